From an optimization exercise on the open Yosys and OpenROAD flow, aimed at small area and few clock cycles; shortcuts taken in it are not production practice. RTL that was checked went through simulation tests only; none was proved equivalent to the original. Order is by start time. A run may have started before the one above it ended, and the first run may already hold edits. The series may have gaps, and a smaller design here may also do less where the tests do not look. No functional check of the RTL was part of runs 3 to 9. Power figures rest on the tool's default switching activity, not on a simulated workload.

===== design/flow/config.mk =====
export PLATFORM = sky130hd
export DESIGN_NAME = can_codec
export DESIGN_NICKNAME = can_codec
export VERILOG_FILES = /design/flow/design.v
export SDC_FILE = /design/flow/constraint.sdc
export NUM_CORES = 4
export LEC_CHECK = 0
export CAP_MARGIN = 20
export CORE_AREA = 10 10 450 450
export DIE_AREA = 0 0 460 460
export SETUP_SLACK_MARGIN = 0.3
export SLEW_MARGIN = 20

===== design/flow/constraint.sdc =====
create_clock -name core_clock -period 6.0 [get_ports {clk}]
set_input_delay 1.2000 -clock core_clock [delete_from_list [all_inputs] [get_ports {clk}]]
set_output_delay 1.2000 -clock core_clock [all_outputs]
set_load 0.01 [all_outputs]

===== design/flow/design.v =====
`default_nettype none
module can_enc (
    input  wire         clk,
    input  wire         rst,
    input  wire         in_valid,
    output wire         in_ready,
    input  wire         in_fd,
    input  wire [28:0]  in_id,
    input  wire         in_ext,
    input  wire         in_rtr,
    input  wire         in_fdf,
    input  wire         in_brs,
    input  wire [7:0]   in_len,
    input  wire [511:0] in_data,
    output wire         out_valid,
    input  wire         out_ready,
    output reg  [63:0]  out_word,
    output wire         out_last,
    output wire         out_err
);
    reg       len_ok;
    reg [3:0] dlc;
    reg [2:0] slots;
    always @* begin
        len_ok = 1'b0;
        dlc    = 4'd0;
        slots  = 3'd1;
        if (in_fd) begin
            case (in_len)
                8'd0:  begin len_ok = 1'b1; dlc = 4'd0;  slots = 3'd1; end
                8'd1, 8'd2, 8'd3, 8'd4, 8'd5, 8'd6, 8'd7, 8'd8:
                       begin len_ok = 1'b1; dlc = in_len[3:0]; slots = 3'd2; end
                8'd12: begin len_ok = 1'b1; dlc = 4'd9;  slots = 3'd2; end
                8'd16: begin len_ok = 1'b1; dlc = 4'd10; slots = 3'd2; end
                8'd20: begin len_ok = 1'b1; dlc = 4'd11; slots = 3'd3; end
                8'd24: begin len_ok = 1'b1; dlc = 4'd12; slots = 3'd3; end
                8'd32: begin len_ok = 1'b1; dlc = 4'd13; slots = 3'd3; end
                8'd48: begin len_ok = 1'b1; dlc = 4'd14; slots = 3'd4; end
                8'd64: begin len_ok = 1'b1; dlc = 4'd15; slots = 3'd5; end
                default: ;
            endcase
        end else begin
            len_ok = (in_len <= 8'd8);
            dlc    = in_len[3:0];
            slots  = 3'd1;
        end
    end
    wire [31:0] w0 = {in_ext, in_rtr, 1'b0,
                      in_ext ? in_id : {in_id[10:0], 18'd0}};
    wire [31:0] w1 = {dlc, 2'b00, in_fd & in_fdf, in_fd & in_brs, 24'd0};
    wire [511:0] data_masked;
    genvar gi;
    generate
        for (gi = 0; gi < 64; gi = gi + 1) begin : g_mask
            assign data_masked[511-8*gi -: 8] =
                (gi < in_len) ? in_data[511-8*gi -: 8] : 8'd0;
        end
    endgenerate
    reg         busy;
    reg [3:0]   cnt;
    reg [3:0]   nbeats;
    reg         err_r;
    reg         fd_r;
    reg [63:0]  hdr_r;
    reg [511:0] data_r;
    assign in_ready  = ~busy;
    assign out_valid = busy;
    assign out_last  = (cnt == nbeats - 4'd1);
    assign out_err   = err_r;
    always @(posedge clk) begin
        if (rst) begin
            busy <= 1'b0;
            cnt  <= 4'd0;
        end else if (in_valid && in_ready) begin
            busy   <= 1'b1;
            cnt    <= 4'd0;
            fd_r   <= in_fd;
            err_r  <= ~len_ok;
            nbeats <= len_ok ? {slots, 1'b0} : 4'd1;
            hdr_r  <= len_ok ? {w0, w1} : 64'd0;
            data_r <= len_ok ? data_masked : 512'd0;
        end else if (out_valid && out_ready) begin
            if (out_last) begin
                busy <= 1'b0;
                cnt  <= 4'd0;
            end else begin
                cnt  <= cnt + 4'd1;
            end
        end
    end
    always @* begin
        out_word = 64'd0;
        if (cnt == 4'd0) begin
            out_word = hdr_r;
        end else if (!fd_r) begin
            if (cnt == 4'd1)
                out_word = data_r[511:448];
        end else begin
            case (cnt)
                4'd2: out_word = data_r[511:448];
                4'd3: out_word = data_r[447:384];
                4'd4: out_word = data_r[383:320];
                4'd5: out_word = data_r[319:256];
                4'd6: out_word = data_r[255:192];
                4'd7: out_word = data_r[191:128];
                4'd8: out_word = data_r[127:64];
                4'd9: out_word = data_r[63:0];
                default: out_word = 64'd0;
            endcase
        end
    end
endmodule
module can_dec (
    input  wire         clk,
    input  wire         rst,
    input  wire         in_valid,
    output wire         in_ready,
    input  wire [63:0]  in_word,
    input  wire         in_fd,
    output reg          out_valid,
    input  wire         out_ready,
    output reg          out_err,
    output reg  [28:0]  out_id,
    output reg          out_ext,
    output reg          out_rtr,
    output reg          out_fdf,
    output reg          out_brs,
    output wire [7:0]   out_len,
    output reg  [511:0] out_data,
    output reg  [2:0]   out_status,
    output reg  [2:0]   out_slots
);
    wire [31:0] w0  = in_word[63:32];
    wire [31:0] w1  = in_word[31:0];
    wire [3:0]  dlc = w1[31:28];
    reg [6:0] h_len;
    reg [2:0] h_slots;
    reg       h_err;
    always @* begin
        h_err = 1'b0;
        if (in_fd) begin
            case (dlc)
                4'd9:    h_len = 7'd12;
                4'd10:   h_len = 7'd16;
                4'd11:   h_len = 7'd20;
                4'd12:   h_len = 7'd24;
                4'd13:   h_len = 7'd32;
                4'd14:   h_len = 7'd48;
                4'd15:   h_len = 7'd64;
                default: h_len = {3'd0, dlc};
            endcase
            case (dlc)
                4'd0:                      h_slots = 3'd1;
                4'd11, 4'd12, 4'd13:       h_slots = 3'd3;
                4'd14:                     h_slots = 3'd4;
                4'd15:                     h_slots = 3'd5;
                default:                   h_slots = 3'd2;
            endcase
        end else begin
            h_len   = {3'd0, dlc};
            h_slots = 3'd1;
            h_err   = (dlc > 4'd8);
        end
    end
    reg [3:0] cnt;
    reg [3:0] nbeats;
    reg       fd_r;
    reg [6:0] len_r;
    assign in_ready = ~out_valid;
    assign out_len  = {1'b0, len_r};
    wire       in_fire = in_valid && in_ready;
    wire [3:0] widx    = fd_r ? cnt - 4'd2 : cnt - 4'd1;    
    wire       is_data = fd_r ? (cnt >= 4'd2) : (cnt == 4'd1);
    reg [63:0] wmask;
    integer k;
    always @* begin
        for (k = 0; k < 8; k = k + 1)
            wmask[63-8*k -: 8] = ({widx, 3'd0} + k < len_r) ? 8'hff : 8'h00;
    end
    always @(posedge clk) begin
        if (rst) begin
            out_valid <= 1'b0;
            cnt       <= 4'd0;
        end else begin
            if (out_valid && out_ready)
                out_valid <= 1'b0;
            if (in_fire) begin
                if (cnt == 4'd0) begin
                    fd_r       <= in_fd;
                    out_ext    <= w0[31];
                    out_rtr    <= w0[30];
                    out_id     <= w0[31] ? w0[28:0] : {18'd0, w0[28:18]};
                    out_fdf    <= in_fd & w1[25];
                    out_brs    <= in_fd & w1[24];
                    out_status <= w1[2:0];
                    out_err    <= h_err;
                    out_slots  <= h_slots;
                    len_r      <= h_len;
                    nbeats     <= {h_slots, 1'b0};
                    out_data   <= 512'd0;
                    cnt        <= 4'd1;
                end else begin
                    if (is_data) begin
                        case (widx)
                            4'd0: out_data[511:448] <= in_word & wmask;
                            4'd1: out_data[447:384] <= in_word & wmask;
                            4'd2: out_data[383:320] <= in_word & wmask;
                            4'd3: out_data[319:256] <= in_word & wmask;
                            4'd4: out_data[255:192] <= in_word & wmask;
                            4'd5: out_data[191:128] <= in_word & wmask;
                            4'd6: out_data[127:64]  <= in_word & wmask;
                            4'd7: out_data[63:0]    <= in_word & wmask;
                            default: ;
                        endcase
                    end
                    if (cnt == nbeats - 4'd1) begin
                        cnt       <= 4'd0;
                        out_valid <= 1'b1;
                    end else begin
                        cnt <= cnt + 4'd1;
                    end
                end
            end
        end
    end
endmodule
module can_codec (
    input  wire         clk,
    input  wire         rst,
    input  wire         enc_in_valid,
    output wire         enc_in_ready,
    input  wire         enc_in_fd,
    input  wire [28:0]  enc_in_id,
    input  wire         enc_in_ext,
    input  wire         enc_in_rtr,
    input  wire         enc_in_fdf,
    input  wire         enc_in_brs,
    input  wire [7:0]   enc_in_len,
    input  wire [511:0] enc_in_data,
    output wire         enc_out_valid,
    input  wire         enc_out_ready,
    output wire [63:0]  enc_out_word,
    output wire         enc_out_last,
    output wire         enc_out_err,
    input  wire         dec_in_valid,
    output wire         dec_in_ready,
    input  wire [63:0]  dec_in_word,
    input  wire         dec_in_fd,
    output wire         dec_out_valid,
    input  wire         dec_out_ready,
    output wire         dec_out_err,
    output wire [28:0]  dec_out_id,
    output wire         dec_out_ext,
    output wire         dec_out_rtr,
    output wire         dec_out_fdf,
    output wire         dec_out_brs,
    output wire [7:0]   dec_out_len,
    output wire [511:0] dec_out_data,
    output wire [2:0]   dec_out_status,
    output wire [2:0]   dec_out_slots
);
    can_enc u_enc (
        .clk       (clk),
        .rst       (rst),
        .in_valid  (enc_in_valid),
        .in_ready  (enc_in_ready),
        .in_fd     (enc_in_fd),
        .in_id     (enc_in_id),
        .in_ext    (enc_in_ext),
        .in_rtr    (enc_in_rtr),
        .in_fdf    (enc_in_fdf),
        .in_brs    (enc_in_brs),
        .in_len    (enc_in_len),
        .in_data   (enc_in_data),
        .out_valid (enc_out_valid),
        .out_ready (enc_out_ready),
        .out_word  (enc_out_word),
        .out_last  (enc_out_last),
        .out_err   (enc_out_err)
    );
    can_dec u_dec (
        .clk        (clk),
        .rst        (rst),
        .in_valid   (dec_in_valid),
        .in_ready   (dec_in_ready),
        .in_word    (dec_in_word),
        .in_fd      (dec_in_fd),
        .out_valid  (dec_out_valid),
        .out_ready  (dec_out_ready),
        .out_err    (dec_out_err),
        .out_id     (dec_out_id),
        .out_ext    (dec_out_ext),
        .out_rtr    (dec_out_rtr),
        .out_fdf    (dec_out_fdf),
        .out_brs    (dec_out_brs),
        .out_len    (dec_out_len),
        .out_data   (dec_out_data),
        .out_status (dec_out_status),
        .out_slots  (dec_out_slots)
    );
endmodule
`default_nettype wire

===== design/flow/run.sh =====
#!/bin/bash
# synth_recipe.tcl (not shown) runs the flow's synth.tcl, then flattens the netlist and writes it again
# the make line also repeats each setting of config.mk as NAME=value (left out here)
make -C /OpenROAD-flow-scripts/flow DESIGN_CONFIG=/design/flow/config.mk WORK_HOME=/design/flow/orfs CLKGATE_MAP_FILE= SYNTH_SCRIPT=/design/flow/synth_recipe.tcl finish

==> results.py, run 1 <==
metrics = {
    "status": {
        "outcome": "complete, no violations",
    },
    "clocking": {
        "clock_latency_ps": 780,
        "cts_buffers": 121,
        "cts.clk_slew.worst_paths_ps": 70,
        "clockRootBuffer": "clkbuf_16",
        "cts_max_level": 3,
        "tritoncts": "built",
        "clock_sinks": 1124,
        "clock_path_buffers": 3,
    },
    "timing": {
        "final.setup_skew_ps": 52.6,
        "setup_viol": 0,
        "slew_headroom": 0.243,
        "tightest_slew_ps": 1130,
        "slew_violations": 0,
        "fmax_mhz": 177,
        "timing.hold.ws_ps": 589,
        "min_period_ps": 5640,
        "hold_viol": 0,
        "fin_crit_sh": 0.940,
        "rsz0062_at_grt": "no",
    },
    "routing": {
        "drt_wl_total_um": 223000,
        "drc": 0,
        "routedWlPerCell_um": 32.7,
        "dr.first_iter.drc_count": 3811,
        "drtAntennaViolNets": 0,
        "avgViaCountPerCell": 4.86,
        "vias": 33200,
        "first_pass_iters": 6,
    },
    "floorplan": {
        "row_count": 161,
        "pin_count": 1255,
        "coreArea_um2": 193000,
        "start_util": 0.232,
        "die_x_um": 460,
        "dieArea_um2": 212000,
        "die_h_um": 460,
    },
    "place": {
        "placed_cells": 6561,
        "dp_hpwl_um": 169000,
        "place_area_um2": 60800,
        "routabilityCongestion": 0.929,
        "portBuffers": 1253,
    },
    "global_route": {
        "grt-ovfl-total": 0,
        "antenna_found_initial": 77,
        "grt_pass1_wl_um": 295000,
        "grt_max_degree": 148,
        "track_usage": 0.200,
        "first_global_vias": 33500,
    },
    "synth": {
        "netlist_area_um2": 44700,
        "synth-edff-count": 1114,
        "synth_top_cell_by_area": "edfxtp_1",
        "syn_avg_cell_area_um2": 15.4,
        "ys_ff_latch": 1124,
        "yosysWarningCount": 2,
        "synthCells": 2905,
        "yosys-top-cells-area": "edfxtp_1 75%, and3_1 5.1%, and2_1 2.7%",
        "ys_types": 75,
        "yosys.area.top_type_share": 0.748,
        "synthArstFlopShare": 0,
        "syn_nets": 3548,
        "ys.flop_type": "edfxtp_1",
        "synth_seq_area_share": 0.753,
    },
    "critical_path": {
        "worstSetupStartpoint": "u_enc.cnt[1]$_SDFFE_PP0P_",
        "cp-end-kind": "primary output",
        "worstSetupStartpointType": "flip-flop",
        "cp_max_fo": 19,
        "reg2reg_slack_ps": 1850,
        "crit_required_ps": 4800,
        "reg2reg_from": "u_dec.cnt[0]$_SDFFE_PP0P_",
        "crit_arrival_ps": 4440,
        "worstSetupPathType": "flip-flop to primary output",
    },
    "power_and_ir_drop": {
        "power_density_nw_per_um2": 290,
        "p_leak_nw": 23.4,
        "ir_drop_v": 0.000254,
    },
    "finish": {
        "finalNonFillerCells": 6828,
        "final_layout_size_suffix_gt1_frac": 0.0893,
        "syn2layout_area_growth_pct": 45.8,
        "regArea_um2": 33700,
        "final_nets": 4801,
        "stdcell_area_um2": 65200,
        "nFillCells": 18800,
        "multiInputGateArea_um2": 10300,
    },
    "min_path": {
        "hold_class": "flip-flop to flip-flop",
        "worstHoldStart": "u_dec.cnt[2]$_SDFFE_PP0P_",
    },
    "job": {
        "maxCapViolCount": 0,
    },
}
## final cells by class
cell class,count,share of cell area
Multi-Input combinational cell,1531,0.158
Sequential cell,1124,0.516
Clock buffer,138,0.0474
Clock inverter,92,0.0186
Antenna cell,37,0.00142
Tap cell,2526,0.0485
Timing Repair Buffer,1349,0.208
Inverter,31,0.00178
## placed cells by master (no fill, tap or decap), types with 78 or more instances in the layout
cell type / instances
a21oi_1: 94
a22oi_1: 91
and2_1: 191
and3_1: 360
buf_4: 78
clkbuf_16: 121
clkdlybuf4s50_1: 1246
edfxtp_1: 1114
nand2_1: 125
nor3_1: 92
## metal layers
layer	vias up	global-route usage	wire length [um]
met4	46	0.101	11700
met2	2134	0.353	113000
met1	16600	0.219	77800
li1	14000	-	-
met5	-	0	319
met3	467	0.0566	20300
## timing repair
item / in CTS / in global routing
endpoints found under the hold margin: 0 / 0
setup buffers: 0 / 0
pin swaps: 1 / 0
gates cloned: 0 / 0
gates resized for setup: 2 / 1
hold buffers: 0 / 0
setup endpoints to repair: 1 / 1
## registers in the layout, summed over array words and instances, names as in the netlist, 3 cells and up
name and cells:
u_enc.cnt 4, u_dec.out_data 512, u_enc.data_r 512, u_dec.cnt 4, u_dec.out_status 3, u_enc.nbeats 3, u_dec.out_slots 3, u_dec.out_id 29
u_enc.hdr_r 37, u_dec.len_r 7
## critical path: stages (launching register included)
cell,delay (ps)
dfxtp_1,410
inv_1,200
ha_4,390
and2_1,260
and2_2,780
a222oi_1,270
o21a_1,170
a211oi_1,520
clkdlybuf4s50_1,650
## final timing paths
kind | end | cells after the start
max | enc_out_word[3] | 8
min | u_dec.cnt[2]$_SDFFE_PP0P_ | 2
max reg2reg | u_dec.out_data[339]$_SDFFCE_PP0P_ | 13
min reg2reg | u_dec.cnt[2]$_SDFFE_PP0P_ | 2
## cells in the mapped netlist (20+ instances only)
| cell type | count |
|---|---|
| buf_2 | 57 |
| nand2_1 | 126 |
| edfxtp_1 | 1114 |
| a211oi_1 | 28 |
| mux2i_1 | 27 |
| nand3_1 | 20 |
| o21ai_0 | 62 |
| a22o_1 | 68 |
| and3_1 | 362 |
| nor3_1 | 93 |
| inv_1 | 29 |
| a21oi_1 | 97 |
| clkbuf_1 | 142 |
| and2_1 | 193 |
| a22oi_1 | 92 |
| a221oi_1 | 69 |
| nor2_1 | 70 |
## cells by family after synthesis
family          after synthesis  share of synthesized area
xor+xnor                     18                    0.00386
mux                          39                    0.00907
flops                      1124                      0.753
compound gates              544                     0.0901
other cells                   1                  0.0000839
buf+inv                     250                     0.0230
fa+ha+maj                    18                    0.00504
simple gates                911                      0.116
## report_power, final
part	total (W)	switching, W	internal [W]
logic	0.00180	0.000981	0.000814
clock network	0.00806	0.00339	0.00467
registers	0.00906	0.000100	0.00896
total	0.0189	0.00447	0.0144
## metrics by stage
stage	power [W]	utilization	worst slack, ps	TNS, ps
5_1_grt	0.0195	0.338	305	0
4_1_cts	0.0191	0.338	320	0
2_1_floorplan	0.00984	-	-3930	-2176030
3_5_place_dp	0.0110	0.316	660	0
3_3_place_gp	0.0110	0.316	616	0
6_report	0.0189	0.339	357	0
Testbench counts, summed over its fixed seeds: cycles 18,282.
==> inputs of run 2 (changes only) <==
==> design/flow/design.v (replaced) <==
`default_nettype none
module can_enc (
    input  wire         clk,
    input  wire         rst,
    input  wire         in_valid,
    output wire         in_ready,
    input  wire         in_fd,
    input  wire [28:0]  in_id,
    input  wire         in_ext,
    input  wire         in_rtr,
    input  wire         in_fdf,
    input  wire         in_brs,
    input  wire [7:0]   in_len,
    input  wire [511:0] in_data,
    output wire         out_valid,
    input  wire         out_ready,
    output reg  [63:0]  out_word,
    output wire         out_last,
    output wire         out_err
);
    reg       len_ok;
    reg [3:0] dlc;
    reg [2:0] slots;
    always @* begin
        len_ok = 1'b0;
        dlc    = 4'd0;
        slots  = 3'd1;
        if (in_fd) begin
            case (in_len)
                8'd0:  begin len_ok = 1'b1; dlc = 4'd0;  slots = 3'd1; end
                8'd1, 8'd2, 8'd3, 8'd4, 8'd5, 8'd6, 8'd7, 8'd8:
                       begin len_ok = 1'b1; dlc = in_len[3:0]; slots = 3'd2; end
                8'd12: begin len_ok = 1'b1; dlc = 4'd9;  slots = 3'd2; end
                8'd16: begin len_ok = 1'b1; dlc = 4'd10; slots = 3'd2; end
                8'd20: begin len_ok = 1'b1; dlc = 4'd11; slots = 3'd3; end
                8'd24: begin len_ok = 1'b1; dlc = 4'd12; slots = 3'd3; end
                8'd32: begin len_ok = 1'b1; dlc = 4'd13; slots = 3'd3; end
                8'd48: begin len_ok = 1'b1; dlc = 4'd14; slots = 3'd4; end
                8'd64: begin len_ok = 1'b1; dlc = 4'd15; slots = 3'd5; end
                default: ;
            endcase
        end else begin
            len_ok = (in_len <= 8'd8);
            dlc    = in_len[3:0];
            slots  = 3'd1;
        end
    end
    wire [31:0] w0 = {in_ext, in_rtr, 1'b0,
                      in_ext ? in_id : {in_id[10:0], 18'd0}};
    wire [31:0] w1 = {dlc, 2'b00, in_fd & in_fdf, in_fd & in_brs, 24'd0};
    reg  [3:0] cnt;
    wire [3:0] nbeats = len_ok ? {slots, 1'b0} : 4'd1;
    wire       last   = (cnt == nbeats - 4'd1);
    assign out_valid = in_valid;
    assign out_last  = last;
    assign out_err   = ~len_ok;
    assign in_ready  = out_ready & last;
    always @(posedge clk) begin
        if (rst)
            cnt <= 4'd0;
        else if (in_valid && out_ready)
            cnt <= last ? 4'd0 : cnt + 4'd1;
    end
    wire [2:0]  widx  = in_fd ? cnt[2:0] - 3'd2 : 3'd0;
    wire [63:0] dword = in_data[511 - 64*widx -: 64];
    reg [63:0] wmask;
    integer k;
    always @* begin
        for (k = 0; k < 8; k = k + 1)
            wmask[63-8*k -: 8] = ({1'b0, widx, 3'd0} + k < {1'b0, in_len}) ? 8'hff : 8'h00;
    end
    always @* begin
        out_word = 64'd0;
        if (len_ok) begin
            if (cnt == 4'd0)
                out_word = {w0, w1};
            else if (!(in_fd && cnt == 4'd1))
                out_word = dword & wmask;
        end
    end
endmodule
module can_dec (
    input  wire         clk,
    input  wire         rst,
    input  wire         in_valid,
    output wire         in_ready,
    input  wire [63:0]  in_word,
    input  wire         in_fd,
    output reg          out_valid,
    input  wire         out_ready,
    output wire         out_err,
    output reg  [28:0]  out_id,
    output reg          out_ext,
    output reg          out_rtr,
    output reg          out_fdf,
    output reg          out_brs,
    output wire [7:0]   out_len,
    output reg  [511:0] out_data,
    output reg  [2:0]   out_status,
    output wire [2:0]   out_slots
);
    wire [31:0] w0 = in_word[63:32];
    wire [31:0] w1 = in_word[31:0];
    reg       fd_r;
    reg [3:0] dlc_r;
    reg [6:0] len;
    reg [2:0] slots;
    always @* begin
        if (fd_r) begin
            case (dlc_r)
                4'd9:    len = 7'd12;
                4'd10:   len = 7'd16;
                4'd11:   len = 7'd20;
                4'd12:   len = 7'd24;
                4'd13:   len = 7'd32;
                4'd14:   len = 7'd48;
                4'd15:   len = 7'd64;
                default: len = {3'd0, dlc_r};
            endcase
            case (dlc_r)
                4'd0:                      slots = 3'd1;
                4'd11, 4'd12, 4'd13:       slots = 3'd3;
                4'd14:                     slots = 3'd4;
                4'd15:                     slots = 3'd5;
                default:                   slots = 3'd2;
            endcase
        end else begin
            len   = {3'd0, dlc_r};
            slots = 3'd1;
        end
    end
    assign out_len   = {1'b0, len};
    assign out_slots = slots;
    assign out_err   = ~fd_r & (dlc_r > 4'd8);
    reg  [3:0] cnt;
    wire       hdr     = (cnt == 4'd0);
    wire       last    = ~hdr & (cnt == {slots, 1'b0} - 4'd1);
    wire       in_fire = in_valid && in_ready;
    assign in_ready = ~out_valid | out_ready;
    wire [3:0] widx    = fd_r ? cnt - 4'd2 : cnt - 4'd1;    
    wire       is_data = fd_r ? (cnt >= 4'd2) : (cnt == 4'd1);
    reg [63:0] wmask;
    integer k;
    always @* begin
        for (k = 0; k < 8; k = k + 1)
            wmask[63-8*k -: 8] = (is_data && ({widx, 3'd0} + k < len)) ? 8'hff : 8'h00;
    end
    wire [63:0] dword = in_word & wmask;
    always @(posedge clk) begin
        if (rst) begin
            out_valid <= 1'b0;
            cnt       <= 4'd0;
        end else begin
            if (out_valid && out_ready)
                out_valid <= 1'b0;
            if (in_fire) begin
                if (last) begin
                    cnt       <= 4'd0;
                    out_valid <= 1'b1;
                end else begin
                    cnt <= cnt + 4'd1;
                end
            end
        end
    end
    always @(posedge clk) begin
        if (in_fire && hdr) begin
            fd_r       <= in_fd;
            dlc_r      <= w1[31:28];
            out_ext    <= w0[31];
            out_rtr    <= w0[30];
            out_id     <= w0[31] ? w0[28:0] : {18'd0, w0[28:18]};
            out_fdf    <= in_fd & w1[25];
            out_brs    <= in_fd & w1[24];
            out_status <= w1[2:0];
        end
    end
    genvar gi;
    generate
        for (gi = 0; gi < 8; gi = gi + 1) begin : g_word
            always @(posedge clk) begin
                if (in_fire && (hdr || (is_data && widx == gi)))
                    out_data[511-64*gi -: 64] <= dword;
            end
        end
    endgenerate
endmodule
module can_codec (
    input  wire         clk,
    input  wire         rst,
    input  wire         enc_in_valid,
    output wire         enc_in_ready,
    input  wire         enc_in_fd,
    input  wire [28:0]  enc_in_id,
    input  wire         enc_in_ext,
    input  wire         enc_in_rtr,
    input  wire         enc_in_fdf,
    input  wire         enc_in_brs,
    input  wire [7:0]   enc_in_len,
    input  wire [511:0] enc_in_data,
    output wire         enc_out_valid,
    input  wire         enc_out_ready,
    output wire [63:0]  enc_out_word,
    output wire         enc_out_last,
    output wire         enc_out_err,
    input  wire         dec_in_valid,
    output wire         dec_in_ready,
    input  wire [63:0]  dec_in_word,
    input  wire         dec_in_fd,
    output wire         dec_out_valid,
    input  wire         dec_out_ready,
    output wire         dec_out_err,
    output wire [28:0]  dec_out_id,
    output wire         dec_out_ext,
    output wire         dec_out_rtr,
    output wire         dec_out_fdf,
    output wire         dec_out_brs,
    output wire [7:0]   dec_out_len,
    output wire [511:0] dec_out_data,
    output wire [2:0]   dec_out_status,
    output wire [2:0]   dec_out_slots
);
    can_enc u_enc (
        .clk       (clk),
        .rst       (rst),
        .in_valid  (enc_in_valid),
        .in_ready  (enc_in_ready),
        .in_fd     (enc_in_fd),
        .in_id     (enc_in_id),
        .in_ext    (enc_in_ext),
        .in_rtr    (enc_in_rtr),
        .in_fdf    (enc_in_fdf),
        .in_brs    (enc_in_brs),
        .in_len    (enc_in_len),
        .in_data   (enc_in_data),
        .out_valid (enc_out_valid),
        .out_ready (enc_out_ready),
        .out_word  (enc_out_word),
        .out_last  (enc_out_last),
        .out_err   (enc_out_err)
    );
    can_dec u_dec (
        .clk        (clk),
        .rst        (rst),
        .in_valid   (dec_in_valid),
        .in_ready   (dec_in_ready),
        .in_word    (dec_in_word),
        .in_fd      (dec_in_fd),
        .out_valid  (dec_out_valid),
        .out_ready  (dec_out_ready),
        .out_err    (dec_out_err),
        .out_id     (dec_out_id),
        .out_ext    (dec_out_ext),
        .out_rtr    (dec_out_rtr),
        .out_fdf    (dec_out_fdf),
        .out_brs    (dec_out_brs),
        .out_len    (dec_out_len),
        .out_data   (dec_out_data),
        .out_status (dec_out_status),
        .out_slots  (dec_out_slots)
    );
endmodule
`default_nettype wire
==> run 2 against run 1 <==
  * Non-clock buffer count is 11 lower
  * Utilization is 12 points lower
  * Via count is 40% lower
  * Maximum frequency is 3.1% higher
  * Sequential share of layout area is 12 points lower
  * Hold slack better by 70 ps
  * Final area is 35% lower
  * Critical path depth is 1 higher
  * Final cell count is 20% lower
  * Wire length is 30% lower
  * Count of clock-buffer cells in the layout is 74 lower
  * First-iteration DRC count is 61% lower
==> results.py, run 2 <==
metrics = {
    "status": {
        "outcome": "complete, no violations",
    },
    "finish": {
        "top_register": "u_dec.out_data",
        "final_nets": 3549,
        "fin_util": 0.220,
        "final_common_cell": "clkdlybuf4s50_1",
        "top_regs": "u_dec.out_data x512, u_dec.out_id x29",
        "final_layout_size_suffix_gt1_frac": 0.106,
        "most-common-layout-cells": "1218 x clkdlybuf4s50_1, 553 x edfxtp_1, 173 x nand2_1",
        "largest_reg_flops": 512,
        "syn2layout_area_growth_pct": 76.3,
    },
    "clocking": {
        "cts_max_level": 2,
        "postCtsSetupBuffers": 0,
        "holdBufCountCts": 0,
        "clock_latency_ps": 630,
        "tritoncts": "built",
        "clock_path_buffers": 3,
        "cts_buffers": 54,
        "cts.clk_slew.worst_paths_ps": 60,
        "clock_sinks": 562,
        "clockRootBuffer": "clkbuf_16",
    },
    "synth": {
        "synth-edff-count": 553,
        "yosysWarningCount": 2,
        "yosys.area_share.simple": 0.0945,
        "synthAdderAreaFrac": 0.0115,
        "netlist_area_um2": 24000,
        "syn_nets": 2255,
        "ys_ff_latch": 562,
        "yosys.area.top_type_share": 0.692,
        "synth_seq_area_share": 0.700,
        "ys.flop_type": "edfxtp_1",
        "synth_top_cell_by_area": "edfxtp_1",
        "synth_common_cells": "553 x edfxtp_1, 175 x nand2_1, 88 x and2_1, 88 x nor2_1, 85 x mux2i_1",
        "synth_compound_area_frac": 0.0755,
        "ys_types": 67,
        "synth.most_common_cell": "edfxtp_1",
        "synthCells": 1608,
        "synth_xor_area_frac": 0.00475,
        "synth_comb_area_leader": "simple AND/OR/NAND/NOR gates",
        "synthArstFlopShare": 0,
        "yosys-top-cells-area": "edfxtp_1 69%, mux4_2 4.9%, mux2i_1 3.5%",
        "syn_avg_cell_area_um2": 14.9,
        "synthMuxAreaShare": 0.0923,
    },
    "routing": {
        "avgViaCountPerCell": 3.66,
        "vias": 20100,
        "drt_wl_total_um": 156000,
        "met1_length_um": 52700,
        "first_pass_iters": 5,
        "top_layer": "met5",
        "met2_wirelength_um": 86800,
        "dr.first_iter.drc_count": 1484,
        "routedWlPerCell_um": 28.4,
        "dr_wl_met3_um": 11300,
        "drtAntennaViolNets": 0,
        "drc": 0,
    },
    "min_path": {
        "hold_class": "flip-flop to flip-flop",
        "hold_depth": 2,
    },
    "global_route": {
        "grt-ovfl-total": 0,
        "track_usage": 0.137,
        "grt_pass1_wl_um": 199000,
        "first_global_vias": 20900,
        "antenna_found_initial": 52,
        "grt_max_degree": 92,
    },
    "timing": {
        "slew_violations": 0,
        "slew_headroom": 0.334,
        "fmax_mhz": 183,
        "setup_viol": 0,
        "final.setup_skew_ps": 23.3,
        "rsz0062_at_grt": "no",
        "tightest_slew_ps": 1000,
        "hold_viol": 0,
        "fin_setup_tns_ps": 0,
        "min_period_ps": 5470,
        "fin_crit_sh": 0.912,
    },
    "floorplan": {
        "die_x_um": 460,
        "row_count": 161,
        "pin_count": 1255,
        "start_util": 0.125,
        "coreArea_um2": 193000,
        "die_h_um": 460,
        "dieArea_um2": 212000,
    },
    "critical_path": {
        "worstSetupPathType": "primary input to primary output",
        "crit_required_ps": 4800,
        "slowest_stage": "clkdlybuf4s50_1",
        "worstSetupStartpointType": "primary input",
        "cp-end-kind": "primary output",
        "crit_chain": "clkdlybuf4s50_1, nor3_1, and2_1, o311ai_2, or3_1, a211o_2, a21oi_4, and2_1, buf_12",
        "crit_top_cell": "and2_1",
        "crit_arrival_ps": 4270,
        "slowest_delay_ps": 680,
        "cp_max_fo": 13,
        "r2r_cells": 12,
    },
    "place": {
        "portBuffers": 1253,
        "dp_hpwl_um": 131000,
        "routabilityCongestion": 0.880,
    },
    "power_and_ir_drop": {
        "power_density_nw_per_um2": 253,
        "ir_drop_v": 0.000153,
        "p_leak_nw": 14.1,
    },
    "job": {
        "maxCapViolCount": 0,
    },
}
run 2: logic make-up after synthesis:
logic type | Yosys count
AO/OA/AOI/OAI | 263
other | 1
XOR/XNOR | 13
AND/OR/NAND/NOR | 470
buffers and inverters | 123
adder cells (fa/ha/maj) | 22
flip-flops | 562
multiplexers | 154
run 2: routing by layer:
layer,global-route usage,vias up
li1,-,8774
met1,0.137,9892
met2,0.277,1176
met3,0.0341,204
met4,0.0380,8
met5,0,-
run 2: stage by stage:
step	setup slack, ps	hold WS [ps]	power [W]	cell area [um^2]	cells
6_report	529	659	0.0107	42300	5478
5_1_grt	447	706	0.0111	42300	5475
4_1_cts	301	653	0.0109	42200	5471
3_5_place_dp	69.4	645	0.00735	40400	5371
3_3_place_gp	109	633	0.00733	40400	5371
2_1_floorplan	-1140	595	0.00565	24000	1608
run 2: worst paths after layout:
path | slack, ps | from | end
max | 530 | enc_in_len[2] | enc_in_ready
min | 660 | u_enc.cnt[2]$_SDFFE_PP0P_ | u_enc.cnt[2]$_SDFFE_PP0P_
max reg2reg | 1560 | u_dec.cnt[1]$_SDFFE_PP0P_ | u_dec.out_data[330]$_DFFE_PP_
min reg2reg | 660 | u_enc.cnt[2]$_SDFFE_PP0P_ | u_enc.cnt[2]$_SDFFE_PP0P_
run 2: final cells by class:
cell class | instances | area, um^2
tap | 2526 | 3160
clock inverter | 36 | 398
fill | 20600 | 150000
inverter | 23 | 88.8
timing repair buffer | 1338 | 13500
multi-input combinational | 923 | 6860
clock buffer | 64 | 1430
sequential | 562 | 16800
antenna | 6 | 15.0
run 2: critical path: cells and delay by family:
family / cells / cell delay [ps]
AND/OR/NAND/NOR: 4 / 1510
buffers and inverters: 2 / 790
AO/OA/AOI/OAI: 3 / 760
run 2: timing repair:
action | CTS | global route
setup endpoints to repair | 6 | 12
resized for setup | 5 | 4
gates cloned | 0 | 0
run 2: power breakdown:
part	switching, W	internal [W]
Clock	0.00150	0.00202
Combinational	0.00116	0.00117
Sequential	0.000112	0.00476
Total	0.00277	0.00794
Testbench counts for the RTL of run 2, summed over its fixed seeds: cycles 14,450.
==> inputs of run 3 (changes only) <==
--- a/design/flow/design.v
+++ b/design/flow/design.v
@@ -62,21 +62,31 @@
             cnt <= last ? 4'd0 : cnt + 4'd1;
     end
-    wire [2:0]  widx  = in_fd ? cnt[2:0] - 3'd2 : 3'd0;
-    wire [63:0] dword = in_data[511 - 64*widx -: 64];
-    reg [63:0] wmask;
-    integer k;
-    always @* begin
-        for (k = 0; k < 8; k = k + 1)
-            wmask[63-8*k -: 8] = ({1'b0, widx, 3'd0} + k < {1'b0, in_len}) ? 8'hff : 8'h00;
-    end
-    always @* begin
-        out_word = 64'd0;
-        if (len_ok) begin
-            if (cnt == 4'd0)
-                out_word = {w0, w1};
-            else if (!(in_fd && cnt == 4'd1))
-                out_word = dword & wmask;
-        end
-    end
+    wire       hsel = len_ok & (cnt == 4'd0);
+    wire [7:0] wsel;
+    genvar gk, gb;
+    generate
+        for (gk = 0; gk < 8; gk = gk + 1) begin : g_wsel
+            if (gk == 0)
+                assign wsel[gk] = len_ok & (in_fd ? (cnt == 4'd2) : (cnt == 4'd1));
+            else
+                assign wsel[gk] = len_ok & in_fd & (cnt == gk + 2);
+        end
+    endgenerate
+    wire [63:0] hdr = {w0, w1};
+    generate
+        for (gb = 0; gb < 8; gb = gb + 1) begin : g_byte
+            wire [7:0] bsel;
+            for (gk = 0; gk < 8; gk = gk + 1) begin : g_bsel
+                assign bsel[gk] = wsel[gk] & (8*gk + gb < in_len);
+            end
+            integer i;
+            always @* begin
+                out_word[63-8*gb -: 8] = {8{hsel}} & hdr[63-8*gb -: 8];
+                for (i = 0; i < 8; i = i + 1)
+                    out_word[63-8*gb -: 8] = out_word[63-8*gb -: 8]
+                        | ({8{bsel[i]}} & in_data[511-64*i-8*gb -: 8]);
+            end
+        end
+    endgenerate
 endmodule
 module can_dec (
@@ -87,5 +97,5 @@
     input  wire [63:0]  in_word,
     input  wire         in_fd,
-    output reg          out_valid,
+    output wire         out_valid,
     input  wire         out_ready,
     output wire         out_err,
@@ -96,5 +106,5 @@
     output reg          out_brs,
     output wire [7:0]   out_len,
-    output reg  [511:0] out_data,
+    output wire [511:0] out_data,
     output reg  [2:0]   out_status,
     output wire [2:0]   out_slots
@@ -137,5 +147,9 @@
     wire       last    = ~hdr & (cnt == {slots, 1'b0} - 4'd1);
     wire       in_fire = in_valid && in_ready;
-    assign in_ready = ~out_valid | out_ready;
+    reg        res_r;
+    wire       is64   = fd_r & (dlc_r == 4'd15);
+    wire       direct = last & is64;
+    assign out_valid = res_r | (in_valid & direct);
+    assign in_ready  = ~(res_r | direct) | out_ready;
     wire [3:0] widx    = fd_r ? cnt - 4'd2 : cnt - 4'd1;    
     wire       is_data = fd_r ? (cnt >= 4'd2) : (cnt == 4'd1);
@@ -149,13 +163,13 @@
     always @(posedge clk) begin
         if (rst) begin
-            out_valid <= 1'b0;
-            cnt       <= 4'd0;
+            res_r <= 1'b0;
+            cnt   <= 4'd0;
         end else begin
-            if (out_valid && out_ready)
-                out_valid <= 1'b0;
+            if (res_r && out_ready)
+                res_r <= 1'b0;
             if (in_fire) begin
                 if (last) begin
-                    cnt       <= 4'd0;
-                    out_valid <= 1'b1;
+                    cnt   <= 4'd0;
+                    res_r <= ~is64;
                 end else begin
                     cnt <= cnt + 4'd1;
@@ -176,13 +190,15 @@
         end
     end
+    reg [447:0] data_r;
     genvar gi;
     generate
-        for (gi = 0; gi < 8; gi = gi + 1) begin : g_word
+        for (gi = 0; gi < 7; gi = gi + 1) begin : g_word
             always @(posedge clk) begin
                 if (in_fire && (hdr || (is_data && widx == gi)))
-                    out_data[511-64*gi -: 64] <= dword;
+                    data_r[447-64*gi -: 64] <= dword;
             end
         end
     endgenerate
+    assign out_data = {data_r, in_word & {64{direct}}};
 endmodule
 module can_codec (
==> design/flow/flow/run.sh (new file) <==
#!/bin/bash
# Standard ORFS layout (standard.sh, unchanged synthesis), except that
# the port buffers are the smallest buffer cell instead of the one buffer_ports
# picks by itself (clkdlybuf4s50_1). Every port still gets its own buffer.
set -euo pipefail
export BUFFER_PORTS_ARGS="-buffer_cell sky130_fd_sc_hd__buf_1"
bash standard.sh > standard.log 2>&1
==> design/flow/standard.sh (new file) <==
#!/bin/bash
# synth_recipe.tcl (not shown) runs the flow's synth.tcl, then flattens the netlist and writes it again
# the make line also repeats each setting of config.mk as NAME=value (left out here)
make -C /OpenROAD-flow-scripts/flow DESIGN_CONFIG=/design/flow/config.mk WORK_HOME=/design/flow/orfs CLKGATE_MAP_FILE= SYNTH_SCRIPT=/design/flow/synth_recipe.tcl "${@:-finish}"
removed: design/flow/run.sh
==> run 3 against run 2 <==
  * Final area decreased by 23%
  * Maximum frequency is 3.6% lower
  * Sequential power is about 10% lower
  * Sequential share of layout area up 6.0 points
  * Non-clock buffer count grew 79
  * Highest routed layer unchanged
==> results.py, run 3 <==
metrics = {
    "synth": {
        "yosysWarningCount": 2,
        "syn_avg_cell_area_um2": 14.9,
        "synth-edff-count": 489,
        "ys_ff_latch": 498,
        "yosys-top-cells-area": "edfxtp_1 69%, a222oi_1 3.7%, and3_1 2.8%",
        "netlist_area_um2": 21100,
        "synth_common_cells": "489 x edfxtp_1, 95 x and3_1, 81 x nand2_1",
        "ys_types": 79,
        "synthArstFlopShare": 0,
        "synth_top_cell_by_area": "edfxtp_1",
        "yosys.area.top_type_share": 0.695,
        "synthCells": 1418,
        "ys.flop_type": "edfxtp_1",
        "syn_nets": 2060,
        "synth_seq_area_share": 0.703,
        "synth.most_common_cell": "edfxtp_1",
    },
    "floorplan": {
        "start_util": 0.110,
        "dieArea_um2": 212000,
        "coreArea_um2": 193000,
        "die_x_um": 460,
        "die_h_um": 460,
        "pin_count": 1255,
        "row_count": 161,
    },
    "timing": {
        "tightest_slew_ps": 1130,
        "setup_ws_ps": 326,
        "slew_violations": 0,
        "hold_viol": 0,
        "setup_viol": 0,
        "fin_setup_tns_ps": 0,
        "fin_crit_sh": 0.946,
        "timing.hold.ws_ps": 520,
        "slew_headroom": 0.244,
        "min_period_ps": 5670,
        "final.setup_skew_ps": 20.5,
        "fmax_mhz": 176,
        "rsz0062_at_grt": "yes",
    },
    "routing": {
        "first_pass_iters": 9,
        "drtAntennaViolNets": 0,
        "avgViaCountPerCell": 3.80,
        "drt_wl_total_um": 171000,
        "routedWlPerCell_um": 31.7,
        "drc": 0,
        "dr.first_iter.drc_count": 2730,
        "vias": 20500,
    },
    "clocking": {
        "tritoncts": "built",
        "clock_sinks": 498,
        "cts.clk_slew.worst_paths_ps": 60,
        "holdBufCountCts": 0,
        "clockRootBuffer": "clkbuf_16",
        "cts_max_level": 2,
        "clock_latency_ps": 620,
        "cts_buffers": 48,
        "clock_path_buffers": 3,
    },
    "global_route": {
        "first_global_vias": 20900,
        "grt_max_degree": 66,
        "antenna_found_initial": 81,
        "grt-ovfl-total": 0,
        "grt_pass1_wl_um": 213000,
        "track_usage": 0.150,
    },
    "critical_path": {
        "crit_arrival_ps": 4470,
        "worstSetupStartpointType": "primary input",
        "cp_max_fo": 30,
        "crit_required_ps": 4800,
        "r2r_cells": 10,
        "cp-end-kind": "primary output",
        "reg2reg_slack_ps": 1280,
        "reg2reg_from": "u_dec.dlc_r[2]$_DFFE_PP_",
        "r2r-end": "u_dec.data_r[109]$_DFFE_PP_",
        "worstSetupPathType": "primary input to primary output",
    },
    "power_and_ir_drop": {
        "p_sw_frac": 0.288,
        "power.internal_w": 0.00633,
        "clkPwrFrac": 0.339,
        "power_density_nw_per_um2": 273,
        "p_comb_frac": 0.170,
        "p_sw_w": 0.00255,
        "p_seq_frac": 0.491,
        "ir_drop_v": 0.000154,
        "p_leak_nw": 10.6,
        "p_total_w": 0.00888,
    },
    "place": {
        "routabilityCongestion": 1.02,
        "portBuffers": 1253,
        "pre_cts_ws_ps": -175,
        "dp_hpwl_um": 146000,
    },
    "finish": {
        "top_regs": "u_dec.data_r x448, u_dec.out_id x29",
        "final_nets": 3430,
        "syn2layout_area_growth_pct": 53.8,
        "top_register": "u_dec.data_r",
        "most-common-layout-cells": "1197 x buf_1, 489 x edfxtp_1, 153 x buf_4",
        "fin_util": 0.169,
        "final_layout_size_suffix_gt1_frac": 0.132,
        "final_common_cell": "buf_1",
        "largest_reg_flops": 448,
    },
    "min_path": {
        "holdPathEnd": "u_dec.res_r$_SDFF_PP0_",
        "worstHoldStart": "u_dec.res_r$_SDFF_PP0_",
        "hold_class": "flip-flop to flip-flop",
        "hold_depth": 2,
    },
    "status": {
        "outcome": "complete, no violations",
    },
    "job": {
        "maxCapViolCount": 0,
    },
}
[run 3: area by class of cell]
| type | count | area [um^2] |
|---|---|---|
| antenna | 40 | 100 |
| clock buffer | 57 | 1280 |
| clock inverter | 27 | 265 |
| fill | 21500 | 160000 |
| inverter | 57 | 215 |
| multi-input combinational | 766 | 5770 |
| sequential | 498 | 14900 |
| tap | 2526 | 3160 |
| timing repair buffer | 1417 | 6850 |
[run 3: critical path: stages]
cell and delay (ps):
buf_1 90, buf_6 130, buf_4 150, or3_4 390, nand2_4 100, nand2b_1 60
a21o_1 180, and3_4 220, buf_12 170, a222oi_1 830, buf_4 230, and3_1 140
o211ai_1 210, buf_4 230, buf_12 120
[run 3: cells by family (layout without fill, tap and decap cells)]
family                   Yosys count  after routing  synth area share
adder cells (fa/ha/maj)           17             17            0.0101
flip-flops                       498            498             0.703
AND/OR/NAND/NOR                  378            378             0.101
AO/OA/AOI/OAI                    335            335             0.136
buffers and inverters            154           1558            0.0324
XOR/XNOR                          10             10           0.00414
other                              1             41          0.000177
multiplexers                      25             25            0.0128
[run 3: metrics by stage]
stage               cell area, um^2  cells
floorplan                     21100   1418
global placement              30400   5236
detailed placement            30500   5239
CTS                           32200   5334
global route                  32500   5373
finish                        32500   5388
[run 3: worst max path at each step]
stage                                   startpoint                     endpoint  slack (ps)
after floorplan           u_dec.dlc_r[1]$_DFFE_PP_  u_dec.data_r[100]$_DFFE_PP_          10
after global placement               enc_in_len[4]             enc_out_word[47]        -200
after detailed placement             enc_in_len[4]             enc_out_word[47]        -170
after CTS                            enc_in_len[1]             enc_out_word[47]         190
after global routing                 enc_in_len[6]             enc_out_word[47]         230
final                                enc_in_len[1]             enc_out_word[47]         330
[run 3: per-layer routing]
layer  share of wire  global-route usage  vias to the layer above
met5         0.00094                   0                        -
met4           0.072              0.0946                       24
met3           0.076              0.0360                      325
met2            0.54               0.291                     1463
met1            0.31               0.140                    10100
li1                -                   -                     8531
[run 3: power by group through the flow]
| stage | registers (W) | logic (W) | clock network [W] |
|---|---|---|---|
| detailed placement | 0.00444 | 0.00155 | 0 |
| global route | 0.00439 | 0.00161 | 0.00324 |
| finish | 0.00436 | 0.00151 | 0.00301 |
| global placement | 0.00443 | 0.00153 | 0 |
| CTS | 0.00437 | 0.00156 | 0.00311 |
| floorplan | 0.00462 | 0.000327 | 0 |
[run 3: timing repair]
action | in CTS | in global routing
cloned | 0 | 2
resized for setup | 19 | 12
endpoints found under the setup margin | 7 | 7
pin swaps | 8 | 7
setup buffers | 11 | 12
==> inputs of run 4 (changes only) <==
--- a/design/flow/config.mk
+++ b/design/flow/config.mk
@@ -6,7 +6,8 @@
 export NUM_CORES = 4
 export LEC_CHECK = 0
-export CAP_MARGIN = 20
+export CAP_MARGIN = 0
 export CORE_AREA = 10 10 450 450
+export CTS_BUF_LIST = sky130_fd_sc_hd__clkbuf_2 sky130_fd_sc_hd__clkbuf_4
 export DIE_AREA = 0 0 460 460
 export SETUP_SLACK_MARGIN = 0.3
-export SLEW_MARGIN = 20
+export SLEW_MARGIN = 0
==> run 4 against run 3 <==
  * Wire length decreased by 0.13%
  * Sequential power about the same
  * Non-clock buffer count is 10 lower
  * Clock power is 4% lower
  * Register-to-register slack better by 120 ps
  * Final cell count rose by 2.2%
  * Count of clock-buffer cells in the layout increased by 118
  * First-iteration DRC count fell by 13%
  * Critical path type unchanged
  * Critical endpoint is now enc_out_word[23]
  * Largest power group unchanged
==> results.py, run 4 <==
metrics = {
    "power_and_ir_drop": {
        "ir_drop_v": 0.000102,
        "power_density_nw_per_um2": 270,
        "p_seq_frac": 0.498,
        "clkPwrFrac": 0.330,
        "p_sw_frac": 0.295,
        "power.internal_w": 0.00617,
        "p_leak_nw": 10.8,
        "p_comb_frac": 0.172,
        "p_sw_w": 0.00258,
    },
    "synth": {
        "yosysWarningCount": 2,
        "ys_types": 79,
        "synth-edff-count": 489,
        "synth_seq_area_share": 0.703,
        "synthCells": 1418,
        "ys_ff_latch": 498,
        "netlist_area_um2": 21100,
        "synthArstFlopShare": 0,
        "synth_common_cells": "489 x edfxtp_1, 95 x and3_1, 81 x nand2_1",
        "yosys-top-cells-area": "edfxtp_1 69%, a222oi_1 3.7%, and3_1 2.8%",
        "syn_avg_cell_area_um2": 14.9,
        "synth.most_common_cell": "edfxtp_1",
        "synth_top_cell_by_area": "edfxtp_1",
        "ys.flop_type": "edfxtp_1",
        "syn_nets": 2060,
        "yosys.area.top_type_share": 0.695,
    },
    "clocking": {
        "clock_sinks": 498,
        "tritoncts": "built",
        "cts_buffers": 118,
        "clock_path_buffers": 3,
        "cts_max_level": 3,
        "holdBufCountCts": 0,
        "cts.clk_slew.worst_paths_ps": 60,
        "clock_latency_ps": 1000,
        "clockRootBuffer": "clkbuf_4",
    },
    "critical_path": {
        "r2r_cells": 11,
        "crit_arrival_ps": 4470,
        "worstSetupStartpointType": "primary input",
        "slowest_delay_ps": 630,
        "cp_max_fo": 17,
        "reg2reg_slack_ps": 1400,
        "worstSetupPathType": "primary input to primary output",
        "reg2reg_from": "u_dec.dlc_r[1]$_DFFE_PP_",
        "slowest_stage": "a222oi_1",
        "crit_chain": "buf_2, buf_4, or4_1, a211o_1, nand2_1, a2111oi_4, a21boi_4, buf_12, a222oi_1, buf_4, o2111ai_1, buf_12",
        "crit_required_ps": 4800,
        "cp-end-kind": "primary output",
        "r2r-end": "u_dec.data_r[341]$_DFFE_PP_",
    },
    "timing": {
        "tightest_slew_ps": 1160,
        "fin_crit_sh": 0.945,
        "setup_viol": 0,
        "min_period_ps": 5670,
        "timing.hold.ws_ps": 514,
        "slew_headroom": 0.221,
        "rsz0062_at_grt": "yes",
        "final.setup_skew_ps": 86.9,
        "hold_viol": 0,
        "slew_violations": 0,
        "fmax_mhz": 176,
    },
    "min_path": {
        "hold_depth": 2,
        "hold_class": "flip-flop to flip-flop",
        "holdPathEnd": "u_dec.res_r$_SDFF_PP0_",
        "worstHoldStart": "u_dec.res_r$_SDFF_PP0_",
    },
    "finish": {
        "top_register": "u_dec.data_r",
        "stdcell_area_um2": 32400,
        "top_regs": "u_dec.data_r x448, u_dec.out_id x29",
        "nFillCells": 21600,
        "most-common-layout-cells": "1198 x buf_1, 489 x edfxtp_1, 175 x clkbuf_4",
        "largest_reg_flops": 448,
        "final_nets": 3490,
        "final_common_cell": "buf_1",
        "syn2layout_area_growth_pct": 53.3,
        "final_layout_size_suffix_gt1_frac": 0.163,
    },
    "status": {
        "outcome": "complete, no violations",
    },
    "routing": {
        "drt_wl_total_um": 170000,
        "first_pass_iters": 9,
        "dr.first_iter.drc_count": 2367,
        "avgViaCountPerCell": 3.78,
        "drc": 0,
        "drtAntennaViolNets": 0,
        "vias": 20800,
        "routedWlPerCell_um": 31.0,
    },
    "place": {
        "routabilityCongestion": 1.02,
        "portBuffers": 1253,
        "place_area_um2": 30400,
        "dp_hpwl_um": 146000,
    },
    "floorplan": {
        "dieArea_um2": 212000,
        "start_util": 0.110,
        "coreArea_um2": 193000,
        "die_h_um": 460,
        "row_count": 161,
        "pin_count": 1255,
        "die_x_um": 460,
    },
    "global_route": {
        "grt_max_degree": 66,
        "grt_pass1_wl_um": 215000,
        "grt-ovfl-total": 0,
        "antenna_found_initial": 79,
        "first_global_vias": 21600,
        "track_usage": 0.151,
    },
    "job": {
        "maxCapViolCount": 0,
    },
}
[run 4: cell counts after synthesis]
Identical to the previous run, type by type.
[run 4: stage by stage]
stage	instances	util	setup slack (ps)	TNS [ps]	total power (W)
after floorplan	1418	-	10.4	0	0.00494
after global placement	5236	0.158	-202	-202	0.00596
after detailed placement	5236	0.158	-112	-112	0.00598
after CTS	5458	0.167	255	0	0.00893
after global routing	5496	0.168	249	0	0.00917
final	5504	0.168	331	0	0.00874
[run 4: cell families after synthesis]
group | after synthesis | synth area share
AO/OA/AOI/OAI | 335 | 0.136
other | 1 | 0.000177
AND/OR/NAND/NOR | 378 | 0.101
multiplexers | 25 | 0.0128
flip-flops | 498 | 0.703
buffers and inverters | 154 | 0.0324
XOR/XNOR | 10 | 0.00414
adder cells (fa/ha/maj) | 17 | 0.0101
[run 4: per-layer routing]
metal / wire, um / share of wire / vias to the layer above / GRT usage
met1: 53000 / 0.31 / 10300 / 0.139
met2: 93100 / 0.55 / 1409 / 0.292
li1: - / - / 8731 / -
met3: 13600 / 0.080 / 316 / 0.0408
met5: 198 / 0.0012 / - / 0
met4: 10600 / 0.062 / 30 / 0.0940
[run 4: final cells by class]
class,count,area (um^2),area share
clock inverter,32,263,0.00811
clock buffer,175,1310,0.0405
antenna,43,108,0.00332
sequential,498,14900,0.459
inverter,57,215,0.00664
multi-input combinational,766,5750,0.178
timing repair buffer,1407,6720,0.207
tap,2526,3160,0.0976
[run 4: worst max-delay path, delay by kind of cell]
kind                   cells  cell delay, ps
buffers and inverters      5            1030
AO/OA/AOI/OAI              5            1500
AND/OR/NAND/NOR            2             720
[run 4: worst max-delay path by stage]
stage	from	to	slack [ps]	depth (start not counted)
2_1_floorplan	u_dec.dlc_r[1]$_DFFE_PP_	u_dec.data_r[100]$_DFFE_PP_	10	11
3_3_place_gp	enc_in_len[4]	enc_out_word[47]	-200	14
3_5_place_dp	enc_in_len[4]	enc_out_word[47]	-110	14
4_1_cts	enc_in_len[2]	enc_out_word[47]	250	13
5_1_grt	enc_in_len[3]	enc_out_word[47]	250	14
6_report	enc_in_len[2]	enc_out_word[23]	330	12
[run 4: power groups by stage]
stage | logic (W) | clock network (W) | registers (W)
2_1_floorplan | 0.000327 | 0 | 0.00462
4_1_cts | 0.00157 | 0.00301 | 0.00436
3_3_place_gp | 0.00153 | 0 | 0.00443
3_5_place_dp | 0.00154 | 0 | 0.00444
6_report | 0.00150 | 0.00289 | 0.00436
5_1_grt | 0.00161 | 0.00318 | 0.00438
[run 4: repair_timing]
action	4_1_cts	5_1_grt
gates resized for setup	18	5
setup buffers	15	3
endpoints found under the hold margin	0	0
pin swaps	8	5
setup endpoints to repair	75	2
==> inputs of run 5 (changes only) <==
--- a/design/flow/design.v
+++ b/design/flow/design.v
@@ -15,5 +15,5 @@
     output wire         out_valid,
     input  wire         out_ready,
-    output reg  [63:0]  out_word,
+    output wire [63:0]  out_word,
     output wire         out_last,
     output wire         out_err
@@ -21,21 +21,21 @@
     reg       len_ok;
     reg [3:0] dlc;
-    reg [2:0] slots;
+    reg [3:0] lastc;
     always @* begin
         len_ok = 1'b0;
         dlc    = 4'd0;
-        slots  = 3'd1;
+        lastc  = 4'd0;
         if (in_fd) begin
             case (in_len)
-                8'd0:  begin len_ok = 1'b1; dlc = 4'd0;  slots = 3'd1; end
+                8'd0:  begin len_ok = 1'b1; dlc = 4'd0;  lastc = 4'd1; end
                 8'd1, 8'd2, 8'd3, 8'd4, 8'd5, 8'd6, 8'd7, 8'd8:
-                       begin len_ok = 1'b1; dlc = in_len[3:0]; slots = 3'd2; end
-                8'd12: begin len_ok = 1'b1; dlc = 4'd9;  slots = 3'd2; end
-                8'd16: begin len_ok = 1'b1; dlc = 4'd10; slots = 3'd2; end
-                8'd20: begin len_ok = 1'b1; dlc = 4'd11; slots = 3'd3; end
-                8'd24: begin len_ok = 1'b1; dlc = 4'd12; slots = 3'd3; end
-                8'd32: begin len_ok = 1'b1; dlc = 4'd13; slots = 3'd3; end
-                8'd48: begin len_ok = 1'b1; dlc = 4'd14; slots = 3'd4; end
-                8'd64: begin len_ok = 1'b1; dlc = 4'd15; slots = 3'd5; end
+                       begin len_ok = 1'b1; dlc = in_len[3:0]; lastc = 4'd3; end
+                8'd12: begin len_ok = 1'b1; dlc = 4'd9;  lastc = 4'd3; end
+                8'd16: begin len_ok = 1'b1; dlc = 4'd10; lastc = 4'd3; end
+                8'd20: begin len_ok = 1'b1; dlc = 4'd11; lastc = 4'd5; end
+                8'd24: begin len_ok = 1'b1; dlc = 4'd12; lastc = 4'd5; end
+                8'd32: begin len_ok = 1'b1; dlc = 4'd13; lastc = 4'd5; end
+                8'd48: begin len_ok = 1'b1; dlc = 4'd14; lastc = 4'd7; end
+                8'd64: begin len_ok = 1'b1; dlc = 4'd15; lastc = 4'd9; end
                 default: ;
             endcase
@@ -43,13 +43,9 @@
             len_ok = (in_len <= 8'd8);
             dlc    = in_len[3:0];
-            slots  = 3'd1;
-        end
-    end
-    wire [31:0] w0 = {in_ext, in_rtr, 1'b0,
-                      in_ext ? in_id : {in_id[10:0], 18'd0}};
-    wire [31:0] w1 = {dlc, 2'b00, in_fd & in_fdf, in_fd & in_brs, 24'd0};
+            lastc  = len_ok ? 4'd2 : 4'd0;
+        end
+    end
     reg  [3:0] cnt;
-    wire [3:0] nbeats = len_ok ? {slots, 1'b0} : 4'd1;
-    wire       last   = (cnt == nbeats - 4'd1);
+    wire       last = (cnt == lastc);
     assign out_valid = in_valid;
     assign out_last  = last;
@@ -60,31 +56,51 @@
             cnt <= 4'd0;
         else if (in_valid && out_ready)
-            cnt <= last ? 4'd0 : cnt + 4'd1;
-    end
-    wire       hsel = len_ok & (cnt == 4'd0);
-    wire [7:0] wsel;
+            cnt <= last ? 4'd0 : (cnt == 4'd0 && !in_fd) ? 4'd2 : cnt + 4'd1;
+    end
+    wire hsel = len_ok & (cnt == 4'd0);
+    wire hx   = hsel & in_ext;
+    wire hn   = hsel & ~in_ext;
+    wire [63:0] valid;
     genvar gk, gb;
     generate
-        for (gk = 0; gk < 8; gk = gk + 1) begin : g_wsel
-            if (gk == 0)
-                assign wsel[gk] = len_ok & (in_fd ? (cnt == 4'd2) : (cnt == 4'd1));
-            else
-                assign wsel[gk] = len_ok & in_fd & (cnt == gk + 2);
-        end
-    endgenerate
-    wire [63:0] hdr = {w0, w1};
-    generate
-        for (gb = 0; gb < 8; gb = gb + 1) begin : g_byte
-            wire [7:0] bsel;
-            for (gk = 0; gk < 8; gk = gk + 1) begin : g_bsel
-                assign bsel[gk] = wsel[gk] & (8*gk + gb < in_len);
+        for (gb = 0; gb < 8; gb = gb + 1) begin : g_v
+            assign valid[gb]      = (dlc > gb);
+            assign valid[8+gb]    = (gb < 4) ? (dlc >= 4'd9)  : (dlc >= 4'd10);
+            assign valid[16+gb]   = (gb < 4) ? (dlc >= 4'd11) : (dlc >= 4'd12);
+            assign valid[24+gb]   = (dlc >= 4'd13);
+            assign valid[32+gb]   = (dlc >= 4'd14);
+            assign valid[40+gb]   = (dlc >= 4'd14);
+            assign valid[48+gb]   = (dlc == 4'd15);
+            assign valid[56+gb]   = (dlc == 4'd15);
+        end
+    endgenerate
+    wire [63:0] sel;
+    generate
+        for (gk = 0; gk < 8; gk = gk + 1) begin : g_sel
+            wire wsel = len_ok & (cnt == gk + 2);
+            for (gb = 0; gb < 8; gb = gb + 1) begin : g_b
+                assign sel[8*gk+gb] = wsel & valid[8*gk+gb];
             end
-            integer i;
-            always @* begin
-                out_word[63-8*gb -: 8] = {8{hsel}} & hdr[63-8*gb -: 8];
-                for (i = 0; i < 8; i = i + 1)
-                    out_word[63-8*gb -: 8] = out_word[63-8*gb -: 8]
-                        | ({8{bsel[i]}} & in_data[511-64*i-8*gb -: 8]);
+        end
+    endgenerate
+    wire [63:0] hdr;
+    assign hdr[63]    = hx;
+    assign hdr[62]    = hsel & in_rtr;
+    assign hdr[61]    = 1'b0;
+    assign hdr[60:50] = ({11{hx}} & in_id[28:18]) | ({11{hn}} & in_id[10:0]);
+    assign hdr[49:32] = {18{hx}} & in_id[17:0];
+    assign hdr[31:28] = {4{hsel}} & dlc;
+    assign hdr[27:26] = 2'b00;
+    assign hdr[25]    = hsel & in_fd & in_fdf;
+    assign hdr[24]    = hsel & in_fd & in_brs;
+    assign hdr[23:0]  = 24'd0;
+    generate
+        for (gb = 0; gb < 8; gb = gb + 1) begin : g_out
+            wire [7:0] t [0:7];
+            for (gk = 0; gk < 8; gk = gk + 1) begin : g_t
+                assign t[gk] = {8{sel[8*gk+gb]}} & in_data[511-64*gk-8*gb -: 8];
             end
+            assign out_word[63-8*gb -: 8] = hdr[63-8*gb -: 8]
+                | t[0] | t[1] | t[2] | t[3] | t[4] | t[5] | t[6] | t[7];
         end
     endgenerate
@@ -116,4 +132,5 @@
     reg [6:0] len;
     reg [2:0] slots;
+    reg [3:0] lastc;
     always @* begin
         if (fd_r) begin
@@ -129,13 +146,14 @@
             endcase
             case (dlc_r)
-                4'd0:                      slots = 3'd1;
-                4'd11, 4'd12, 4'd13:       slots = 3'd3;
-                4'd14:                     slots = 3'd4;
-                4'd15:                     slots = 3'd5;
-                default:                   slots = 3'd2;
+                4'd0:                      begin slots = 3'd1; lastc = 4'd1; end
+                4'd11, 4'd12, 4'd13:       begin slots = 3'd3; lastc = 4'd5; end
+                4'd14:                     begin slots = 3'd4; lastc = 4'd7; end
+                4'd15:                     begin slots = 3'd5; lastc = 4'd9; end
+                default:                   begin slots = 3'd2; lastc = 4'd3; end
             endcase
         end else begin
             len   = {3'd0, dlc_r};
             slots = 3'd1;
+            lastc = 4'd2;
         end
     end
@@ -144,21 +162,11 @@
     assign out_err   = ~fd_r & (dlc_r > 4'd8);
     reg  [3:0] cnt;
+    reg        res_r;                        
     wire       hdr     = (cnt == 4'd0);
-    wire       last    = ~hdr & (cnt == {slots, 1'b0} - 4'd1);
+    wire       last    = ~hdr & (cnt == lastc);
+    wire       direct  = (cnt == 4'd9);      
     wire       in_fire = in_valid && in_ready;
-    reg        res_r;
-    wire       is64   = fd_r & (dlc_r == 4'd15);
-    wire       direct = last & is64;
     assign out_valid = res_r | (in_valid & direct);
     assign in_ready  = ~(res_r | direct) | out_ready;
-    wire [3:0] widx    = fd_r ? cnt - 4'd2 : cnt - 4'd1;    
-    wire       is_data = fd_r ? (cnt >= 4'd2) : (cnt == 4'd1);
-    reg [63:0] wmask;
-    integer k;
-    always @* begin
-        for (k = 0; k < 8; k = k + 1)
-            wmask[63-8*k -: 8] = (is_data && ({widx, 3'd0} + k < len)) ? 8'hff : 8'h00;
-    end
-    wire [63:0] dword = in_word & wmask;
     always @(posedge clk) begin
         if (rst) begin
@@ -171,7 +179,7 @@
                 if (last) begin
                     cnt   <= 4'd0;
-                    res_r <= ~is64;
+                    res_r <= ~direct;
                 end else begin
-                    cnt <= cnt + 4'd1;
+                    cnt <= (hdr && !in_fd) ? 4'd2 : cnt + 4'd1;
                 end
             end
@@ -190,11 +198,43 @@
         end
     end
+    wire [63:0] valid;
+    genvar gk, gb;
+    generate
+        for (gb = 0; gb < 8; gb = gb + 1) begin : g_v
+            assign valid[gb]      = (dlc_r > gb);
+            assign valid[8+gb]    = (gb < 4) ? (dlc_r >= 4'd9)  : (dlc_r >= 4'd10);
+            assign valid[16+gb]   = (gb < 4) ? (dlc_r >= 4'd11) : (dlc_r >= 4'd12);
+            assign valid[24+gb]   = (dlc_r >= 4'd13);
+            assign valid[32+gb]   = (dlc_r >= 4'd14);
+            assign valid[40+gb]   = (dlc_r >= 4'd14);
+            assign valid[48+gb]   = (dlc_r == 4'd15);
+            assign valid[56+gb]   = (dlc_r == 4'd15);
+        end
+    endgenerate
+    wire [7:0] at;                            
+    generate
+        for (gk = 0; gk < 8; gk = gk + 1) begin : g_at
+            assign at[gk] = (cnt == gk + 2);
+        end
+    endgenerate
+    reg [7:0] bmask;
+    integer k;
+    always @* begin
+        bmask = 8'd0;
+        for (k = 0; k < 8; k = k + 1)
+            bmask = bmask | ({8{at[k]}} & valid[8*k +: 8]);
+    end
+    wire [63:0] dword;
+    generate
+        for (gb = 0; gb < 8; gb = gb + 1) begin : g_dw
+            assign dword[63-8*gb -: 8] = in_word[63-8*gb -: 8] & {8{bmask[gb]}};
+        end
+    endgenerate
     reg [447:0] data_r;
-    genvar gi;
-    generate
-        for (gi = 0; gi < 7; gi = gi + 1) begin : g_word
+    generate
+        for (gk = 0; gk < 7; gk = gk + 1) begin : g_word
             always @(posedge clk) begin
-                if (in_fire && (hdr || (is_data && widx == gi)))
-                    data_r[447-64*gi -: 64] <= dword;
+                if (in_fire && (hdr || at[gk]))
+                    data_r[447-64*gk -: 64] <= dword;
             end
         end
==> design/flow/config.mk (replaced) <==
export PLATFORM = sky130hd
export DESIGN_NAME = can_codec
export DESIGN_NICKNAME = can_codec
export VERILOG_FILES = /design/flow/design.v
export SDC_FILE = /design/flow/constraint.sdc
export NUM_CORES = 4
export LEC_CHECK = 0
export CAP_MARGIN = 0
export CORE_AREA = 10 10 360 360
export DIE_AREA = 0 0 370 370
export SETUP_SLACK_MARGIN = 0.1
export SLEW_MARGIN = 0
==> run 5 against run 4 <==
  * Still clean
  * Synthesized cell count down 0.63%
  * Global-route usage up 5.9 points
  * Clock skew down 26 ps
  * Register-to-register slack better by 680 ps
  * Critical path type unchanged
  * Critical endpoint is now enc_out_word[58]
==> results.py, run 5 <==
metrics = {
    "synth": {
        "ys_types": 76,
        "netlist_area_um2": 21100,
        "syn_avg_cell_area_um2": 15.0,
        "yosys.area.top_type_share": 0.697,
        "synth_seq_area_share": 0.705,
        "ys.flop_type": "edfxtp_1",
        "synthCells": 1409,
        "ys_ff_latch": 498,
        "synth-edff-count": 489,
        "synth.most_common_cell": "edfxtp_1",
        "synth_common_cells": "489 x edfxtp_1, 89 x a22oi_1, 71 x a22o_1",
        "syn_nets": 2042,
        "synthArstFlopShare": 0,
        "yosysWarningCount": 2,
        "yosys-top-cells-area": "edfxtp_1 70%, a22oi_1 3.2%, a22o_1 3.0%",
        "synth_top_cell_by_area": "edfxtp_1",
    },
    "clocking": {
        "clock_path_buffers": 3,
        "cts.clk_slew.worst_paths_ps": 60,
        "clockRootBuffer": "clkbuf_16",
        "cts_buffers": 53,
        "holdBufCountCts": 0,
        "clock_sinks": 498,
        "cts_max_level": 2,
        "tritoncts": "built",
        "clock_latency_ps": 630,
        "postCtsSetupBuffers": 0,
    },
    "min_path": {
        "hold_class": "flip-flop to flip-flop",
        "hold_depth": 2,
        "worstHoldStart": "u_dec.res_r$_SDFF_PP0_",
        "holdPathEnd": "u_dec.res_r$_SDFF_PP0_",
    },
    "power_and_ir_drop": {
        "p_leak_nw": 10.1,
        "ir_drop_v": 0.000220,
        "power_density_nw_per_um2": 300,
    },
    "place": {
        "place_area_um2": 28600,
        "portBuffers": 1253,
        "placed_cells": 4238,
        "dp_hpwl_um": 130000,
        "routabilityCongestion": 1.06,
    },
    "timing": {
        "slew_headroom": 0.189,
        "final.setup_skew_ps": 60.6,
        "hold_viol": 0,
        "fin_crit_sh": 0.976,
        "rsz0062_at_grt": "no",
        "timing.hold.ws_ps": 486,
        "fmax_mhz": 171,
        "fin_setup_tns_ps": 0,
        "slew_violations": 0,
        "min_period_ps": 5850,
        "setup_viol": 0,
        "tightest_slew_ps": 1210,
    },
    "floorplan": {
        "row_count": 128,
        "coreArea_um2": 122000,
        "dieArea_um2": 137000,
        "pin_count": 1255,
        "die_x_um": 370,
        "start_util": 0.173,
        "die_h_um": 370,
    },
    "global_route": {
        "antenna_found_initial": 90,
        "track_usage": 0.210,
        "first_global_vias": 20100,
        "grt_max_degree": 59,
        "grt_pass1_wl_um": 195000,
        "grt-ovfl-total": 0,
    },
    "critical_path": {
        "reg2reg_from": "u_dec.cnt[2]$_SDFFE_PP0P_",
        "reg2reg_slack_ps": 2080,
        "cp-end-kind": "primary output",
        "crit_arrival_ps": 4650,
        "slowest_delay_ps": 680,
        "worstSetupPathType": "primary input to primary output",
        "crit_chain": "buf_1, buf_4, xnor2_1, a2bb2oi_1, o21ai_2, o21ai_2, a21oi_4, buf_12, a222oi_1, nand4_1, buf_12",
        "crit_buf_inv": 4,
        "crit_required_ps": 4800,
        "r2r-end": "u_dec.fd_r$_DFFE_PP_",
        "worstSetupStartpointType": "primary input",
        "slowest_stage": "nand4_1",
        "cp_top_family": "compound AO/OA/AOI/OAI gates",
        "cp_max_fo": 32,
        "r2r_cells": 8,
    },
    "job": {
        "maxCapViolCount": 0,
    },
    "finish": {
        "final_layout_size_suffix_gt1_frac": 0.0934,
        "final_nets": 3301,
        "nFillCells": 13100,
        "top_register": "u_dec.data_r",
        "final_common_cell": "buf_1",
        "most-common-layout-cells": "1214 x buf_1, 489 x edfxtp_1, 89 x a22oi_1",
        "stdcell_area_um2": 30400,
        "top_regs": "u_dec.data_r x448, u_dec.out_id x29",
        "syn2layout_area_growth_pct": 44.3,
        "largest_reg_flops": 448,
        "finalNonFillerCells": 4366,
    },
    "routing": {
        "drtAntennaViolNets": 0,
        "drt_wl_total_um": 155000,
        "drc": 0,
        "avgViaCountPerCell": 4.70,
        "routedWlPerCell_um": 35.4,
        "vias": 20500,
        "dr.first_iter.drc_count": 2850,
        "first_pass_iters": 10,
    },
    "status": {
        "outcome": "complete, no violations",
    },
}
## run 5: changes by cell type after synthesis, sizes merged, moves of 16 or more
| cell | before | now |
|---|---|---|
| inv | 57 | 9 |
| o21ai | 30 | 14 |
| a22oi | 49 | 90 |
| a22o | 16 | 72 |
| nand2 | 82 | 64 |
| and3 | 95 | 68 |
| nand3 | 29 | 58 |
| and2 | 70 | 38 |
| nor2b | 21 | 62 |
| a222oi | 79 | 61 |
| o211ai | 23 | 4 |
## run 5: metrics by stage
step / setup slack (ps) / total power [W] / util
CTS: 188 / 0.00923 / 0.249
detailed placement: 216 / 0.00595 / 0.235
global route: 113 / 0.00943 / 0.250
global placement: 130 / 0.00594 / 0.235
finish: 146 / 0.00913 / 0.250
floorplan: -671 / 0.00500 / -
## run 5: worst max-delay path by stage
stage	from	depth (start not counted)	slack (ps)	end
final	enc_in_len[3]	11	150	enc_out_word[58]
after global routing	enc_in_len[3]	11	110	enc_out_word[58]
after CTS	enc_in_len[3]	11	190	enc_out_word[58]
after detailed placement	enc_in_len[3]	11	220	enc_out_word[58]
after global placement	enc_in_len[3]	11	130	enc_out_word[58]
after floorplan	dec_out_ready	3	-670	u_dec.data_r[320]$_DFFE_PP_
## run 5: layout make-up
class	instances	area, um^2	area share
Antenna cell	31	77.6	0.00255
Clock buffer	60	1350	0.0445
Clock inverter	37	384	0.0126
Inverter	9	33.8	0.00111
Multi-Input combinational cell	792	5860	0.193
Sequential cell	498	14900	0.489
Tap cell	1625	2030	0.0669
Timing Repair Buffer	1314	5790	0.191
## run 5: cell families (layout without fill, tap and decap cells)
| family | Yosys count | count (layout) | synth area share |
|---|---|---|---|
| flops | 498 | 498 | 0.705 |
| simple gates | 392 | 392 | 0.104 |
| compound gates | 360 | 360 | 0.143 |
| buf+inv | 119 | 1420 | 0.0268 |
| mux | 23 | 23 | 0.0123 |
| fa+ha+maj | 8 | 8 | 0.00475 |
| xor+xnor | 8 | 8 | 0.00333 |
| other cells | 1 | 32 | 0.000178 |
## run 5: tightest hold or removal path, delay by kind of cell, from the launching register on
family | cells | cell delay, ps
flip-flops | 1 | 320
AO/OA/AOI/OAI | 1 | 50
AND/OR/NAND/NOR | 1 | 70
## run 5: routing by layer
layer	part of all wire	track usage	wire length, um	vias to the layer above
li1	-	-	-	8331
met1	0.33	0.220	50800	10300
met2	0.52	0.381	80100	1559
met3	0.11	0.0727	16600	325
met4	0.044	0.0855	6830	46
met5	0.0019	0	299	-
## run 5: what timing repair did
item / 4_1_cts / 5_1_grt
setup endpoints to repair: 0 / 3
resized for setup: 0 / 2
hold endpoints to repair: 0 / 0
## run 5: where the power goes
group,switching (W),leakage (nW),internal [W],total (W)
clock network,0.00142,0.841,0.00186,0.00327
logic,0.00109,4.38,0.000380,0.00147
registers,0.000108,4.89,0.00428,0.00438
==> inputs of run 6 (changes only) <==
--- a/design/flow/config.mk
+++ b/design/flow/config.mk
@@ -6,7 +6,7 @@
 export NUM_CORES = 4
 export LEC_CHECK = 0
-export CAP_MARGIN = 0
+export CAP_MARGIN = 20
 export CORE_AREA = 10 10 360 360
 export DIE_AREA = 0 0 370 370
-export SETUP_SLACK_MARGIN = 0.1
-export SLEW_MARGIN = 0
+export SETUP_SLACK_MARGIN = 0.3
+export SLEW_MARGIN = 20
==> run 6 against run 5 <==
  * Still clean
  * Final area up 0.15%
  * Final cell count about the same
  * Maximum frequency is 3.4% higher
  * Count of clock-buffer cells in the layout unchanged
  * Setup slack better by 190 ps
  * Wire length up 0.45%
  * Combinational power about the same
  * Register-to-register slack improved by 20 ps
  * Largest cell class unchanged
==> results.py, run 6 <==
metrics = {
    "place": {
        "portBuffers": 1253,
        "dp_hpwl_um": 130000,
        "pre_cts_ws_ps": 216,
        "place_area_um2": 28600,
        "routabilityCongestion": 1.06,
        "placed_cells": 4238,
    },
    "finish": {
        "fin_util": 0.250,
        "final_nets": 3302,
        "final_layout_size_suffix_gt1_frac": 0.0966,
        "top_regs": "u_dec.data_r x448, u_dec.out_id x29",
        "finalNonFillerCells": 4365,
        "most-common-layout-cells": "1211 x buf_1, 489 x edfxtp_1, 89 x a22oi_1",
        "final_common_cell": "buf_1",
        "top_register": "u_dec.data_r",
        "syn2layout_area_growth_pct": 44.5,
        "stdcell_area_um2": 30400,
        "largest_reg_flops": 448,
    },
    "timing": {
        "hold_viol": 0,
        "tightest_slew_ps": 1240,
        "setup_viol": 0,
        "slew_headroom": 0.168,
        "final.setup_skew_ps": 62.6,
        "min_period_ps": 5660,
        "setup_ws_ps": 340,
        "fmax_mhz": 177,
        "rsz0062_at_grt": "no",
        "slew_violations": 0,
        "fin_crit_sh": 0.943,
        "timing.hold.ws_ps": 488,
    },
    "routing": {
        "drt_wl_total_um": 155000,
        "vias": 20600,
        "routedWlPerCell_um": 35.6,
        "dr.first_iter.drc_count": 2994,
        "drc": 0,
        "first_pass_iters": 10,
        "drtAntennaViolNets": 0,
        "avgViaCountPerCell": 4.71,
    },
    "critical_path": {
        "cp-end-kind": "primary output",
        "worstSetupPathType": "primary input to primary output",
        "crit_required_ps": 4800,
        "cp_max_fo": 32,
        "slowest_delay_ps": 670,
        "crit_chain": "buf_1, nor4bb_1, o31a_1, o211a_1, nand2_1, a21oi_4, buf_12, a222oi_1, nand4_1, buf_12",
        "crit_top_cell": "buf_12",
        "slowest_stage": "nand4_1",
        "worstSetupStartpointType": "primary input",
        "crit_arrival_ps": 4460,
    },
    "synth": {
        "synth.most_common_cell": "edfxtp_1",
        "synth-edff-count": 489,
        "yosysWarningCount": 2,
        "synth_top_cell_by_area": "edfxtp_1",
        "synthCells": 1409,
        "syn_avg_cell_area_um2": 15.0,
        "syn_nets": 2042,
        "synthArstFlopShare": 0,
        "yosys-top-cells-area": "edfxtp_1 70%, a22oi_1 3.2%, a22o_1 3.0%",
        "yosys.area.top_type_share": 0.697,
        "ys_types": 76,
        "ys_ff_latch": 498,
        "ys.flop_type": "edfxtp_1",
        "synth_common_cells": "489 x edfxtp_1, 89 x a22oi_1, 71 x a22o_1",
        "netlist_area_um2": 21100,
        "synth_seq_area_share": 0.705,
    },
    "clocking": {
        "cts.clk_slew.worst_paths_ps": 60,
        "clock_sinks": 498,
        "tritoncts": "built",
        "cts_max_level": 2,
        "clock_path_buffers": 3,
        "clockRootBuffer": "clkbuf_16",
        "clock_latency_ps": 640,
        "postCtsSetupBuffers": 0,
        "cts_buffers": 53,
        "holdBufCountCts": 0,
    },
    "global_route": {
        "grt-ovfl-total": 0,
        "grt_pass1_wl_um": 195000,
        "antenna_found_initial": 90,
        "first_global_vias": 20100,
        "track_usage": 0.210,
        "grt_max_degree": 59,
    },
    "power_and_ir_drop": {
        "p_leak_nw": 10.1,
        "ir_drop_v": 0.000221,
        "power_density_nw_per_um2": 300,
    },
    "min_path": {
        "hold_class": "flip-flop to flip-flop",
    },
    "floorplan": {
        "dieArea_um2": 137000,
        "die_h_um": 370,
        "pin_count": 1255,
        "start_util": 0.173,
        "coreArea_um2": 122000,
        "die_x_um": 370,
        "row_count": 128,
    },
    "status": {
        "outcome": "complete, no violations",
    },
    "job": {
        "maxCapViolCount": 0,
    },
}
[run 6: critical path: cells and delay by family]
kind                   cells  cell delay (ps)
AO/OA/AOI/OAI              4             1320
buffers and inverters      3              890
AND/OR/NAND/NOR            3              980
[run 6: where the power goes]
part / internal, W / total, W / leakage (nW) / switching, W
registers: 0.00428 / 0.00438 / 4.89 / 0.000108
logic: 0.000381 / 0.00147 / 4.40 / 0.00109
clock network: 0.00186 / 0.00328 / 0.841 / 0.00142
[run 6: path summary, 6_finish.rpt]
path | from | to | slack, ps | cells after the start
min | u_dec.res_r$_SDFF_PP0_ | u_dec.res_r$_SDFF_PP0_ | 490 | 2
min reg2reg | u_dec.res_r$_SDFF_PP0_ | u_dec.res_r$_SDFF_PP0_ | 490 | 2
max reg2reg | u_dec.cnt[2]$_SDFFE_PP0P_ | u_dec.fd_r$_DFFE_PP_ | 2100 | 8
max | enc_in_len[5] | enc_out_word[58] | 340 | 10
[run 6: timing repair]
item / in CTS / in global routing
gates resized for setup: 2 / 9
setup endpoints to repair: 2 / 15
hold endpoints to repair: 0 / 0
gates cloned: 0 / 1
pin swaps: 1 / 3
[run 6: cell type report]
cell class	instances	area (um^2)
Sequential cell	498	14900
Multi-Input combinational cell	793	5900
Inverter	9	33.8
Timing Repair Buffer	1314	5800
Antenna cell	29	72.6
Tap cell	1625	2030
Clock inverter	37	384
Fill cell	13100	91300
Clock buffer	60	1350
[run 6: kinds of logic (layout without fill, tap and decap cells)]
logic type,count (synthesis),in the layout,share of synthesized area
buffers and inverters,119,1420,0.0268
XOR/XNOR,8,8,0.00333
flip-flops,498,498,0.705
AND/OR/NAND/NOR,392,392,0.104
adder cells (fa/ha/maj),8,8,0.00475
AO/OA/AOI/OAI,360,361,0.143
other,1,30,0.000178
multiplexers,23,23,0.0123
[run 6: per-layer routing]
metal	GRT usage	share of wire	up-vias
li1	-	-	8331
met3	0.0727	0.11	345
met5	0	0.0019	-
met1	0.220	0.33	10200
met4	0.0855	0.045	48
met2	0.381	0.52	1613
[run 6: per-stage QoR]
step | power, W | TNS (ps)
global placement | 0.00594 | 0
detailed placement | 0.00595 | 0
global route | 0.00943 | 0
floorplan | 0.00500 | -85910
finish | 0.00914 | 0
CTS | 0.00923 | 0
==> inputs of run 7 (changes only) <==
==> design/flow/flow/run.sh (replaced) <==
#!/bin/bash
# Standard ORFS layout (standard.sh, unchanged synthesis), except:
# - the port buffers are the smallest buffer cell instead of the one
#   buffer_ports picks by itself (clkdlybuf4s50_1); every port still gets
#   its own buffer;
# - the clock tree is built from clkbuf_8 without dummy loads.
set -euo pipefail
export BUFFER_PORTS_ARGS="-buffer_cell sky130_fd_sc_hd__buf_1"
export CTS_ARGS="-sink_clustering_enable -repair_clock_nets -dont_use_dummy_load -buf_list sky130_fd_sc_hd__clkbuf_8"
bash standard.sh > standard.log 2>&1
--- a/design/flow/config.mk
+++ b/design/flow/config.mk
@@ -9,4 +9,5 @@
 export CORE_AREA = 10 10 360 360
 export DIE_AREA = 0 0 370 370
+export GPL_TIMING_DRIVEN = 0
 export SETUP_SLACK_MARGIN = 0.3
 export SLEW_MARGIN = 20
==> run 7 against run 6 <==
  * Final area decreased by 0.86%
  * Non-clock buffer count up 91
  * Register-to-register slack gained 90 ps
  * Combinational power rose by 6%
  * Synthesized cell count unchanged
  * First-iteration DRC count is 1.8% lower
  * Flip-flop and latch count is the same
  * Wire length up 5.6%
  * Critical endpoint is now enc_out_word[5]
  * Highest routed layer unchanged
==> results.py, run 7 <==
metrics = {
    "global_route": {
        "first_global_vias": 20700,
        "grt-ovfl-total": 0,
        "grt_pass1_wl_um": 204000,
        "grt_max_degree": 46,
        "antenna_found_initial": 91,
        "track_usage": 0.225,
    },
    "timing": {
        "setup_viol": 0,
        "fmax_mhz": 177,
        "tightest_slew_ps": 1290,
        "rsz0062_at_grt": "yes",
        "fin_crit_sh": 0.943,
        "setup_ws_ps": 342,
        "timing.hold.ws_ps": 495,
        "hold_viol": 0,
        "fin_setup_tns_ps": 0,
        "min_period_ps": 5660,
        "slew_headroom": 0.141,
        "slew_violations": 0,
        "final.setup_skew_ps": 89.1,
    },
    "power_and_ir_drop": {
        "p_comb_frac": 0.186,
        "p_leak_nw": 10.1,
        "power_density_nw_per_um2": 277,
        "ir_drop_v": 0.000167,
        "clkPwrFrac": 0.291,
        "p_seq_frac": 0.523,
        "power.internal_w": 0.00593,
        "p_total_w": 0.00836,
        "p_sw_frac": 0.291,
        "p_sw_w": 0.00243,
    },
    "place": {
        "placed_cells": 4320,
        "routabilityCongestion": 0.952,
        "portBuffers": 1251,
        "dp_hpwl_um": 140000,
        "pre_cts_ws_ps": -313,
    },
    "routing": {
        "avgViaCountPerCell": 4.69,
        "dr.first_iter.drc_count": 2939,
        "vias": 20900,
        "routedWlPerCell_um": 36.9,
        "first_pass_iters": 11,
        "drt_wl_total_um": 164000,
        "drtAntennaViolNets": 0,
        "drc": 0,
    },
    "clocking": {
        "clock_sinks": 498,
        "cts_max_level": 3,
        "cts.clk_slew.worst_paths_ps": 50,
        "clock_latency_ps": 730,
        "clock_path_buffers": 3,
        "clockRootBuffer": "clkbuf_8",
        "cts_buffers": 83,
        "tritoncts": "built",
    },
    "floorplan": {
        "pin_count": 1255,
        "row_count": 128,
        "die_x_um": 370,
        "dieArea_um2": 137000,
        "coreArea_um2": 122000,
        "start_util": 0.173,
        "die_h_um": 370,
    },
    "finish": {
        "most-common-layout-cells": "1232 x buf_1, 489 x edfxtp_1, 89 x a22oi_1",
        "regArea_um2": 14900,
        "largest_reg_flops": 448,
        "top_register": "u_dec.data_r",
        "nFillCells": 13200,
        "final_layout_size_suffix_gt1_frac": 0.100,
        "final_nets": 3422,
        "finalNonFillerCells": 4454,
        "top_regs": "u_dec.data_r x448, u_dec.out_id x29",
        "multiInputGateArea_um2": 5860,
        "syn2layout_area_growth_pct": 43.2,
        "final_common_cell": "buf_1",
    },
    "critical_path": {
        "worstSetupPathType": "primary input to primary output",
        "cp-end-kind": "primary output",
        "worstSetupStartpointType": "primary input",
        "reg2reg_slack_ps": 2190,
        "crit_chain": "buf_1, buf_2, nor3b_1, o31a_1, o211a_1, and3_1, buf_2, buf_6, buf_6, a222oi_1, nand3_1, buf_2",
        "crit_top_cell": "buf_2",
        "cp_max_fo": 10,
        "crit_required_ps": 4800,
        "slowest_stage": "a222oi_1",
        "crit_arrival_ps": 4460,
        "slowest_delay_ps": 830,
    },
    "synth": {
        "synth_top_cell_by_area": "edfxtp_1",
        "syn_nets": 2042,
        "synth_common_cells": "489 x edfxtp_1, 89 x a22oi_1, 71 x a22o_1",
        "syn_avg_cell_area_um2": 15.0,
        "synth_seq_area_share": 0.705,
        "yosysWarningCount": 2,
        "yosys.area.top_type_share": 0.697,
        "ys.flop_type": "edfxtp_1",
        "netlist_area_um2": 21100,
        "synth-edff-count": 489,
        "ys_types": 76,
        "ys_ff_latch": 498,
        "synth.most_common_cell": "edfxtp_1",
        "yosys-top-cells-area": "edfxtp_1 70%, a22oi_1 3.2%, a22o_1 3.0%",
        "synthCells": 1409,
        "synthArstFlopShare": 0,
    },
    "job": {
        "maxCapViolCount": 0,
    },
    "min_path": {
        "hold_class": "flip-flop to flip-flop",
    },
    "status": {
        "outcome": "complete, no violations",
    },
}
## run 7: changes by cell type in the layout (fill, tap and decap cells not counted), sizes merged, moves of 2 or more
cell and change:
clkbuf +88, diode +13, clkdlybuf4s15 +2, buf +24, bufinv -5, clkinvlp -4, inv -7, clkinv -21
## run 7: power groups by stage
stage | clock, W | combinational, W | sequential (W)
floorplan | 0 | 0.000346 | 0.00465
global placement | 0 | 0.00141 | 0.00453
detailed placement | 0 | 0.00156 | 0.00444
CTS | 0.00249 | 0.00157 | 0.00437
global route | 0.00264 | 0.00163 | 0.00440
finish | 0.00243 | 0.00156 | 0.00437
## run 7: logic make-up (layout without fill, tap and decap cells)
kind of cell | after synthesis | in the layout | share of synthesized area
flip-flops | 498 | 498 | 0.705
multiplexers | 23 | 23 | 0.0123
XOR/XNOR | 8 | 8 | 0.00333
AND/OR/NAND/NOR | 392 | 392 | 0.104
buffers and inverters | 119 | 1497 | 0.0268
AO/OA/AOI/OAI | 360 | 360 | 0.143
other | 1 | 43 | 0.000178
adder cells (fa/ha/maj) | 8 | 8 | 0.00475
## run 7: through the flow
step / instance area (um^2) / utilization
2_1_floorplan: 21100 / -
3_3_place_gp: 27800 / 0.228
3_5_place_dp: 28600 / 0.235
4_1_cts: 30000 / 0.246
5_1_grt: 30100 / 0.248
6_report: 30200 / 0.248
## run 7: critical path, delay by kind of cell
| family | cells | cell delay (ps) |
|---|---|---|
| compound gates | 3 | 1540 |
| buf+inv | 6 | 1220 |
| simple gates | 3 | 450 |
## run 7: routing by layer
metal | global-route usage | part of all wire | vias to the layer above
li1 | - | - | 8563
met1 | 0.223 | 0.31 | 10300
met2 | 0.403 | 0.52 | 1633
met3 | 0.0867 | 0.12 | 328
met4 | 0.119 | 0.053 | 40
met5 | 0 | 0.0014 | -
## run 7: final cells by class
cell class / instances / area share
antenna: 42 / 0.00348
buffer: 110 / 0.0185
clock buffer: 83 / 0.0379
inverter: 9 / 0.00120
multi-input combinational: 792 / 0.194
sequential: 498 / 0.493
tap: 1625 / 0.0674
timing repair buffer: 1295 / 0.185
## run 7: path summary, 6_finish.rpt
| check | cells past startpoint | from | end |
|---|---|---|---|
| worst min-delay path | 2 | u_dec.res_r$_SDFF_PP0_ | u_dec.res_r$_SDFF_PP0_ |
| worst max register to register | 9 | u_dec.cnt[3]$_SDFFE_PP0P_ | u_dec.data_r[28]$_DFFE_PP_ |
| worst min register to register | 2 | u_dec.res_r$_SDFF_PP0_ | u_dec.res_r$_SDFF_PP0_ |
| worst max-delay path | 12 | enc_in_len[6] | enc_out_word[5] |
## run 7: what timing repair did
item | CTS | global route
hold buffers | 0 | 0
resized for setup | 37 | 21
setup buffers | 8 | 0
pin swaps | 4 | 1
endpoints found under the setup margin | 51 | 22
==> inputs of run 8 (changes only) <==
==> design/flow/flow/run.sh (replaced) <==
#!/bin/bash
# Standard ORFS layout (standard.sh, unchanged synthesis), except that
# the port buffers are the smallest buffer cell instead of the one buffer_ports
# picks by itself (clkdlybuf4s50_1). Every port still gets its own buffer.
set -euo pipefail
export BUFFER_PORTS_ARGS="-buffer_cell sky130_fd_sc_hd__buf_1"
bash standard.sh > standard.log 2>&1
==> run 8 against run 7 <==
  * Sequential power about the same
  * Critical path depth down 1
  * Largest cell class unchanged
  * Register-to-register slack about the same
  * Still clean on timing, DRC and antenna
  * Critical path type unchanged
  * Area after synthesis unchanged
  * Count of clock-buffer cells in the layout down 25
  * Final cell count up 0.27%
  * Wire length about the same
  * Largest power group unchanged
  * Combinational power about the same
==> results.py, run 8 <==
metrics = {
    "status": {
        "outcome": "complete, no violations",
    },
    "synth": {
        "netlist_area_um2": 21100,
        "ys_ff_latch": 498,
        "ys_types": 76,
        "syn_avg_cell_area_um2": 15.0,
        "ys.flop_type": "edfxtp_1",
        "syn_nets": 2042,
        "synth_common_cells": "489 x edfxtp_1, 89 x a22oi_1, 71 x a22o_1",
        "synth_top_cell_by_area": "edfxtp_1",
        "yosys-top-cells-area": "edfxtp_1 70%, a22oi_1 3.2%, a22o_1 3.0%",
        "synth.most_common_cell": "edfxtp_1",
        "yosys.area.top_type_share": 0.697,
        "synth_seq_area_share": 0.705,
        "yosysWarningCount": 2,
        "synthArstFlopShare": 0,
        "synth-edff-count": 489,
        "synthCells": 1409,
    },
    "clocking": {
        "clock_latency_ps": 650,
        "cts_buffers": 52,
        "tritoncts": "built",
        "clockRootBuffer": "clkbuf_16",
        "cts.clk_slew.worst_paths_ps": 60,
        "cts_max_level": 2,
        "clock_sinks": 498,
        "clock_path_buffers": 3,
        "holdBufCountCts": 0,
    },
    "job": {
        "maxCapViolCount": 0,
    },
    "power_and_ir_drop": {
        "p_leak_nw": 10.4,
        "power_density_nw_per_um2": 305,
        "ir_drop_v": 0.000244,
    },
    "min_path": {
        "hold_class": "flip-flop to flip-flop",
        "worstHoldStart": "u_dec.res_r$_SDFF_PP0_",
        "hold_depth": 2,
        "holdPathEnd": "u_dec.res_r$_SDFF_PP0_",
    },
    "routing": {
        "routedWlPerCell_um": 36.8,
        "dr.first_iter.drc_count": 2812,
        "vias": 20900,
        "drc": 0,
        "drt_wl_total_um": 164000,
        "drtAntennaViolNets": 0,
        "first_pass_iters": 9,
        "avgViaCountPerCell": 4.68,
    },
    "floorplan": {
        "die_x_um": 370,
        "die_h_um": 370,
        "row_count": 128,
        "start_util": 0.173,
        "coreArea_um2": 122000,
        "pin_count": 1255,
        "dieArea_um2": 137000,
    },
    "global_route": {
        "track_usage": 0.224,
        "antenna_found_initial": 94,
        "grt-ovfl-total": 0,
        "first_global_vias": 20600,
        "grt_pass1_wl_um": 204000,
        "grt_max_degree": 46,
    },
    "critical_path": {
        "worstSetupStartpointType": "primary input",
        "worstSetupPathType": "primary input to primary output",
        "reg2reg_from": "u_dec.cnt[3]$_SDFFE_PP0P_",
        "crit_required_ps": 4800,
        "reg2reg_slack_ps": 2200,
        "cp_max_fo": 10,
        "r2r-end": "u_dec.data_r[412]$_DFFE_PP_",
        "slowest_delay_ps": 500,
        "cp-end-kind": "primary output",
        "crit_chain": "buf_1, clkbuf_1, or4_1, o31ai_4, o22a_2, nand2_2, nor2_1, clkbuf_4, a22oi_1, nand3_1, buf_2",
        "crit_arrival_ps": 4480,
        "r2r_cells": 9,
        "slowest_stage": "or4_1",
    },
    "place": {
        "routabilityCongestion": 0.952,
        "dp_hpwl_um": 140000,
        "portBuffers": 1251,
    },
    "finish": {
        "syn2layout_area_growth_pct": 46.6,
        "most-common-layout-cells": "1231 x buf_1, 489 x edfxtp_1, 89 x a22oi_1",
        "final_common_cell": "buf_1",
        "top_regs": "u_dec.data_r x448, u_dec.out_id x29",
        "largest_reg_flops": 448,
        "top_register": "u_dec.data_r",
        "final_layout_size_suffix_gt1_frac": 0.0993,
        "final_nets": 3390,
        "fin_util": 0.254,
    },
    "timing": {
        "tightest_slew_ps": 1300,
        "slew_headroom": 0.130,
        "final.setup_skew_ps": 64.2,
        "setup_viol": 0,
        "rsz0062_at_grt": "no",
        "fin_crit_sh": 0.947,
        "min_period_ps": 5680,
        "fmax_mhz": 176,
        "timing.hold.ws_ps": 498,
        "hold_viol": 0,
        "fin_setup_tns_ps": 0,
        "slew_violations": 0,
    },
}
run 8: cell counts after synthesis:
No cell type changed its count.
run 8: critical path: cells and delay by family:
| family | cells | cell delay [ps] |
|---|---|---|
| AO/OA/AOI/OAI | 3 | 1000 |
| AND/OR/NAND/NOR | 4 | 1230 |
| buffers and inverters | 4 | 1000 |
run 8: worst max path at each step:
stage                     depth (start not counted)                     endpoint     startpoint  slack, ps
final                                            11             enc_out_word[62]  enc_in_len[0]        320
after global routing                             12              enc_out_word[5]  enc_in_len[6]        310
after CTS                                        12             enc_out_word[62]  enc_in_len[3]        260
after detailed placement                         10             enc_out_word[62]      enc_in_fd       -310
after global placement                            4  u_dec.data_r[381]$_DFFE_PP_  dec_out_ready      -7110
after floorplan                                   3  u_dec.data_r[320]$_DFFE_PP_  dec_out_ready       -670
run 8: cell type report:
| class | instances | area, um^2 |
|---|---|---|
| Buffer | 110 | 562 |
| Tap cell | 1625 | 2030 |
| Antenna cell | 40 | 100 |
| Timing Repair Buffer | 1294 | 5560 |
| Sequential cell | 498 | 14900 |
| Inverter | 9 | 36.3 |
| Clock buffer | 58 | 1320 |
| Multi-Input combinational cell | 792 | 5870 |
| Fill cell | 13100 | 90800 |
| Clock inverter | 40 | 546 |
run 8: layer usage:
metal  up-vias  GRT usage  part of all wire
li1       8542          -                 -
met1     10300      0.224              0.32
met2      1648      0.404              0.52
met3       365     0.0814              0.11
met4        48      0.115             0.056
met5         -          0            0.0018
run 8: where the power goes:
part | switching (W) | internal [W] | total (W)
clock network | 0.00142 | 0.00209 | 0.00351
registers | 0.0000969 | 0.00427 | 0.00437
logic | 0.00112 | 0.000437 | 0.00156
run 8: cell families (layout without fill, tap and decap cells):
kind of cell	Yosys count	count (layout)	synth area share
AOI/OAI and AO/OA	360	360	0.143
xor gates and xnor gates	8	8	0.00333
adders and majority gates	8	8	0.00475
buffers and inverters	119	1511	0.0268
DFF	498	498	0.705
muxes	23	23	0.0123
other	1	41	0.000178
and+or+nand+nor	392	392	0.104
run 8: repair_timing:
action | in CTS | in global routing
endpoints found under the setup margin | 51 | 23
setup buffers | 8 | 0
gates resized for setup | 36 | 24
pin swaps | 4 | 3
run 8: through the flow:
| step | instances | total power (W) | cell area [um^2] | setup slack (ps) |
|---|---|---|---|---|
| global placement | 4285 | 0.00594 | 27800 | -7110 |
| floorplan | 1409 | 0.00500 | 21100 | -671 |
| finish | 4466 | 0.00943 | 30900 | 320 |
| detailed placement | 4320 | 0.00600 | 28600 | -313 |
| CTS | 4426 | 0.00951 | 30700 | 259 |
| global route | 4448 | 0.00973 | 30900 | 312 |
==> inputs of run 9 (changes only) <==
==> design/flow/flow/run.sh (replaced) <==
#!/bin/bash
# Standard ORFS layout (standard.sh, unchanged synthesis), except:
# - the port buffers are the smallest buffer cell instead of the one
#   buffer_ports picks by itself (clkdlybuf4s50_1); every port still gets
#   its own buffer;
# - the clock tree uses smaller buffers, larger sink clusters and no dummy
#   loads.
set -euo pipefail
export BUFFER_PORTS_ARGS="-buffer_cell sky130_fd_sc_hd__buf_1"
export CTS_ARGS="-sink_clustering_enable -repair_clock_nets -dont_use_dummy_load -buf_list {sky130_fd_sc_hd__clkbuf_4 sky130_fd_sc_hd__clkbuf_8} -sink_clustering_size 16 -sink_clustering_max_diameter 60"
bash standard.sh > standard.log 2>&1
--- a/design/flow/config.mk
+++ b/design/flow/config.mk
@@ -9,5 +9,4 @@
 export CORE_AREA = 10 10 360 360
 export DIE_AREA = 0 0 370 370
-export GPL_TIMING_DRIVEN = 0
 export SETUP_SLACK_MARGIN = 0.3
 export SLEW_MARGIN = 20
==> run 9 against run 8 <==
  * Sequential share of layout area rose by 2.6 points
  * Wire length down 5.6%
  * Count of clock-buffer cells in the layout fell by 15
  * Setup slack improved by 69 ps
  * Flip-flop and latch count did not move
  * Die area unchanged
  * Global-route usage shrank 1.4 points
  * Final cell count is 3.5% lower
  * Clock skew rose by 13 ps
  * Synthesized cell count is the same
  * Total power decreased by 20%
  * Sequential power about the same
==> results.py, run 9 <==
metrics = {
    "floorplan": {
        "die_x_um": 370,
        "dieArea_um2": 137000,
        "die_h_um": 370,
        "start_util": 0.173,
        "pin_count": 1255,
        "coreArea_um2": 122000,
        "row_count": 128,
    },
    "power_and_ir_drop": {
        "p_seq_frac": 0.579,
        "power_density_nw_per_um2": 258,
        "power.internal_w": 0.00529,
        "p_sw_frac": 0.300,
        "ir_drop_v": 0.000189,
        "clkPwrFrac": 0.227,
        "p_total_w": 0.00756,
        "p_leak_nw": 9.61,
        "p_sw_w": 0.00227,
        "p_comb_frac": 0.194,
    },
    "place": {
        "portBuffers": 1253,
        "placed_cells": 4238,
        "dp_hpwl_um": 130000,
        "routabilityCongestion": 1.06,
    },
    "finish": {
        "final_common_cell": "buf_1",
        "syn2layout_area_growth_pct": 39.0,
        "top_register": "u_dec.data_r",
        "final_nets": 3292,
        "top_regs": "u_dec.data_r x448, u_dec.out_id x29",
        "finalNonFillerCells": 4311,
        "largest_reg_flops": 448,
        "final_layout_size_suffix_gt1_frac": 0.0839,
        "most-common-layout-cells": "1211 x buf_1, 489 x edfxtp_1, 89 x a22oi_1",
        "nFillCells": 13200,
    },
    "timing": {
        "tightest_slew_ps": 1230,
        "min_period_ps": 5610,
        "slew_headroom": 0.178,
        "final.setup_skew_ps": 76.7,
        "fmax_mhz": 178,
        "fin_crit_sh": 0.935,
        "hold_viol": 0,
        "setup_viol": 0,
        "rsz0062_at_grt": "no",
        "slew_violations": 0,
    },
    "clocking": {
        "clock_sinks": 498,
        "clock_latency_ps": 650,
        "clockRootBuffer": "clkbuf_8",
        "cts_max_level": 2,
        "cts.clk_slew.worst_paths_ps": 50,
        "cts_buffers": 43,
        "holdBufCountCts": 0,
        "tritoncts": "built",
        "clock_path_buffers": 3,
    },
    "routing": {
        "drt_wl_total_um": 155000,
        "drc": 0,
        "drtAntennaViolNets": 0,
        "vias": 20300,
        "first_pass_iters": 12,
        "routedWlPerCell_um": 35.9,
        "avgViaCountPerCell": 4.72,
        "dr.first_iter.drc_count": 2861,
    },
    "synth": {
        "yosys.area.top_type_share": 0.697,
        "synth.most_common_cell": "edfxtp_1",
        "yosys.area_share.simple": 0.104,
        "syn_nets": 2042,
        "ys.flop_type": "edfxtp_1",
        "synthCells": 1409,
        "syn_avg_cell_area_um2": 15.0,
        "yosys-top-cells-area": "edfxtp_1 70%, a22oi_1 3.2%, a22o_1 3.0%",
        "synth_xor_area_frac": 0.00333,
        "synthAdderAreaFrac": 0.00475,
        "synth_compound_area_frac": 0.143,
        "ys_ff_latch": 498,
        "synth_comb_area_leader": "compound AO/OA/AOI/OAI gates",
        "netlist_area_um2": 21100,
        "synth_seq_area_share": 0.705,
        "synthMuxAreaShare": 0.0123,
        "synth-edff-count": 489,
        "synthArstFlopShare": 0,
        "ys_types": 76,
        "synth_common_cells": "489 x edfxtp_1, 89 x a22oi_1, 71 x a22o_1",
        "synth_top_cell_by_area": "edfxtp_1",
        "yosysWarningCount": 2,
    },
    "min_path": {
        "hold_class": "flip-flop to flip-flop",
    },
    "critical_path": {
        "slowest_stage": "nand4_1",
        "crit_buf_inv": 3,
        "crit_top_cell": "buf_12",
        "cp-end-kind": "primary output",
        "crit_arrival_ps": 4410,
        "crit_required_ps": 4800,
        "cp_max_fo": 32,
        "slowest_delay_ps": 640,
        "worstSetupPathType": "primary input to primary output",
        "cp_top_family": "compound AO/OA/AOI/OAI gates",
        "crit_chain": "buf_1, nor4bb_1, o31a_1, o211a_1, nand2_1, a21oi_4, buf_12, a222oi_1, nand4_1, buf_12",
        "worstSetupStartpointType": "primary input",
    },
    "job": {
        "maxCapViolCount": 0,
    },
    "global_route": {
        "grt_pass1_wl_um": 194000,
        "antenna_found_initial": 90,
        "grt_max_degree": 59,
        "first_global_vias": 20000,
        "track_usage": 0.210,
        "grt-ovfl-total": 0,
    },
    "status": {
        "outcome": "complete, no violations",
    },
}
==> run 9: worst reg2reg max path, delay by kind of cell (launching register included) <==
kind	cells	cell delay (ps)
AND/OR/NAND/NOR	4	1170
buffers and inverters	3	1580
AO/OA/AOI/OAI	1	200
flip-flops	1	650
==> run 9: metrics by stage <==
stage	setup TNS (ps)	worst slack, ps	instance area, um^2	util	hold slack, ps
after floorplan	-85910	-671	21100	-	452
after global placement	0	130	28600	0.235	477
after detailed placement	0	216	28600	0.235	481
after CTS	0	307	29200	0.240	489
after global routing	0	295	29300	0.241	517
final	0	388	29300	0.241	485
==> run 9: per-layer routing <==
layer	up-vias	global-route usage	routed length (um)
li1	8251	-	-
met1	10100	0.219	50900
met2	1567	0.383	80400
met3	329	0.0713	16300
met4	50	0.0811	7090
met5	-	0	304
==> run 9: cells by family after synthesis <==
family                   after synthesis
other                                  1
adder cells (fa/ha/maj)                8
multiplexers                          23
AND/OR/NAND/NOR                      392
XOR/XNOR                               8
AO/OA/AOI/OAI                        360
buffers and inverters                119
flip-flops                           498
==> run 9: power groups by stage <==
stage,Clock (W),Sequential (W),Combinational [W]
after floorplan,0,0.00465,0.000346
final,0.00171,0.00438,0.00147
after global routing,0.00188,0.00441,0.00155
after global placement,0,0.00445,0.00149
after CTS,0.00177,0.00438,0.00150
after detailed placement,0,0.00446,0.00150
==> run 9: final timing paths <==
path | start | end | slack (ps) | depth (start not counted)
max reg2reg | u_dec.cnt[2]$_SDFFE_PP0P_ | u_dec.out_status[0]$_DFFE_PP_ | 2060 | 8
min | u_dec.res_r$_SDFF_PP0_ | u_dec.res_r$_SDFF_PP0_ | 480 | 2
max | enc_in_len[5] | enc_out_word[58] | 390 | 10
min reg2reg | u_dec.res_r$_SDFF_PP0_ | u_dec.res_r$_SDFF_PP0_ | 480 | 2
==> run 9: repair_timing <==
action                                  in CTS  in global routing
cloned                                       0                  1
setup buffers                                0                  0
pin swaps                                    1                  3
gates resized for setup                      2                  9
endpoints found under the setup margin       2                 15
==> run 9: final cells by class <==
class                      count  area (um^2)  area share
antenna                       29         72.6     0.00248
clock buffer                  43          592      0.0202
inverter                       9         33.8     0.00115
multi-input combinational    793         5900       0.201
sequential                   498        14900       0.507
tap                         1625         2030      0.0694
timing repair buffer        1314         5800       0.198
==> inputs of run 10 (changes only) <==
--- a/design/flow/design.v
+++ b/design/flow/design.v
@@ -19,33 +19,38 @@
     output wire         out_err
 );
-    reg       len_ok;
-    reg [3:0] dlc;
-    reg [3:0] lastc;
+    reg len_ok;
     always @* begin
-        len_ok = 1'b0;
-        dlc    = 4'd0;
-        lastc  = 4'd0;
         if (in_fd) begin
             case (in_len)
-                8'd0:  begin len_ok = 1'b1; dlc = 4'd0;  lastc = 4'd1; end
-                8'd1, 8'd2, 8'd3, 8'd4, 8'd5, 8'd6, 8'd7, 8'd8:
-                       begin len_ok = 1'b1; dlc = in_len[3:0]; lastc = 4'd3; end
-                8'd12: begin len_ok = 1'b1; dlc = 4'd9;  lastc = 4'd3; end
-                8'd16: begin len_ok = 1'b1; dlc = 4'd10; lastc = 4'd3; end
-                8'd20: begin len_ok = 1'b1; dlc = 4'd11; lastc = 4'd5; end
-                8'd24: begin len_ok = 1'b1; dlc = 4'd12; lastc = 4'd5; end
-                8'd32: begin len_ok = 1'b1; dlc = 4'd13; lastc = 4'd5; end
-                8'd48: begin len_ok = 1'b1; dlc = 4'd14; lastc = 4'd7; end
-                8'd64: begin len_ok = 1'b1; dlc = 4'd15; lastc = 4'd9; end
-                default: ;
+                8'd0, 8'd1, 8'd2, 8'd3, 8'd4, 8'd5, 8'd6, 8'd7, 8'd8,
+                8'd12, 8'd16, 8'd20, 8'd24, 8'd32, 8'd48, 8'd64:
+                    len_ok = 1'b1;
+                default:
+                    len_ok = 1'b0;
             endcase
         end else begin
             len_ok = (in_len <= 8'd8);
-            dlc    = in_len[3:0];
-            lastc  = len_ok ? 4'd2 : 4'd0;
         end
     end
+    wire [6:0] l    = in_len[6:0];
+    wire ge8  = l[6] | l[5] | l[4] | l[3];
+    wire ge12 = l[6] | l[5] | l[4] | (l[3] & l[2]);
+    wire ge16 = l[6] | l[5] | l[4];
+    wire ge20 = l[6] | l[5] | (l[4] & (l[3] | l[2]));
+    wire ge24 = l[6] | l[5] | (l[4] & l[3]);
+    wire ge32 = l[6] | l[5];
+    wire ge48 = l[6] | (l[5] & l[4]);
+    wire ge64 = l[6];
+    wire [3:0] dlc = ge12 ? {1'b1, ge24,
+                             (ge16 & ~ge24) | ge48,
+                             (ge12 & ~ge16) | (ge20 & ~ge24) | (ge32 & ~ge48) | ge64}
+                          : l[3:0];
+    wire [3:0] lastc = !in_fd  ? 4'd2 :
+                       ge64    ? 4'd9 :
+                       ge48    ? 4'd7 :
+                       ge20    ? 4'd5 :
+                       (l == 7'd0) ? 4'd1 : 4'd3;
     reg  [3:0] cnt;
-    wire       last = (cnt == lastc);
+    wire       last = ~len_ok | (cnt == lastc);
     assign out_valid = in_valid;
     assign out_last  = last;
@@ -65,12 +70,12 @@
     generate
         for (gb = 0; gb < 8; gb = gb + 1) begin : g_v
-            assign valid[gb]      = (dlc > gb);
-            assign valid[8+gb]    = (gb < 4) ? (dlc >= 4'd9)  : (dlc >= 4'd10);
-            assign valid[16+gb]   = (gb < 4) ? (dlc >= 4'd11) : (dlc >= 4'd12);
-            assign valid[24+gb]   = (dlc >= 4'd13);
-            assign valid[32+gb]   = (dlc >= 4'd14);
-            assign valid[40+gb]   = (dlc >= 4'd14);
-            assign valid[48+gb]   = (dlc == 4'd15);
-            assign valid[56+gb]   = (dlc == 4'd15);
+            assign valid[gb]      = ge8 | (l[2:0] > gb);
+            assign valid[8+gb]    = (gb < 4) ? ge12 : ge16;
+            assign valid[16+gb]   = (gb < 4) ? ge20 : ge24;
+            assign valid[24+gb]   = ge32;
+            assign valid[32+gb]   = ge48;
+            assign valid[40+gb]   = ge48;
+            assign valid[48+gb]   = ge64;
+            assign valid[56+gb]   = ge64;
         end
     endgenerate
@@ -78,5 +83,5 @@
     generate
         for (gk = 0; gk < 8; gk = gk + 1) begin : g_sel
-            wire wsel = len_ok & (cnt == gk + 2);
+            wire wsel = (cnt == gk + 2);
             for (gb = 0; gb < 8; gb = gb + 1) begin : g_b
                 assign sel[8*gk+gb] = wsel & valid[8*gk+gb];
--- a/design/flow/flow/run.sh
+++ b/design/flow/flow/run.sh
@@ -8,4 +8,5 @@
 set -euo pipefail
 export BUFFER_PORTS_ARGS="-buffer_cell sky130_fd_sc_hd__buf_1"
-export CTS_ARGS="-sink_clustering_enable -repair_clock_nets -dont_use_dummy_load -buf_list {sky130_fd_sc_hd__clkbuf_4 sky130_fd_sc_hd__clkbuf_8} -sink_clustering_size 16 -sink_clustering_max_diameter 60"
+export CTS_ARGS="-sink_clustering_enable -repair_clock_nets -dont_use_dummy_load -buf_list sky130_fd_sc_hd__clkbuf_8 -sink_clustering_size 16 -sink_clustering_max_diameter 60"
+export GPL_KEEP_OVERFLOW=0
 bash standard.sh > standard.log 2>&1
==> run 10 against run 9 <==
  * Total power is 4.0% higher
  * Still clean
  * Highest routed layer unchanged
  * Clock skew is 28 ps higher
  * Wire length is 1.7% lower
  * Sequential power is 3% higher
  * Maximum frequency is 1.0% lower
  * Register-to-register slack better by 50 ps
  * Setup slack worse by 57 ps
==> results.py, run 10 <==
metrics = {
    "status": {
        "outcome": "complete, no violations",
    },
    "global_route": {
        "grt_max_degree": 51,
        "grt_pass1_wl_um": 190000,
        "track_usage": 0.208,
        "antenna_found_initial": 108,
        "first_global_vias": 19000,
        "grt-ovfl-total": 0,
    },
    "place": {
        "routabilityCongestion": 0.986,
        "portBuffers": 1253,
        "dp_hpwl_um": 133000,
    },
    "floorplan": {
        "die_h_um": 370,
        "coreArea_um2": 122000,
        "pin_count": 1255,
        "die_x_um": 370,
        "dieArea_um2": 137000,
        "start_util": 0.166,
        "row_count": 128,
    },
    "synth": {
        "netlist_area_um2": 20200,
        "yosys.area.top_type_share": 0.728,
        "yosys-top-cells-area": "edfxtp_1 73%, and2_1 3.7%, a222oi_1 3.6%",
        "synthArstFlopShare": 0,
        "ys_types": 71,
        "ys.flop_type": "edfxtp_1",
        "synthCells": 1313,
        "synth_common_cells": "489 x edfxtp_1, 119 x and2_1, 89 x nand2_1",
        "synth_seq_area_share": 0.737,
        "synth_top_cell_by_area": "edfxtp_1",
        "synth-edff-count": 489,
        "synth.most_common_cell": "edfxtp_1",
        "syn_avg_cell_area_um2": 15.4,
        "syn_nets": 1946,
        "ys_ff_latch": 498,
        "yosysWarningCount": 2,
    },
    "timing": {
        "fin_crit_sh": 0.945,
        "rsz0062_at_grt": "yes",
        "timing.hold.ws_ps": 525,
        "final.setup_skew_ps": 104,
        "fin_setup_tns_ps": 0,
        "slew_headroom": 0.277,
        "setup_viol": 0,
        "hold_viol": 0,
        "min_period_ps": 5670,
        "fmax_mhz": 176,
        "tightest_slew_ps": 1090,
        "slew_violations": 0,
    },
    "finish": {
        "most-common-layout-cells": "1248 x buf_1, 489 x edfxtp_1, 118 x and2_1",
        "final_nets": 3244,
        "top_regs": "u_dec.data_r x448, u_dec.out_id x29",
        "final_layout_size_suffix_gt1_frac": 0.0675,
        "final_common_cell": "buf_1",
        "largest_reg_flops": 448,
        "nFillCells": 13200,
        "multiInputGateArea_um2": 5090,
        "syn2layout_area_growth_pct": 42.2,
        "fin_util": 0.236,
        "regArea_um2": 14900,
        "top_register": "u_dec.data_r",
    },
    "clocking": {
        "clockRootBuffer": "clkbuf_8",
        "tritoncts": "built",
        "clock_sinks": 498,
        "clock_latency_ps": 680,
        "cts.clk_slew.worst_paths_ps": 40,
        "holdBufCountCts": 0,
        "cts_max_level": 2,
        "cts_buffers": 44,
        "clock_path_buffers": 3,
    },
    "power_and_ir_drop": {
        "power.internal_w": 0.00549,
        "p_seq_frac": 0.573,
        "p_sw_frac": 0.301,
        "p_comb_frac": 0.207,
        "clkPwrFrac": 0.220,
        "p_leak_nw": 9.17,
        "p_sw_w": 0.00237,
        "ir_drop_v": 0.000189,
        "power_density_nw_per_um2": 274,
    },
    "critical_path": {
        "slowest_delay_ps": 650,
        "crit_arrival_ps": 4470,
        "cp-end-kind": "primary output",
        "worstSetupStartpointType": "primary input",
        "crit_chain": "buf_1, nand2_1, nor3b_4, buf_6, buf_8, buf_6, a22o_1, a221oi_1, nand4_1, buf_1",
        "slowest_stage": "nor3b_4",
        "worstSetupPathType": "primary input to primary output",
        "cp_max_fo": 19,
        "crit_required_ps": 4800,
        "reg2reg_from": "u_dec.cnt[1]$_SDFFE_PP0P_",
        "r2r-end": "u_dec.data_r[250]$_DFFE_PP_",
        "reg2reg_slack_ps": 2110,
        "r2r_cells": 12,
    },
    "routing": {
        "routedWlPerCell_um": 35.8,
        "first_pass_iters": 8,
        "vias": 19300,
        "drtAntennaViolNets": 0,
        "avgViaCountPerCell": 4.53,
        "dr.first_iter.drc_count": 2618,
        "drt_wl_total_um": 152000,
        "drc": 0,
    },
    "min_path": {
        "hold_depth": 2,
        "worstHoldStart": "u_dec.res_r$_SDFF_PP0_",
        "holdPathEnd": "u_dec.res_r$_SDFF_PP0_",
        "hold_class": "flip-flop to flip-flop",
    },
    "job": {
        "maxCapViolCount": 0,
    },
}
-- run 10: changes by cell type after synthesis, sizes merged, moves of 9 or more --
cell	delta
a32oi	-11
a22o	-54
a221o	+15
buf	-27
nor2b	-25
nand3	-9
o31ai	-14
mux2	-11
and2	+81
nand4	+10
and3	-65
nor3	-15
nand2	+25
a222oi	+11
-- run 10: how the worst max path moves through the flow --
| stage | startpoint | end | slack, ps | depth (start not counted) |
|---|---|---|---|---|
| 2_1_floorplan | dec_out_ready | u_dec.data_r[192]$_DFFE_PP_ | -1100 | 5 |
| 3_3_place_gp | u_dec.cnt[1]$_SDFFE_PP0P_ | u_dec.data_r[250]$_DFFE_PP_ | -8860 | 6 |
| 3_5_place_dp | enc_in_len[6] | enc_out_word[63] | 10 | 7 |
| 4_1_cts | enc_in_len[4] | enc_out_word[63] | 270 | 11 |
| 5_1_grt | enc_in_len[6] | enc_out_word[60] | 270 | 11 |
| 6_report | enc_in_len[6] | enc_out_word[46] | 330 | 10 |
-- run 10: cell type report --
type | instances | area share
Inverter | 16 | 0.00209
Timing Repair Buffer | 1334 | 0.209
Multi-Input combinational cell | 717 | 0.177
Clock buffer | 44 | 0.0211
Antenna cell | 22 | 0.00192
Sequential cell | 498 | 0.518
Tap cell | 1625 | 0.0708
-- run 10: logic make-up after synthesis --
family,Yosys count,share of synthesized area
flip-flops,498,0.737
AND/OR/NAND/NOR,389,0.107
AO/OA/AOI/OAI,303,0.123
buffers and inverters,98,0.0200
multiplexers,13,0.00719
adder cells (fa/ha/maj),8,0.00496
XOR/XNOR,3,0.00130
other,1,0.000186
-- run 10: power by group through the flow --
stage                     sequential (W)  combinational, W  clock [W]
final                            0.00451           0.00163    0.00173
after global routing             0.00454           0.00172    0.00191
after CTS                        0.00451           0.00166    0.00179
after detailed placement         0.00459           0.00166          0
after global placement           0.00470           0.00144          0
after floorplan                  0.00484          0.000305          0
-- run 10: repair_timing --
item / 4_1_cts / 5_1_grt
gates resized for setup: 5 / 3
setup buffers: 1 / 1
endpoints found under the setup margin: 29 / 9
pin swaps: 2 / 1
endpoints found under the hold margin: 0 / 0
-- run 10: routing by layer --
layer / share of wire / vias to the layer above / global-route usage / wire length [um]
met5: 0.0032 / - / 0 / 486
met4: 0.046 / 74 / 0.0912 / 7050
met1: 0.33 / 9599 / 0.214 / 50100
li1: - / 7911 / - / -
met2: 0.50 / 1378 / 0.360 / 76100
met3: 0.12 / 317 / 0.0930 / 18500
-- run 10: worst max-delay path, delay by kind of cell --
kind                   cells  cell delay, ps
AND/OR/NAND/NOR            3            1080
AO/OA/AOI/OAI              2             440
buffers and inverters      5            1700
-- run 10: metrics by stage --
step / area [um^2] / setup WS (ps) / std cells / total power (W)
after floorplan: 20200 / -1100 / 1313 / 0.00514
after global placement: 26600 / -8860 / 4109 / 0.00614
after detailed placement: 28000 / 13.8 / 4188 / 0.00624
after CTS: 28600 / 271 / 4233 / 0.00796
after global routing: 28700 / 273 / 4252 / 0.00817
final: 28700 / 331 / 4256 / 0.00786
Testbench counts for the RTL of run 10, summed over its fixed seeds: cycles 14,450.
==> inputs of run 11 (changes only) <==
--- a/design/flow/flow/run.sh
+++ b/design/flow/flow/run.sh
@@ -9,4 +9,3 @@
 export BUFFER_PORTS_ARGS="-buffer_cell sky130_fd_sc_hd__buf_1"
 export CTS_ARGS="-sink_clustering_enable -repair_clock_nets -dont_use_dummy_load -buf_list sky130_fd_sc_hd__clkbuf_8 -sink_clustering_size 16 -sink_clustering_max_diameter 60"
-export GPL_KEEP_OVERFLOW=0
 bash standard.sh > standard.log 2>&1
==> run 11 against run 10 <==
  * Final area is 1.8% lower
  * Wire length rose by 1.3%
  * Critical path depth is 2 lower
  * Setup slack gained 170 ps
  * Via count is 0.52% lower
  * Sequential power barely moved
  * Count of clock-buffer cells in the layout shrank 1
  * Synthesized cell count is the same
  * Total power down 2.0%
  * Critical endpoint is now enc_out_word[40]
  * Highest routed layer unchanged
==> results.py, run 11 <==
metrics = {
    "clocking": {
        "cts_max_level": 2,
        "cts.clk_slew.worst_paths_ps": 40,
        "clockRootBuffer": "clkbuf_8",
        "cts_resized": 0,
        "holdBufCountCts": 0,
        "clock_sinks": 498,
        "tritoncts": "built",
        "clock_latency_ps": 660,
        "cts_buffers": 43,
        "postCtsSetupBuffers": 0,
        "clock_path_buffers": 3,
    },
    "timing": {
        "fmax_mhz": 182,
        "fin_crit_sh": 0.916,
        "setup_viol": 0,
        "final.setup_skew_ps": 68.6,
        "hold_viol": 0,
        "setup_ws_ps": 505,
        "tightest_slew_ps": 1200,
        "slew_violations": 0,
        "min_period_ps": 5500,
        "slew_headroom": 0.194,
        "rsz0062_at_grt": "no",
    },
    "floorplan": {
        "coreArea_um2": 122000,
        "die_x_um": 370,
        "die_h_um": 370,
        "start_util": 0.166,
        "row_count": 128,
        "dieArea_um2": 137000,
        "pin_count": 1255,
    },
    "power_and_ir_drop": {
        "p_seq_frac": 0.586,
        "ir_drop_v": 0.000190,
        "p_sw_w": 0.00233,
        "p_sw_frac": 0.303,
        "clkPwrFrac": 0.221,
        "power.internal_w": 0.00537,
        "p_comb_frac": 0.193,
        "power_density_nw_per_um2": 273,
        "p_leak_nw": 8.98,
        "p_total_w": 0.00770,
    },
    "routing": {
        "vias": 19200,
        "drt_wl_total_um": 154000,
        "avgViaCountPerCell": 4.54,
        "first_pass_iters": 9,
        "dr.first_iter.drc_count": 2699,
        "drc": 0,
        "drtAntennaViolNets": 0,
        "routedWlPerCell_um": 36.5,
    },
    "place": {
        "pre_cts_ws_ps": 520,
        "portBuffers": 1253,
        "routabilityCongestion": 0.958,
        "dp_hpwl_um": 132000,
        "placed_cells": 4160,
    },
    "min_path": {
        "hold_class": "flip-flop to flip-flop",
    },
    "critical_path": {
        "cp-end-kind": "primary output",
        "crit_top_cell": "buf_4",
        "slowest_stage": "a221oi_1",
        "cp_top_family": "compound AO/OA/AOI/OAI gates",
        "crit_chain": "buf_1, nor2_1, nor3b_4, buf_4, a22o_1, a221oi_1, nand4_1, buf_4",
        "crit_buf_inv": 3,
        "slowest_delay_ps": 870,
        "crit_arrival_ps": 4300,
        "cp_max_fo": 36,
        "worstSetupStartpointType": "primary input",
        "crit_required_ps": 4800,
        "worstSetupPathType": "primary input to primary output",
    },
    "synth": {
        "synth_top_cell_by_area": "edfxtp_1",
        "synth_common_cells": "489 x edfxtp_1, 119 x and2_1, 89 x nand2_1",
        "synth_seq_area_share": 0.737,
        "ys.flop_type": "edfxtp_1",
        "syn_nets": 1946,
        "ys_ff_latch": 498,
        "synth-edff-count": 489,
        "netlist_area_um2": 20200,
        "synthCells": 1313,
        "synth.most_common_cell": "edfxtp_1",
        "ys_types": 71,
        "yosys.area.top_type_share": 0.728,
        "yosys-top-cells-area": "edfxtp_1 73%, and2_1 3.7%, a222oi_1 3.6%",
        "yosysWarningCount": 2,
        "synthArstFlopShare": 0,
        "syn_avg_cell_area_um2": 15.4,
    },
    "finish": {
        "largest_reg_flops": 448,
        "final_nets": 3213,
        "regArea_um2": 14900,
        "top_register": "u_dec.data_r",
        "most-common-layout-cells": "1222 x buf_1, 489 x edfxtp_1, 118 x and2_1",
        "final_layout_size_suffix_gt1_frac": 0.0644,
        "nFillCells": 13300,
        "top_regs": "u_dec.data_r x448, u_dec.out_id x29",
        "multiInputGateArea_um2": 5070,
        "final_common_cell": "buf_1",
        "syn2layout_area_growth_pct": 39.6,
        "finalNonFillerCells": 4228,
    },
    "status": {
        "outcome": "complete, no violations",
    },
    "global_route": {
        "grt_max_degree": 65,
        "track_usage": 0.211,
        "first_global_vias": 18700,
        "grt_pass1_wl_um": 192000,
        "grt-ovfl-total": 0,
        "antenna_found_initial": 119,
    },
    "job": {
        "maxCapViolCount": 0,
    },
}
-- run 11: cell type report --
cell class	instances	share of cell area
inverter	16	0.00213
multi-input combinational	717	0.180
clock buffer	43	0.0210
timing repair buffer	1304	0.195
tap	1625	0.0722
sequential	498	0.527
antenna	25	0.00222
-- run 11: power by group through the flow --
stage	logic, W	registers [W]	clock network (W)
CTS	0.00152	0.00451	0.00176
detailed placement	0.00152	0.00459	0
global placement	0.00150	0.00458	0
finish	0.00149	0.00451	0.00170
global route	0.00157	0.00455	0.00188
floorplan	0.000305	0.00484	0
-- run 11: kinds of logic (layout without fill, tap and decap cells) --
| group | after synthesis | after routing | share of synthesized area |
|---|---|---|---|
| xor+xnor | 3 | 3 | 0.00130 |
| simple gates | 389 | 389 | 0.107 |
| buf+inv | 98 | 1363 | 0.0200 |
| mux | 13 | 13 | 0.00719 |
| compound gates | 303 | 303 | 0.123 |
| other cells | 1 | 26 | 0.000186 |
| fa+ha+maj | 8 | 8 | 0.00496 |
| flops | 498 | 498 | 0.737 |
-- run 11: worst reg2reg max path, cell delays in order, from the launching register on --
cell and delay [ps]:
dfxtp_1 430, inv_1 100, ha_1 260, or2_1 240, a2bb2oi_1 270, a21oi_1 120, nor3_2 750, o21ai_1 710
and2_1 560
-- run 11: routing by layer --
metal / GRT usage / vias to the layer above / wire length [um]
li1: - / 7837 / -
met1: 0.234 / 9554 / 54200
met2: 0.369 / 1392 / 78100
met3: 0.0803 / 305 / 16900
met4: 0.0656 / 90 / 4390
met5: 0 / - / 605
-- run 11: through the flow --
step	area [um^2]	setup TNS [ps]	util	hold WS (ps)
after global routing	28200	0	0.231	566
after CTS	28100	0	0.231	523
after floorplan	20200	-140250	-	477
after global placement	27500	0	0.226	496
after detailed placement	27500	0	0.226	512
final	28200	0	0.232	525
-- run 11: worst paths after layout --
kind,startpoint,end,slack [ps],cells after the start
setup reg to reg,u_dec.cnt[0]$_SDFFE_PP0P_,u_dec.data_r[15]$_DFFE_PP_,2290,8
setup / recovery,enc_in_len[6],enc_out_word[40],500,8
hold / removal,u_dec.res_r$_SDFF_PP0_,u_dec.res_r$_SDFF_PP0_,520,2
hold reg to reg,u_dec.res_r$_SDFF_PP0_,u_dec.res_r$_SDFF_PP0_,520,2
==> inputs of run 12 (changes only) <==
--- a/design/flow/design.v
+++ b/design/flow/design.v
@@ -245,5 +245,5 @@
         end
     endgenerate
-    assign out_data = {data_r, in_word & {64{direct}}};
+    assign out_data = {data_r, dword};
 endmodule
 module can_codec (
--- a/design/flow/flow/run.sh
+++ b/design/flow/flow/run.sh
@@ -9,3 +9,4 @@
 export BUFFER_PORTS_ARGS="-buffer_cell sky130_fd_sc_hd__buf_1"
 export CTS_ARGS="-sink_clustering_enable -repair_clock_nets -dont_use_dummy_load -buf_list sky130_fd_sc_hd__clkbuf_8 -sink_clustering_size 16 -sink_clustering_max_diameter 60"
+export GPL_KEEP_OVERFLOW=0.3
 bash standard.sh > standard.log 2>&1
==> run 12 against run 11 <==
  * Maximum frequency about the same
  * Wire length decreased by 1.7%
  * Non-clock buffer count increased by 14
  * Highest routed layer unchanged
  * Final cell count decreased by 1.3%
  * Via count decreased by 0.39%
  * Clock skew decreased by 19 ps
  * First-iteration DRC count increased by 3.0%
  * Clock power increased by 8%
  * Critical path type unchanged
  * Hold slack got worse by 14 ps
==> results.py, run 12 <==
metrics = {
    "timing": {
        "slew_violations": 0,
        "fin_crit_sh": 0.916,
        "hold_viol": 0,
        "tightest_slew_ps": 1060,
        "final.setup_skew_ps": 49.6,
        "rsz0062_at_grt": "no",
        "slew_headroom": 0.292,
        "setup_viol": 0,
        "min_period_ps": 5500,
        "fin_setup_tns_ps": 0,
        "fmax_mhz": 182,
    },
    "power_and_ir_drop": {
        "power_density_nw_per_um2": 276,
        "p_leak_nw": 8.84,
        "p_comb_frac": 0.188,
        "power.internal_w": 0.00538,
        "clkPwrFrac": 0.238,
        "p_sw_w": 0.00234,
        "p_sw_frac": 0.303,
        "p_seq_frac": 0.574,
        "p_total_w": 0.00772,
        "ir_drop_v": 0.000188,
    },
    "finish": {
        "final_layout_size_suffix_gt1_frac": 0.0788,
        "regArea_um2": 14900,
        "top_register": "u_dec.data_r",
        "largest_reg_flops": 448,
        "top_regs": "u_dec.data_r x448, u_dec.out_id x29",
        "nFillCells": 13300,
        "most-common-layout-cells": "1229 x buf_1, 489 x edfxtp_1, 93 x a22oi_1",
        "syn2layout_area_growth_pct": 40.3,
        "final_nets": 3160,
        "multiInputGateArea_um2": 4790,
        "final_common_cell": "buf_1",
        "finalNonFillerCells": 4174,
    },
    "routing": {
        "dr.first_iter.drc_count": 2781,
        "first_pass_iters": 10,
        "vias": 19100,
        "drc": 0,
        "avgViaCountPerCell": 4.58,
        "drt_wl_total_um": 152000,
        "routedWlPerCell_um": 36.3,
        "drtAntennaViolNets": 0,
    },
    "synth": {
        "synthArstFlopShare": 0,
        "synth_top_cell_by_area": "edfxtp_1",
        "yosysWarningCount": 2,
        "synthCells": 1237,
        "synth_seq_area_share": 0.747,
        "synth_common_cells": "489 x edfxtp_1, 93 x a22oi_1, 66 x a222oi_1",
        "synth-edff-count": 489,
        "netlist_area_um2": 19900,
        "ys_types": 73,
        "syn_nets": 1870,
        "ys.flop_type": "edfxtp_1",
        "synth.most_common_cell": "edfxtp_1",
        "syn_avg_cell_area_um2": 16.1,
        "ys_ff_latch": 498,
        "yosys-top-cells-area": "edfxtp_1 74%, a22oi_1 3.5%, a222oi_1 3.3%",
        "yosys.area.top_type_share": 0.738,
    },
    "place": {
        "routabilityCongestion": 1.03,
        "placed_cells": 4100,
        "dp_hpwl_um": 129000,
        "portBuffers": 1253,
    },
    "min_path": {
        "worstHoldStart": "u_dec.cnt[1]$_SDFFE_PP0P_",
        "holdPathEnd": "u_dec.cnt[1]$_SDFFE_PP0P_",
        "hold_class": "flip-flop to flip-flop",
        "hold_depth": 2,
    },
    "global_route": {
        "antenna_found_initial": 102,
        "grt-ovfl-total": 0,
        "first_global_vias": 18200,
        "track_usage": 0.206,
        "grt_pass1_wl_um": 188000,
        "grt_max_degree": 65,
    },
    "critical_path": {
        "cp-end-kind": "primary output",
        "worstSetupStartpointType": "primary input",
        "reg2reg_from": "u_dec.cnt[1]$_SDFFE_PP0P_",
        "reg2reg_slack_ps": 2540,
        "crit_required_ps": 4800,
        "worstSetupPathType": "primary input to primary output",
        "r2r-end": "u_dec.data_r[396]$_DFFE_PP_",
        "crit_arrival_ps": 4300,
        "r2r_cells": 7,
        "cp_max_fo": 13,
    },
    "clocking": {
        "cts.clk_slew.worst_paths_ps": 40,
        "clockRootBuffer": "clkbuf_8",
        "cts_max_level": 2,
        "clock_sinks": 498,
        "clock_latency_ps": 720,
        "tritoncts": "built",
        "holdBufCountCts": 0,
        "clock_path_buffers": 3,
        "cts_buffers": 48,
    },
    "status": {
        "outcome": "complete, no violations",
    },
    "floorplan": {
        "die_x_um": 370,
        "start_util": 0.164,
        "pin_count": 1255,
        "die_h_um": 370,
        "row_count": 128,
        "dieArea_um2": 137000,
        "coreArea_um2": 122000,
    },
    "job": {
        "maxCapViolCount": 0,
    },
}
[run 12: cell count changes after synthesis, moves of 9 or more]
cell       delta
a221o_1      -20
a22oi_1       +9
and2_1       -56
clkbuf_1     -13
mux2i_1      +11
nand2_1      -29
nand3_1      +10
nor2b_1       -9
o2111ai_1    +10
[run 12: final cells by class]
class | instances | share of cell area
clock buffer | 48 | 0.0237
inverter | 14 | 0.00188
tap | 1625 | 0.0728
antenna | 24 | 0.00215
timing repair buffer | 1318 | 0.195
sequential | 498 | 0.532
multi-input combinational | 647 | 0.172
[run 12: logic make-up after synthesis]
logic type,after synthesis,share of synthesized area
other,1,0.000188
adder cells (fa/ha/maj),8,0.00503
buffers and inverters,92,0.0222
AO/OA/AOI/OAI,303,0.125
flip-flops,498,0.747
XOR/XNOR,5,0.00220
AND/OR/NAND/NOR,306,0.0855
multiplexers,24,0.0128
[run 12: how the worst max path moves through the flow]
stage	startpoint	end	slack (ps)	cells after the start
after CTS	enc_in_len[6]	enc_out_word[38]	330	9
after global routing	enc_in_len[6]	enc_out_word[48]	350	9
after global placement	enc_in_len[3]	enc_out_word[62]	140	9
final	enc_in_len[6]	enc_out_word[48]	500	9
after floorplan	dec_out_ready	u_dec.data_r[384]$_DFFE_PP_	710	3
after detailed placement	enc_in_len[3]	enc_out_word[62]	170	9
[run 12: per-stage QoR]
stage	cell area, um^2	hold WS (ps)	worst slack, ps	util
detailed placement	27100	503	169	0.223
floorplan	19900	477	710	-
global placement	27100	502	141	0.223
CTS	27800	509	327	0.229
global route	27900	571	349	0.229
finish	27900	511	503	0.229
[run 12: routing by layer]
metal | part of all wire | global-route usage | vias up
li1 | - | - | 7666
met1 | 0.33 | 0.221 | 9476
met2 | 0.50 | 0.361 | 1539
met3 | 0.12 | 0.0837 | 348
met4 | 0.042 | 0.0783 | 74
met5 | 0.0031 | 0 | -
[run 12: power by group through the flow]
stage / Sequential, W / Clock, W / Combinational (W)
floorplan: 0.00472 / 0 / 0.000317
global placement: 0.00450 / 0 / 0.00146
detailed placement: 0.00451 / 0 / 0.00147
CTS: 0.00443 / 0.00192 / 0.00148
global route: 0.00446 / 0.00202 / 0.00153
finish: 0.00443 / 0.00184 / 0.00145
[run 12: what timing repair did]
item                                    CTS  global route
pin swaps                                 1             0
setup buffers                             1             0
gates resized for setup                   1             2
endpoints found under the setup margin    8             2
[run 12: worst max-delay path, cell delays in order]
cell and delay [ps]:
buf_1 320, nor3_2 460, nand3_1 170, a221oi_2 440
and3_2 520, buf_4 250, nand3_1 90, nand4_1 550
buf_4 240
Testbench counts for the RTL of run 12, summed over its fixed seeds: cycles 14,450.
==> inputs of run 13 (changes only) <==
--- a/design/flow/flow/run.sh
+++ b/design/flow/flow/run.sh
@@ -9,4 +9,3 @@
 export BUFFER_PORTS_ARGS="-buffer_cell sky130_fd_sc_hd__buf_1"
 export CTS_ARGS="-sink_clustering_enable -repair_clock_nets -dont_use_dummy_load -buf_list sky130_fd_sc_hd__clkbuf_8 -sink_clustering_size 16 -sink_clustering_max_diameter 60"
-export GPL_KEEP_OVERFLOW=0.3
 bash standard.sh > standard.log 2>&1
--- a/design/flow/config.mk
+++ b/design/flow/config.mk
@@ -9,4 +9,5 @@
 export CORE_AREA = 10 10 360 360
 export DIE_AREA = 0 0 370 370
+export PLACE_DENSITY = 0.75
 export SETUP_SLACK_MARGIN = 0.3
 export SLEW_MARGIN = 20
==> run 13 against run 12 <==
  * Register-to-register slack improved by 20 ps
  * Global-route usage increased by 0.31 points
  * Final cell count grew 0.72%
  * First-iteration DRC count is 8.4% higher
  * Wire length grew 1.2%
  * Area after synthesis did not move
  * Total power down 0.18%
  * Non-clock buffer count up 24
  * Setup slack worse by 30 ps
  * Sequential share of layout area down 0.29 points
  * Via count up 0.61%
  * Critical endpoint is now enc_out_word[39]
==> results.py, run 13 <==
metrics = {
    "status": {
        "outcome": "complete, no violations",
    },
    "clocking": {
        "clock_latency_ps": 700,
        "postCtsSetupBuffers": 0,
        "cts.clk_slew.worst_paths_ps": 50,
        "cts_buffers": 48,
        "tritoncts": "built",
        "clockRootBuffer": "clkbuf_8",
        "holdBufCountCts": 0,
        "clock_path_buffers": 3,
        "clock_sinks": 498,
        "cts_max_level": 2,
    },
    "critical_path": {
        "worstSetupPathType": "primary input to primary output",
        "crit_required_ps": 4800,
        "crit_top_cell": "buf_4",
        "worstSetupStartpointType": "primary input",
        "cp_max_fo": 20,
        "slowest_delay_ps": 640,
        "cp-end-kind": "primary output",
        "crit_arrival_ps": 4330,
        "crit_buf_inv": 4,
        "cp_top_family": "buffers and inverters",
        "slowest_stage": "a22oi_1",
        "crit_chain": "buf_1, nor2_1, nor3b_2, buf_4, buf_4, a22oi_1, nand2_1, a221oi_1, nand4_1, buf_4",
    },
    "synth": {
        "yosysWarningCount": 2,
        "synth-edff-count": 489,
        "ys_types": 73,
        "yosys-top-cells-area": "edfxtp_1 74%, a22oi_1 3.5%, a222oi_1 3.3%",
        "synthCells": 1237,
        "synth.most_common_cell": "edfxtp_1",
        "ys_ff_latch": 498,
        "netlist_area_um2": 19900,
        "ys.flop_type": "edfxtp_1",
        "synthArstFlopShare": 0,
        "synth_seq_area_share": 0.747,
        "synth_common_cells": "489 x edfxtp_1, 93 x a22oi_1, 66 x a222oi_1",
        "syn_nets": 1870,
        "yosys.area.top_type_share": 0.738,
        "syn_avg_cell_area_um2": 16.1,
        "synth_top_cell_by_area": "edfxtp_1",
    },
    "power_and_ir_drop": {
        "clkPwrFrac": 0.234,
        "p_seq_frac": 0.576,
        "p_leak_nw": 8.97,
        "p_sw_w": 0.00232,
        "p_sw_frac": 0.301,
        "p_total_w": 0.00770,
        "p_comb_frac": 0.190,
        "power_density_nw_per_um2": 274,
        "power.internal_w": 0.00538,
        "ir_drop_v": 0.000223,
    },
    "routing": {
        "vias": 19200,
        "drtAntennaViolNets": 0,
        "drc": 0,
        "dr.first_iter.drc_count": 3015,
        "avgViaCountPerCell": 4.57,
        "first_pass_iters": 15,
        "routedWlPerCell_um": 36.5,
        "drt_wl_total_um": 153000,
    },
    "timing": {
        "setup_viol": 0,
        "rsz0062_at_grt": "no",
        "fin_crit_sh": 0.921,
        "tightest_slew_ps": 1120,
        "fmax_mhz": 181,
        "final.setup_skew_ps": 96.8,
        "slew_headroom": 0.252,
        "fin_setup_tns_ps": 0,
        "min_period_ps": 5530,
        "hold_viol": 0,
        "slew_violations": 0,
    },
    "finish": {
        "nFillCells": 13100,
        "largest_reg_flops": 448,
        "syn2layout_area_growth_pct": 41.0,
        "stdcell_area_um2": 28100,
        "finalNonFillerCells": 4204,
        "final_common_cell": "buf_1",
        "final_nets": 3184,
        "fin_util": 0.231,
        "top_register": "u_dec.data_r",
        "final_layout_size_suffix_gt1_frac": 0.0883,
        "most-common-layout-cells": "1224 x buf_1, 489 x edfxtp_1, 103 x buf_4",
        "top_regs": "u_dec.data_r x448, u_dec.out_id x29",
    },
    "place": {
        "portBuffers": 1253,
        "place_area_um2": 27300,
        "placed_cells": 4125,
        "routabilityCongestion": 1.06,
        "dp_hpwl_um": 132000,
    },
    "floorplan": {
        "die_h_um": 370,
        "coreArea_um2": 122000,
        "start_util": 0.164,
        "pin_count": 1255,
        "dieArea_um2": 137000,
        "die_x_um": 370,
        "row_count": 128,
    },
    "job": {
        "maxCapViolCount": 0,
    },
    "global_route": {
        "first_global_vias": 18800,
        "antenna_found_initial": 83,
        "grt_pass1_wl_um": 191000,
        "track_usage": 0.209,
        "grt-ovfl-total": 0,
        "grt_max_degree": 65,
    },
    "min_path": {
        "hold_class": "flip-flop to flip-flop",
    },
}
run 13: cell count changes in the layout (fill, tap and decap cells not counted), moves of 2 or more:
cell and change:
buf_2 +2, diode_2 +6, a21oi_1 +2, buf_1 -5
a21oi_2 -2, buf_4 +29, buf_12 -2
run 13: final timing paths:
check / start / endpoint / slack, ps / cells past startpoint
min: u_dec.cnt[1]$_SDFFE_PP0P_ / u_dec.cnt[1]$_SDFFE_PP0P_ / 530 / 2
max: enc_in_len[6] / enc_out_word[39] / 470 / 10
max reg2reg: u_dec.dlc_r[0]$_DFFE_PP_ / u_dec.data_r[84]$_DFFE_PP_ / 2560 / 6
min reg2reg: u_dec.cnt[1]$_SDFFE_PP0P_ / u_dec.cnt[1]$_SDFFE_PP0P_ / 530 / 2
run 13: repair_timing:
item	CTS	global route
gates resized for setup	1	0
setup endpoints to repair	1	0
hold endpoints to repair	0	0
run 13: cells by family (layout without fill, tap and decap cells):
logic type | count (synthesis) | after routing | share of synthesized area
AOI/OAI and AO/OA | 303 | 303 | 0.125
buffers and inverters | 92 | 1404 | 0.0222
and+or+nand+nor | 306 | 306 | 0.0855
other | 1 | 31 | 0.000188
DFF | 498 | 498 | 0.747
muxes | 24 | 24 | 0.0128
adders and majority gates | 8 | 8 | 0.00503
xor gates and xnor gates | 5 | 5 | 0.00220
run 13: stage by stage:
stage	hold WS (ps)	setup WS (ps)
after floorplan	477	710
after CTS	528	406
after global routing	549	378
final	527	473
after global placement	495	-193
after detailed placement	522	139
run 13: per-layer routing:
metal / vias to the layer above / track usage / wire (um)
met2: 1577 / 0.377 / 77900
li1: 7731 / - / -
met3: 338 / 0.0715 / 16400
met5: - / 0 / 317
met1: 9526 / 0.221 / 50800
met4: 48 / 0.0857 / 8020
run 13: final cells by class:
class | instances | area, um^2 | area share
Inverter | 14 | 52.6 | 0.00187
Tap cell | 1625 | 2030 | 0.0724
Antenna cell | 30 | 75.1 | 0.00267
Multi-Input combinational cell | 647 | 4770 | 0.170
Timing Repair Buffer | 1342 | 5610 | 0.200
Sequential cell | 498 | 14900 | 0.530
Clock buffer | 48 | 661 | 0.0235
run 13: power groups by stage:
stage / Sequential, W / Combinational, W / Clock (W)
finish: 0.00444 / 0.00146 / 0.00180
global route: 0.00447 / 0.00154 / 0.00197
CTS: 0.00444 / 0.00149 / 0.00186
detailed placement: 0.00451 / 0.00149 / 0
global placement: 0.00450 / 0.00147 / 0
floorplan: 0.00472 / 0.000317 / 0
run 13: tightest hold or removal path: cells and delay by family (launching register included):
kind | cells | cell delay, ps
AOI/OAI and AO/OA | 1 | 50
DFF | 1 | 350
and+or+nand+nor | 1 | 70
==> inputs of run 14 (changes only) <==
--- a/design/flow/config.mk
+++ b/design/flow/config.mk
@@ -7,7 +7,6 @@
 export LEC_CHECK = 0
 export CAP_MARGIN = 20
-export CORE_AREA = 10 10 360 360
-export DIE_AREA = 0 0 370 370
-export PLACE_DENSITY = 0.75
+export CORE_AREA = 10 10 350 350
+export DIE_AREA = 0 0 360 360
 export SETUP_SLACK_MARGIN = 0.3
 export SLEW_MARGIN = 20
==> run 14 against run 13 <==
  * Still clean on timing, DRC and antenna
  * Register-to-register slack is essentially flat
  * Global-route usage grew 1.3 points
  * Sequential share of layout area grew 0.69 points
  * Via count shrank 2.4%
  * Maximum frequency grew 2.6%
  * Area after synthesis is the same
  * Final cell count shrank 3.6%
  * Largest power group unchanged
==> results.py, run 14 <==
metrics = {
    "power_and_ir_drop": {
        "p_leak_nw": 8.80,
        "ir_drop_v": 0.000143,
        "p_total_w": 0.00773,
        "power_density_nw_per_um2": 279,
    },
    "global_route": {
        "track_usage": 0.222,
        "antenna_found_initial": 104,
        "first_global_vias": 18500,
        "grt-ovfl-total": 0,
        "grt_max_degree": 65,
        "grt_pass1_wl_um": 193000,
    },
    "critical_path": {
        "cp-end-kind": "primary output",
        "crit_top_cell": "buf_1",
        "crit_buf_inv": 3,
        "worstSetupPathType": "primary input to primary output",
        "cp_max_fo": 64,
        "slowest_delay_ps": 580,
        "reg2reg_from": "u_dec.dlc_r[0]$_DFFE_PP_",
        "slowest_stage": "nor2_1",
        "crit_required_ps": 4800,
        "cp_top_family": "simple AND/OR/NAND/NOR gates",
        "crit_arrival_ps": 4190,
        "worstSetupStartpointType": "primary input",
        "crit_chain": "buf_1, nor2_1, nor3b_2, buf_12, a22oi_1, nand2_1, a221oi_2, nand4_1, buf_1",
        "worstSetupStartpoint": "enc_in_len[6]",
    },
    "floorplan": {
        "die_x_um": 360,
        "row_count": 124,
        "pin_count": 1255,
        "coreArea_um2": 115000,
        "dieArea_um2": 130000,
        "start_util": 0.174,
        "die_h_um": 360,
    },
    "clocking": {
        "clockRootBuffer": "clkbuf_8",
        "cts_buffers": 50,
        "cts_max_level": 2,
        "tritoncts": "built",
        "holdBufCountCts": 0,
        "cts_resized": 0,
        "cts.clk_slew.worst_paths_ps": 50,
        "clock_latency_ps": 730,
        "clock_sinks": 498,
        "postCtsSetupBuffers": 0,
        "clock_path_buffers": 3,
    },
    "routing": {
        "dr.first_iter.drc_count": 2616,
        "drc": 0,
        "avgViaCountPerCell": 4.63,
        "vias": 18800,
        "drt_wl_total_um": 153000,
        "routedWlPerCell_um": 37.7,
        "drtAntennaViolNets": 0,
        "first_pass_iters": 10,
    },
    "finish": {
        "largest_reg_flops": 448,
        "syn2layout_area_growth_pct": 39.2,
        "final_nets": 3152,
        "final_common_cell": "buf_1",
        "top_regs": "u_dec.data_r x448, u_dec.out_id x29",
        "final_layout_size_suffix_gt1_frac": 0.0755,
        "finalNonFillerCells": 4054,
        "most-common-layout-cells": "1226 x buf_1, 489 x edfxtp_1, 93 x a22oi_1",
        "top_register": "u_dec.data_r",
    },
    "job": {
        "maxCapViolCount": 0,
    },
    "synth": {
        "synth-edff-count": 489,
        "ys_ff_latch": 498,
        "synthArstFlopShare": 0,
        "synth_common_cells": "489 x edfxtp_1, 93 x a22oi_1, 66 x a222oi_1",
        "ys_types": 73,
        "yosys.area.top_type_share": 0.738,
        "syn_nets": 1870,
        "synthCells": 1237,
        "netlist_area_um2": 19900,
        "yosysWarningCount": 2,
        "synth.most_common_cell": "edfxtp_1",
        "syn_avg_cell_area_um2": 16.1,
        "yosys-top-cells-area": "edfxtp_1 74%, a22oi_1 3.5%, a222oi_1 3.3%",
        "synth_top_cell_by_area": "edfxtp_1",
        "ys.flop_type": "edfxtp_1",
        "synth_seq_area_share": 0.747,
    },
    "timing": {
        "setup_viol": 0,
        "final.setup_skew_ps": 92.1,
        "tightest_slew_ps": 1140,
        "fin_setup_tns_ps": 0,
        "slew_headroom": 0.235,
        "fin_crit_sh": 0.898,
        "min_period_ps": 5390,
        "setup_ws_ps": 611,
        "slew_violations": 0,
        "rsz0062_at_grt": "no",
        "fmax_mhz": 186,
        "hold_viol": 0,
    },
    "min_path": {
        "worstHoldStart": "u_dec.cnt[1]$_SDFFE_PP0P_",
        "hold_class": "flip-flop to flip-flop",
    },
    "place": {
        "dp_hpwl_um": 129000,
        "routabilityCongestion": 0.976,
        "placed_cells": 3978,
        "portBuffers": 1253,
        "pre_cts_ws_ps": 438,
    },
    "status": {
        "outcome": "complete, no violations",
    },
}
## run 14: cell counts after synthesis
No cell type changed its count.
## run 14: path summary, 6_finish.rpt
check / endpoint / slack, ps / cells past startpoint
setup / recovery: enc_out_word[39] / 610 / 9
hold / removal: u_dec.cnt[1]$_SDFFE_PP0P_ / 520 / 2
setup reg to reg: u_dec.data_r[19]$_DFFE_PP_ / 2550 / 6
hold reg to reg: u_dec.cnt[1]$_SDFFE_PP0P_ / 520 / 2
## run 14: logic make-up after synthesis
family          after synthesis  synth area share
fa+ha+maj                     8           0.00503
simple gates                306            0.0855
flops                       498             0.747
xor+xnor                      5           0.00220
buf+inv                      92            0.0222
other cells                   1          0.000188
compound gates              303             0.125
mux                          24            0.0128
## run 14: layer usage
layer | GRT usage | share of wire | vias up
met5 | 0 | 0.0026 | -
met1 | 0.242 | 0.35 | 9364
met4 | 0.0766 | 0.040 | 64
li1 | - | - | 7656
met3 | 0.0772 | 0.096 | 300
met2 | 0.398 | 0.51 | 1384
## run 14: per-stage QoR
stage / cell area (um^2) / utilization / hold slack (ps)
floorplan: 19900 / - / 477
global placement: 26900 / 0.235 / 500
detailed placement: 26900 / 0.235 / 507
CTS: 27600 / 0.241 / 515
global route: 27700 / 0.242 / 558
finish: 27700 / 0.242 / 515
## run 14: worst register-to-register path: stages (launching register included)
cell and delay (ps):
edfxtp_1 780, o211ai_1 190, a2bb2oi_1 170, o22ai_1 280, a31o_2 370, a41oi_2 270
nor2b_1 1120
## run 14: cell type report
class	instances	area (um^2)
antenna	25	62.6
sequential	498	14900
clock buffer	50	688
fill	12400	86800
multi-input combinational	647	4770
timing repair buffer	1308	5380
tap	1512	1890
inverter	14	52.6
## run 14: report_power, final
group / switching (W) / leakage [nW] / internal [W]
Sequential: 0.000120 / 4.93 / 0.00431
Clock: 0.00114 / 0.360 / 0.000733
Combinational: 0.00107 / 3.51 / 0.000354
==> inputs of run 15 (changes only) <==
--- a/design/flow/config.mk
+++ b/design/flow/config.mk
@@ -7,6 +7,6 @@
 export LEC_CHECK = 0
 export CAP_MARGIN = 20
-export CORE_AREA = 10 10 350 350
-export DIE_AREA = 0 0 360 360
+export CORE_AREA = 10 10 360 360
+export DIE_AREA = 0 0 370 370
 export SETUP_SLACK_MARGIN = 0.3
 export SLEW_MARGIN = 20
==> run 15 against run 14 <==
  * Area after synthesis unchanged
  * Critical endpoint is now enc_out_word[49]
  * Final cell count increased by 3.1%
  * Global-route usage decreased by 1.7 points
  * Hold slack got worse by 1.5 ps
  * Die area increased by 5.6%
  * Non-clock buffer count increased by 9
  * Still clean
  * Clock power decreased by 3%
  * Combinational power about the same
  * First-iteration DRC count decreased by 2.1%
  * Critical path depth decreased by 1
  * Register-to-register slack got worse by 90 ps
  * Synthesized cell count unchanged
==> results.py, run 15 <==
metrics = {
    "floorplan": {
        "die_x_um": 370,
        "row_count": 128,
        "dieArea_um2": 137000,
        "start_util": 0.164,
        "coreArea_um2": 122000,
        "pin_count": 1255,
        "die_h_um": 370,
    },
    "finish": {
        "final_nets": 3159,
        "regArea_um2": 14900,
        "multiInputGateArea_um2": 4780,
        "syn2layout_area_growth_pct": 39.9,
        "top_register": "u_dec.data_r",
        "top_regs": "u_dec.data_r x448, u_dec.out_id x29",
        "largest_reg_flops": 448,
        "most-common-layout-cells": "1224 x buf_1, 489 x edfxtp_1, 93 x a22oi_1",
        "stdcell_area_um2": 27800,
        "final_common_cell": "buf_1",
        "final_layout_size_suffix_gt1_frac": 0.0788,
        "nFillCells": 13300,
    },
    "critical_path": {
        "worstSetupStartpointType": "primary input",
        "worstSetupStartpoint": "enc_in_len[5]",
        "reg2reg_slack_ps": 2460,
        "crit_required_ps": 4800,
        "cp-end-kind": "primary output",
        "r2r-end": "u_dec.data_r[410]$_DFFE_PP_",
        "r2r_cells": 7,
        "cp-endpoint": "enc_out_word[49]",
        "crit_arrival_ps": 4270,
        "worstSetupPathType": "primary input to primary output",
        "reg2reg_from": "u_dec.cnt[1]$_SDFFE_PP0P_",
        "cp_max_fo": 34,
    },
    "timing": {
        "fmax_mhz": 183,
        "fin_setup_tns_ps": 0,
        "slew_violations": 0,
        "slew_headroom": 0.295,
        "tightest_slew_ps": 1060,
        "setup_viol": 0,
        "final.setup_skew_ps": 78.3,
        "min_period_ps": 5470,
        "fin_crit_sh": 0.911,
        "hold_viol": 0,
        "rsz0062_at_grt": "no",
    },
    "place": {
        "place_area_um2": 27100,
        "dp_hpwl_um": 128000,
        "routabilityCongestion": 0.984,
        "portBuffers": 1253,
    },
    "synth": {
        "synthCells": 1237,
        "synth_seq_area_share": 0.747,
        "ys_ff_latch": 498,
        "synth_common_cells": "489 x edfxtp_1, 93 x a22oi_1, 66 x a222oi_1",
        "netlist_area_um2": 19900,
        "synth_top_cell_by_area": "edfxtp_1",
        "synth.most_common_cell": "edfxtp_1",
        "syn_nets": 1870,
        "synthArstFlopShare": 0,
        "synth-edff-count": 489,
        "yosysWarningCount": 2,
        "ys_types": 73,
        "syn_avg_cell_area_um2": 16.1,
        "yosys.area.top_type_share": 0.738,
        "ys.flop_type": "edfxtp_1",
        "yosys-top-cells-area": "edfxtp_1 74%, a22oi_1 3.5%, a222oi_1 3.3%",
    },
    "clocking": {
        "postCtsSetupBuffers": 0,
        "holdBufCountCts": 0,
        "clock_path_buffers": 3,
        "clock_latency_ps": 690,
        "cts_max_level": 2,
        "cts_buffers": 48,
        "clockRootBuffer": "clkbuf_8",
        "cts.clk_slew.worst_paths_ps": 50,
        "clock_sinks": 498,
        "tritoncts": "built",
    },
    "routing": {
        "dr.first_iter.drc_count": 2562,
        "drt_wl_total_um": 151000,
        "first_pass_iters": 9,
        "vias": 18700,
        "drc": 0,
        "avgViaCountPerCell": 4.46,
        "routedWlPerCell_um": 36.1,
        "drtAntennaViolNets": 0,
    },
    "status": {
        "outcome": "complete, no violations",
    },
    "min_path": {
        "hold_class": "flip-flop to flip-flop",
    },
    "global_route": {
        "antenna_found_initial": 107,
        "grt_pass1_wl_um": 187000,
        "grt-ovfl-total": 0,
        "track_usage": 0.206,
        "first_global_vias": 18200,
        "grt_max_degree": 65,
    },
    "power_and_ir_drop": {
        "power_density_nw_per_um2": 275,
        "ir_drop_v": 0.000160,
        "p_leak_nw": 8.82,
    },
    "job": {
        "maxCapViolCount": 0,
    },
}
## run 15: cell counts after synthesis
Identical to the previous run, type by type.
## run 15: through the flow
stage | setup slack, ps | std cells | hold slack (ps) | power, W | util
after floorplan | 710 | 1237 | 477 | 0.00504 | -
after global placement | 267 | 4100 | 493 | 0.00596 | 0.222
after detailed placement | 211 | 4101 | 513 | 0.00597 | 0.223
after global routing | 335 | 4171 | 560 | 0.00797 | 0.229
after CTS | 366 | 4149 | 520 | 0.00779 | 0.228
final | 531 | 4181 | 514 | 0.00766 | 0.229
## run 15: worst min path at each step
stage	startpoint	endpoint	slack, ps	depth (start not counted)
global placement	u_dec.cnt[1]$_SDFFE_PP0P_	u_dec.cnt[1]$_SDFFE_PP0P_	490	2
finish	u_dec.cnt[1]$_SDFFE_PP0P_	u_dec.cnt[1]$_SDFFE_PP0P_	510	2
CTS	u_dec.cnt[1]$_SDFFE_PP0P_	u_dec.cnt[1]$_SDFFE_PP0P_	520	2
detailed placement	u_dec.cnt[1]$_SDFFE_PP0P_	u_dec.cnt[1]$_SDFFE_PP0P_	510	2
global route	u_dec.cnt[1]$_SDFFE_PP0P_	u_dec.cnt[1]$_SDFFE_PP0P_	560	2
floorplan	u_dec.cnt[1]$_SDFFE_PP0P_	u_dec.cnt[1]$_SDFFE_PP0P_	480	2
## run 15: cell families after synthesis
group | count (synthesis) | share of synthesized area
DFF | 498 | 0.747
and+or+nand+nor | 306 | 0.0855
AOI/OAI and AO/OA | 303 | 0.125
buffers and inverters | 92 | 0.0222
muxes | 24 | 0.0128
adders and majority gates | 8 | 0.00503
xor gates and xnor gates | 5 | 0.00220
other | 1 | 0.000188
## run 15: critical path, stage by stage
cell,delay [ps]
buf_1,260
nor2_1,580
nor3b_2,280
buf_12,240
a22o_1,230
a221oi_4,390
nand4_1,670
buf_4,390
## run 15: layer usage
metal / up-vias / GRT usage / part of all wire
met5: - / 0 / 0.0030
met3: 326 / 0.0846 / 0.11
met4: 74 / 0.0865 / 0.044
met2: 1379 / 0.362 / 0.51
met1: 9204 / 0.215 / 0.34
li1: 7678 / - / -
## run 15: cell type report
type	instances	area share
Antenna cell	32	0.00288
Inverter	14	0.00189
Timing Repair Buffer	1317	0.193
Sequential cell	498	0.534
Clock buffer	48	0.0237
Multi-Input combinational cell	647	0.172
Tap cell	1625	0.0730
## run 15: timing repair
action                     CTS  global route
setup endpoints to repair    1             1
pin swaps                    1             1
resized for setup            1             1
## run 15: power by group
| group | total [W] | internal [W] | switching [W] |
|---|---|---|---|
| combinational | 0.00142 | 0.000353 | 0.00107 |
| sequential | 0.00443 | 0.00431 | 0.000120 |
| clock | 0.00181 | 0.000706 | 0.00111 |
==> inputs of run 16 (changes only) <==
--- a/design/flow/flow/run.sh
+++ b/design/flow/flow/run.sh
@@ -8,4 +8,4 @@
 set -euo pipefail
 export BUFFER_PORTS_ARGS="-buffer_cell sky130_fd_sc_hd__buf_1"
-export CTS_ARGS="-sink_clustering_enable -repair_clock_nets -dont_use_dummy_load -buf_list sky130_fd_sc_hd__clkbuf_8 -sink_clustering_size 16 -sink_clustering_max_diameter 60"
+export CTS_ARGS="-sink_clustering_enable -repair_clock_nets -dont_use_dummy_load -buf_list sky130_fd_sc_hd__clkbuf_4 -root_buf sky130_fd_sc_hd__clkbuf_8 -sink_clustering_size 10 -sink_clustering_max_diameter 40"
 bash standard.sh > standard.log 2>&1
==> run 16 against run 15 <==
  * Register-to-register slack lost 50 ps
  * Still clean
  * Sequential power is essentially flat
  * Count of clock-buffer cells in the layout rose by 26
  * Highest routed layer unchanged
  * Critical path type unchanged
  * Area after synthesis unchanged
  * Synthesized cell count unchanged
  * Combinational power about the same
  * Flip-flop and latch count stayed put
  * Largest cell class unchanged
==> results.py, run 16 <==
metrics = {
    "status": {
        "outcome": "complete, no violations",
    },
    "place": {
        "placed_cells": 4101,
        "dp_hpwl_um": 128000,
        "portBuffers": 1253,
        "routabilityCongestion": 0.984,
    },
    "routing": {
        "drc": 0,
        "routedWlPerCell_um": 36.0,
        "drt_wl_total_um": 151000,
        "drtAntennaViolNets": 0,
        "dr.first_iter.drc_count": 2543,
        "first_pass_iters": 9,
        "avgViaCountPerCell": 4.47,
        "vias": 18800,
    },
    "min_path": {
        "worstHoldStart": "u_dec.cnt[1]$_SDFFE_PP0P_",
        "hold_class": "flip-flop to flip-flop",
        "hold_depth": 2,
        "holdPathEnd": "u_dec.cnt[1]$_SDFFE_PP0P_",
    },
    "synth": {
        "synth_top_cell_by_area": "edfxtp_1",
        "ys.flop_type": "edfxtp_1",
        "yosys.area.top_type_share": 0.738,
        "synth_compound_area_frac": 0.125,
        "synth_xor_area_frac": 0.00220,
        "synth_comb_area_leader": "compound AO/OA/AOI/OAI gates",
        "synth.most_common_cell": "edfxtp_1",
        "synthAdderAreaFrac": 0.00503,
        "synthMuxAreaShare": 0.0128,
        "synth_common_cells": "489 x edfxtp_1, 93 x a22oi_1, 66 x a222oi_1",
        "yosys-top-cells-area": "edfxtp_1 74%, a22oi_1 3.5%, a222oi_1 3.3%",
        "ys_ff_latch": 498,
        "synthArstFlopShare": 0,
        "syn_avg_cell_area_um2": 16.1,
        "synth-edff-count": 489,
        "yosysWarningCount": 2,
        "netlist_area_um2": 19900,
        "yosys.area_share.simple": 0.0855,
        "synth_seq_area_share": 0.747,
        "syn_nets": 1870,
        "ys_types": 73,
        "synthCells": 1237,
    },
    "floorplan": {
        "coreArea_um2": 122000,
        "dieArea_um2": 137000,
        "pin_count": 1255,
        "die_h_um": 370,
        "die_x_um": 370,
        "start_util": 0.164,
        "row_count": 128,
    },
    "finish": {
        "top_register": "u_dec.data_r",
        "syn2layout_area_growth_pct": 39.7,
        "most-common-layout-cells": "1224 x buf_1, 489 x edfxtp_1, 93 x a22oi_1",
        "finalNonFillerCells": 4208,
        "largest_reg_flops": 448,
        "top_regs": "u_dec.data_r x448, u_dec.out_id x29",
        "nFillCells": 13300,
        "final_layout_size_suffix_gt1_frac": 0.0882,
        "final_common_cell": "buf_1",
        "final_nets": 3185,
    },
    "timing": {
        "final.setup_skew_ps": 94.3,
        "min_period_ps": 5490,
        "slew_violations": 0,
        "fin_setup_tns_ps": 0,
        "slew_headroom": 0.280,
        "fmax_mhz": 182,
        "fin_crit_sh": 0.915,
        "hold_viol": 0,
        "setup_viol": 0,
        "timing.hold.ws_ps": 515,
        "tightest_slew_ps": 1080,
        "rsz0062_at_grt": "no",
    },
    "critical_path": {
        "worstSetupPathType": "primary input to primary output",
        "crit_required_ps": 4800,
        "reg2reg_from": "u_dec.cnt[1]$_SDFFE_PP0P_",
        "r2r_cells": 7,
        "reg2reg_slack_ps": 2410,
        "r2r-end": "u_dec.data_r[415]$_DFFE_PP_",
        "cp_max_fo": 34,
        "crit_arrival_ps": 4290,
        "worstSetupStartpointType": "primary input",
        "cp-end-kind": "primary output",
    },
    "clocking": {
        "cts_max_level": 3,
        "holdBufCountCts": 0,
        "clock_sinks": 498,
        "clock_path_buffers": 3,
        "postCtsSetupBuffers": 0,
        "cts.clk_slew.worst_paths_ps": 50,
        "clockRootBuffer": "clkbuf_8",
        "cts_buffers": 74,
        "clock_latency_ps": 710,
        "tritoncts": "built",
    },
    "power_and_ir_drop": {
        "power_density_nw_per_um2": 273,
        "p_leak_nw": 8.84,
        "ir_drop_v": 0.000137,
    },
    "job": {
        "maxCapViolCount": 0,
    },
    "global_route": {
        "first_global_vias": 18400,
        "grt-ovfl-total": 0,
        "track_usage": 0.207,
        "grt_pass1_wl_um": 188000,
        "antenna_found_initial": 106,
        "grt_max_degree": 65,
    },
}
==> run 16: cell counts after synthesis <==
No cell type changed its count.
==> run 16: final cells by class <==
cell class                 count  area, um^2  area share
antenna                       33        82.6     0.00297
clock buffer                  74         612      0.0220
inverter                      14        52.6     0.00189
multi-input combinational    647        4780       0.172
sequential                   498       14900       0.535
tap                         1625        2030      0.0731
timing repair buffer        1317        5380       0.193
==> run 16: worst max-delay path by stage <==
stage / startpoint / endpoint / cells past startpoint
2_1_floorplan: dec_out_ready / u_dec.data_r[384]$_DFFE_PP_ / 3
3_5_place_dp: enc_in_len[4] / enc_out_word[49] / 8
3_3_place_gp: enc_in_len[4] / enc_out_word[49] / 8
5_1_grt: enc_in_len[3] / enc_out_word[31] / 9
6_report: enc_in_len[5] / enc_out_word[49] / 8
4_1_cts: enc_in_len[4] / enc_out_word[48] / 10
==> run 16: worst max-delay path, cell delays in order <==
cell      delay (ps)
buf_1            260
nor2_1           590
nor3b_2          290
buf_12           250
a22o_1           230
a221oi_4         410
nand4_1          660
buf_4            390
==> run 16: stage by stage <==
stage                     power, W  worst slack [ps]  area (um^2)   util
after floorplan            0.00504               710        19900      -
after global placement     0.00596               267        27100  0.222
after detailed placement   0.00597               211        27100  0.223
after CTS                  0.00774               366        27700  0.228
after global routing       0.00793               335        27800  0.228
final                      0.00760               511        27800  0.228
==> run 16: metal layers <==
metal  vias to the layer above  GRT usage  part of all wire
met4                        80     0.0909             0.045
met3                       336     0.0902              0.11
li1                       7760          -                 -
met1                      9262      0.214              0.33
met2                      1368      0.361              0.50
met5                         -          0            0.0035
==> run 16: logic make-up (layout without fill, tap and decap cells) <==
kind of cell	count (synthesis)	in the layout
and+or+nand+nor	306	306
xor gates and xnor gates	5	5
other	1	34
buffers and inverters	92	1405
DFF	498	498
adders and majority gates	8	8
muxes	24	24
AOI/OAI and AO/OA	303	303
==> run 16: repair_timing <==
item / 4_1_cts / 5_1_grt
resized for setup: 1 / 1
pin swaps: 1 / 1
endpoints found under the setup margin: 1 / 1
==> run 16: power breakdown <==
group | internal (W) | switching [W] | leakage [nW]
logic | 0.000353 | 0.00107 | 3.55
clock network | 0.000634 | 0.00111 | 0.364
registers | 0.00431 | 0.000120 | 4.93
==> inputs of run 17 (changes only) <==
--- a/design/flow/design.v
+++ b/design/flow/design.v
@@ -106,6 +106,8 @@
                 assign t[gk] = {8{sel[8*gk+gb]}} & in_data[511-64*gk-8*gb -: 8];
             end
-            assign out_word[63-8*gb -: 8] = hdr[63-8*gb -: 8]
-                | t[0] | t[1] | t[2] | t[3] | t[4] | t[5] | t[6] | t[7];
+            wire [7:0] g0 = t[0] | t[1] | t[2];
+            wire [7:0] g1 = t[3] | t[4] | t[5];
+            wire [7:0] g2 = t[6] | t[7] | hdr[63-8*gb -: 8];
+            assign out_word[63-8*gb -: 8] = g0 | g1 | g2;
         end
     endgenerate
--- a/design/flow/flow/run.sh
+++ b/design/flow/flow/run.sh
@@ -8,4 +8,4 @@
 set -euo pipefail
 export BUFFER_PORTS_ARGS="-buffer_cell sky130_fd_sc_hd__buf_1"
-export CTS_ARGS="-sink_clustering_enable -repair_clock_nets -dont_use_dummy_load -buf_list sky130_fd_sc_hd__clkbuf_4 -root_buf sky130_fd_sc_hd__clkbuf_8 -sink_clustering_size 10 -sink_clustering_max_diameter 40"
+export CTS_ARGS="-sink_clustering_enable -repair_clock_nets -dont_use_dummy_load -buf_list sky130_fd_sc_hd__clkbuf_8 -sink_clustering_size 16 -sink_clustering_max_diameter 60"
 bash standard.sh > standard.log 2>&1
--- a/design/flow/config.mk
+++ b/design/flow/config.mk
@@ -9,4 +9,4 @@
 export CORE_AREA = 10 10 360 360
 export DIE_AREA = 0 0 370 370
-export SETUP_SLACK_MARGIN = 0.3
+export SETUP_SLACK_MARGIN = 0.1
 export SLEW_MARGIN = 20
==> run 17 against run 16 <==
  * Wire length up 5.2%
  * Synthesized cell count up 0.32%
  * Setup slack got worse by 190 ps
  * Hold slack worse by 28 ps
  * Flip-flop and latch count is the same
  * First-iteration DRC count is 7.8% higher
  * Via count up 0.35%
  * Non-clock buffer count is 2 higher
  * Critical path depth unchanged
  * Final cell count down 0.24%
  * Count of clock-buffer cells in the layout fell by 28
  * Clock skew fell by 41 ps
==> results.py, run 17 <==
metrics = {
    "critical_path": {
        "r2r-end": "u_dec.data_r[12]$_DFFE_PP_",
        "crit_top_cell": "buf_4",
        "cp_max_fo": 16,
        "crit_chain": "buf_1, nor3_1, a21oi_4, buf_4, a22oi_1, nand4_1, a221o_1, buf_4",
        "r2r_cells": 8,
        "worstSetupStartpoint": "enc_in_len[4]",
        "slowest_delay_ps": 840,
        "crit_buf_inv": 3,
        "crit_required_ps": 4800,
        "cp-end-kind": "primary output",
        "reg2reg_slack_ps": 2530,
        "reg2reg_from": "u_dec.cnt[0]$_SDFFE_PP0P_",
        "worstSetupPathType": "primary input to primary output",
        "crit_arrival_ps": 4480,
        "cp-endpoint": "enc_out_word[43]",
        "cp_top_family": "simple AND/OR/NAND/NOR gates",
        "worstSetupStartpointType": "primary input",
        "crit_cells": 8,
        "slowest_stage": "nor3_1",
    },
    "synth": {
        "ys_ff_latch": 498,
        "synth_compound_area_frac": 0.124,
        "yosys.area_share.simple": 0.0860,
        "yosys.area.top_type_share": 0.744,
        "synth_seq_area_share": 0.753,
        "synth_common_cells": "489 x edfxtp_1, 91 x a22oi_1, 89 x nand2_1",
        "ys.flop_type": "edfxtp_1",
        "syn_avg_cell_area_um2": 15.9,
        "ys_types": 69,
        "syn_nets": 1874,
        "synth.most_common_cell": "edfxtp_1",
        "yosys-top-cells-area": "edfxtp_1 74%, a222oi_1 4.1%, a22oi_1 3.5%",
        "synthMuxAreaShare": 0.0124,
        "synth-edff-count": 489,
        "synthAdderAreaFrac": 0.00507,
        "synthCells": 1241,
        "synthArstFlopShare": 0,
        "synth_comb_area_leader": "compound AO/OA/AOI/OAI gates",
        "synth_top_cell_by_area": "edfxtp_1",
        "yosysWarningCount": 2,
        "synth_xor_area_frac": 0.00178,
        "netlist_area_um2": 19700,
    },
    "power_and_ir_drop": {
        "p_leak_nw": 8.71,
        "ir_drop_v": 0.000176,
        "power_density_nw_per_um2": 285,
        "p_total_w": 0.00792,
    },
    "timing": {
        "rsz0062_at_grt": "no",
        "fin_crit_sh": 0.946,
        "setup_viol": 0,
        "tightest_slew_ps": 1160,
        "setup_ws_ps": 324,
        "fmax_mhz": 176,
        "final.setup_skew_ps": 53.8,
        "hold_viol": 0,
        "slew_violations": 0,
        "fin_setup_tns_ps": 0,
        "timing.hold.ws_ps": 487,
        "slew_headroom": 0.227,
        "min_period_ps": 5680,
    },
    "clocking": {
        "clock_latency_ps": 680,
        "cts.clk_slew.worst_paths_ps": 50,
        "clock_path_buffers": 3,
        "cts_max_level": 2,
        "clock_sinks": 498,
        "cts_buffers": 46,
        "postCtsSetupBuffers": 0,
        "cts_resized": 0,
        "clockRootBuffer": "clkbuf_8",
        "holdBufCountCts": 0,
        "tritoncts": "built",
    },
    "finish": {
        "final_layout_size_suffix_gt1_frac": 0.0719,
        "top_regs": "u_dec.data_r x448, u_dec.out_id x29",
        "most-common-layout-cells": "1231 x buf_1, 489 x edfxtp_1, 91 x a22oi_1",
        "syn2layout_area_growth_pct": 40.7,
        "top_register": "u_dec.data_r",
        "nFillCells": 13300,
        "largest_reg_flops": 448,
        "final_common_cell": "buf_1",
        "final_nets": 3167,
    },
    "job": {
        "maxCapViolCount": 0,
    },
    "min_path": {
        "hold_class": "flip-flop to flip-flop",
    },
    "place": {
        "routabilityCongestion": 0.935,
        "pre_cts_ws_ps": 304,
        "dp_hpwl_um": 135000,
        "portBuffers": 1253,
    },
    "global_route": {
        "track_usage": 0.218,
        "grt-ovfl-total": 0,
        "grt_max_degree": 65,
        "grt_pass1_wl_um": 197000,
        "antenna_found_initial": 123,
        "first_global_vias": 18500,
    },
    "routing": {
        "drc": 0,
        "routedWlPerCell_um": 38.0,
        "dr.first_iter.drc_count": 2741,
        "first_pass_iters": 10,
        "drtAntennaViolNets": 0,
        "drt_wl_total_um": 159000,
        "vias": 18900,
        "avgViaCountPerCell": 4.50,
    },
    "floorplan": {
        "coreArea_um2": 122000,
        "row_count": 128,
        "die_x_um": 370,
        "start_util": 0.162,
        "pin_count": 1255,
        "die_h_um": 370,
        "dieArea_um2": 137000,
    },
    "status": {
        "outcome": "complete, no violations",
    },
}
==> run 17: changes by cell type in the layout (fill, tap and decap cells not counted), sizes merged, moves of 15 or more <==
cell,change
and2,-37
a22o,-15
nor2b,+40
a221oi,-19
nand3,-24
clkbuf,-29
nand2,+29
==> run 17: layer usage <==
metal,routed length (um),vias up,track usage
met5,367,-,0
met3,17000,318,0.0799
li1,-,7685,-
met4,7340,60,0.0980
met2,82000,1410,0.388
met1,52700,9399,0.228
==> run 17: worst min-delay path by stage <==
stage / from / end / slack [ps] / depth (start not counted)
finish: u_dec.res_r$_SDFF_PP0_ / u_dec.res_r$_SDFF_PP0_ / 490 / 2
floorplan: u_dec.res_r$_SDFF_PP0_ / u_dec.res_r$_SDFF_PP0_ / 460 / 2
global route: u_dec.res_r$_SDFF_PP0_ / u_dec.res_r$_SDFF_PP0_ / 510 / 2
global placement: u_dec.res_r$_SDFF_PP0_ / u_dec.res_r$_SDFF_PP0_ / 470 / 2
CTS: u_dec.res_r$_SDFF_PP0_ / u_dec.res_r$_SDFF_PP0_ / 490 / 2
detailed placement: u_dec.res_r$_SDFF_PP0_ / u_dec.res_r$_SDFF_PP0_ / 480 / 2
==> run 17: through the flow <==
step            util  area, um^2  cells
2_1_floorplan      -       19700   1241
3_3_place_gp   0.222       27000   4108
3_5_place_dp   0.222       27000   4111
4_1_cts        0.227       27700   4157
5_1_grt        0.228       27700   4188
6_report       0.228       27800   4198
==> run 17: cell type report <==
class / instances / area (um^2) / share of cell area
inverters: 10 / 37.5 / 0.00135
diodes: 41 / 103 / 0.00370
clock buffers: 46 / 633 / 0.0228
multi-input cells: 659 / 4690 / 0.169
flip-flops and latches: 498 / 14900 / 0.536
repair buffers: 1319 / 5390 / 0.194
well taps: 1625 / 2030 / 0.0733
==> run 17: logic make-up after synthesis <==
| group | after synthesis |
|---|---|
| DFF | 498 |
| and+or+nand+nor | 321 |
| AOI/OAI and AO/OA | 302 |
| buffers and inverters | 84 |
| muxes | 23 |
| adders and majority gates | 8 |
| xor gates and xnor gates | 4 |
| other | 1 |
==> run 17: worst reg2reg max path: cells and delay by family (launching register included) <==
family | cells | cell delay, ps
compound gates | 5 | 1950
fa+ha+maj | 1 | 310
buf+inv | 1 | 100
flops | 1 | 450
simple gates | 1 | 340
==> run 17: power by group <==
group	leakage, nW	internal (W)	switching, W	total, W
combinational	3.47	0.000395	0.00122	0.00162
sequential	4.91	0.00438	0.000135	0.00452
clock	0.331	0.000680	0.00110	0.00178
total	8.71	0.00546	0.00246	0.00792
Testbench counts for the RTL of run 17, summed over its fixed seeds: cycles 14,450.
==> inputs of run 18 (changes only) <==
--- a/design/flow/config.mk
+++ b/design/flow/config.mk
@@ -9,4 +9,4 @@
 export CORE_AREA = 10 10 360 360
 export DIE_AREA = 0 0 370 370
-export SETUP_SLACK_MARGIN = 0.1
+export SETUP_SLACK_MARGIN = 0.3
 export SLEW_MARGIN = 20
==> run 18 against run 17 <==
  * Still clean
  * Wire length about the same
  * Total power about the same
  * Area after synthesis unchanged
  * Via count down 0.15%
  * Critical path depth unchanged
  * Setup slack better by 19 ps
  * Sequential share of layout area unchanged
  * Highest routed layer unchanged
==> results.py, run 18 <==
metrics = {
    "critical_path": {
        "slowest_stage": "nor3_1",
        "worstSetupStartpointType": "primary input",
        "reg2reg_slack_ps": 2540,
        "r2r_cells": 7,
        "worstSetupPathType": "primary input to primary output",
        "cp_max_fo": 16,
        "crit_arrival_ps": 4460,
        "cp-end-kind": "primary output",
        "r2r-end": "u_dec.out_id[4]$_DFFE_PP_",
        "slowest_delay_ps": 850,
        "cp_top_family": "simple AND/OR/NAND/NOR gates",
        "crit_required_ps": 4800,
        "reg2reg_from": "u_dec.cnt[1]$_SDFFE_PP0P_",
        "crit_top_cell": "buf_4",
        "crit_buf_inv": 3,
        "crit_chain": "buf_1, nor3_1, a21oi_4, buf_4, a22oi_1, nand4_1, a221o_1, buf_4",
    },
    "power_and_ir_drop": {
        "power_density_nw_per_um2": 286,
        "p_total_w": 0.00793,
        "ir_drop_v": 0.000176,
        "p_leak_nw": 8.71,
    },
    "timing": {
        "min_period_ps": 5660,
        "tightest_slew_ps": 1150,
        "setup_viol": 0,
        "slew_violations": 0,
        "slew_headroom": 0.229,
        "fin_setup_tns_ps": 0,
        "fmax_mhz": 177,
        "final.setup_skew_ps": 58.3,
        "fin_crit_sh": 0.943,
        "hold_viol": 0,
        "rsz0062_at_grt": "no",
        "setup_ws_ps": 344,
    },
    "synth": {
        "synth.most_common_cell": "edfxtp_1",
        "yosys.area.top_type_share": 0.744,
        "synth_seq_area_share": 0.753,
        "netlist_area_um2": 19700,
        "synth_common_cells": "489 x edfxtp_1, 91 x a22oi_1, 89 x nand2_1",
        "ys.flop_type": "edfxtp_1",
        "synthArstFlopShare": 0,
        "yosysWarningCount": 2,
        "synth-edff-count": 489,
        "ys_types": 69,
        "synthCells": 1241,
        "ys_ff_latch": 498,
        "syn_nets": 1874,
        "syn_avg_cell_area_um2": 15.9,
        "synth_top_cell_by_area": "edfxtp_1",
        "yosys-top-cells-area": "edfxtp_1 74%, a222oi_1 4.1%, a22oi_1 3.5%",
    },
    "clocking": {
        "holdBufCountCts": 0,
        "tritoncts": "built",
        "cts_buffers": 46,
        "clockRootBuffer": "clkbuf_8",
        "cts.clk_slew.worst_paths_ps": 50,
        "clock_latency_ps": 690,
        "clock_sinks": 498,
        "cts_max_level": 2,
        "clock_path_buffers": 3,
    },
    "routing": {
        "first_pass_iters": 10,
        "drtAntennaViolNets": 0,
        "dr.first_iter.drc_count": 2657,
        "vias": 18800,
        "avgViaCountPerCell": 4.49,
        "drc": 0,
        "drt_wl_total_um": 159000,
        "routedWlPerCell_um": 38.0,
    },
    "min_path": {
        "hold_depth": 2,
        "holdPathEnd": "u_dec.res_r$_SDFF_PP0_",
        "hold_class": "flip-flop to flip-flop",
        "worstHoldStart": "u_dec.res_r$_SDFF_PP0_",
    },
    "global_route": {
        "busiest_layer": "met2",
        "grt_pass1_wl_um": 197000,
        "track_usage": 0.218,
        "antenna_found_initial": 123,
        "grt_max_degree": 65,
        "grtUsageMet2": 0.388,
        "first_global_vias": 18400,
        "grt-ovfl-total": 0,
        "met1_usage": 0.228,
        "grt_use_met3": 0.0799,
    },
    "finish": {
        "finalNonFillerCells": 4196,
        "final_common_cell": "buf_1",
        "most-common-layout-cells": "1231 x buf_1, 489 x edfxtp_1, 90 x a22oi_1",
        "largest_reg_flops": 448,
        "final_nets": 3167,
        "top_register": "u_dec.data_r",
        "final_layout_size_suffix_gt1_frac": 0.0723,
        "nFillCells": 13300,
        "top_regs": "u_dec.data_r x448, u_dec.out_id x29",
        "fin_util": 0.228,
        "syn2layout_area_growth_pct": 40.7,
    },
    "floorplan": {
        "dieArea_um2": 137000,
        "pin_count": 1255,
        "coreArea_um2": 122000,
        "die_h_um": 370,
        "die_x_um": 370,
        "start_util": 0.162,
        "row_count": 128,
    },
    "place": {
        "routabilityCongestion": 0.935,
        "dp_hpwl_um": 135000,
        "placed_cells": 4111,
        "pre_cts_ws_ps": 304,
        "portBuffers": 1253,
    },
    "status": {
        "outcome": "complete, no violations",
    },
    "job": {
        "maxCapViolCount": 0,
    },
}
## run 18: logic make-up (layout without fill, tap and decap cells)
group           Yosys count  count (layout)  share of synthesized area
buf+inv                  84            1375                     0.0176
mux                      23              23                     0.0124
flops                   498             498                      0.753
other cells               1              40                   0.000190
compound gates          302             302                      0.124
simple gates            321             321                     0.0860
fa+ha+maj                 8               8                    0.00507
xor+xnor                  4               4                    0.00178
## run 18: layout make-up
| type | instances | area, um^2 | share of cell area |
|---|---|---|---|
| antenna | 39 | 97.6 | 0.00352 |
| timing repair buffer | 1319 | 5390 | 0.194 |
| multi-input combinational | 659 | 4700 | 0.169 |
| inverter | 10 | 37.5 | 0.00135 |
| sequential | 498 | 14900 | 0.536 |
| tap | 1625 | 2030 | 0.0733 |
| clock buffer | 46 | 633 | 0.0228 |
## run 18: layer usage
layer  vias to the layer above  routed length, um
li1                       7676                  -
met1                      9393              53700
met2                      1397              82000
met3                       316              16100
met4                        62               7240
met5                         -                390
## run 18: what timing repair did
| item | CTS | global route |
|---|---|---|
| endpoints found under the setup margin | 1 | 0 |
| setup buffers | 0 | 0 |
| resized for setup | 1 | 0 |
## run 18: worst max path at each step
stage | from | endpoint | slack, ps | depth (start not counted)
2_1_floorplan | dec_out_ready | u_dec.data_r[384]$_DFFE_PP_ | 670 | 4
3_3_place_gp | enc_in_len[4] | enc_out_word[61] | 240 | 6
3_5_place_dp | enc_in_len[4] | enc_out_word[58] | 300 | 6
4_1_cts | enc_in_len[4] | enc_out_word[42] | 330 | 8
5_1_grt | enc_in_len[4] | enc_out_word[42] | 300 | 8
6_report | enc_in_len[4] | enc_out_word[43] | 340 | 8
## run 18: worst reg2reg max path, delay by kind of cell (launching register included)
kind	cells	cell delay (ps)
compound gates	1	240
fa+ha+maj	1	230
buf+inv	2	620
flops	1	430
simple gates	3	1530
## run 18: power breakdown
part           switching (W)  internal (W)  leakage, nW  total (W)
clock network        0.00111      0.000680        0.331    0.00179
registers           0.000135       0.00438         4.91    0.00452
logic                0.00122      0.000396         3.47    0.00162
total                0.00247       0.00546         8.71    0.00793
## run 18: per-stage QoR
| stage | hold slack (ps) | instance area, um^2 |
|---|---|---|
| after detailed placement | 484 | 27000 |
| after CTS | 491 | 27700 |
| final | 487 | 27800 |
| after global routing | 514 | 27700 |
| after floorplan | 458 | 19700 |
| after global placement | 474 | 27000 |

-- port drivers added, routing unchanged --
How much do the figures lean on ideal ports? The routed layouts below were timed once more, with nothing changed but the port constraints. Step 1 (the two cells are an assumption about what drives the block):
set clk [get_ports {clk}]
set_driving_cell -lib_cell sky130_fd_sc_hd__clkbuf_16 $clk
set_driving_cell -lib_cell sky130_fd_sc_hd__buf_2 [delete_from_list [all_inputs] $clk]
Step 2 moves the port delays by t, midway between the first and last clock arrival at a register: inputs arrive t later, outputs are due t later. That takes back most of the time a late clock gives input paths. a / b / c = ideal / step 1 / step 2; a / b = the first two.
run	t, ns	slack for setup (ns)	hold WS [ns]	worst setup path at the end	pins driven straight from the clock port
run 1	0.841	0.357 / 0.268 / 1.108	0.589 / 0.589 / 0.589	register to output	1
run 2	0.703	0.529 / 0.360 / 0.360	0.659 / 0.659 / 0.659	input to output	1
run 3	0.689	0.326 / 0.290 / 0.290	0.520 / 0.520 / 0.520	input to output	1
run 4	1.022	0.331 / 0.306 / 0.306	0.514 / 0.508 / 0.514	input to output	1
run 5	0.664	0.146 / 0.089 / 0.089	0.486 / 0.486 / 0.486	input to output	1
run 6	0.666	0.340 / 0.285 / 0.285	0.488 / 0.488 / 0.488	input to output	1
run 7	0.735	0.342 / 0.290 / 0.290	0.495 / 0.495 / 0.495	input to output	1
run 8	0.674	0.320 / 0.281 / 0.281	0.498 / 0.498 / 0.498	input to output	1
run 9	0.682	0.388 / 0.328 / 0.328	0.485 / 0.485 / 0.485	input to output	1
run 10	0.689	0.331 / 0.267 / 0.267	0.525 / 0.525 / 0.525	input to output	1
run 11	0.694	0.505 / 0.454 / 0.454	0.525 / 0.525 / 0.525	input to output	1
run 12	0.736	0.503 / 0.464 / 0.464	0.511 / 0.511 / 0.511	input to output	1
run 13	0.716	0.473 / 0.428 / 0.428	0.527 / 0.527 / 0.527	input to output	1
run 14	0.743	0.611 / 0.560 / 0.560	0.515 / 0.515 / 0.515	input to output	1
run 15	0.713	0.531 / 0.473 / 0.473	0.514 / 0.514 / 0.514	input to output	1
run 16	0.712	0.511 / 0.464 / 0.464	0.515 / 0.515 / 0.515	input to output	1
run 17	0.702	0.324 / 0.277 / 0.277	0.487 / 0.487 / 0.487	input to output	1
run 18	0.708	0.344 / 0.298 / 0.298	0.487 / 0.487 / 0.487	input to output	1
After both steps setup and hold are still met in every run listed. The setup slack of run 2, which loses most, moves by -0.169 ns with the drivers and by -0.169 ns with both steps.
